This design comes from an exercise in tuning for small area, a short achievable clock period and few clock cycles per item on the open sky130 flow, not from production work.
At most, simulation tests tie the RTL to the original design; equivalence was not proved.
The runs stand in the order in which they began. Some may have run side by side, so a run need not build on the results above it, and the first need not be the original design.
Not every run is shown, and edits may drop behaviour that the tests do not exercise.
For run 5, only the layout was checked, not whether the RTL still works.

[constraint.sdc]
create_clock -name core_clock -period 18.0 [get_ports {clk}]
set_input_delay 3.6000 -clock core_clock [delete_from_list [all_inputs] [get_ports {clk}]]
set_output_delay 3.6000 -clock core_clock [all_outputs]
set_load 0.01 [all_outputs]
[run.sh]
#!/bin/bash
# synth_recipe.tcl (not shown) runs the flow's synth.tcl, then flattens the netlist and writes it again
# the make line also repeats each setting of config.mk as NAME=value (left out here)
make -C /OpenROAD-flow-scripts/flow DESIGN_CONFIG=/design/flow/config.mk WORK_HOME=/design/flow/orfs CLKGATE_MAP_FILE= SYNTH_SCRIPT=/design/flow/synth_recipe.tcl finish
[config.mk]
export PLATFORM = sky130hd
export DESIGN_NAME = wfe_conv
export DESIGN_NICKNAME = wfe_conv
export VERILOG_FILES = /design/flow/design.v
export SDC_FILE = /design/flow/constraint.sdc
export NUM_CORES = 4
export LEC_CHECK = 0
export CAP_MARGIN = 20
export CORE_MARGIN = 2
export CORE_UTILIZATION = 40
export SLEW_MARGIN = 20
[design.v]
module wfe_conv (
    input  wire        clk,
    input  wire        rst,           
    input  wire        in_valid,
    output wire        in_ready,
    input  wire        mode,          
    input  wire [4:0]  bd,            
    input  wire [4:0]  rshift,        
    input  wire [24:0] clim,          
    input  wire [15:0] tap0,          
    input  wire [15:0] tap1,
    input  wire [15:0] tap2,
    input  wire [15:0] tap3,          
    input  wire [23:0] x0,            
    input  wire [23:0] x1,
    input  wire [23:0] x2,
    input  wire [23:0] x3,
    input  wire [23:0] x4,
    input  wire [23:0] x5,
    input  wire [23:0] x6,
    output reg         out_valid,
    input  wire        out_ready,
    output reg  [23:0] out_data
);
    localparam ACC_W = 48;
    wire [24:0] s06 = x0 + x6;
    wire [24:0] s15 = x1 + x5;
    wire [24:0] s24 = x2 + x4;
    wire signed [16:0] tc = $signed({tap3[15], tap3}) + 17'sd128;
    wire signed [ACC_W-1:0] p0 = $signed(tap0) * $signed({1'b0, s06});
    wire signed [ACC_W-1:0] p1 = $signed(tap1) * $signed({1'b0, s15});
    wire signed [ACC_W-1:0] p2 = $signed(tap2) * $signed({1'b0, s24});
    wire signed [ACC_W-1:0] p3 = tc * $signed({1'b0, x3});
    wire signed [ACC_W-1:0] conv = p0 + p1 + p2 + p3;
    wire [5:0] voff_exp = {1'b0, bd} + {1'b0, rshift} - 6'd1;
    wire signed [ACC_W-1:0] hoff = {{(ACC_W-1){1'b0}}, 1'b1} << (bd + 5'd6);
    wire signed [ACC_W-1:0] voff = -({{(ACC_W-1){1'b0}}, 1'b1} << voff_exp);
    wire signed [ACC_W-1:0] offset = mode ? voff : hoff;
    wire signed [ACC_W-1:0] half = (rshift == 5'd0) ? {ACC_W{1'b0}}
                                 : ({{(ACC_W-1){1'b0}}, 1'b1} << (rshift - 5'd1));
    wire signed [ACC_W-1:0] acc     = offset + conv + half;
    wire signed [ACC_W-1:0] shifted = acc >>> rshift;
    wire [24:0] res_max = ({24'd0, 1'b1} << bd) - 25'd1;
    wire [24:0] hi      = mode ? res_max : (clim - 25'd1);
    wire signed [ACC_W-1:0] hi_ext = $signed({{(ACC_W-25){1'b0}}, hi});
    wire [23:0] result = shifted[ACC_W-1]   ? 24'd0
                       : (shifted > hi_ext) ? hi[23:0]
                       :                      shifted[23:0];
    assign in_ready = !out_valid || out_ready;
    always @(posedge clk) begin
        if (rst) begin
            out_valid <= 1'b0;
            out_data  <= 24'd0;
        end else if (in_ready) begin
            out_valid <= in_valid;
            if (in_valid)
                out_data <= result;
        end
    end
endmodule
==> results of run 1 <==
[synthesized netlist by cell type (all sizes together), types with 36 or more instances]
cell    instances  area, um^2
and2          696        4360
nor2b         120         751
nor3           64         325
fa           1622       32500
nand3          61         310
xor2           36         315
nand2         898        3380
a211oi         50         390
ha            575        7190
nand2b         68         425
mux2i          61         611
a21oi         194         990
inv          1565        5870
buf            39         191
xnor2          93         822
o21ai         131         663
nor2          269        1010
clkbuf        299        1120
a21o           44         330
[final cells by class]
type / count / area, um^2 / area share
Multi-Input combinational cell: 5430 / 59900 / 0.768
Clock buffer: 4 / 78.8 / 0.00101
Tap cell: 2189 / 2740 / 0.0351
Timing Repair Buffer: 1039 / 8890 / 0.114
Antenna cell: 2 / 5.00 / 0.0000642
Sequential cell: 25 / 500 / 0.00642
Inverter: 1566 / 5880 / 0.0754
[sequential cells by signal (all words and copies together) (netlist names)]
register / flops
out_valid: 1
out_data: 24
[layer usage]
layer  vias to the layer above  global-route usage  wire (um)
met5                         -                   0         23
met4                         4               0.113      12700
met3                       346              0.0476      19100
met2                      1927               0.450     108000
met1                     27758               0.391      99300
li1                      23703                   -          -
[critical path: cells and delay by family]
family          cells  cell delay, ps
fa+ha+maj          13            6140
buf+inv            14            1890
mux                 4             860
xor+xnor            1             110
compound gates     26            4040
simple gates        7            1130
[per-stage QoR]
stage / utilization / hold WS, ps / setup WS (ps) / area (um^2)
6_report: 0.474 / 493 / 449 / 78000
3_5_place_dp: 0.460 / 479 / -1170 / 75600
2_1_floorplan: - / 499 / 41.4 / 66000
3_3_place_gp: 0.460 / 475 / -998 / 75600
5_1_grt: 0.474 / 524 / -76.0 / 78000
4_1_cts: 0.463 / 495 / 1.23 / 76200
[cell families (layout without fill, tap and decap cells)]
| family | Yosys count | in the layout | share of synthesized area |
|---|---|---|---|
| multiplexers | 102 | 102 | 0.0187 |
| AO/OA/AOI/OAI | 682 | 682 | 0.0702 |
| adder cells (fa/ha/maj) | 2197 | 2197 | 0.601 |
| flip-flops | 25 | 25 | 0.00759 |
| XOR/XNOR | 129 | 129 | 0.0172 |
| other | 1 | 3 | 0.0000569 |
| buffers and inverters | 1904 | 2609 | 0.109 |
| AND/OR/NAND/NOR | 2319 | 2319 | 0.176 |
[worst max path at each step]
| stage | depth (start not counted) | slack (ps) | startpoint | endpoint |
|---|---|---|---|---|
| floorplan | 67 | 40 | rshift[1] | out_data[11] |
| global placement | 62 | -1000 | x2[0] | out_data[3] |
| detailed placement | 67 | -1170 | x2[0] | out_data[3] |
| CTS | 64 | 1 | bd[1] | out_data[16] |
| global route | 64 | -80 | x0[2] | out_data[12] |
| finish | 65 | 450 | x1[3] | out_data[12] |
[repair_timing]
item	4_1_cts	5_1_grt
endpoints found under the setup margin	24	24
setup buffers	18	59
gates cloned	1	0
resized for setup	112	325
pin swaps	88	287
==> key figures, run 1 <==
Run status
  – Outcome: no timing/DRC/antenna violations

Worst setup path
  – RR Startpoint: out_valid
  – Crit-path slowest cell: fa_1
  – R2R setup slack: 15640 ps
  – Path depth of the worst reg2reg path: 5
  – Slowest stage delay, CP: 590 ps
  – CP Launch Type: input port
  – Critical path fanouts, max: 6
  – RR Endpoint: out_data[11]
  – Crit path kind: in -> reg
  – CP endpoint kind: flop
  – Data arrival time of the critical path: 17770 ps
  – Cell mode on critical path: fa_1
  – CP Data Required Time: 18220 ps

STA
  – Tcrit/Tclk final: 0.975
  – Rel. slew slack: 0.241
  – Worst slew pin tran: 1140 ps
  – Post-route setup TNS: 0 ps
  – Minimum clock period: around 18000 ps
  – Max Slew Vio Count: 0
  – Hold Fails Final Rpt: 0
  – Skew final: 7.49 ps
  – Max Freq: 57.0 MHz
  – Finish-stage setup viols: 0

Placed design
  – # port buffers: 297
  – RD Place Congestion: approximately 1.1
  – Placed Instances: 10172
  – Post-DP HPWL: 209000 um

CTS
  – Clock Latency Late Sink: 270 ps
  – Hold buffer count at CTS: 0
  – Worst-path clk slew: 70 ps
  – H-tree depth: 1
  – CTS root buffer: clkbuf_16
  – CTS sink cnt: 25
  – CTS tree: built
  – Bufs on Longest Clock Path: 2
  – TritonCTS Buffers: 3

Cells and area
  – Leading cell types in the layout, fill and taps excluded: fa_1, inv_1, nand2_1, buf_4, and2_1
  – Nets: 10534
  – Area grow syn2layout: 18.3%
  – Most common cell after layout, fill and taps aside: fa_1
  – Fillers: approximately 16000
  – Fraction of layout cells with a size suffix above 1: 0.149
  – Non-Filler Instances: 10255

Yosys
  – Yosys reg bits: 25
  – Mapped Cells: 7359
  – Sequential area share after synthesis: 0.00759
  – Mapped cell area: 65900 um^2
  – Post-synth EDFFs: 0
  – Post-synth ARST share: 0
  – Synth Flop Type: dfxtp_1
  – Ys Warns: 1
  – Mean Syn Cell Area: 8.96 um^2
  – Synth cell types: 109

Routing
  – DR iter-0 viols: a little under 4000
  – DRC: 0
  – DRT Pass-1 Iters: 5
  – Detail Route Antenna Nets: 0
  – Total number of vias: 53738
  – Routed WL: roughly 240000 um
  – DR vias/cell: around 5.2
  – Drt wl/cell: 23.3 um

GRT
  – Largest net degree at the start of global routing: 57
  – Remaining global-route overflow: 0
  – Vias in the first global route: around 57000
  – Initial antenna violation count: 7
  – First-pass GRT wire length: 359000 um
  – GR Util All Layers: 0.285

Floorplanning
  – Core footprint: 164000 um^2
  – Die Y: roughly 400 um
  – Core Rows: 149
  – Initial core utilization: 0.401
  – Die W: 410 um
  – I/O pin count: roughly 300
  – Die footprint: roughly 170000 um^2

Hold path
  – Worst hold stages: 2
  – Hold Path Class: reg -> reg
  – Hold Path End: out_data[13]
  – Hold Crit Start: out_data[13]

Run
  – Max-cap violations: 0
Testbench counts, summed over its fixed seeds: cycles 16,008, items 16,000.
Power of run 1 is not shown: default switching activity piles up to over one toggle a cycle in this logic, so the estimate is an artifact.
==> inputs of run 2 (changes only) <==
==> design.v (replaced) <==
module wfe_conv (
    input  wire        clk,
    input  wire        rst,           
    input  wire        in_valid,
    output wire        in_ready,
    input  wire        mode,          
    input  wire [4:0]  bd,            
    input  wire [4:0]  rshift,        
    input  wire [24:0] clim,          
    input  wire [15:0] tap0,          
    input  wire [15:0] tap1,
    input  wire [15:0] tap2,
    input  wire [15:0] tap3,          
    input  wire [23:0] x0,            
    input  wire [23:0] x1,
    input  wire [23:0] x2,
    input  wire [23:0] x3,
    input  wire [23:0] x4,
    input  wire [23:0] x5,
    input  wire [23:0] x6,
    output reg         out_valid,
    input  wire        out_ready,
    output reg  [23:0] out_data
);
    localparam V_W   = 26;            
    localparam ACC_W = 40;            
    localparam T_W   = 48;            
    reg  [3:0] pc;                    
    wire       adv = !out_valid || out_ready;
    wire fast = (tap0[15:4] == {12{tap0[4]}}) && (tap1[15:5] == {11{tap1[5]}})
             && (tap2[15:6] == {10{tap2[6]}}) && (tap3[15:7] == {9{tap3[7]}})
             && ~|{x0[23:15], x1[23:15], x2[23:15], x3[23:15], x4[23:15], x5[23:15], x6[23:15]};
    wire p0      = (pc == 4'd0);
    wire pc_last = (pc == 4'd10);
    wire last    = (p0 && fast) || pc_last;
    wire first   = p0 || (pc == 4'd1);
    wire issue   = !p0 || fast;           
    assign in_ready = adv && last;
    wire       op_hi = (pc != 4'd0) && (pc < 4'd6);
    wire [3:0] pcm   = (pc < 4'd6) ? pc - 4'd1 : pc - 4'd6;
    wire [2:0] tsel  = 3'd4 - pcm[2:0];
    function [14:0] odig(input [23:0] x, input hi);
        odig = hi ? {6'd0, x[23:15]} : x[14:0];
    endfunction
    wire [15:0] d0, d1, d2;
    wfe_add15 u_s06 (.a(odig(x0, op_hi)), .b(odig(x6, op_hi)), .s(d0[14:0]), .co(d0[15]));
    wfe_add15 u_s15 (.a(odig(x1, op_hi)), .b(odig(x5, op_hi)), .s(d1[14:0]), .co(d1[15]));
    wfe_add15 u_s24 (.a(odig(x2, op_hi)), .b(odig(x4, op_hi)), .s(d2[14:0]), .co(d2[15]));
    wire [14:0] d3 = odig(x3, op_hi);
    function [4:0] tdig(input [16:0] t, input [2:0] j);
        case (j)
            3'd0:    tdig = {2'b0, t[2:0]};
            3'd1:    tdig = {2'b0, t[5:3]};
            3'd2:    tdig = {2'b0, t[8:6]};
            3'd3:    tdig = {2'b0, t[11:9]};
            default: tdig = t[16:12];
        endcase
    endfunction
    wire [16:0] tc = {tap3[15], tap3} + 17'd128;
    wire [4:0] g0 = tdig({tap0[15], tap0}, tsel);
    wire [4:0] g1 = tdig({tap1[15], tap1}, tsel);
    wire [4:0] g2 = tdig({tap2[15], tap2}, tsel);
    wire [4:0] g3 = tdig(tc, tsel);
    wire [4:0] e0 = p0 ? tap0[4:0] : g0;
    wire [5:0] e1 = p0 ? tap1[5:0] : {g1[4], g1};
    wire [6:0] e2 = p0 ? tap2[6:0] : {{2{g2[4]}}, g2};
    wire [8:0] e3 = p0 ? {1'b0, ~tap3[7], tap3[6:0]} : {{4{g3[4]}}, g3};
    wire [V_W-1:0] va, vb;            
    wfe_mac u_mac (.d0(d0), .e0(e0), .d1(d1), .e1(e1), .d2(d2), .e2(e2), .d3(d3), .e3(e3),
                   .va(va), .vb(vb));
    wire [15:0] bd_max = ({15'd0, 1'b1} << bd[3:0]) - 16'd1;    
    wire [23:0] hi = mode ? (bd[4] ? 24'h00ffff : {8'd0, bd_max}) : clim[23:0] - 24'd1;
    wire       coll  = !mode && (rshift == bd + 5'd7);
    wire [5:0] e_pos = mode ? {1'b0, bd} + {1'b0, rshift} - 6'd1
                            : {1'b0, bd} + (coll ? 6'd7 : 6'd6);
    wire       hon   = (rshift != 5'd0) && !coll;
    reg                 s1_valid, s1_first, s1_last, s1_mode;
    reg  [4:0]          s1_rs;
    reg  [5:0]          s1_e;
    reg                 s1_hon;
    reg  [23:0]         s1_hi;
    reg  [V_W-1:0]      s1_va, s1_vb;
    always @(posedge clk) begin
        if (rst) begin
            s1_valid <= 1'b0;
            pc       <= 4'd0;
        end else if (adv) begin
            s1_valid <= in_valid && issue;
            if (in_valid)
                pc <= last ? 4'd0 : pc + 4'd1;
        end
    end
    always @(posedge clk) begin
        if (adv) begin
            s1_first <= first;
            s1_last  <= last;
            s1_mode  <= mode;
            s1_e     <= e_pos;
            s1_hon   <= hon;
            s1_rs    <= rshift;
            s1_hi    <= hi;
            s1_va    <= va;
            s1_vb    <= vb;
        end
    end
    reg  [ACC_W-1:0] acc;
    reg  [T_W-1:0] offh;
    integer p;
    always @(*) begin
        for (p = 0; p < T_W; p = p + 1) begin
            offh[p] = (s1_mode ? (p >= s1_e) : (p == s1_e))
                   || (s1_hon && p + 1 == s1_rs);
        end
    end
    wire [T_W-1:0] prev = s1_first ? {T_W{1'b0}} : {{(T_W-ACC_W-3){acc[ACC_W-1]}}, acc, 3'd0};
    wire [V_W-1:0] s1_v;
    wire           s1_v_co;
    wfe_add26 u_v (.a(s1_va), .b(s1_vb), .s(s1_v), .co(s1_v_co));
    wire [T_W-1:0] vext = {{(T_W-V_W){s1_v[V_W-1]}}, s1_v};
    wire [T_W-1:0] offl = s1_last ? offh : {T_W{1'b0}};
    wire [T_W-1:0] ts, tc3, tot;
    wire           tot_co;
    wfe_fa u_csa [T_W-1:0] (.a(prev), .b(vext), .c(offl), .s(ts), .co(tc3));
    wfe_add48 u_tot (.a(ts), .b({tc3[T_W-2:0], 1'b0}), .s(tot), .co(tot_co));
    wire [54:0]    tx   = {7'd0, tot};
    wire [54:0]    tsh  = tx >> s1_rs;
    wire [23:0]    low  = tsh[23:0];
    wire           ovf  = |tsh[46:24];
    wire           neg  = tot[T_W-1];
    wire [23:0] cmp_s;
    wire        hi_ge;
    wfe_add24c u_cmp (.a(s1_hi), .b(~low), .ci(1'b1), .s(cmp_s), .co(hi_ge));
    wire [23:0] result = neg             ? 24'd0
                       : (ovf || !hi_ge) ? s1_hi
                       :                  low;
    always @(posedge clk) begin
        if (rst) begin
            out_valid <= 1'b0;
        end else if (adv) begin
            out_valid <= s1_valid && s1_last;
        end
    end
    always @(posedge clk) begin
        if (adv) begin
            if (s1_last) out_data <= result;
            acc <= tot[ACC_W-1:0];
        end
    end
endmodule
module wfe_mac (
    input  wire [15:0] d0,
    input  wire [4:0] e0,
    input  wire [15:0] d1,
    input  wire [5:0] e1,
    input  wire [15:0] d2,
    input  wire [6:0] e2,
    input  wire [14:0] d3,
    input  wire [8:0] e3,
    output wire [25:0] va,
    output wire [25:0] vb
);
    wire p1 = e0[0] & d0[0];
    wire p2 = e0[0] & d0[1];
    wire p3 = e0[0] & d0[2];
    wire p4 = e0[0] & d0[3];
    wire p5 = e0[0] & d0[4];
    wire p6 = e0[0] & d0[5];
    wire p7 = e0[0] & d0[6];
    wire p8 = e0[0] & d0[7];
    wire p9 = e0[0] & d0[8];
    wire p10 = e0[0] & d0[9];
    wire p11 = e0[0] & d0[10];
    wire p12 = e0[0] & d0[11];
    wire p13 = e0[0] & d0[12];
    wire p14 = e0[0] & d0[13];
    wire p15 = e0[0] & d0[14];
    wire p16 = e0[0] & d0[15];
    wire p17 = e0[1] & d0[0];
    wire p18 = e0[1] & d0[1];
    wire p19 = e0[1] & d0[2];
    wire p20 = e0[1] & d0[3];
    wire p21 = e0[1] & d0[4];
    wire p22 = e0[1] & d0[5];
    wire p23 = e0[1] & d0[6];
    wire p24 = e0[1] & d0[7];
    wire p25 = e0[1] & d0[8];
    wire p26 = e0[1] & d0[9];
    wire p27 = e0[1] & d0[10];
    wire p28 = e0[1] & d0[11];
    wire p29 = e0[1] & d0[12];
    wire p30 = e0[1] & d0[13];
    wire p31 = e0[1] & d0[14];
    wire p32 = e0[1] & d0[15];
    wire p33 = e0[2] & d0[0];
    wire p34 = e0[2] & d0[1];
    wire p35 = e0[2] & d0[2];
    wire p36 = e0[2] & d0[3];
    wire p37 = e0[2] & d0[4];
    wire p38 = e0[2] & d0[5];
    wire p39 = e0[2] & d0[6];
    wire p40 = e0[2] & d0[7];
    wire p41 = e0[2] & d0[8];
    wire p42 = e0[2] & d0[9];
    wire p43 = e0[2] & d0[10];
    wire p44 = e0[2] & d0[11];
    wire p45 = e0[2] & d0[12];
    wire p46 = e0[2] & d0[13];
    wire p47 = e0[2] & d0[14];
    wire p48 = e0[2] & d0[15];
    wire p49 = e0[3] & d0[0];
    wire p50 = e0[3] & d0[1];
    wire p51 = e0[3] & d0[2];
    wire p52 = e0[3] & d0[3];
    wire p53 = e0[3] & d0[4];
    wire p54 = e0[3] & d0[5];
    wire p55 = e0[3] & d0[6];
    wire p56 = e0[3] & d0[7];
    wire p57 = e0[3] & d0[8];
    wire p58 = e0[3] & d0[9];
    wire p59 = e0[3] & d0[10];
    wire p60 = e0[3] & d0[11];
    wire p61 = e0[3] & d0[12];
    wire p62 = e0[3] & d0[13];
    wire p63 = e0[3] & d0[14];
    wire p64 = e0[3] & d0[15];
    wire p65 = ~(e0[4] & d0[0]);
    wire p66 = ~(e0[4] & d0[1]);
    wire p67 = ~(e0[4] & d0[2]);
    wire p68 = ~(e0[4] & d0[3]);
    wire p69 = ~(e0[4] & d0[4]);
    wire p70 = ~(e0[4] & d0[5]);
    wire p71 = ~(e0[4] & d0[6]);
    wire p72 = ~(e0[4] & d0[7]);
    wire p73 = ~(e0[4] & d0[8]);
    wire p74 = ~(e0[4] & d0[9]);
    wire p75 = ~(e0[4] & d0[10]);
    wire p76 = ~(e0[4] & d0[11]);
    wire p77 = ~(e0[4] & d0[12]);
    wire p78 = ~(e0[4] & d0[13]);
    wire p79 = ~(e0[4] & d0[14]);
    wire p80 = ~(e0[4] & d0[15]);
    wire p81 = e1[0] & d1[0];
    wire p82 = e1[0] & d1[1];
    wire p83 = e1[0] & d1[2];
    wire p84 = e1[0] & d1[3];
    wire p85 = e1[0] & d1[4];
    wire p86 = e1[0] & d1[5];
    wire p87 = e1[0] & d1[6];
    wire p88 = e1[0] & d1[7];
    wire p89 = e1[0] & d1[8];
    wire p90 = e1[0] & d1[9];
    wire p91 = e1[0] & d1[10];
    wire p92 = e1[0] & d1[11];
    wire p93 = e1[0] & d1[12];
    wire p94 = e1[0] & d1[13];
    wire p95 = e1[0] & d1[14];
    wire p96 = e1[0] & d1[15];
    wire p97 = e1[1] & d1[0];
    wire p98 = e1[1] & d1[1];
    wire p99 = e1[1] & d1[2];
    wire p100 = e1[1] & d1[3];
    wire p101 = e1[1] & d1[4];
    wire p102 = e1[1] & d1[5];
    wire p103 = e1[1] & d1[6];
    wire p104 = e1[1] & d1[7];
    wire p105 = e1[1] & d1[8];
    wire p106 = e1[1] & d1[9];
    wire p107 = e1[1] & d1[10];
    wire p108 = e1[1] & d1[11];
    wire p109 = e1[1] & d1[12];
    wire p110 = e1[1] & d1[13];
    wire p111 = e1[1] & d1[14];
    wire p112 = e1[1] & d1[15];
    wire p113 = e1[2] & d1[0];
    wire p114 = e1[2] & d1[1];
    wire p115 = e1[2] & d1[2];
    wire p116 = e1[2] & d1[3];
    wire p117 = e1[2] & d1[4];
    wire p118 = e1[2] & d1[5];
    wire p119 = e1[2] & d1[6];
    wire p120 = e1[2] & d1[7];
    wire p121 = e1[2] & d1[8];
    wire p122 = e1[2] & d1[9];
    wire p123 = e1[2] & d1[10];
    wire p124 = e1[2] & d1[11];
    wire p125 = e1[2] & d1[12];
    wire p126 = e1[2] & d1[13];
    wire p127 = e1[2] & d1[14];
    wire p128 = e1[2] & d1[15];
    wire p129 = e1[3] & d1[0];
    wire p130 = e1[3] & d1[1];
    wire p131 = e1[3] & d1[2];
    wire p132 = e1[3] & d1[3];
    wire p133 = e1[3] & d1[4];
    wire p134 = e1[3] & d1[5];
    wire p135 = e1[3] & d1[6];
    wire p136 = e1[3] & d1[7];
    wire p137 = e1[3] & d1[8];
    wire p138 = e1[3] & d1[9];
    wire p139 = e1[3] & d1[10];
    wire p140 = e1[3] & d1[11];
    wire p141 = e1[3] & d1[12];
    wire p142 = e1[3] & d1[13];
    wire p143 = e1[3] & d1[14];
    wire p144 = e1[3] & d1[15];
    wire p145 = e1[4] & d1[0];
    wire p146 = e1[4] & d1[1];
    wire p147 = e1[4] & d1[2];
    wire p148 = e1[4] & d1[3];
    wire p149 = e1[4] & d1[4];
    wire p150 = e1[4] & d1[5];
    wire p151 = e1[4] & d1[6];
    wire p152 = e1[4] & d1[7];
    wire p153 = e1[4] & d1[8];
    wire p154 = e1[4] & d1[9];
    wire p155 = e1[4] & d1[10];
    wire p156 = e1[4] & d1[11];
    wire p157 = e1[4] & d1[12];
    wire p158 = e1[4] & d1[13];
    wire p159 = e1[4] & d1[14];
    wire p160 = e1[4] & d1[15];
    wire p161 = ~(e1[5] & d1[0]);
    wire p162 = ~(e1[5] & d1[1]);
    wire p163 = ~(e1[5] & d1[2]);
    wire p164 = ~(e1[5] & d1[3]);
    wire p165 = ~(e1[5] & d1[4]);
    wire p166 = ~(e1[5] & d1[5]);
    wire p167 = ~(e1[5] & d1[6]);
    wire p168 = ~(e1[5] & d1[7]);
    wire p169 = ~(e1[5] & d1[8]);
    wire p170 = ~(e1[5] & d1[9]);
    wire p171 = ~(e1[5] & d1[10]);
    wire p172 = ~(e1[5] & d1[11]);
    wire p173 = ~(e1[5] & d1[12]);
    wire p174 = ~(e1[5] & d1[13]);
    wire p175 = ~(e1[5] & d1[14]);
    wire p176 = ~(e1[5] & d1[15]);
    wire p177 = e2[0] & d2[0];
    wire p178 = e2[0] & d2[1];
    wire p179 = e2[0] & d2[2];
    wire p180 = e2[0] & d2[3];
    wire p181 = e2[0] & d2[4];
    wire p182 = e2[0] & d2[5];
    wire p183 = e2[0] & d2[6];
    wire p184 = e2[0] & d2[7];
    wire p185 = e2[0] & d2[8];
    wire p186 = e2[0] & d2[9];
    wire p187 = e2[0] & d2[10];
    wire p188 = e2[0] & d2[11];
    wire p189 = e2[0] & d2[12];
    wire p190 = e2[0] & d2[13];
    wire p191 = e2[0] & d2[14];
    wire p192 = e2[0] & d2[15];
    wire p193 = e2[1] & d2[0];
    wire p194 = e2[1] & d2[1];
    wire p195 = e2[1] & d2[2];
    wire p196 = e2[1] & d2[3];
    wire p197 = e2[1] & d2[4];
    wire p198 = e2[1] & d2[5];
    wire p199 = e2[1] & d2[6];
    wire p200 = e2[1] & d2[7];
    wire p201 = e2[1] & d2[8];
    wire p202 = e2[1] & d2[9];
    wire p203 = e2[1] & d2[10];
    wire p204 = e2[1] & d2[11];
    wire p205 = e2[1] & d2[12];
    wire p206 = e2[1] & d2[13];
    wire p207 = e2[1] & d2[14];
    wire p208 = e2[1] & d2[15];
    wire p209 = e2[2] & d2[0];
    wire p210 = e2[2] & d2[1];
    wire p211 = e2[2] & d2[2];
    wire p212 = e2[2] & d2[3];
    wire p213 = e2[2] & d2[4];
    wire p214 = e2[2] & d2[5];
    wire p215 = e2[2] & d2[6];
    wire p216 = e2[2] & d2[7];
    wire p217 = e2[2] & d2[8];
    wire p218 = e2[2] & d2[9];
    wire p219 = e2[2] & d2[10];
    wire p220 = e2[2] & d2[11];
    wire p221 = e2[2] & d2[12];
    wire p222 = e2[2] & d2[13];
    wire p223 = e2[2] & d2[14];
    wire p224 = e2[2] & d2[15];
    wire p225 = e2[3] & d2[0];
    wire p226 = e2[3] & d2[1];
    wire p227 = e2[3] & d2[2];
    wire p228 = e2[3] & d2[3];
    wire p229 = e2[3] & d2[4];
    wire p230 = e2[3] & d2[5];
    wire p231 = e2[3] & d2[6];
    wire p232 = e2[3] & d2[7];
    wire p233 = e2[3] & d2[8];
    wire p234 = e2[3] & d2[9];
    wire p235 = e2[3] & d2[10];
    wire p236 = e2[3] & d2[11];
    wire p237 = e2[3] & d2[12];
    wire p238 = e2[3] & d2[13];
    wire p239 = e2[3] & d2[14];
    wire p240 = e2[3] & d2[15];
    wire p241 = e2[4] & d2[0];
    wire p242 = e2[4] & d2[1];
    wire p243 = e2[4] & d2[2];
    wire p244 = e2[4] & d2[3];
    wire p245 = e2[4] & d2[4];
    wire p246 = e2[4] & d2[5];
    wire p247 = e2[4] & d2[6];
    wire p248 = e2[4] & d2[7];
    wire p249 = e2[4] & d2[8];
    wire p250 = e2[4] & d2[9];
    wire p251 = e2[4] & d2[10];
    wire p252 = e2[4] & d2[11];
    wire p253 = e2[4] & d2[12];
    wire p254 = e2[4] & d2[13];
    wire p255 = e2[4] & d2[14];
    wire p256 = e2[4] & d2[15];
    wire p257 = e2[5] & d2[0];
    wire p258 = e2[5] & d2[1];
    wire p259 = e2[5] & d2[2];
    wire p260 = e2[5] & d2[3];
    wire p261 = e2[5] & d2[4];
    wire p262 = e2[5] & d2[5];
    wire p263 = e2[5] & d2[6];
    wire p264 = e2[5] & d2[7];
    wire p265 = e2[5] & d2[8];
    wire p266 = e2[5] & d2[9];
    wire p267 = e2[5] & d2[10];
    wire p268 = e2[5] & d2[11];
    wire p269 = e2[5] & d2[12];
    wire p270 = e2[5] & d2[13];
    wire p271 = e2[5] & d2[14];
    wire p272 = e2[5] & d2[15];
    wire p273 = ~(e2[6] & d2[0]);
    wire p274 = ~(e2[6] & d2[1]);
    wire p275 = ~(e2[6] & d2[2]);
    wire p276 = ~(e2[6] & d2[3]);
    wire p277 = ~(e2[6] & d2[4]);
    wire p278 = ~(e2[6] & d2[5]);
    wire p279 = ~(e2[6] & d2[6]);
    wire p280 = ~(e2[6] & d2[7]);
    wire p281 = ~(e2[6] & d2[8]);
    wire p282 = ~(e2[6] & d2[9]);
    wire p283 = ~(e2[6] & d2[10]);
    wire p284 = ~(e2[6] & d2[11]);
    wire p285 = ~(e2[6] & d2[12]);
    wire p286 = ~(e2[6] & d2[13]);
    wire p287 = ~(e2[6] & d2[14]);
    wire p288 = ~(e2[6] & d2[15]);
    wire p289 = e3[0] & d3[0];
    wire p290 = e3[0] & d3[1];
    wire p291 = e3[0] & d3[2];
    wire p292 = e3[0] & d3[3];
    wire p293 = e3[0] & d3[4];
    wire p294 = e3[0] & d3[5];
    wire p295 = e3[0] & d3[6];
    wire p296 = e3[0] & d3[7];
    wire p297 = e3[0] & d3[8];
    wire p298 = e3[0] & d3[9];
    wire p299 = e3[0] & d3[10];
    wire p300 = e3[0] & d3[11];
    wire p301 = e3[0] & d3[12];
    wire p302 = e3[0] & d3[13];
    wire p303 = e3[0] & d3[14];
    wire p304 = e3[1] & d3[0];
    wire p305 = e3[1] & d3[1];
    wire p306 = e3[1] & d3[2];
    wire p307 = e3[1] & d3[3];
    wire p308 = e3[1] & d3[4];
    wire p309 = e3[1] & d3[5];
    wire p310 = e3[1] & d3[6];
    wire p311 = e3[1] & d3[7];
    wire p312 = e3[1] & d3[8];
    wire p313 = e3[1] & d3[9];
    wire p314 = e3[1] & d3[10];
    wire p315 = e3[1] & d3[11];
    wire p316 = e3[1] & d3[12];
    wire p317 = e3[1] & d3[13];
    wire p318 = e3[1] & d3[14];
    wire p319 = e3[2] & d3[0];
    wire p320 = e3[2] & d3[1];
    wire p321 = e3[2] & d3[2];
    wire p322 = e3[2] & d3[3];
    wire p323 = e3[2] & d3[4];
    wire p324 = e3[2] & d3[5];
    wire p325 = e3[2] & d3[6];
    wire p326 = e3[2] & d3[7];
    wire p327 = e3[2] & d3[8];
    wire p328 = e3[2] & d3[9];
    wire p329 = e3[2] & d3[10];
    wire p330 = e3[2] & d3[11];
    wire p331 = e3[2] & d3[12];
    wire p332 = e3[2] & d3[13];
    wire p333 = e3[2] & d3[14];
    wire p334 = e3[3] & d3[0];
    wire p335 = e3[3] & d3[1];
    wire p336 = e3[3] & d3[2];
    wire p337 = e3[3] & d3[3];
    wire p338 = e3[3] & d3[4];
    wire p339 = e3[3] & d3[5];
    wire p340 = e3[3] & d3[6];
    wire p341 = e3[3] & d3[7];
    wire p342 = e3[3] & d3[8];
    wire p343 = e3[3] & d3[9];
    wire p344 = e3[3] & d3[10];
    wire p345 = e3[3] & d3[11];
    wire p346 = e3[3] & d3[12];
    wire p347 = e3[3] & d3[13];
    wire p348 = e3[3] & d3[14];
    wire p349 = e3[4] & d3[0];
    wire p350 = e3[4] & d3[1];
    wire p351 = e3[4] & d3[2];
    wire p352 = e3[4] & d3[3];
    wire p353 = e3[4] & d3[4];
    wire p354 = e3[4] & d3[5];
    wire p355 = e3[4] & d3[6];
    wire p356 = e3[4] & d3[7];
    wire p357 = e3[4] & d3[8];
    wire p358 = e3[4] & d3[9];
    wire p359 = e3[4] & d3[10];
    wire p360 = e3[4] & d3[11];
    wire p361 = e3[4] & d3[12];
    wire p362 = e3[4] & d3[13];
    wire p363 = e3[4] & d3[14];
    wire p364 = e3[5] & d3[0];
    wire p365 = e3[5] & d3[1];
    wire p366 = e3[5] & d3[2];
    wire p367 = e3[5] & d3[3];
    wire p368 = e3[5] & d3[4];
    wire p369 = e3[5] & d3[5];
    wire p370 = e3[5] & d3[6];
    wire p371 = e3[5] & d3[7];
    wire p372 = e3[5] & d3[8];
    wire p373 = e3[5] & d3[9];
    wire p374 = e3[5] & d3[10];
    wire p375 = e3[5] & d3[11];
    wire p376 = e3[5] & d3[12];
    wire p377 = e3[5] & d3[13];
    wire p378 = e3[5] & d3[14];
    wire p379 = e3[6] & d3[0];
    wire p380 = e3[6] & d3[1];
    wire p381 = e3[6] & d3[2];
    wire p382 = e3[6] & d3[3];
    wire p383 = e3[6] & d3[4];
    wire p384 = e3[6] & d3[5];
    wire p385 = e3[6] & d3[6];
    wire p386 = e3[6] & d3[7];
    wire p387 = e3[6] & d3[8];
    wire p388 = e3[6] & d3[9];
    wire p389 = e3[6] & d3[10];
    wire p390 = e3[6] & d3[11];
    wire p391 = e3[6] & d3[12];
    wire p392 = e3[6] & d3[13];
    wire p393 = e3[6] & d3[14];
    wire p394 = e3[7] & d3[0];
    wire p395 = e3[7] & d3[1];
    wire p396 = e3[7] & d3[2];
    wire p397 = e3[7] & d3[3];
    wire p398 = e3[7] & d3[4];
    wire p399 = e3[7] & d3[5];
    wire p400 = e3[7] & d3[6];
    wire p401 = e3[7] & d3[7];
    wire p402 = e3[7] & d3[8];
    wire p403 = e3[7] & d3[9];
    wire p404 = e3[7] & d3[10];
    wire p405 = e3[7] & d3[11];
    wire p406 = e3[7] & d3[12];
    wire p407 = e3[7] & d3[13];
    wire p408 = e3[7] & d3[14];
    wire p409 = ~(e3[8] & d3[0]);
    wire p410 = ~(e3[8] & d3[1]);
    wire p411 = ~(e3[8] & d3[2]);
    wire p412 = ~(e3[8] & d3[3]);
    wire p413 = ~(e3[8] & d3[4]);
    wire p414 = ~(e3[8] & d3[5]);
    wire p415 = ~(e3[8] & d3[6]);
    wire p416 = ~(e3[8] & d3[7]);
    wire p417 = ~(e3[8] & d3[8]);
    wire p418 = ~(e3[8] & d3[9]);
    wire p419 = ~(e3[8] & d3[10]);
    wire p420 = ~(e3[8] & d3[11]);
    wire p421 = ~(e3[8] & d3[12]);
    wire p422 = ~(e3[8] & d3[13]);
    wire p423 = ~(e3[8] & d3[14]);
    wire s424, c425;
    wfe_fa us424 (.a(p5), .b(p20), .c(p35), .s(s424), .co(c425));
    wire s426, c427;
    wfe_fa us426 (.a(p6), .b(p21), .c(p36), .s(s426), .co(c427));
    wire s428, c429;
    wfe_fa us428 (.a(p51), .b(p66), .c(p86), .s(s428), .co(c429));
    wire s430, c431;
    wfe_fa us430 (.a(p101), .b(p116), .c(p131), .s(s430), .co(c431));
    wire s432, c433;
    wfe_fa us432 (.a(p7), .b(p22), .c(p37), .s(s432), .co(c433));
    wire s434, c435;
    wfe_fa us434 (.a(p52), .b(p67), .c(p87), .s(s434), .co(c435));
    wire s436, c437;
    wfe_fa us436 (.a(p102), .b(p117), .c(p132), .s(s436), .co(c437));
    wire s438, c439;
    wfe_fa us438 (.a(p147), .b(p162), .c(p183), .s(s438), .co(c439));
    wire s440, c441;
    wfe_fa us440 (.a(p198), .b(p213), .c(p228), .s(s440), .co(c441));
    wire s442, c443;
    wfe_fa us442 (.a(p8), .b(p23), .c(p38), .s(s442), .co(c443));
    wire s444, c445;
    wfe_fa us444 (.a(p53), .b(p68), .c(p88), .s(s444), .co(c445));
    wire s446, c447;
    wfe_fa us446 (.a(p103), .b(p118), .c(p133), .s(s446), .co(c447));
    wire s448, c449;
    wfe_fa us448 (.a(p148), .b(p163), .c(p184), .s(s448), .co(c449));
    wire s450, c451;
    wfe_fa us450 (.a(p199), .b(p214), .c(p229), .s(s450), .co(c451));
    wire s452, c453;
    wfe_fa us452 (.a(p244), .b(p259), .c(p274), .s(s452), .co(c453));
    wire s454, c455;
    wfe_fa us454 (.a(p9), .b(p24), .c(p39), .s(s454), .co(c455));
    wire s456, c457;
    wfe_fa us456 (.a(p54), .b(p69), .c(p89), .s(s456), .co(c457));
    wire s458, c459;
    wfe_fa us458 (.a(p104), .b(p119), .c(p134), .s(s458), .co(c459));
    wire s460, c461;
    wfe_fa us460 (.a(p149), .b(p164), .c(p185), .s(s460), .co(c461));
    wire s462, c463;
    wfe_fa us462 (.a(p200), .b(p215), .c(p230), .s(s462), .co(c463));
    wire s464, c465;
    wfe_fa us464 (.a(p245), .b(p260), .c(p275), .s(s464), .co(c465));
    wire s466, c467;
    wfe_fa us466 (.a(p297), .b(p311), .c(p325), .s(s466), .co(c467));
    wire s468, c469;
    wfe_ha us468 (.a(p339), .b(p353), .s(s468), .co(c469));
    wire s470, c471;
    wfe_fa us470 (.a(p10), .b(p25), .c(p40), .s(s470), .co(c471));
    wire s472, c473;
    wfe_fa us472 (.a(p55), .b(p70), .c(p90), .s(s472), .co(c473));
    wire s474, c475;
    wfe_fa us474 (.a(p105), .b(p120), .c(p135), .s(s474), .co(c475));
    wire s476, c477;
    wfe_fa us476 (.a(p150), .b(p165), .c(p186), .s(s476), .co(c477));
    wire s478, c479;
    wfe_fa us478 (.a(p201), .b(p216), .c(p231), .s(s478), .co(c479));
    wire s480, c481;
    wfe_fa us480 (.a(p246), .b(p261), .c(p276), .s(s480), .co(c481));
    wire s482, c483;
    wfe_fa us482 (.a(p298), .b(p312), .c(p326), .s(s482), .co(c483));
    wire s484, c485;
    wfe_fa us484 (.a(p340), .b(p354), .c(p368), .s(s484), .co(c485));
    wire s486, c487;
    wfe_fa us486 (.a(p11), .b(p26), .c(p41), .s(s486), .co(c487));
    wire s488, c489;
    wfe_fa us488 (.a(p56), .b(p71), .c(p91), .s(s488), .co(c489));
    wire s490, c491;
    wfe_fa us490 (.a(p106), .b(p121), .c(p136), .s(s490), .co(c491));
    wire s492, c493;
    wfe_fa us492 (.a(p151), .b(p166), .c(p187), .s(s492), .co(c493));
    wire s494, c495;
    wfe_fa us494 (.a(p202), .b(p217), .c(p232), .s(s494), .co(c495));
    wire s496, c497;
    wfe_fa us496 (.a(p247), .b(p262), .c(p277), .s(s496), .co(c497));
    wire s498, c499;
    wfe_fa us498 (.a(p299), .b(p313), .c(p327), .s(s498), .co(c499));
    wire s500, c501;
    wfe_fa us500 (.a(p341), .b(p355), .c(p369), .s(s500), .co(c501));
    wire s502, c503;
    wfe_fa us502 (.a(p12), .b(p27), .c(p42), .s(s502), .co(c503));
    wire s504, c505;
    wfe_fa us504 (.a(p57), .b(p72), .c(p92), .s(s504), .co(c505));
    wire s506, c507;
    wfe_fa us506 (.a(p107), .b(p122), .c(p137), .s(s506), .co(c507));
    wire s508, c509;
    wfe_fa us508 (.a(p152), .b(p167), .c(p188), .s(s508), .co(c509));
    wire s510, c511;
    wfe_fa us510 (.a(p203), .b(p218), .c(p233), .s(s510), .co(c511));
    wire s512, c513;
    wfe_fa us512 (.a(p248), .b(p263), .c(p278), .s(s512), .co(c513));
    wire s514, c515;
    wfe_fa us514 (.a(p300), .b(p314), .c(p328), .s(s514), .co(c515));
    wire s516, c517;
    wfe_fa us516 (.a(p342), .b(p356), .c(p370), .s(s516), .co(c517));
    wire s518, c519;
    wfe_fa us518 (.a(p13), .b(p28), .c(p43), .s(s518), .co(c519));
    wire s520, c521;
    wfe_fa us520 (.a(p58), .b(p73), .c(p93), .s(s520), .co(c521));
    wire s522, c523;
    wfe_fa us522 (.a(p108), .b(p123), .c(p138), .s(s522), .co(c523));
    wire s524, c525;
    wfe_fa us524 (.a(p153), .b(p168), .c(p189), .s(s524), .co(c525));
    wire s526, c527;
    wfe_fa us526 (.a(p204), .b(p219), .c(p234), .s(s526), .co(c527));
    wire s528, c529;
    wfe_fa us528 (.a(p249), .b(p264), .c(p279), .s(s528), .co(c529));
    wire s530, c531;
    wfe_fa us530 (.a(p301), .b(p315), .c(p329), .s(s530), .co(c531));
    wire s532, c533;
    wfe_fa us532 (.a(p343), .b(p357), .c(p371), .s(s532), .co(c533));
    wire s534, c535;
    wfe_fa us534 (.a(p14), .b(p29), .c(p44), .s(s534), .co(c535));
    wire s536, c537;
    wfe_fa us536 (.a(p59), .b(p74), .c(p94), .s(s536), .co(c537));
    wire s538, c539;
    wfe_fa us538 (.a(p109), .b(p124), .c(p139), .s(s538), .co(c539));
    wire s540, c541;
    wfe_fa us540 (.a(p154), .b(p169), .c(p190), .s(s540), .co(c541));
    wire s542, c543;
    wfe_fa us542 (.a(p205), .b(p220), .c(p235), .s(s542), .co(c543));
    wire s544, c545;
    wfe_fa us544 (.a(p250), .b(p265), .c(p280), .s(s544), .co(c545));
    wire s546, c547;
    wfe_fa us546 (.a(p302), .b(p316), .c(p330), .s(s546), .co(c547));
    wire s548, c549;
    wfe_fa us548 (.a(p344), .b(p358), .c(p372), .s(s548), .co(c549));
    wire s550, c551;
    wfe_fa us550 (.a(p15), .b(p30), .c(p45), .s(s550), .co(c551));
    wire s552, c553;
    wfe_fa us552 (.a(p60), .b(p75), .c(p95), .s(s552), .co(c553));
    wire s554, c555;
    wfe_fa us554 (.a(p110), .b(p125), .c(p140), .s(s554), .co(c555));
    wire s556, c557;
    wfe_fa us556 (.a(p155), .b(p170), .c(p191), .s(s556), .co(c557));
    wire s558, c559;
    wfe_fa us558 (.a(p206), .b(p221), .c(p236), .s(s558), .co(c559));
    wire s560, c561;
    wfe_fa us560 (.a(p251), .b(p266), .c(p281), .s(s560), .co(c561));
    wire s562, c563;
    wfe_fa us562 (.a(p303), .b(p317), .c(p331), .s(s562), .co(c563));
    wire s564, c565;
    wfe_fa us564 (.a(p345), .b(p359), .c(p373), .s(s564), .co(c565));
    wire s566, c567;
    wfe_fa us566 (.a(p16), .b(p31), .c(p46), .s(s566), .co(c567));
    wire s568, c569;
    wfe_fa us568 (.a(p61), .b(p76), .c(p96), .s(s568), .co(c569));
    wire s570, c571;
    wfe_fa us570 (.a(p111), .b(p126), .c(p141), .s(s570), .co(c571));
    wire s572, c573;
    wfe_fa us572 (.a(p156), .b(p171), .c(p192), .s(s572), .co(c573));
    wire s574, c575;
    wfe_fa us574 (.a(p207), .b(p222), .c(p237), .s(s574), .co(c575));
    wire s576, c577;
    wfe_fa us576 (.a(p252), .b(p267), .c(p282), .s(s576), .co(c577));
    wire s578, c579;
    wfe_fa us578 (.a(p318), .b(p332), .c(p346), .s(s578), .co(c579));
    wire s580, c581;
    wfe_ha us580 (.a(p360), .b(p374), .s(s580), .co(c581));
    wire s582, c583;
    wfe_fa us582 (.a(p32), .b(p47), .c(p62), .s(s582), .co(c583));
    wire s584, c585;
    wfe_fa us584 (.a(p77), .b(p112), .c(p127), .s(s584), .co(c585));
    wire s586, c587;
    wfe_fa us586 (.a(p142), .b(p157), .c(p172), .s(s586), .co(c587));
    wire s588, c589;
    wfe_fa us588 (.a(p208), .b(p223), .c(p238), .s(s588), .co(c589));
    wire s590, c591;
    wfe_fa us590 (.a(p253), .b(p268), .c(p283), .s(s590), .co(c591));
    wire s592, c593;
    wfe_ha us592 (.a(p333), .b(p347), .s(s592), .co(c593));
    wire s594, c595;
    wfe_fa us594 (.a(p48), .b(p63), .c(p78), .s(s594), .co(c595));
    wire s596, c597;
    wfe_fa us596 (.a(p128), .b(p143), .c(p158), .s(s596), .co(c597));
    wire s598, c599;
    wfe_ha us598 (.a(p173), .b(p224), .s(s598), .co(c599));
    wire s600, c601;
    wfe_fa us600 (.a(p4), .b(p19), .c(p34), .s(s600), .co(c601));
    wire s602, c603;
    wfe_ha us602 (.a(p49), .b(p84), .s(s602), .co(c603));
    wire s604, c605;
    wfe_fa us604 (.a(p50), .b(p65), .c(p85), .s(s604), .co(c605));
    wire s606, c607;
    wfe_fa us606 (.a(p100), .b(p115), .c(p130), .s(s606), .co(c607));
    wire s608, c609;
    wfe_fa us608 (.a(p145), .b(p181), .c(p196), .s(s608), .co(c609));
    wire s610, c611;
    wfe_fa us610 (.a(p211), .b(p226), .c(p241), .s(s610), .co(c611));
    wire s612, c613;
    wfe_fa us612 (.a(p146), .b(p161), .c(p182), .s(s612), .co(c613));
    wire s614, c615;
    wfe_fa us614 (.a(p197), .b(p212), .c(p227), .s(s614), .co(c615));
    wire s616, c617;
    wfe_fa us616 (.a(p242), .b(p257), .c(p294), .s(s616), .co(c617));
    wire s618, c619;
    wfe_fa us618 (.a(p308), .b(p322), .c(p336), .s(s618), .co(c619));
    wire s620, c621;
    wfe_fa us620 (.a(p350), .b(p364), .c(1'b1), .s(s620), .co(c621));
    wire s622, c623;
    wfe_fa us622 (.a(p243), .b(p258), .c(p273), .s(s622), .co(c623));
    wire s624, c625;
    wfe_fa us624 (.a(p295), .b(p309), .c(p323), .s(s624), .co(c625));
    wire s626, c627;
    wfe_fa us626 (.a(p337), .b(p351), .c(p365), .s(s626), .co(c627));
    wire s628, c629;
    wfe_fa us628 (.a(p379), .b(1'b1), .c(c427), .s(s628), .co(c629));
    wire s630, c631;
    wfe_fa us630 (.a(c429), .b(c431), .c(s432), .s(s630), .co(c631));
    wire s632, c633;
    wfe_ha us632 (.a(s434), .b(s436), .s(s632), .co(c633));
    wire s634, c635;
    wfe_fa us634 (.a(p296), .b(p310), .c(p324), .s(s634), .co(c635));
    wire s636, c637;
    wfe_fa us636 (.a(p338), .b(p352), .c(p366), .s(s636), .co(c637));
    wire s638, c639;
    wfe_fa us638 (.a(p380), .b(p394), .c(c433), .s(s638), .co(c639));
    wire s640, c641;
    wfe_fa us640 (.a(c435), .b(c437), .c(c439), .s(s640), .co(c641));
    wire s642, c643;
    wfe_fa us642 (.a(c441), .b(s442), .c(s444), .s(s642), .co(c643));
    wire s644, c645;
    wfe_fa us644 (.a(s446), .b(s448), .c(s450), .s(s644), .co(c645));
    wire s646, c647;
    wfe_fa us646 (.a(p367), .b(p381), .c(p395), .s(s646), .co(c647));
    wire s648, c649;
    wfe_fa us648 (.a(p409), .b(1'b1), .c(c443), .s(s648), .co(c649));
    wire s650, c651;
    wfe_fa us650 (.a(c445), .b(c447), .c(c449), .s(s650), .co(c651));
    wire s652, c653;
    wfe_fa us652 (.a(c451), .b(c453), .c(s454), .s(s652), .co(c653));
    wire s654, c655;
    wfe_fa us654 (.a(s456), .b(s458), .c(s460), .s(s654), .co(c655));
    wire s656, c657;
    wfe_fa us656 (.a(s462), .b(s464), .c(s466), .s(s656), .co(c657));
    wire s658, c659;
    wfe_fa us658 (.a(p382), .b(p396), .c(p410), .s(s658), .co(c659));
    wire s660, c661;
    wfe_fa us660 (.a(c455), .b(c457), .c(c459), .s(s660), .co(c661));
    wire s662, c663;
    wfe_fa us662 (.a(c461), .b(c463), .c(c465), .s(s662), .co(c663));
    wire s664, c665;
    wfe_fa us664 (.a(c467), .b(c469), .c(s470), .s(s664), .co(c665));
    wire s666, c667;
    wfe_fa us666 (.a(s472), .b(s474), .c(s476), .s(s666), .co(c667));
    wire s668, c669;
    wfe_fa us668 (.a(s478), .b(s480), .c(s482), .s(s668), .co(c669));
    wire s670, c671;
    wfe_fa us670 (.a(p383), .b(p397), .c(p411), .s(s670), .co(c671));
    wire s672, c673;
    wfe_fa us672 (.a(c471), .b(c473), .c(c475), .s(s672), .co(c673));
    wire s674, c675;
    wfe_fa us674 (.a(c477), .b(c479), .c(c481), .s(s674), .co(c675));
    wire s676, c677;
    wfe_fa us676 (.a(c483), .b(c485), .c(s486), .s(s676), .co(c677));
    wire s678, c679;
    wfe_fa us678 (.a(s488), .b(s490), .c(s492), .s(s678), .co(c679));
    wire s680, c681;
    wfe_fa us680 (.a(s494), .b(s496), .c(s498), .s(s680), .co(c681));
    wire s682, c683;
    wfe_fa us682 (.a(p384), .b(p398), .c(p412), .s(s682), .co(c683));
    wire s684, c685;
    wfe_fa us684 (.a(c487), .b(c489), .c(c491), .s(s684), .co(c685));
    wire s686, c687;
    wfe_fa us686 (.a(c493), .b(c495), .c(c497), .s(s686), .co(c687));
    wire s688, c689;
    wfe_fa us688 (.a(c499), .b(c501), .c(s502), .s(s688), .co(c689));
    wire s690, c691;
    wfe_fa us690 (.a(s504), .b(s506), .c(s508), .s(s690), .co(c691));
    wire s692, c693;
    wfe_fa us692 (.a(s510), .b(s512), .c(s514), .s(s692), .co(c693));
    wire s694, c695;
    wfe_fa us694 (.a(p385), .b(p399), .c(p413), .s(s694), .co(c695));
    wire s696, c697;
    wfe_fa us696 (.a(c503), .b(c505), .c(c507), .s(s696), .co(c697));
    wire s698, c699;
    wfe_fa us698 (.a(c509), .b(c511), .c(c513), .s(s698), .co(c699));
    wire s700, c701;
    wfe_fa us700 (.a(c515), .b(c517), .c(s518), .s(s700), .co(c701));
    wire s702, c703;
    wfe_fa us702 (.a(s520), .b(s522), .c(s524), .s(s702), .co(c703));
    wire s704, c705;
    wfe_fa us704 (.a(s526), .b(s528), .c(s530), .s(s704), .co(c705));
    wire s706, c707;
    wfe_fa us706 (.a(p386), .b(p400), .c(p414), .s(s706), .co(c707));
    wire s708, c709;
    wfe_fa us708 (.a(c519), .b(c521), .c(c523), .s(s708), .co(c709));
    wire s710, c711;
    wfe_fa us710 (.a(c525), .b(c527), .c(c529), .s(s710), .co(c711));
    wire s712, c713;
    wfe_fa us712 (.a(c531), .b(c533), .c(s534), .s(s712), .co(c713));
    wire s714, c715;
    wfe_fa us714 (.a(s536), .b(s538), .c(s540), .s(s714), .co(c715));
    wire s716, c717;
    wfe_fa us716 (.a(s542), .b(s544), .c(s546), .s(s716), .co(c717));
    wire s718, c719;
    wfe_fa us718 (.a(p387), .b(p401), .c(p415), .s(s718), .co(c719));
    wire s720, c721;
    wfe_fa us720 (.a(c535), .b(c537), .c(c539), .s(s720), .co(c721));
    wire s722, c723;
    wfe_fa us722 (.a(c541), .b(c543), .c(c545), .s(s722), .co(c723));
    wire s724, c725;
    wfe_fa us724 (.a(c547), .b(c549), .c(s550), .s(s724), .co(c725));
    wire s726, c727;
    wfe_fa us726 (.a(s552), .b(s554), .c(s556), .s(s726), .co(c727));
    wire s728, c729;
    wfe_fa us728 (.a(s558), .b(s560), .c(s562), .s(s728), .co(c729));
    wire s730, c731;
    wfe_fa us730 (.a(p388), .b(p402), .c(p416), .s(s730), .co(c731));
    wire s732, c733;
    wfe_fa us732 (.a(c551), .b(c553), .c(c555), .s(s732), .co(c733));
    wire s734, c735;
    wfe_fa us734 (.a(c557), .b(c559), .c(c561), .s(s734), .co(c735));
    wire s736, c737;
    wfe_fa us736 (.a(c563), .b(c565), .c(s566), .s(s736), .co(c737));
    wire s738, c739;
    wfe_fa us738 (.a(s568), .b(s570), .c(s572), .s(s738), .co(c739));
    wire s740, c741;
    wfe_fa us740 (.a(s574), .b(s576), .c(s578), .s(s740), .co(c741));
    wire s742, c743;
    wfe_fa us742 (.a(p361), .b(p375), .c(p389), .s(s742), .co(c743));
    wire s744, c745;
    wfe_fa us744 (.a(p403), .b(p417), .c(c567), .s(s744), .co(c745));
    wire s746, c747;
    wfe_fa us746 (.a(c569), .b(c571), .c(c573), .s(s746), .co(c747));
    wire s748, c749;
    wfe_fa us748 (.a(c575), .b(c577), .c(c579), .s(s748), .co(c749));
    wire s750, c751;
    wfe_fa us750 (.a(c581), .b(s582), .c(s584), .s(s750), .co(c751));
    wire s752, c753;
    wfe_fa us752 (.a(s586), .b(s588), .c(s590), .s(s752), .co(c753));
    wire s754, c755;
    wfe_fa us754 (.a(p239), .b(p254), .c(p269), .s(s754), .co(c755));
    wire s756, c757;
    wfe_fa us756 (.a(p284), .b(p348), .c(p362), .s(s756), .co(c757));
    wire s758, c759;
    wfe_fa us758 (.a(p376), .b(p390), .c(p404), .s(s758), .co(c759));
    wire s760, c761;
    wfe_fa us760 (.a(p418), .b(c583), .c(c585), .s(s760), .co(c761));
    wire s762, c763;
    wfe_fa us762 (.a(c587), .b(c589), .c(c591), .s(s762), .co(c763));
    wire s764, c765;
    wfe_fa us764 (.a(c593), .b(s594), .c(s596), .s(s764), .co(c765));
    wire s766, c767;
    wfe_fa us766 (.a(p64), .b(p79), .c(p144), .s(s766), .co(c767));
    wire s768, c769;
    wfe_fa us768 (.a(p159), .b(p174), .c(p240), .s(s768), .co(c769));
    wire s770, c771;
    wfe_fa us770 (.a(p255), .b(p270), .c(p285), .s(s770), .co(c771));
    wire s772, c773;
    wfe_fa us772 (.a(p363), .b(p377), .c(p391), .s(s772), .co(c773));
    wire s774, c775;
    wfe_fa us774 (.a(p405), .b(p419), .c(c595), .s(s774), .co(c775));
    wire s776, c777;
    wfe_fa us776 (.a(p80), .b(p160), .c(p175), .s(s776), .co(c777));
    wire s778, c779;
    wfe_fa us778 (.a(p3), .b(p18), .c(p33), .s(s778), .co(c779));
    wire s780, c781;
    wfe_ha us780 (.a(p83), .b(p98), .s(s780), .co(c781));
    wire s782, c783;
    wfe_fa us782 (.a(p99), .b(p114), .c(p129), .s(s782), .co(c783));
    wire s784, c785;
    wfe_fa us784 (.a(p180), .b(p195), .c(p210), .s(s784), .co(c785));
    wire s786, c787;
    wfe_fa us786 (.a(p225), .b(p292), .c(p306), .s(s786), .co(c787));
    wire s788, c789;
    wfe_fa us788 (.a(p293), .b(p307), .c(p321), .s(s788), .co(c789));
    wire s790, c791;
    wfe_fa us790 (.a(p335), .b(p349), .c(1'b1), .s(s790), .co(c791));
    wire s792, c793;
    wfe_fa us792 (.a(s424), .b(c601), .c(c603), .s(s792), .co(c793));
    wire s794, c795;
    wfe_ha us794 (.a(s604), .b(s606), .s(s794), .co(c795));
    wire s796, c797;
    wfe_fa us796 (.a(c425), .b(s426), .c(s428), .s(s796), .co(c797));
    wire s798, c799;
    wfe_fa us798 (.a(s430), .b(c605), .c(c607), .s(s798), .co(c799));
    wire s800, c801;
    wfe_fa us800 (.a(c609), .b(c611), .c(s612), .s(s800), .co(c801));
    wire s802, c803;
    wfe_fa us802 (.a(s614), .b(s616), .c(s618), .s(s802), .co(c803));
    wire s804, c805;
    wfe_fa us804 (.a(s438), .b(s440), .c(c613), .s(s804), .co(c805));
    wire s806, c807;
    wfe_fa us806 (.a(c615), .b(c617), .c(c619), .s(s806), .co(c807));
    wire s808, c809;
    wfe_fa us808 (.a(c621), .b(s622), .c(s624), .s(s808), .co(c809));
    wire s810, c811;
    wfe_fa us810 (.a(s626), .b(s628), .c(s630), .s(s810), .co(c811));
    wire s812, c813;
    wfe_fa us812 (.a(s452), .b(c623), .c(c625), .s(s812), .co(c813));
    wire s814, c815;
    wfe_fa us814 (.a(c627), .b(c629), .c(c631), .s(s814), .co(c815));
    wire s816, c817;
    wfe_fa us816 (.a(c633), .b(s634), .c(s636), .s(s816), .co(c817));
    wire s818, c819;
    wfe_fa us818 (.a(s638), .b(s640), .c(s642), .s(s818), .co(c819));
    wire s820, c821;
    wfe_fa us820 (.a(s468), .b(c635), .c(c637), .s(s820), .co(c821));
    wire s822, c823;
    wfe_fa us822 (.a(c639), .b(c641), .c(c643), .s(s822), .co(c823));
    wire s824, c825;
    wfe_fa us824 (.a(c645), .b(s646), .c(s648), .s(s824), .co(c825));
    wire s826, c827;
    wfe_fa us826 (.a(s650), .b(s652), .c(s654), .s(s826), .co(c827));
    wire s828, c829;
    wfe_fa us828 (.a(s484), .b(c647), .c(c649), .s(s828), .co(c829));
    wire s830, c831;
    wfe_fa us830 (.a(c651), .b(c653), .c(c655), .s(s830), .co(c831));
    wire s832, c833;
    wfe_fa us832 (.a(c657), .b(s658), .c(s660), .s(s832), .co(c833));
    wire s834, c835;
    wfe_fa us834 (.a(s662), .b(s664), .c(s666), .s(s834), .co(c835));
    wire s836, c837;
    wfe_fa us836 (.a(s500), .b(c659), .c(c661), .s(s836), .co(c837));
    wire s838, c839;
    wfe_fa us838 (.a(c663), .b(c665), .c(c667), .s(s838), .co(c839));
    wire s840, c841;
    wfe_fa us840 (.a(c669), .b(s670), .c(s672), .s(s840), .co(c841));
    wire s842, c843;
    wfe_fa us842 (.a(s674), .b(s676), .c(s678), .s(s842), .co(c843));
    wire s844, c845;
    wfe_fa us844 (.a(s516), .b(c671), .c(c673), .s(s844), .co(c845));
    wire s846, c847;
    wfe_fa us846 (.a(c675), .b(c677), .c(c679), .s(s846), .co(c847));
    wire s848, c849;
    wfe_fa us848 (.a(c681), .b(s682), .c(s684), .s(s848), .co(c849));
    wire s850, c851;
    wfe_fa us850 (.a(s686), .b(s688), .c(s690), .s(s850), .co(c851));
    wire s852, c853;
    wfe_fa us852 (.a(s532), .b(c683), .c(c685), .s(s852), .co(c853));
    wire s854, c855;
    wfe_fa us854 (.a(c687), .b(c689), .c(c691), .s(s854), .co(c855));
    wire s856, c857;
    wfe_fa us856 (.a(c693), .b(s694), .c(s696), .s(s856), .co(c857));
    wire s858, c859;
    wfe_fa us858 (.a(s698), .b(s700), .c(s702), .s(s858), .co(c859));
    wire s860, c861;
    wfe_fa us860 (.a(s548), .b(c695), .c(c697), .s(s860), .co(c861));
    wire s862, c863;
    wfe_fa us862 (.a(c699), .b(c701), .c(c703), .s(s862), .co(c863));
    wire s864, c865;
    wfe_fa us864 (.a(c705), .b(s706), .c(s708), .s(s864), .co(c865));
    wire s866, c867;
    wfe_fa us866 (.a(s710), .b(s712), .c(s714), .s(s866), .co(c867));
    wire s868, c869;
    wfe_fa us868 (.a(s564), .b(c707), .c(c709), .s(s868), .co(c869));
    wire s870, c871;
    wfe_fa us870 (.a(c711), .b(c713), .c(c715), .s(s870), .co(c871));
    wire s872, c873;
    wfe_fa us872 (.a(c717), .b(s718), .c(s720), .s(s872), .co(c873));
    wire s874, c875;
    wfe_fa us874 (.a(s722), .b(s724), .c(s726), .s(s874), .co(c875));
    wire s876, c877;
    wfe_fa us876 (.a(s580), .b(c719), .c(c721), .s(s876), .co(c877));
    wire s878, c879;
    wfe_fa us878 (.a(c723), .b(c725), .c(c727), .s(s878), .co(c879));
    wire s880, c881;
    wfe_fa us880 (.a(c729), .b(s730), .c(s732), .s(s880), .co(c881));
    wire s882, c883;
    wfe_fa us882 (.a(s734), .b(s736), .c(s738), .s(s882), .co(c883));
    wire s884, c885;
    wfe_fa us884 (.a(s592), .b(c731), .c(c733), .s(s884), .co(c885));
    wire s886, c887;
    wfe_fa us886 (.a(c735), .b(c737), .c(c739), .s(s886), .co(c887));
    wire s888, c889;
    wfe_fa us888 (.a(c741), .b(s742), .c(s744), .s(s888), .co(c889));
    wire s890, c891;
    wfe_fa us890 (.a(s746), .b(s748), .c(s750), .s(s890), .co(c891));
    wire s892, c893;
    wfe_fa us892 (.a(s598), .b(c743), .c(c745), .s(s892), .co(c893));
    wire s894, c895;
    wfe_fa us894 (.a(c747), .b(c749), .c(c751), .s(s894), .co(c895));
    wire s896, c897;
    wfe_fa us896 (.a(c753), .b(s754), .c(s756), .s(s896), .co(c897));
    wire s898, c899;
    wfe_fa us898 (.a(s758), .b(s760), .c(s762), .s(s898), .co(c899));
    wire s900, c901;
    wfe_fa us900 (.a(c597), .b(c599), .c(c755), .s(s900), .co(c901));
    wire s902, c903;
    wfe_fa us902 (.a(c757), .b(c759), .c(c761), .s(s902), .co(c903));
    wire s904, c905;
    wfe_fa us904 (.a(c763), .b(c765), .c(s766), .s(s904), .co(c905));
    wire s906, c907;
    wfe_fa us906 (.a(s768), .b(s770), .c(s772), .s(s906), .co(c907));
    wire s908, c909;
    wfe_fa us908 (.a(p256), .b(p271), .c(p286), .s(s908), .co(c909));
    wire s910, c911;
    wfe_fa us910 (.a(p378), .b(p392), .c(p406), .s(s910), .co(c911));
    wire s912, c913;
    wfe_fa us912 (.a(p420), .b(c767), .c(c769), .s(s912), .co(c913));
    wire s914, c915;
    wfe_fa us914 (.a(c771), .b(c773), .c(c775), .s(s914), .co(c915));
    wire s916, c917;
    wfe_fa us916 (.a(p176), .b(p272), .c(p287), .s(s916), .co(c917));
    wire s918, c919;
    wfe_ha us918 (.a(p393), .b(p407), .s(s918), .co(c919));
    wire s920, c921;
    wfe_fa us920 (.a(p2), .b(p17), .c(p82), .s(s920), .co(c921));
    wire s922, c923;
    wfe_fa us922 (.a(p113), .b(p179), .c(p194), .s(s922), .co(c923));
    wire s924, c925;
    wfe_fa us924 (.a(p209), .b(p291), .c(p305), .s(s924), .co(c925));
    wire s926, c927;
    wfe_fa us926 (.a(p320), .b(p334), .c(s600), .s(s926), .co(c927));
    wire s928, c929;
    wfe_fa us928 (.a(s602), .b(c779), .c(c781), .s(s928), .co(c929));
    wire s930, c931;
    wfe_ha us930 (.a(s782), .b(s784), .s(s930), .co(c931));
    wire s932, c933;
    wfe_fa us932 (.a(s608), .b(s610), .c(c783), .s(s932), .co(c933));
    wire s934, c935;
    wfe_fa us934 (.a(c785), .b(c787), .c(s788), .s(s934), .co(c935));
    wire s936, c937;
    wfe_fa us936 (.a(s790), .b(s792), .c(s794), .s(s936), .co(c937));
    wire s938, c939;
    wfe_fa us938 (.a(s620), .b(c789), .c(c791), .s(s938), .co(c939));
    wire s940, c941;
    wfe_fa us940 (.a(c793), .b(c795), .c(s796), .s(s940), .co(c941));
    wire s942, c943;
    wfe_fa us942 (.a(s798), .b(s800), .c(s802), .s(s942), .co(c943));
    wire s944, c945;
    wfe_fa us944 (.a(s632), .b(c797), .c(c799), .s(s944), .co(c945));
    wire s946, c947;
    wfe_fa us946 (.a(c801), .b(c803), .c(s804), .s(s946), .co(c947));
    wire s948, c949;
    wfe_fa us948 (.a(s806), .b(s808), .c(s810), .s(s948), .co(c949));
    wire s950, c951;
    wfe_fa us950 (.a(s644), .b(c805), .c(c807), .s(s950), .co(c951));
    wire s952, c953;
    wfe_fa us952 (.a(c809), .b(c811), .c(s812), .s(s952), .co(c953));
    wire s954, c955;
    wfe_fa us954 (.a(s814), .b(s816), .c(s818), .s(s954), .co(c955));
    wire s956, c957;
    wfe_fa us956 (.a(s656), .b(c813), .c(c815), .s(s956), .co(c957));
    wire s958, c959;
    wfe_fa us958 (.a(c817), .b(c819), .c(s820), .s(s958), .co(c959));
    wire s960, c961;
    wfe_fa us960 (.a(s822), .b(s824), .c(s826), .s(s960), .co(c961));
    wire s962, c963;
    wfe_fa us962 (.a(s668), .b(c821), .c(c823), .s(s962), .co(c963));
    wire s964, c965;
    wfe_fa us964 (.a(c825), .b(c827), .c(s828), .s(s964), .co(c965));
    wire s966, c967;
    wfe_fa us966 (.a(s830), .b(s832), .c(s834), .s(s966), .co(c967));
    wire s968, c969;
    wfe_fa us968 (.a(s680), .b(c829), .c(c831), .s(s968), .co(c969));
    wire s970, c971;
    wfe_fa us970 (.a(c833), .b(c835), .c(s836), .s(s970), .co(c971));
    wire s972, c973;
    wfe_fa us972 (.a(s838), .b(s840), .c(s842), .s(s972), .co(c973));
    wire s974, c975;
    wfe_fa us974 (.a(s692), .b(c837), .c(c839), .s(s974), .co(c975));
    wire s976, c977;
    wfe_fa us976 (.a(c841), .b(c843), .c(s844), .s(s976), .co(c977));
    wire s978, c979;
    wfe_fa us978 (.a(s846), .b(s848), .c(s850), .s(s978), .co(c979));
    wire s980, c981;
    wfe_fa us980 (.a(s704), .b(c845), .c(c847), .s(s980), .co(c981));
    wire s982, c983;
    wfe_fa us982 (.a(c849), .b(c851), .c(s852), .s(s982), .co(c983));
    wire s984, c985;
    wfe_fa us984 (.a(s854), .b(s856), .c(s858), .s(s984), .co(c985));
    wire s986, c987;
    wfe_fa us986 (.a(s716), .b(c853), .c(c855), .s(s986), .co(c987));
    wire s988, c989;
    wfe_fa us988 (.a(c857), .b(c859), .c(s860), .s(s988), .co(c989));
    wire s990, c991;
    wfe_fa us990 (.a(s862), .b(s864), .c(s866), .s(s990), .co(c991));
    wire s992, c993;
    wfe_fa us992 (.a(s728), .b(c861), .c(c863), .s(s992), .co(c993));
    wire s994, c995;
    wfe_fa us994 (.a(c865), .b(c867), .c(s868), .s(s994), .co(c995));
    wire s996, c997;
    wfe_fa us996 (.a(s870), .b(s872), .c(s874), .s(s996), .co(c997));
    wire s998, c999;
    wfe_fa us998 (.a(s740), .b(c869), .c(c871), .s(s998), .co(c999));
    wire s1000, c1001;
    wfe_fa us1000 (.a(c873), .b(c875), .c(s876), .s(s1000), .co(c1001));
    wire s1002, c1003;
    wfe_fa us1002 (.a(s878), .b(s880), .c(s882), .s(s1002), .co(c1003));
    wire s1004, c1005;
    wfe_fa us1004 (.a(s752), .b(c877), .c(c879), .s(s1004), .co(c1005));
    wire s1006, c1007;
    wfe_fa us1006 (.a(c881), .b(c883), .c(s884), .s(s1006), .co(c1007));
    wire s1008, c1009;
    wfe_fa us1008 (.a(s886), .b(s888), .c(s890), .s(s1008), .co(c1009));
    wire s1010, c1011;
    wfe_fa us1010 (.a(s764), .b(c885), .c(c887), .s(s1010), .co(c1011));
    wire s1012, c1013;
    wfe_fa us1012 (.a(c889), .b(c891), .c(s892), .s(s1012), .co(c1013));
    wire s1014, c1015;
    wfe_fa us1014 (.a(s894), .b(s896), .c(s898), .s(s1014), .co(c1015));
    wire s1016, c1017;
    wfe_fa us1016 (.a(s774), .b(c893), .c(c895), .s(s1016), .co(c1017));
    wire s1018, c1019;
    wfe_fa us1018 (.a(c897), .b(c899), .c(s900), .s(s1018), .co(c1019));
    wire s1020, c1021;
    wfe_fa us1020 (.a(s902), .b(s904), .c(s906), .s(s1020), .co(c1021));
    wire s1022, c1023;
    wfe_fa us1022 (.a(s776), .b(c901), .c(c903), .s(s1022), .co(c1023));
    wire s1024, c1025;
    wfe_fa us1024 (.a(c905), .b(c907), .c(s908), .s(s1024), .co(c1025));
    wire s1026, c1027;
    wfe_fa us1026 (.a(s910), .b(s912), .c(s914), .s(s1026), .co(c1027));
    wire s1028, c1029;
    wfe_fa us1028 (.a(p421), .b(1'b1), .c(c777), .s(s1028), .co(c1029));
    wire s1030, c1031;
    wfe_fa us1030 (.a(c909), .b(c911), .c(c913), .s(s1030), .co(c1031));
    wire s1032, c1033;
    wfe_fa us1032 (.a(c915), .b(s916), .c(s918), .s(s1032), .co(c1033));
    wire s1034, c1035;
    wfe_fa us1034 (.a(p288), .b(p408), .c(p422), .s(s1034), .co(c1035));
    wire s1036, c1037;
    wfe_fa us1036 (.a(p97), .b(p178), .c(p193), .s(s1036), .co(c1037));
    wire s1038, c1039;
    wfe_fa us1038 (.a(p319), .b(s778), .c(s780), .s(s1038), .co(c1039));
    wire s1040, c1041;
    wfe_ha us1040 (.a(c921), .b(s922), .s(s1040), .co(c1041));
    wire s1042, c1043;
    wfe_fa us1042 (.a(s786), .b(c923), .c(c925), .s(s1042), .co(c1043));
    wire s1044, c1045;
    wfe_fa us1044 (.a(s926), .b(s928), .c(s930), .s(s1044), .co(c1045));
    wire s1046, c1047;
    wfe_fa us1046 (.a(c927), .b(c929), .c(c931), .s(s1046), .co(c1047));
    wire s1048, c1049;
    wfe_fa us1048 (.a(s932), .b(s934), .c(s936), .s(s1048), .co(c1049));
    wire s1050, c1051;
    wfe_fa us1050 (.a(c933), .b(c935), .c(c937), .s(s1050), .co(c1051));
    wire s1052, c1053;
    wfe_fa us1052 (.a(s938), .b(s940), .c(s942), .s(s1052), .co(c1053));
    wire s1054, c1055;
    wfe_fa us1054 (.a(c939), .b(c941), .c(c943), .s(s1054), .co(c1055));
    wire s1056, c1057;
    wfe_fa us1056 (.a(s944), .b(s946), .c(s948), .s(s1056), .co(c1057));
    wire s1058, c1059;
    wfe_fa us1058 (.a(c945), .b(c947), .c(c949), .s(s1058), .co(c1059));
    wire s1060, c1061;
    wfe_fa us1060 (.a(s950), .b(s952), .c(s954), .s(s1060), .co(c1061));
    wire s1062, c1063;
    wfe_fa us1062 (.a(c951), .b(c953), .c(c955), .s(s1062), .co(c1063));
    wire s1064, c1065;
    wfe_fa us1064 (.a(s956), .b(s958), .c(s960), .s(s1064), .co(c1065));
    wire s1066, c1067;
    wfe_fa us1066 (.a(c957), .b(c959), .c(c961), .s(s1066), .co(c1067));
    wire s1068, c1069;
    wfe_fa us1068 (.a(s962), .b(s964), .c(s966), .s(s1068), .co(c1069));
    wire s1070, c1071;
    wfe_fa us1070 (.a(c963), .b(c965), .c(c967), .s(s1070), .co(c1071));
    wire s1072, c1073;
    wfe_fa us1072 (.a(s968), .b(s970), .c(s972), .s(s1072), .co(c1073));
    wire s1074, c1075;
    wfe_fa us1074 (.a(c969), .b(c971), .c(c973), .s(s1074), .co(c1075));
    wire s1076, c1077;
    wfe_fa us1076 (.a(s974), .b(s976), .c(s978), .s(s1076), .co(c1077));
    wire s1078, c1079;
    wfe_fa us1078 (.a(c975), .b(c977), .c(c979), .s(s1078), .co(c1079));
    wire s1080, c1081;
    wfe_fa us1080 (.a(s980), .b(s982), .c(s984), .s(s1080), .co(c1081));
    wire s1082, c1083;
    wfe_fa us1082 (.a(c981), .b(c983), .c(c985), .s(s1082), .co(c1083));
    wire s1084, c1085;
    wfe_fa us1084 (.a(s986), .b(s988), .c(s990), .s(s1084), .co(c1085));
    wire s1086, c1087;
    wfe_fa us1086 (.a(c987), .b(c989), .c(c991), .s(s1086), .co(c1087));
    wire s1088, c1089;
    wfe_fa us1088 (.a(s992), .b(s994), .c(s996), .s(s1088), .co(c1089));
    wire s1090, c1091;
    wfe_fa us1090 (.a(c993), .b(c995), .c(c997), .s(s1090), .co(c1091));
    wire s1092, c1093;
    wfe_fa us1092 (.a(s998), .b(s1000), .c(s1002), .s(s1092), .co(c1093));
    wire s1094, c1095;
    wfe_fa us1094 (.a(c999), .b(c1001), .c(c1003), .s(s1094), .co(c1095));
    wire s1096, c1097;
    wfe_fa us1096 (.a(s1004), .b(s1006), .c(s1008), .s(s1096), .co(c1097));
    wire s1098, c1099;
    wfe_fa us1098 (.a(c1005), .b(c1007), .c(c1009), .s(s1098), .co(c1099));
    wire s1100, c1101;
    wfe_fa us1100 (.a(s1010), .b(s1012), .c(s1014), .s(s1100), .co(c1101));
    wire s1102, c1103;
    wfe_fa us1102 (.a(c1011), .b(c1013), .c(c1015), .s(s1102), .co(c1103));
    wire s1104, c1105;
    wfe_fa us1104 (.a(s1016), .b(s1018), .c(s1020), .s(s1104), .co(c1105));
    wire s1106, c1107;
    wfe_fa us1106 (.a(c1017), .b(c1019), .c(c1021), .s(s1106), .co(c1107));
    wire s1108, c1109;
    wfe_fa us1108 (.a(s1022), .b(s1024), .c(s1026), .s(s1108), .co(c1109));
    wire s1110, c1111;
    wfe_fa us1110 (.a(c1023), .b(c1025), .c(c1027), .s(s1110), .co(c1111));
    wire s1112, c1113;
    wfe_fa us1112 (.a(s1028), .b(s1030), .c(s1032), .s(s1112), .co(c1113));
    wire s1114, c1115;
    wfe_fa us1114 (.a(c917), .b(c919), .c(c1029), .s(s1114), .co(c1115));
    wire s1116, c1117;
    wfe_fa us1116 (.a(c1031), .b(c1033), .c(s1034), .s(s1116), .co(c1117));
    wire s1118, c1119;
    wfe_ha us1118 (.a(p1), .b(p81), .s(s1118), .co(c1119));
    wire s1120, c1121;
    wfe_fa us1120 (.a(p290), .b(p304), .c(s920), .s(s1120), .co(c1121));
    wire s1122, c1123;
    wfe_fa us1122 (.a(s924), .b(c1037), .c(s1038), .s(s1122), .co(c1123));
    wire s1124, c1125;
    wfe_fa us1124 (.a(c1039), .b(c1041), .c(s1042), .s(s1124), .co(c1125));
    wire s1126, c1127;
    wfe_fa us1126 (.a(c1043), .b(c1045), .c(s1046), .s(s1126), .co(c1127));
    wire s1128, c1129;
    wfe_fa us1128 (.a(c1047), .b(c1049), .c(s1050), .s(s1128), .co(c1129));
    wire s1130, c1131;
    wfe_fa us1130 (.a(c1051), .b(c1053), .c(s1054), .s(s1130), .co(c1131));
    wire s1132, c1133;
    wfe_fa us1132 (.a(c1055), .b(c1057), .c(s1058), .s(s1132), .co(c1133));
    wire s1134, c1135;
    wfe_fa us1134 (.a(c1059), .b(c1061), .c(s1062), .s(s1134), .co(c1135));
    wire s1136, c1137;
    wfe_fa us1136 (.a(c1063), .b(c1065), .c(s1066), .s(s1136), .co(c1137));
    wire s1138, c1139;
    wfe_fa us1138 (.a(c1067), .b(c1069), .c(s1070), .s(s1138), .co(c1139));
    wire s1140, c1141;
    wfe_fa us1140 (.a(c1071), .b(c1073), .c(s1074), .s(s1140), .co(c1141));
    wire s1142, c1143;
    wfe_fa us1142 (.a(c1075), .b(c1077), .c(s1078), .s(s1142), .co(c1143));
    wire s1144, c1145;
    wfe_fa us1144 (.a(c1079), .b(c1081), .c(s1082), .s(s1144), .co(c1145));
    wire s1146, c1147;
    wfe_fa us1146 (.a(c1083), .b(c1085), .c(s1086), .s(s1146), .co(c1147));
    wire s1148, c1149;
    wfe_fa us1148 (.a(c1087), .b(c1089), .c(s1090), .s(s1148), .co(c1149));
    wire s1150, c1151;
    wfe_fa us1150 (.a(c1091), .b(c1093), .c(s1094), .s(s1150), .co(c1151));
    wire s1152, c1153;
    wfe_fa us1152 (.a(c1095), .b(c1097), .c(s1098), .s(s1152), .co(c1153));
    wire s1154, c1155;
    wfe_fa us1154 (.a(c1099), .b(c1101), .c(s1102), .s(s1154), .co(c1155));
    wire s1156, c1157;
    wfe_fa us1156 (.a(c1103), .b(c1105), .c(s1106), .s(s1156), .co(c1157));
    wire s1158, c1159;
    wfe_fa us1158 (.a(c1107), .b(c1109), .c(s1110), .s(s1158), .co(c1159));
    wire s1160, c1161;
    wfe_fa us1160 (.a(c1111), .b(c1113), .c(s1114), .s(s1160), .co(c1161));
    wire s1162, c1163;
    wfe_fa us1162 (.a(p423), .b(c1035), .c(c1115), .s(s1162), .co(c1163));
    wire s1164, c1165;
    wfe_ha us1164 (.a(p177), .b(p289), .s(s1164), .co(c1165));
    wire s1166, c1167;
    wfe_fa us1166 (.a(s1036), .b(c1119), .c(s1120), .s(s1166), .co(c1167));
    wire s1168, c1169;
    wfe_fa us1168 (.a(s1040), .b(c1121), .c(s1122), .s(s1168), .co(c1169));
    wire s1170, c1171;
    wfe_fa us1170 (.a(s1044), .b(c1123), .c(s1124), .s(s1170), .co(c1171));
    wire s1172, c1173;
    wfe_fa us1172 (.a(s1048), .b(c1125), .c(s1126), .s(s1172), .co(c1173));
    wire s1174, c1175;
    wfe_fa us1174 (.a(s1052), .b(c1127), .c(s1128), .s(s1174), .co(c1175));
    wire s1176, c1177;
    wfe_fa us1176 (.a(s1056), .b(c1129), .c(s1130), .s(s1176), .co(c1177));
    wire s1178, c1179;
    wfe_fa us1178 (.a(s1060), .b(c1131), .c(s1132), .s(s1178), .co(c1179));
    wire s1180, c1181;
    wfe_fa us1180 (.a(s1064), .b(c1133), .c(s1134), .s(s1180), .co(c1181));
    wire s1182, c1183;
    wfe_fa us1182 (.a(s1068), .b(c1135), .c(s1136), .s(s1182), .co(c1183));
    wire s1184, c1185;
    wfe_fa us1184 (.a(s1072), .b(c1137), .c(s1138), .s(s1184), .co(c1185));
    wire s1186, c1187;
    wfe_fa us1186 (.a(s1076), .b(c1139), .c(s1140), .s(s1186), .co(c1187));
    wire s1188, c1189;
    wfe_fa us1188 (.a(s1080), .b(c1141), .c(s1142), .s(s1188), .co(c1189));
    wire s1190, c1191;
    wfe_fa us1190 (.a(s1084), .b(c1143), .c(s1144), .s(s1190), .co(c1191));
    wire s1192, c1193;
    wfe_fa us1192 (.a(s1088), .b(c1145), .c(s1146), .s(s1192), .co(c1193));
    wire s1194, c1195;
    wfe_fa us1194 (.a(s1092), .b(c1147), .c(s1148), .s(s1194), .co(c1195));
    wire s1196, c1197;
    wfe_fa us1196 (.a(s1096), .b(c1149), .c(s1150), .s(s1196), .co(c1197));
    wire s1198, c1199;
    wfe_fa us1198 (.a(s1100), .b(c1151), .c(s1152), .s(s1198), .co(c1199));
    wire s1200, c1201;
    wfe_fa us1200 (.a(s1104), .b(c1153), .c(s1154), .s(s1200), .co(c1201));
    wire s1202, c1203;
    wfe_fa us1202 (.a(s1108), .b(c1155), .c(s1156), .s(s1202), .co(c1203));
    wire s1204, c1205;
    wfe_fa us1204 (.a(s1112), .b(c1157), .c(s1158), .s(s1204), .co(c1205));
    wire s1206, c1207;
    wfe_fa us1206 (.a(s1116), .b(c1159), .c(s1160), .s(s1206), .co(c1207));
    wire s1208, c1209;
    wfe_fa us1208 (.a(c1117), .b(c1161), .c(s1162), .s(s1208), .co(c1209));
    wire [25:0] ra = {1'b1, 1'b1, c1163, c1207, c1205, c1203, c1201, c1199, c1197, c1195, c1193, c1191, c1189, c1187, c1185, c1183, c1181, c1179, c1177, c1175, c1173, c1171, c1169, c1167, c1165, s1118};
    wire [25:0] rb = {1'b0, 1'b0, c1209, s1208, s1206, s1204, s1202, s1200, s1198, s1196, s1194, s1192, s1190, s1188, s1186, s1184, s1182, s1180, s1178, s1176, s1174, s1172, s1170, s1168, s1166, s1164};
    assign va = ra;
    assign vb = rb;
endmodule
module wfe_fa (input wire a, input wire b, input wire c, output wire s, output wire co);
    assign s  = a ^ b ^ c;
    assign co = (a & b) | (a & c) | (b & c);
endmodule
module wfe_ha (input wire a, input wire b, output wire s, output wire co);
    assign s  = a ^ b;
    assign co = a & b;
endmodule
module wfe_add15 (
    input  wire [14:0] a,
    input  wire [14:0] b,
    output wire [14:0] s,
    output wire co
);
    wire [14:0] p = a ^ b;
    wire [14:0] g = a & b;
    wire G0_1 = g[1] | (p[1] & g[0]);
    wire P0_1 = p[1] & p[0];
    wire G0_3 = g[3] | (p[3] & g[2]);
    wire P0_3 = p[3] & p[2];
    wire G0_5 = g[5] | (p[5] & g[4]);
    wire P0_5 = p[5] & p[4];
    wire G0_7 = g[7] | (p[7] & g[6]);
    wire P0_7 = p[7] & p[6];
    wire G0_9 = g[9] | (p[9] & g[8]);
    wire P0_9 = p[9] & p[8];
    wire G0_11 = g[11] | (p[11] & g[10]);
    wire P0_11 = p[11] & p[10];
    wire G0_13 = g[13] | (p[13] & g[12]);
    wire P0_13 = p[13] & p[12];
    wire G1_2 = g[2] | (p[2] & G0_1);
    wire P1_2 = p[2] & P0_1;
    wire G1_3 = G0_3 | (P0_3 & G0_1);
    wire P1_3 = P0_3 & P0_1;
    wire G1_6 = g[6] | (p[6] & G0_5);
    wire P1_6 = p[6] & P0_5;
    wire G1_7 = G0_7 | (P0_7 & G0_5);
    wire P1_7 = P0_7 & P0_5;
    wire G1_10 = g[10] | (p[10] & G0_9);
    wire P1_10 = p[10] & P0_9;
    wire G1_11 = G0_11 | (P0_11 & G0_9);
    wire P1_11 = P0_11 & P0_9;
    wire G1_14 = g[14] | (p[14] & G0_13);
    wire P1_14 = p[14] & P0_13;
    wire G2_4 = g[4] | (p[4] & G1_3);
    wire P2_4 = p[4] & P1_3;
    wire G2_5 = G0_5 | (P0_5 & G1_3);
    wire P2_5 = P0_5 & P1_3;
    wire G2_6 = G1_6 | (P1_6 & G1_3);
    wire P2_6 = P1_6 & P1_3;
    wire G2_7 = G1_7 | (P1_7 & G1_3);
    wire P2_7 = P1_7 & P1_3;
    wire G2_12 = g[12] | (p[12] & G1_11);
    wire P2_12 = p[12] & P1_11;
    wire G2_13 = G0_13 | (P0_13 & G1_11);
    wire P2_13 = P0_13 & P1_11;
    wire G2_14 = G1_14 | (P1_14 & G1_11);
    wire P2_14 = P1_14 & P1_11;
    wire G3_8 = g[8] | (p[8] & G2_7);
    wire P3_8 = p[8] & P2_7;
    wire G3_9 = G0_9 | (P0_9 & G2_7);
    wire P3_9 = P0_9 & P2_7;
    wire G3_10 = G1_10 | (P1_10 & G2_7);
    wire P3_10 = P1_10 & P2_7;
    wire G3_11 = G1_11 | (P1_11 & G2_7);
    wire P3_11 = P1_11 & P2_7;
    wire G3_12 = G2_12 | (P2_12 & G2_7);
    wire P3_12 = P2_12 & P2_7;
    wire G3_13 = G2_13 | (P2_13 & G2_7);
    wire P3_13 = P2_13 & P2_7;
    wire G3_14 = G2_14 | (P2_14 & G2_7);
    wire P3_14 = P2_14 & P2_7;
    wire [14:0] c = {G3_13, G3_12, G3_11, G3_10, G3_9, G3_8, G2_7, G2_6, G2_5, G2_4, G1_3, G1_2, G0_1, g[0], 1'b0};
    assign s = p ^ c;
    assign co = G3_14;
endmodule
module wfe_add26 (
    input  wire [25:0] a,
    input  wire [25:0] b,
    output wire [25:0] s,
    output wire co
);
    wire [25:0] p = a ^ b;
    wire [25:0] g = a & b;
    wire G0_1 = g[1] | (p[1] & g[0]);
    wire P0_1 = p[1] & p[0];
    wire G0_3 = g[3] | (p[3] & g[2]);
    wire P0_3 = p[3] & p[2];
    wire G0_5 = g[5] | (p[5] & g[4]);
    wire P0_5 = p[5] & p[4];
    wire G0_7 = g[7] | (p[7] & g[6]);
    wire P0_7 = p[7] & p[6];
    wire G0_9 = g[9] | (p[9] & g[8]);
    wire P0_9 = p[9] & p[8];
    wire G0_11 = g[11] | (p[11] & g[10]);
    wire P0_11 = p[11] & p[10];
    wire G0_13 = g[13] | (p[13] & g[12]);
    wire P0_13 = p[13] & p[12];
    wire G0_15 = g[15] | (p[15] & g[14]);
    wire P0_15 = p[15] & p[14];
    wire G0_17 = g[17] | (p[17] & g[16]);
    wire P0_17 = p[17] & p[16];
    wire G0_19 = g[19] | (p[19] & g[18]);
    wire P0_19 = p[19] & p[18];
    wire G0_21 = g[21] | (p[21] & g[20]);
    wire P0_21 = p[21] & p[20];
    wire G0_23 = g[23] | (p[23] & g[22]);
    wire P0_23 = p[23] & p[22];
    wire G0_25 = g[25] | (p[25] & g[24]);
    wire P0_25 = p[25] & p[24];
    wire G1_2 = g[2] | (p[2] & G0_1);
    wire P1_2 = p[2] & P0_1;
    wire G1_3 = G0_3 | (P0_3 & G0_1);
    wire P1_3 = P0_3 & P0_1;
    wire G1_6 = g[6] | (p[6] & G0_5);
    wire P1_6 = p[6] & P0_5;
    wire G1_7 = G0_7 | (P0_7 & G0_5);
    wire P1_7 = P0_7 & P0_5;
    wire G1_10 = g[10] | (p[10] & G0_9);
    wire P1_10 = p[10] & P0_9;
    wire G1_11 = G0_11 | (P0_11 & G0_9);
    wire P1_11 = P0_11 & P0_9;
    wire G1_14 = g[14] | (p[14] & G0_13);
    wire P1_14 = p[14] & P0_13;
    wire G1_15 = G0_15 | (P0_15 & G0_13);
    wire P1_15 = P0_15 & P0_13;
    wire G1_18 = g[18] | (p[18] & G0_17);
    wire P1_18 = p[18] & P0_17;
    wire G1_19 = G0_19 | (P0_19 & G0_17);
    wire P1_19 = P0_19 & P0_17;
    wire G1_22 = g[22] | (p[22] & G0_21);
    wire P1_22 = p[22] & P0_21;
    wire G1_23 = G0_23 | (P0_23 & G0_21);
    wire P1_23 = P0_23 & P0_21;
    wire G2_4 = g[4] | (p[4] & G1_3);
    wire P2_4 = p[4] & P1_3;
    wire G2_5 = G0_5 | (P0_5 & G1_3);
    wire P2_5 = P0_5 & P1_3;
    wire G2_6 = G1_6 | (P1_6 & G1_3);
    wire P2_6 = P1_6 & P1_3;
    wire G2_7 = G1_7 | (P1_7 & G1_3);
    wire P2_7 = P1_7 & P1_3;
    wire G2_12 = g[12] | (p[12] & G1_11);
    wire P2_12 = p[12] & P1_11;
    wire G2_13 = G0_13 | (P0_13 & G1_11);
    wire P2_13 = P0_13 & P1_11;
    wire G2_14 = G1_14 | (P1_14 & G1_11);
    wire P2_14 = P1_14 & P1_11;
    wire G2_15 = G1_15 | (P1_15 & G1_11);
    wire P2_15 = P1_15 & P1_11;
    wire G2_20 = g[20] | (p[20] & G1_19);
    wire P2_20 = p[20] & P1_19;
    wire G2_21 = G0_21 | (P0_21 & G1_19);
    wire P2_21 = P0_21 & P1_19;
    wire G2_22 = G1_22 | (P1_22 & G1_19);
    wire P2_22 = P1_22 & P1_19;
    wire G2_23 = G1_23 | (P1_23 & G1_19);
    wire P2_23 = P1_23 & P1_19;
    wire G3_8 = g[8] | (p[8] & G2_7);
    wire P3_8 = p[8] & P2_7;
    wire G3_9 = G0_9 | (P0_9 & G2_7);
    wire P3_9 = P0_9 & P2_7;
    wire G3_10 = G1_10 | (P1_10 & G2_7);
    wire P3_10 = P1_10 & P2_7;
    wire G3_11 = G1_11 | (P1_11 & G2_7);
    wire P3_11 = P1_11 & P2_7;
    wire G3_12 = G2_12 | (P2_12 & G2_7);
    wire P3_12 = P2_12 & P2_7;
    wire G3_13 = G2_13 | (P2_13 & G2_7);
    wire P3_13 = P2_13 & P2_7;
    wire G3_14 = G2_14 | (P2_14 & G2_7);
    wire P3_14 = P2_14 & P2_7;
    wire G3_15 = G2_15 | (P2_15 & G2_7);
    wire P3_15 = P2_15 & P2_7;
    wire G3_24 = g[24] | (p[24] & G2_23);
    wire P3_24 = p[24] & P2_23;
    wire G3_25 = G0_25 | (P0_25 & G2_23);
    wire P3_25 = P0_25 & P2_23;
    wire G4_16 = g[16] | (p[16] & G3_15);
    wire P4_16 = p[16] & P3_15;
    wire G4_17 = G0_17 | (P0_17 & G3_15);
    wire P4_17 = P0_17 & P3_15;
    wire G4_18 = G1_18 | (P1_18 & G3_15);
    wire P4_18 = P1_18 & P3_15;
    wire G4_19 = G1_19 | (P1_19 & G3_15);
    wire P4_19 = P1_19 & P3_15;
    wire G4_20 = G2_20 | (P2_20 & G3_15);
    wire P4_20 = P2_20 & P3_15;
    wire G4_21 = G2_21 | (P2_21 & G3_15);
    wire P4_21 = P2_21 & P3_15;
    wire G4_22 = G2_22 | (P2_22 & G3_15);
    wire P4_22 = P2_22 & P3_15;
    wire G4_23 = G2_23 | (P2_23 & G3_15);
    wire P4_23 = P2_23 & P3_15;
    wire G4_24 = G3_24 | (P3_24 & G3_15);
    wire P4_24 = P3_24 & P3_15;
    wire G4_25 = G3_25 | (P3_25 & G3_15);
    wire P4_25 = P3_25 & P3_15;
    wire [25:0] c = {G4_24, G4_23, G4_22, G4_21, G4_20, G4_19, G4_18, G4_17, G4_16, G3_15, G3_14, G3_13, G3_12, G3_11, G3_10, G3_9, G3_8, G2_7, G2_6, G2_5, G2_4, G1_3, G1_2, G0_1, g[0], 1'b0};
    assign s = p ^ c;
    assign co = G4_25;
endmodule
module wfe_add48 (
    input  wire [47:0] a,
    input  wire [47:0] b,
    output wire [47:0] s,
    output wire co
);
    wire [47:0] p = a ^ b;
    wire [47:0] g = a & b;
    wire G0_1 = g[1] | (p[1] & g[0]);
    wire P0_1 = p[1] & p[0];
    wire G0_3 = g[3] | (p[3] & g[2]);
    wire P0_3 = p[3] & p[2];
    wire G0_5 = g[5] | (p[5] & g[4]);
    wire P0_5 = p[5] & p[4];
    wire G0_7 = g[7] | (p[7] & g[6]);
    wire P0_7 = p[7] & p[6];
    wire G0_9 = g[9] | (p[9] & g[8]);
    wire P0_9 = p[9] & p[8];
    wire G0_11 = g[11] | (p[11] & g[10]);
    wire P0_11 = p[11] & p[10];
    wire G0_13 = g[13] | (p[13] & g[12]);
    wire P0_13 = p[13] & p[12];
    wire G0_15 = g[15] | (p[15] & g[14]);
    wire P0_15 = p[15] & p[14];
    wire G0_17 = g[17] | (p[17] & g[16]);
    wire P0_17 = p[17] & p[16];
    wire G0_19 = g[19] | (p[19] & g[18]);
    wire P0_19 = p[19] & p[18];
    wire G0_21 = g[21] | (p[21] & g[20]);
    wire P0_21 = p[21] & p[20];
    wire G0_23 = g[23] | (p[23] & g[22]);
    wire P0_23 = p[23] & p[22];
    wire G0_25 = g[25] | (p[25] & g[24]);
    wire P0_25 = p[25] & p[24];
    wire G0_27 = g[27] | (p[27] & g[26]);
    wire P0_27 = p[27] & p[26];
    wire G0_29 = g[29] | (p[29] & g[28]);
    wire P0_29 = p[29] & p[28];
    wire G0_31 = g[31] | (p[31] & g[30]);
    wire P0_31 = p[31] & p[30];
    wire G0_33 = g[33] | (p[33] & g[32]);
    wire P0_33 = p[33] & p[32];
    wire G0_35 = g[35] | (p[35] & g[34]);
    wire P0_35 = p[35] & p[34];
    wire G0_37 = g[37] | (p[37] & g[36]);
    wire P0_37 = p[37] & p[36];
    wire G0_39 = g[39] | (p[39] & g[38]);
    wire P0_39 = p[39] & p[38];
    wire G0_41 = g[41] | (p[41] & g[40]);
    wire P0_41 = p[41] & p[40];
    wire G0_43 = g[43] | (p[43] & g[42]);
    wire P0_43 = p[43] & p[42];
    wire G0_45 = g[45] | (p[45] & g[44]);
    wire P0_45 = p[45] & p[44];
    wire G0_47 = g[47] | (p[47] & g[46]);
    wire P0_47 = p[47] & p[46];
    wire G1_2 = g[2] | (p[2] & G0_1);
    wire P1_2 = p[2] & P0_1;
    wire G1_3 = G0_3 | (P0_3 & G0_1);
    wire P1_3 = P0_3 & P0_1;
    wire G1_6 = g[6] | (p[6] & G0_5);
    wire P1_6 = p[6] & P0_5;
    wire G1_7 = G0_7 | (P0_7 & G0_5);
    wire P1_7 = P0_7 & P0_5;
    wire G1_10 = g[10] | (p[10] & G0_9);
    wire P1_10 = p[10] & P0_9;
    wire G1_11 = G0_11 | (P0_11 & G0_9);
    wire P1_11 = P0_11 & P0_9;
    wire G1_14 = g[14] | (p[14] & G0_13);
    wire P1_14 = p[14] & P0_13;
    wire G1_15 = G0_15 | (P0_15 & G0_13);
    wire P1_15 = P0_15 & P0_13;
    wire G1_18 = g[18] | (p[18] & G0_17);
    wire P1_18 = p[18] & P0_17;
    wire G1_19 = G0_19 | (P0_19 & G0_17);
    wire P1_19 = P0_19 & P0_17;
    wire G1_22 = g[22] | (p[22] & G0_21);
    wire P1_22 = p[22] & P0_21;
    wire G1_23 = G0_23 | (P0_23 & G0_21);
    wire P1_23 = P0_23 & P0_21;
    wire G1_26 = g[26] | (p[26] & G0_25);
    wire P1_26 = p[26] & P0_25;
    wire G1_27 = G0_27 | (P0_27 & G0_25);
    wire P1_27 = P0_27 & P0_25;
    wire G1_30 = g[30] | (p[30] & G0_29);
    wire P1_30 = p[30] & P0_29;
    wire G1_31 = G0_31 | (P0_31 & G0_29);
    wire P1_31 = P0_31 & P0_29;
    wire G1_34 = g[34] | (p[34] & G0_33);
    wire P1_34 = p[34] & P0_33;
    wire G1_35 = G0_35 | (P0_35 & G0_33);
    wire P1_35 = P0_35 & P0_33;
    wire G1_38 = g[38] | (p[38] & G0_37);
    wire P1_38 = p[38] & P0_37;
    wire G1_39 = G0_39 | (P0_39 & G0_37);
    wire P1_39 = P0_39 & P0_37;
    wire G1_42 = g[42] | (p[42] & G0_41);
    wire P1_42 = p[42] & P0_41;
    wire G1_43 = G0_43 | (P0_43 & G0_41);
    wire P1_43 = P0_43 & P0_41;
    wire G1_46 = g[46] | (p[46] & G0_45);
    wire P1_46 = p[46] & P0_45;
    wire G1_47 = G0_47 | (P0_47 & G0_45);
    wire P1_47 = P0_47 & P0_45;
    wire G2_4 = g[4] | (p[4] & G1_3);
    wire P2_4 = p[4] & P1_3;
    wire G2_5 = G0_5 | (P0_5 & G1_3);
    wire P2_5 = P0_5 & P1_3;
    wire G2_6 = G1_6 | (P1_6 & G1_3);
    wire P2_6 = P1_6 & P1_3;
    wire G2_7 = G1_7 | (P1_7 & G1_3);
    wire P2_7 = P1_7 & P1_3;
    wire G2_12 = g[12] | (p[12] & G1_11);
    wire P2_12 = p[12] & P1_11;
    wire G2_13 = G0_13 | (P0_13 & G1_11);
    wire P2_13 = P0_13 & P1_11;
    wire G2_14 = G1_14 | (P1_14 & G1_11);
    wire P2_14 = P1_14 & P1_11;
    wire G2_15 = G1_15 | (P1_15 & G1_11);
    wire P2_15 = P1_15 & P1_11;
    wire G2_20 = g[20] | (p[20] & G1_19);
    wire P2_20 = p[20] & P1_19;
    wire G2_21 = G0_21 | (P0_21 & G1_19);
    wire P2_21 = P0_21 & P1_19;
    wire G2_22 = G1_22 | (P1_22 & G1_19);
    wire P2_22 = P1_22 & P1_19;
    wire G2_23 = G1_23 | (P1_23 & G1_19);
    wire P2_23 = P1_23 & P1_19;
    wire G2_28 = g[28] | (p[28] & G1_27);
    wire P2_28 = p[28] & P1_27;
    wire G2_29 = G0_29 | (P0_29 & G1_27);
    wire P2_29 = P0_29 & P1_27;
    wire G2_30 = G1_30 | (P1_30 & G1_27);
    wire P2_30 = P1_30 & P1_27;
    wire G2_31 = G1_31 | (P1_31 & G1_27);
    wire P2_31 = P1_31 & P1_27;
    wire G2_36 = g[36] | (p[36] & G1_35);
    wire P2_36 = p[36] & P1_35;
    wire G2_37 = G0_37 | (P0_37 & G1_35);
    wire P2_37 = P0_37 & P1_35;
    wire G2_38 = G1_38 | (P1_38 & G1_35);
    wire P2_38 = P1_38 & P1_35;
    wire G2_39 = G1_39 | (P1_39 & G1_35);
    wire P2_39 = P1_39 & P1_35;
    wire G2_44 = g[44] | (p[44] & G1_43);
    wire P2_44 = p[44] & P1_43;
    wire G2_45 = G0_45 | (P0_45 & G1_43);
    wire P2_45 = P0_45 & P1_43;
    wire G2_46 = G1_46 | (P1_46 & G1_43);
    wire P2_46 = P1_46 & P1_43;
    wire G2_47 = G1_47 | (P1_47 & G1_43);
    wire P2_47 = P1_47 & P1_43;
    wire G3_8 = g[8] | (p[8] & G2_7);
    wire P3_8 = p[8] & P2_7;
    wire G3_9 = G0_9 | (P0_9 & G2_7);
    wire P3_9 = P0_9 & P2_7;
    wire G3_10 = G1_10 | (P1_10 & G2_7);
    wire P3_10 = P1_10 & P2_7;
    wire G3_11 = G1_11 | (P1_11 & G2_7);
    wire P3_11 = P1_11 & P2_7;
    wire G3_12 = G2_12 | (P2_12 & G2_7);
    wire P3_12 = P2_12 & P2_7;
    wire G3_13 = G2_13 | (P2_13 & G2_7);
    wire P3_13 = P2_13 & P2_7;
    wire G3_14 = G2_14 | (P2_14 & G2_7);
    wire P3_14 = P2_14 & P2_7;
    wire G3_15 = G2_15 | (P2_15 & G2_7);
    wire P3_15 = P2_15 & P2_7;
    wire G3_24 = g[24] | (p[24] & G2_23);
    wire P3_24 = p[24] & P2_23;
    wire G3_25 = G0_25 | (P0_25 & G2_23);
    wire P3_25 = P0_25 & P2_23;
    wire G3_26 = G1_26 | (P1_26 & G2_23);
    wire P3_26 = P1_26 & P2_23;
    wire G3_27 = G1_27 | (P1_27 & G2_23);
    wire P3_27 = P1_27 & P2_23;
    wire G3_28 = G2_28 | (P2_28 & G2_23);
    wire P3_28 = P2_28 & P2_23;
    wire G3_29 = G2_29 | (P2_29 & G2_23);
    wire P3_29 = P2_29 & P2_23;
    wire G3_30 = G2_30 | (P2_30 & G2_23);
    wire P3_30 = P2_30 & P2_23;
    wire G3_31 = G2_31 | (P2_31 & G2_23);
    wire P3_31 = P2_31 & P2_23;
    wire G3_40 = g[40] | (p[40] & G2_39);
    wire P3_40 = p[40] & P2_39;
    wire G3_41 = G0_41 | (P0_41 & G2_39);
    wire P3_41 = P0_41 & P2_39;
    wire G3_42 = G1_42 | (P1_42 & G2_39);
    wire P3_42 = P1_42 & P2_39;
    wire G3_43 = G1_43 | (P1_43 & G2_39);
    wire P3_43 = P1_43 & P2_39;
    wire G3_44 = G2_44 | (P2_44 & G2_39);
    wire P3_44 = P2_44 & P2_39;
    wire G3_45 = G2_45 | (P2_45 & G2_39);
    wire P3_45 = P2_45 & P2_39;
    wire G3_46 = G2_46 | (P2_46 & G2_39);
    wire P3_46 = P2_46 & P2_39;
    wire G3_47 = G2_47 | (P2_47 & G2_39);
    wire P3_47 = P2_47 & P2_39;
    wire G4_16 = g[16] | (p[16] & G3_15);
    wire P4_16 = p[16] & P3_15;
    wire G4_17 = G0_17 | (P0_17 & G3_15);
    wire P4_17 = P0_17 & P3_15;
    wire G4_18 = G1_18 | (P1_18 & G3_15);
    wire P4_18 = P1_18 & P3_15;
    wire G4_19 = G1_19 | (P1_19 & G3_15);
    wire P4_19 = P1_19 & P3_15;
    wire G4_20 = G2_20 | (P2_20 & G3_15);
    wire P4_20 = P2_20 & P3_15;
    wire G4_21 = G2_21 | (P2_21 & G3_15);
    wire P4_21 = P2_21 & P3_15;
    wire G4_22 = G2_22 | (P2_22 & G3_15);
    wire P4_22 = P2_22 & P3_15;
    wire G4_23 = G2_23 | (P2_23 & G3_15);
    wire P4_23 = P2_23 & P3_15;
    wire G4_24 = G3_24 | (P3_24 & G3_15);
    wire P4_24 = P3_24 & P3_15;
    wire G4_25 = G3_25 | (P3_25 & G3_15);
    wire P4_25 = P3_25 & P3_15;
    wire G4_26 = G3_26 | (P3_26 & G3_15);
    wire P4_26 = P3_26 & P3_15;
    wire G4_27 = G3_27 | (P3_27 & G3_15);
    wire P4_27 = P3_27 & P3_15;
    wire G4_28 = G3_28 | (P3_28 & G3_15);
    wire P4_28 = P3_28 & P3_15;
    wire G4_29 = G3_29 | (P3_29 & G3_15);
    wire P4_29 = P3_29 & P3_15;
    wire G4_30 = G3_30 | (P3_30 & G3_15);
    wire P4_30 = P3_30 & P3_15;
    wire G4_31 = G3_31 | (P3_31 & G3_15);
    wire P4_31 = P3_31 & P3_15;
    wire G5_32 = g[32] | (p[32] & G4_31);
    wire P5_32 = p[32] & P4_31;
    wire G5_33 = G0_33 | (P0_33 & G4_31);
    wire P5_33 = P0_33 & P4_31;
    wire G5_34 = G1_34 | (P1_34 & G4_31);
    wire P5_34 = P1_34 & P4_31;
    wire G5_35 = G1_35 | (P1_35 & G4_31);
    wire P5_35 = P1_35 & P4_31;
    wire G5_36 = G2_36 | (P2_36 & G4_31);
    wire P5_36 = P2_36 & P4_31;
    wire G5_37 = G2_37 | (P2_37 & G4_31);
    wire P5_37 = P2_37 & P4_31;
    wire G5_38 = G2_38 | (P2_38 & G4_31);
    wire P5_38 = P2_38 & P4_31;
    wire G5_39 = G2_39 | (P2_39 & G4_31);
    wire P5_39 = P2_39 & P4_31;
    wire G5_40 = G3_40 | (P3_40 & G4_31);
    wire P5_40 = P3_40 & P4_31;
    wire G5_41 = G3_41 | (P3_41 & G4_31);
    wire P5_41 = P3_41 & P4_31;
    wire G5_42 = G3_42 | (P3_42 & G4_31);
    wire P5_42 = P3_42 & P4_31;
    wire G5_43 = G3_43 | (P3_43 & G4_31);
    wire P5_43 = P3_43 & P4_31;
    wire G5_44 = G3_44 | (P3_44 & G4_31);
    wire P5_44 = P3_44 & P4_31;
    wire G5_45 = G3_45 | (P3_45 & G4_31);
    wire P5_45 = P3_45 & P4_31;
    wire G5_46 = G3_46 | (P3_46 & G4_31);
    wire P5_46 = P3_46 & P4_31;
    wire G5_47 = G3_47 | (P3_47 & G4_31);
    wire P5_47 = P3_47 & P4_31;
    wire [47:0] c = {G5_46, G5_45, G5_44, G5_43, G5_42, G5_41, G5_40, G5_39, G5_38, G5_37, G5_36, G5_35, G5_34, G5_33, G5_32, G4_31, G4_30, G4_29, G4_28, G4_27, G4_26, G4_25, G4_24, G4_23, G4_22, G4_21, G4_20, G4_19, G4_18, G4_17, G4_16, G3_15, G3_14, G3_13, G3_12, G3_11, G3_10, G3_9, G3_8, G2_7, G2_6, G2_5, G2_4, G1_3, G1_2, G0_1, g[0], 1'b0};
    assign s = p ^ c;
    assign co = G5_47;
endmodule
module wfe_add24c (
    input  wire [23:0] a,
    input  wire [23:0] b,
    input  wire ci,
    output wire [23:0] s,
    output wire co
);
    wire [23:0] p = a ^ b;
    wire [23:0] g = a & b;
    wire g0c = g[0] | (p[0] & ci);
    wire G0_1 = g[1] | (p[1] & g0c);
    wire P0_1 = p[1] & p[0];
    wire G0_3 = g[3] | (p[3] & g[2]);
    wire P0_3 = p[3] & p[2];
    wire G0_5 = g[5] | (p[5] & g[4]);
    wire P0_5 = p[5] & p[4];
    wire G0_7 = g[7] | (p[7] & g[6]);
    wire P0_7 = p[7] & p[6];
    wire G0_9 = g[9] | (p[9] & g[8]);
    wire P0_9 = p[9] & p[8];
    wire G0_11 = g[11] | (p[11] & g[10]);
    wire P0_11 = p[11] & p[10];
    wire G0_13 = g[13] | (p[13] & g[12]);
    wire P0_13 = p[13] & p[12];
    wire G0_15 = g[15] | (p[15] & g[14]);
    wire P0_15 = p[15] & p[14];
    wire G0_17 = g[17] | (p[17] & g[16]);
    wire P0_17 = p[17] & p[16];
    wire G0_19 = g[19] | (p[19] & g[18]);
    wire P0_19 = p[19] & p[18];
    wire G0_21 = g[21] | (p[21] & g[20]);
    wire P0_21 = p[21] & p[20];
    wire G0_23 = g[23] | (p[23] & g[22]);
    wire P0_23 = p[23] & p[22];
    wire G1_2 = g[2] | (p[2] & G0_1);
    wire P1_2 = p[2] & P0_1;
    wire G1_3 = G0_3 | (P0_3 & G0_1);
    wire P1_3 = P0_3 & P0_1;
    wire G1_6 = g[6] | (p[6] & G0_5);
    wire P1_6 = p[6] & P0_5;
    wire G1_7 = G0_7 | (P0_7 & G0_5);
    wire P1_7 = P0_7 & P0_5;
    wire G1_10 = g[10] | (p[10] & G0_9);
    wire P1_10 = p[10] & P0_9;
    wire G1_11 = G0_11 | (P0_11 & G0_9);
    wire P1_11 = P0_11 & P0_9;
    wire G1_14 = g[14] | (p[14] & G0_13);
    wire P1_14 = p[14] & P0_13;
    wire G1_15 = G0_15 | (P0_15 & G0_13);
    wire P1_15 = P0_15 & P0_13;
    wire G1_18 = g[18] | (p[18] & G0_17);
    wire P1_18 = p[18] & P0_17;
    wire G1_19 = G0_19 | (P0_19 & G0_17);
    wire P1_19 = P0_19 & P0_17;
    wire G1_22 = g[22] | (p[22] & G0_21);
    wire P1_22 = p[22] & P0_21;
    wire G1_23 = G0_23 | (P0_23 & G0_21);
    wire P1_23 = P0_23 & P0_21;
    wire G2_4 = g[4] | (p[4] & G1_3);
    wire P2_4 = p[4] & P1_3;
    wire G2_5 = G0_5 | (P0_5 & G1_3);
    wire P2_5 = P0_5 & P1_3;
    wire G2_6 = G1_6 | (P1_6 & G1_3);
    wire P2_6 = P1_6 & P1_3;
    wire G2_7 = G1_7 | (P1_7 & G1_3);
    wire P2_7 = P1_7 & P1_3;
    wire G2_12 = g[12] | (p[12] & G1_11);
    wire P2_12 = p[12] & P1_11;
    wire G2_13 = G0_13 | (P0_13 & G1_11);
    wire P2_13 = P0_13 & P1_11;
    wire G2_14 = G1_14 | (P1_14 & G1_11);
    wire P2_14 = P1_14 & P1_11;
    wire G2_15 = G1_15 | (P1_15 & G1_11);
    wire P2_15 = P1_15 & P1_11;
    wire G2_20 = g[20] | (p[20] & G1_19);
    wire P2_20 = p[20] & P1_19;
    wire G2_21 = G0_21 | (P0_21 & G1_19);
    wire P2_21 = P0_21 & P1_19;
    wire G2_22 = G1_22 | (P1_22 & G1_19);
    wire P2_22 = P1_22 & P1_19;
    wire G2_23 = G1_23 | (P1_23 & G1_19);
    wire P2_23 = P1_23 & P1_19;
    wire G3_8 = g[8] | (p[8] & G2_7);
    wire P3_8 = p[8] & P2_7;
    wire G3_9 = G0_9 | (P0_9 & G2_7);
    wire P3_9 = P0_9 & P2_7;
    wire G3_10 = G1_10 | (P1_10 & G2_7);
    wire P3_10 = P1_10 & P2_7;
    wire G3_11 = G1_11 | (P1_11 & G2_7);
    wire P3_11 = P1_11 & P2_7;
    wire G3_12 = G2_12 | (P2_12 & G2_7);
    wire P3_12 = P2_12 & P2_7;
    wire G3_13 = G2_13 | (P2_13 & G2_7);
    wire P3_13 = P2_13 & P2_7;
    wire G3_14 = G2_14 | (P2_14 & G2_7);
    wire P3_14 = P2_14 & P2_7;
    wire G3_15 = G2_15 | (P2_15 & G2_7);
    wire P3_15 = P2_15 & P2_7;
    wire G4_16 = g[16] | (p[16] & G3_15);
    wire P4_16 = p[16] & P3_15;
    wire G4_17 = G0_17 | (P0_17 & G3_15);
    wire P4_17 = P0_17 & P3_15;
    wire G4_18 = G1_18 | (P1_18 & G3_15);
    wire P4_18 = P1_18 & P3_15;
    wire G4_19 = G1_19 | (P1_19 & G3_15);
    wire P4_19 = P1_19 & P3_15;
    wire G4_20 = G2_20 | (P2_20 & G3_15);
    wire P4_20 = P2_20 & P3_15;
    wire G4_21 = G2_21 | (P2_21 & G3_15);
    wire P4_21 = P2_21 & P3_15;
    wire G4_22 = G2_22 | (P2_22 & G3_15);
    wire P4_22 = P2_22 & P3_15;
    wire G4_23 = G2_23 | (P2_23 & G3_15);
    wire P4_23 = P2_23 & P3_15;
    wire [23:0] c = {G4_22, G4_21, G4_20, G4_19, G4_18, G4_17, G4_16, G3_15, G3_14, G3_13, G3_12, G3_11, G3_10, G3_9, G3_8, G2_7, G2_6, G2_5, G2_4, G1_3, G1_2, G0_1, g0c, ci};
    assign s = p ^ c;
    assign co = G4_23;
endmodule
--- a/config.mk
+++ b/config.mk
@@ -9,3 +9,4 @@
 export CORE_MARGIN = 2
 export CORE_UTILIZATION = 40
 export SLEW_MARGIN = 20
+export SYNTH_HIERARCHICAL = 1
==> run 2 against run 1 <==
Net effect: highest routed layer is now met4; still clean on timing, DRC and antenna; first-iteration DRC count down 63%; sequential share of layout area up 13 points; global-route usage down 5.2 points; clock skew up 10 ps; routed wire length down 62%; largest cell class unchanged; design area down 55%; critical endpoint is now in_ready; worst setup slack better by 5900 ps; synthesized cell count down 60%.
==> key figures, run 2 <==
Run status
  – Outcome: no timing/DRC/antenna violations

Floorplanning
  – Die Y: 281 um
  – Die footprint: 79100 um^2
  – Initial core utilization: 0.404
  – Die W: 281 um
  – Core Rows: 101
  – Core footprint: 76100 um^2
  – I/O pin count: between 200 and 300

Cells and area
  – Leading cell types in the layout, fill and taps excluded: fa_1, and2_1, clkdlybuf4s50_1, nand2_1, ha_1
  – Fraction of layout cells with a size suffix above 1: 0.116
  – Max FFs per register: 40
  – ANT cells: 0
  – Biggest register: acc
  – Fillers: 7086
  – Top flop regs: acc x40, s1_va x26, s1_vb x26
  – Nets: around 4000
  – Area grow syn2layout: 13.2%
  – Most common cell after layout, fill and taps aside: fa_1

CTS
  – CTS tree: built
  – Hold buffer count at CTS: 0
  – TritonCTS Buffers: 17
  – Resize count post-CTS: 0
  – Clock Latency Late Sink: 460 ps
  – Setup Fix Bufs, Post-CTS: 0
  – Bufs on Longest Clock Path: 2
  – CTS sink cnt: approximately 160
  – CTS root buffer: clkbuf_16
  – H-tree depth: 4
  – Worst-path clk slew: 70 ps

GRT
  – First-pass GRT wire length: 144000 um
  – Largest net degree at the start of global routing: 70
  – Busiest grt layer: met2
  – Met3 usage: 0.0214
  – Remaining global-route overflow: 0
  – Met2 usage: 0.414
  – GR Util met1: 0.302
  – Vias in the first global route: approximately 25000
  – GR Util All Layers: 0.234
  – Initial antenna violation count: 0

Routing
  – Total number of vias: 23555
  – Routed WL: 91600 um
  – Detail Route Antenna Nets: 0
  – DRC: 0
  – DR vias/cell: 5.68
  – DR iter-0 viols: 1477
  – DRT Pass-1 Iters: 6
  – Drt wl/cell: about 22 um

STA
  – Rel. slew slack: 0.318
  – Minimum clock period: 11690 ps
  – Max Slew Vio Count: 0
  – Max Freq: ~86 MHz
  – Post-route setup TNS: 0 ps
  – RSZ-0062 raised after global routing: false
  – Hold Fails Final Rpt: 0
  – Tcrit/Tclk final: 0.649
  – Skew final: 17.6 ps
  – Finish-stage setup viols: 0
  – Worst slew pin tran: roughly 1000 ps

Yosys
  – Mapped cell area: ~31000 um^2
  – Mean Syn Cell Area: 10.5 um^2
  – Ys Warns: 7
  – Mapped Cells: 2935

Placed design
  – Post-DP HPWL: 75900 um
  – RD Place Congestion: 0.922
  – # port buffers: around 300

Worst setup path
  – Crit path kind: in -> out
  – Setup crit start: tap3[7]
  – RR Startpoint: s1_va[0]
  – Critical path fanouts, max: 6
  – Setup crit end: in_ready
  – RR Endpoint: out_data[1]
  – Path depth of the worst reg2reg path: 38
  – CP Launch Type: input port
  – CP endpoint kind: output pin
  – CP Data Required Time: 14400 ps
  – R2R setup slack: about 7100 ps
  – Data arrival time of the critical path: 8090 ps

Run
  – Max-cap violations: 0

Hold path
  – Worst hold stages: 2
  – Hold Path Class: reg -> reg
[run 2: final cells by class]
type | count | area, um^2 | share of cell area
Clock buffer | 17 | 425 | 0.0122
Clock inverter | 15 | 188 | 0.00539
Inverter | 86 | 323 | 0.00927
Multi-Input combinational cell | 2509 | 24600 | 0.707
Sequential cell | 161 | 4770 | 0.137
Tap cell | 1030 | 1290 | 0.0370
Timing Repair Buffer | 329 | 3210 | 0.0922
[run 2: how the worst min path moves through the flow]
stage | from | end | slack, ps
floorplan | s1_valid | out_valid | 440
global placement | s1_valid | out_valid | 460
detailed placement | s1_valid | out_valid | 470
CTS | s1_valid | out_valid | 480
global route | s1_valid | out_valid | 500
finish | s1_valid | out_valid | 480
[run 2: per-stage QoR]
stage / hold WS (ps) / cell area [um^2] / setup slack, ps / util / instances
floorplan: 439 / 30800 / 7110 / - / 2945
global placement: 455 / 34200 / 6390 / 0.449 / 4115
detailed placement: 473 / 34200 / 6390 / 0.449 / 4115
CTS: 483 / 34800 / 6380 / 0.457 / 4147
global route: 501 / 34800 / 6230 / 0.458 / 4147
finish: 475 / 34800 / 6310 / 0.458 / 4147
[run 2: worst max-delay path, cell delays in order]
cell,delay [ps]
clkdlybuf4s50_1,530
ha_1,490
nor4_1,510
nand4_1,140
or4_1,750
nor4b_1,820
a22oi_1,350
nor2_1,200
and2_1,140
clkdlybuf4s50_1,540
[run 2: routing by layer]
metal | part of all wire | routed length (um)
met1 | 0.43 | 39000
met2 | 0.51 | 46400
met3 | 0.042 | 3810
met4 | 0.026 | 2410
met5 | 0 | 0
Testbench counts for the RTL of run 2, summed over its fixed seeds: cycles 16,016, items 16,000.
Power of run 2 is left out for the same reason.
## Run 3: large edit since run 2, in outline
design.v: 1963 -> 1991 lines; modules unchanged: 3
  wfe_conv: edited, 149 -> 293 lines
  wfe_mac: edited, 1226 -> 1220 lines, shown in part
  wfe_add15: edited, 68 -> 82 lines
  wfe_add48c: new, 270 lines
  removed: wfe_add26, wfe_add48
==> module wfe_conv as of run 3 <==
module wfe_conv (
    input  wire        clk,
    input  wire        rst,           
    input  wire        in_valid,
    output wire        in_ready,
    input  wire        mode,          
    input  wire [4:0]  bd,            
    input  wire [4:0]  rshift,        
    input  wire [24:0] clim,          
    input  wire [15:0] tap0,          
    input  wire [15:0] tap1,
    input  wire [15:0] tap2,
    input  wire [15:0] tap3,          
    input  wire [23:0] x0,            
    input  wire [23:0] x1,
    input  wire [23:0] x2,
    input  wire [23:0] x3,
    input  wire [23:0] x4,
    input  wire [23:0] x5,
    input  wire [23:0] x6,
    output reg         out_valid,
    input  wire        out_ready,
    output reg  [23:0] out_data
);
    localparam V_W   = 25;            
    localparam [47:0] MAC_C = 48'hffffff100170;
    localparam ACC_W = 40;            
    localparam T_W   = 48;            
    reg  [3:0] pc;                    
    wire       adv = !out_valid || out_ready;
    wire fast = (tap0[15:4] == {12{tap0[4]}}) && (tap1[15:5] == {11{tap1[5]}})
             && (tap2[15:6] == {10{tap2[6]}}) && (tap3[15:7] == {9{tap3[7]}})
             && ~|{x0[23:15], x1[23:15], x2[23:15], x3[23:15], x4[23:15], x5[23:15], x6[23:15]};
    wire p0      = (pc == 4'd0);
    wire pc_last = (pc == 4'd10);
    wire last    = (p0 && fast) || pc_last;
    wire first   = p0 || (pc == 4'd1);
    wire issue   = !p0 || fast;           
    assign in_ready = adv && last;
    wire       op_hi = (pc != 4'd0) && (pc < 4'd6);
    wire [3:0] pcm   = (pc < 4'd6) ? pc - 4'd1 : pc - 4'd6;
    wire [2:0] tsel  = 3'd4 - pcm[2:0];
    function [14:0] odig(input [23:0] x, input hi);
        odig = hi ? {6'd0, x[23:15]} : x[14:0];
    endfunction
    wire [15:0] d0, d1, d2;
    wfe_add15 u_s06 (.a(odig(x0, op_hi)), .b(odig(x6, op_hi)), .s(d0[14:0]), .co(d0[15]));
    wfe_add15 u_s15 (.a(odig(x1, op_hi)), .b(odig(x5, op_hi)), .s(d1[14:0]), .co(d1[15]));
    wfe_add15 u_s24 (.a(odig(x2, op_hi)), .b(odig(x4, op_hi)), .s(d2[14:0]), .co(d2[15]));
    wire [14:0] d3 = odig(x3, op_hi);
    function [4:0] tdig(input [16:0] t, input [2:0] j);
        case (j)
            3'd0:    tdig = {2'b0, t[2:0]};
            3'd1:    tdig = {2'b0, t[5:3]};
            3'd2:    tdig = {2'b0, t[8:6]};
            3'd3:    tdig = {2'b0, t[11:9]};
            default: tdig = t[16:12];
        endcase
    endfunction
    wire [16:0] tc = {tap3[15], tap3} + 17'd128;
    wire [4:0] g0 = tdig({tap0[15], tap0}, tsel);
    wire [4:0] g1 = tdig({tap1[15], tap1}, tsel);
    wire [4:0] g2 = tdig({tap2[15], tap2}, tsel);
    wire [4:0] g3 = tdig(tc, tsel);
    wire [4:0] e0 = p0 ? tap0[4:0] : g0;
    wire [5:0] e1 = p0 ? tap1[5:0] : {g1[4], g1};
    wire [6:0] e2 = p0 ? tap2[6:0] : {{2{g2[4]}}, g2};
    wire [8:0] e3 = p0 ? {1'b0, ~tap3[7], tap3[6:0]} : {{4{g3[4]}}, g3};
    wire [V_W-1:0] na, nb;
    wfe_mac u_mac (.d0(d0), .e0(e0), .d1(d1), .e1(e1), .d2(d2), .e2(e2), .d3(d3), .e3(e3),
                   .na(na), .nb(nb));
    wire [15:0] bd_max = ({15'd0, 1'b1} << bd[3:0]) - 16'd1;    
    wire [23:0] hi = mode ? (bd[4] ? 24'h00ffff : {8'd0, bd_max}) : clim[23:0] - 24'd1;
    wire       coll  = !mode && (rshift == bd + 5'd7);
    wire [5:0] e_pos = mode ? {1'b0, bd} + {1'b0, rshift} - 6'd1
                            : {1'b0, bd} + (coll ? 6'd7 : 6'd6);
    wire       hon   = (rshift != 5'd0) && !coll;
    reg                 s1_valid, s1_first, s1_last, s1_mode;
    reg  [4:0]          s1_rs;
    reg  [5:0]          s1_e;
    reg                 s1_hon;
    reg  [23:0]         s1_hi;
    reg  [V_W-1:0]      s1_na, s1_nb;
    always @(posedge clk) begin
        if (rst) begin
            s1_valid <= 1'b0;
            pc       <= 4'd0;
        end else if (adv) begin
            s1_valid <= in_valid && issue;
            if (in_valid)
                pc <= last ? 4'd0 : pc + 4'd1;
        end
    end
    always @(posedge clk) begin
        if (adv) begin
            s1_first <= first;
            s1_last  <= last;
            s1_mode  <= mode;
            s1_e     <= e_pos;
            s1_hon   <= hon;
            s1_rs    <= rshift;
            s1_hi    <= hi;
            s1_na    <= na;
            s1_nb    <= nb;
        end
    end
    reg  [ACC_W-1:0] acc;
    reg  [T_W-1:0] offh;
    integer p;
    always @(*) begin
        for (p = 0; p < T_W; p = p + 1) begin
            offh[p] = (s1_mode ? (p >= s1_e) : (p == s1_e))
                   || (s1_hon && p + 1 == s1_rs);
        end
    end
    wire [T_W-1:0] prev = s1_first ? MAC_C : {{(T_W-ACC_W-3){acc[ACC_W-1]}}, acc, 3'd0};
    wire [T_W-1:0] offl = s1_last ? offh : {{3{MAC_C[T_W-1]}}, MAC_C[T_W-1:3]};
    wire [T_W-1:0] prev_n = ~prev;
    wire [T_W-1:0] offl_n = ~offl;
    wire ts1 = ~(prev_n[3] ^ offl_n[3]);
    wire tc2 = prev_n[3] | offl_n[3];
    wire ts4, tc5;
    wfe_fa tu6 (.a(prev_n[4]), .b(offl_n[4]), .c(s1_na[4]), .s(ts4), .co(tc5));
    wire ts7, tc8;
    wfe_fa tu9 (.a(prev_n[5]), .b(offl_n[5]), .c(s1_na[5]), .s(ts7), .co(tc8));
    wire ts10, tc11;
    wfe_fa tu12 (.a(prev_n[6]), .b(offl_n[6]), .c(s1_na[6]), .s(ts10), .co(tc11));
    wire ts13, tc14;
    wfe_fa tu15 (.a(prev_n[7]), .b(offl_n[7]), .c(s1_na[7]), .s(ts13), .co(tc14));
    wire ts16, tc17;
    wfe_fa tu18 (.a(prev_n[8]), .b(offl_n[8]), .c(s1_na[8]), .s(ts16), .co(tc17));
    wire ts19, tc20;
    wfe_fa tu21 (.a(prev_n[9]), .b(offl_n[9]), .c(s1_na[9]), .s(ts19), .co(tc20));
    wire ts22, tc23;
    wfe_fa tu24 (.a(prev_n[10]), .b(offl_n[10]), .c(s1_na[10]), .s(ts22), .co(tc23));
    wire ts25, tc26;
    wfe_fa tu27 (.a(prev_n[11]), .b(offl_n[11]), .c(s1_na[11]), .s(ts25), .co(tc26));
    wire ts28, tc29;
    wfe_fa tu30 (.a(prev_n[12]), .b(offl_n[12]), .c(s1_na[12]), .s(ts28), .co(tc29));
    wire ts31, tc32;
    wfe_fa tu33 (.a(prev_n[13]), .b(offl_n[13]), .c(s1_na[13]), .s(ts31), .co(tc32));
    wire ts34, tc35;
    wfe_fa tu36 (.a(prev_n[14]), .b(offl_n[14]), .c(s1_na[14]), .s(ts34), .co(tc35));
    wire ts37, tc38;
    wfe_fa tu39 (.a(prev_n[15]), .b(offl_n[15]), .c(s1_na[15]), .s(ts37), .co(tc38));
    wire ts40, tc41;
    wfe_fa tu42 (.a(prev_n[16]), .b(offl_n[16]), .c(s1_na[16]), .s(ts40), .co(tc41));
    wire ts43, tc44;
    wfe_fa tu45 (.a(prev_n[17]), .b(offl_n[17]), .c(s1_na[17]), .s(ts43), .co(tc44));
    wire ts46, tc47;
    wfe_fa tu48 (.a(prev_n[18]), .b(offl_n[18]), .c(s1_na[18]), .s(ts46), .co(tc47));
    wire ts49, tc50;
    wfe_fa tu51 (.a(prev_n[19]), .b(offl_n[19]), .c(s1_na[19]), .s(ts49), .co(tc50));
    wire ts52, tc53;
    wfe_fa tu54 (.a(prev_n[20]), .b(offl_n[20]), .c(s1_na[20]), .s(ts52), .co(tc53));
    wire ts55, tc56;
    wfe_fa tu57 (.a(prev_n[21]), .b(offl_n[21]), .c(s1_na[21]), .s(ts55), .co(tc56));
    wire ts58, tc59;
    wfe_fa tu60 (.a(prev_n[22]), .b(offl_n[22]), .c(s1_na[22]), .s(ts58), .co(tc59));
    wire ts61, tc62;
    wfe_fa tu63 (.a(prev_n[23]), .b(offl_n[23]), .c(s1_na[23]), .s(ts61), .co(tc62));
    wire ts64, tc65;
    wfe_fa tu66 (.a(prev_n[24]), .b(offl_n[24]), .c(s1_na[24]), .s(ts64), .co(tc65));
    wire ts67 = ~(offl_n[0] ^ s1_na[0]);
    wire tc68 = offl_n[0] | s1_na[0];
    wire ts70, tc71;
    wfe_fa tu72 (.a(offl_n[1]), .b(s1_na[1]), .c(s1_nb[1]), .s(ts70), .co(tc71));
    wire ts73, tc74;
    wfe_fa tu75 (.a(offl_n[2]), .b(s1_na[2]), .c(s1_nb[2]), .s(ts73), .co(tc74));
    wire ts76, tc77;
    wfe_fa tu78 (.a(s1_na[3]), .b(s1_nb[3]), .c(ts1), .s(ts76), .co(tc77));
    wire ts79, tc80;
    wfe_fa tu81 (.a(s1_nb[4]), .b(tc2), .c(ts4), .s(ts79), .co(tc80));
    wire ts82, tc83;
    wfe_fa tu84 (.a(s1_nb[5]), .b(tc5), .c(ts7), .s(ts82), .co(tc83));
    wire ts85, tc86;
    wfe_fa tu87 (.a(s1_nb[6]), .b(tc8), .c(ts10), .s(ts85), .co(tc86));
    wire ts88, tc89;
    wfe_fa tu90 (.a(s1_nb[7]), .b(tc11), .c(ts13), .s(ts88), .co(tc89));
    wire ts91, tc92;
    wfe_fa tu93 (.a(s1_nb[8]), .b(tc14), .c(ts16), .s(ts91), .co(tc92));
    wire ts94, tc95;
    wfe_fa tu96 (.a(s1_nb[9]), .b(tc17), .c(ts19), .s(ts94), .co(tc95));
    wire ts97, tc98;
    wfe_fa tu99 (.a(s1_nb[10]), .b(tc20), .c(ts22), .s(ts97), .co(tc98));
    wire ts100, tc101;
    wfe_fa tu102 (.a(s1_nb[11]), .b(tc23), .c(ts25), .s(ts100), .co(tc101));
    wire ts103, tc104;
    wfe_fa tu105 (.a(s1_nb[12]), .b(tc26), .c(ts28), .s(ts103), .co(tc104));
    wire ts106, tc107;
    wfe_fa tu108 (.a(s1_nb[13]), .b(tc29), .c(ts31), .s(ts106), .co(tc107));
    wire ts109, tc110;
    wfe_fa tu111 (.a(s1_nb[14]), .b(tc32), .c(ts34), .s(ts109), .co(tc110));
    wire ts112, tc113;
    wfe_fa tu114 (.a(s1_nb[15]), .b(tc35), .c(ts37), .s(ts112), .co(tc113));
    wire ts115, tc116;
    wfe_fa tu117 (.a(s1_nb[16]), .b(tc38), .c(ts40), .s(ts115), .co(tc116));
    wire ts118, tc119;
    wfe_fa tu120 (.a(s1_nb[17]), .b(tc41), .c(ts43), .s(ts118), .co(tc119));
    wire ts121, tc122;
    wfe_fa tu123 (.a(s1_nb[18]), .b(tc44), .c(ts46), .s(ts121), .co(tc122));
    wire ts124, tc125;
    wfe_fa tu126 (.a(s1_nb[19]), .b(tc47), .c(ts49), .s(ts124), .co(tc125));
    wire ts127, tc128;
    wfe_fa tu129 (.a(s1_nb[20]), .b(tc50), .c(ts52), .s(ts127), .co(tc128));
    wire ts130, tc131;
    wfe_fa tu132 (.a(s1_nb[21]), .b(tc53), .c(ts55), .s(ts130), .co(tc131));
    wire ts133, tc134;
    wfe_fa tu135 (.a(s1_nb[22]), .b(tc56), .c(ts58), .s(ts133), .co(tc134));
    wire ts136, tc137;
    wfe_fa tu138 (.a(s1_nb[23]), .b(tc59), .c(ts61), .s(ts136), .co(tc137));
    wire ts139, tc140;
    wfe_fa tu141 (.a(s1_nb[24]), .b(tc62), .c(ts64), .s(ts139), .co(tc140));
    wire ts142, tc143;
    wfe_fa tu144 (.a(prev_n[25]), .b(offl_n[25]), .c(tc65), .s(ts142), .co(tc143));
    wire ts145 = ~(prev_n[26] ^ offl_n[26]);
    wire tc146 = prev_n[26] | offl_n[26];
    wire ts148 = ~(prev_n[27] ^ offl_n[27]);
    wire tc149 = prev_n[27] | offl_n[27];
    wire ts151 = ~(prev_n[28] ^ offl_n[28]);
    wire tc152 = prev_n[28] | offl_n[28];
    wire ts154 = ~(prev_n[29] ^ offl_n[29]);
    wire tc155 = prev_n[29] | offl_n[29];
    wire ts157 = ~(prev_n[30] ^ offl_n[30]);
    wire tc158 = prev_n[30] | offl_n[30];
    wire ts160 = ~(prev_n[31] ^ offl_n[31]);
    wire tc161 = prev_n[31] | offl_n[31];
    wire ts163 = ~(prev_n[32] ^ offl_n[32]);
    wire tc164 = prev_n[32] | offl_n[32];
    wire ts166 = ~(prev_n[33] ^ offl_n[33]);
    wire tc167 = prev_n[33] | offl_n[33];
    wire ts169 = ~(prev_n[34] ^ offl_n[34]);
    wire tc170 = prev_n[34] | offl_n[34];
    wire ts172 = ~(prev_n[35] ^ offl_n[35]);
    wire tc173 = prev_n[35] | offl_n[35];
    wire ts175 = ~(prev_n[36] ^ offl_n[36]);
    wire tc176 = prev_n[36] | offl_n[36];
    wire ts178 = ~(prev_n[37] ^ offl_n[37]);
    wire tc179 = prev_n[37] | offl_n[37];
    wire ts181 = ~(prev_n[38] ^ offl_n[38]);
    wire tc182 = prev_n[38] | offl_n[38];
    wire ts184 = ~(prev_n[39] ^ offl_n[39]);
    wire tc185 = prev_n[39] | offl_n[39];
    wire ts187 = ~(prev_n[40] ^ offl_n[40]);
    wire tc188 = prev_n[40] | offl_n[40];
    wire ts190 = ~(prev_n[41] ^ offl_n[41]);
    wire tc191 = prev_n[41] | offl_n[41];
    wire ts193 = ~(prev_n[42] ^ offl_n[42]);
    wire tc194 = prev_n[42] | offl_n[42];
    wire ts196 = ~(prev_n[43] ^ offl_n[43]);
    wire tc197 = prev_n[43] | offl_n[43];
    wire ts199 = ~(prev_n[44] ^ offl_n[44]);
    wire tc200 = prev_n[44] | offl_n[44];
    wire ts202 = ~(prev_n[45] ^ offl_n[45]);
    wire tc203 = prev_n[45] | offl_n[45];
    wire ts205 = ~(prev_n[46] ^ offl_n[46]);
    wire tc206 = prev_n[46] | offl_n[46];
    wire ts208 = ~(prev_n[47] ^ offl_n[47]);
    wire tc209 = prev_n[47] | offl_n[47];
    wire [T_W-1:0] tot_n;
    wire           tot_co;
    wfe_add48c u_tot (.a({tc206, tc203, tc200, tc197, tc194, tc191, tc188, tc185, tc182, tc179, tc176, tc173, tc170, tc167, tc164, tc161, tc158, tc155, tc152, tc149, tc146, tc143, tc140, tc137, tc134, tc131, tc128, tc125, tc122, tc119, tc116, tc113, tc110, tc107, tc104, tc101, tc98, tc95, tc92, tc89, tc86, tc83, tc80, tc77, tc74, tc71, tc68, s1_nb[0]}), .b({ts208, ts205, ts202, ts199, ts196, ts193, ts190, ts187, ts184, ts181, ts178, ts175, ts172, ts169, ts166, ts163, ts160, ts157, ts154, ts151, ts148, ts145, ts142, ts139, ts136, ts133, ts130, ts127, ts124, ts121, ts118, ts115, ts112, ts109, ts106, ts103, ts100, ts97, ts94, ts91, ts88, ts85, ts82, ts79, ts76, ts73, ts70, ts67}), .ci(1'b1), .s(tot_n), .co(tot_co));
    wire [T_W-1:0] tot = ~tot_n;
    wire [54:0]    tx   = {7'd0, tot};
    wire [23:0]    low  = tx >> s1_rs;
    reg  [22:0]    ovm;
    integer q;
    always @(*) begin
        for (q = 0; q < 23; q = q + 1)
            ovm[q] = (q >= s1_rs);
    end
    wire           ovf  = |(tot[46:24] & ovm);
    wire           neg  = tot[T_W-1];
    wire [23:0] cmp_s;
    wire        hi_ge;
    wfe_add24c u_cmp (.a(s1_hi), .b(~low), .ci(1'b1), .s(cmp_s), .co(hi_ge));
    wire [23:0] result = neg             ? 24'd0
                       : (ovf || !hi_ge) ? s1_hi
                       :                  low;
    always @(posedge clk) begin
        if (rst) begin
            out_valid <= 1'b0;
        end else if (adv) begin
            out_valid <= s1_valid && s1_last;
        end
    end
    always @(posedge clk) begin
        if (adv) begin
            if (s1_last) out_data <= result;
            acc <= tot[ACC_W-1:0];
        end
    end
endmodule
==> module wfe_mac as of run 3, first 52 of 1220 lines <==
module wfe_mac (
    input  wire [15:0] d0,
    input  wire [4:0] e0,
    input  wire [15:0] d1,
    input  wire [5:0] e1,
    input  wire [15:0] d2,
    input  wire [6:0] e2,
    input  wire [14:0] d3,
    input  wire [8:0] e3,
    output wire [24:0] na,
    output wire [24:0] nb
);
    wire pn0_0_0 = ~(e0[0] & d0[0]);
    wire pn0_0_1 = ~(e0[0] & d0[1]);
    wire pn0_0_2 = ~(e0[0] & d0[2]);
    wire pn0_0_3 = ~(e0[0] & d0[3]);
    wire pn0_0_4 = ~(e0[0] & d0[4]);
    wire pn0_0_5 = ~(e0[0] & d0[5]);
    wire pn0_0_6 = ~(e0[0] & d0[6]);
    wire pn0_0_7 = ~(e0[0] & d0[7]);
    wire pn0_0_8 = ~(e0[0] & d0[8]);
    wire pn0_0_9 = ~(e0[0] & d0[9]);
    wire pn0_0_10 = ~(e0[0] & d0[10]);
    wire pn0_0_11 = ~(e0[0] & d0[11]);
    wire pn0_0_12 = ~(e0[0] & d0[12]);
    wire pn0_0_13 = ~(e0[0] & d0[13]);
    wire pn0_0_14 = ~(e0[0] & d0[14]);
    wire pn0_0_15 = ~(e0[0] & d0[15]);
    wire pn0_1_0 = ~(e0[1] & d0[0]);
    wire pn0_1_1 = ~(e0[1] & d0[1]);
    wire pn0_1_2 = ~(e0[1] & d0[2]);
    wire pn0_1_3 = ~(e0[1] & d0[3]);
    wire pn0_1_4 = ~(e0[1] & d0[4]);
    wire pn0_1_5 = ~(e0[1] & d0[5]);
    wire pn0_1_6 = ~(e0[1] & d0[6]);
    wire pn0_1_7 = ~(e0[1] & d0[7]);
    wire pn0_1_8 = ~(e0[1] & d0[8]);
    wire pn0_1_9 = ~(e0[1] & d0[9]);
    wire pn0_1_10 = ~(e0[1] & d0[10]);
    wire pn0_1_11 = ~(e0[1] & d0[11]);
    wire pn0_1_12 = ~(e0[1] & d0[12]);
    wire pn0_1_13 = ~(e0[1] & d0[13]);
    wire pn0_1_14 = ~(e0[1] & d0[14]);
    wire pn0_1_15 = ~(e0[1] & d0[15]);
    wire pn0_2_0 = ~(e0[2] & d0[0]);
    wire pn0_2_1 = ~(e0[2] & d0[1]);
    wire pn0_2_2 = ~(e0[2] & d0[2]);
    wire pn0_2_3 = ~(e0[2] & d0[3]);
    wire pn0_2_4 = ~(e0[2] & d0[4]);
    wire pn0_2_5 = ~(e0[2] & d0[5]);
    wire pn0_2_6 = ~(e0[2] & d0[6]);
    wire pn0_2_7 = ~(e0[2] & d0[7]);
==> module wfe_add15 as of run 3 <==
module wfe_add15 (
    input  wire [14:0] a,
    input  wire [14:0] b,
    output wire [14:0] s,
    output wire co
);
    wire [14:0] p = a ^ b;
    wire [14:0] g = a & b;
    wire [14:0] t = a | b;
    wire H0_1 = g[1] | (t[0] & g[0]);
    wire T0_1 = t[0] & 1'b0;
    wire H0_3 = g[3] | (t[2] & g[2]);
    wire T0_3 = t[2] & t[1];
    wire H0_5 = g[5] | (t[4] & g[4]);
    wire T0_5 = t[4] & t[3];
    wire H0_7 = g[7] | (t[6] & g[6]);
    wire T0_7 = t[6] & t[5];
    wire H0_9 = g[9] | (t[8] & g[8]);
    wire T0_9 = t[8] & t[7];
    wire H0_11 = g[11] | (t[10] & g[10]);
    wire T0_11 = t[10] & t[9];
    wire H0_13 = g[13] | (t[12] & g[12]);
    wire T0_13 = t[12] & t[11];
    wire H1_2 = g[2] | (t[1] & H0_1);
    wire T1_2 = t[1] & T0_1;
    wire H1_3 = H0_3 | (T0_3 & H0_1);
    wire T1_3 = T0_3 & T0_1;
    wire H1_6 = g[6] | (t[5] & H0_5);
    wire T1_6 = t[5] & T0_5;
    wire H1_7 = H0_7 | (T0_7 & H0_5);
    wire T1_7 = T0_7 & T0_5;
    wire H1_10 = g[10] | (t[9] & H0_9);
    wire T1_10 = t[9] & T0_9;
    wire H1_11 = H0_11 | (T0_11 & H0_9);
    wire T1_11 = T0_11 & T0_9;
    wire H1_14 = g[14] | (t[13] & H0_13);
    wire T1_14 = t[13] & T0_13;
    wire H2_4 = g[4] | (t[3] & H1_3);
    wire T2_4 = t[3] & T1_3;
    wire H2_5 = H0_5 | (T0_5 & H1_3);
    wire T2_5 = T0_5 & T1_3;
    wire H2_6 = H1_6 | (T1_6 & H1_3);
    wire T2_6 = T1_6 & T1_3;
    wire H2_7 = H1_7 | (T1_7 & H1_3);
    wire T2_7 = T1_7 & T1_3;
    wire H2_12 = g[12] | (t[11] & H1_11);
    wire T2_12 = t[11] & T1_11;
    wire H2_13 = H0_13 | (T0_13 & H1_11);
    wire T2_13 = T0_13 & T1_11;
    wire H2_14 = H1_14 | (T1_14 & H1_11);
    wire T2_14 = T1_14 & T1_11;
    wire H3_8 = g[8] | (t[7] & H2_7);
    wire T3_8 = t[7] & T2_7;
    wire H3_9 = H0_9 | (T0_9 & H2_7);
    wire T3_9 = T0_9 & T2_7;
    wire H3_10 = H1_10 | (T1_10 & H2_7);
    wire T3_10 = T1_10 & T2_7;
    wire H3_11 = H1_11 | (T1_11 & H2_7);
    wire T3_11 = T1_11 & T2_7;
    wire H3_12 = H2_12 | (T2_12 & H2_7);
    wire T3_12 = T2_12 & T2_7;
    wire H3_13 = H2_13 | (T2_13 & H2_7);
    wire T3_13 = T2_13 & T2_7;
    wire H3_14 = H2_14 | (T2_14 & H2_7);
    wire T3_14 = T2_14 & T2_7;
    assign s[0] = p[0];
    assign s[1] = p[1] ^ (t[0] & g[0]);
    assign s[2] = p[2] ^ (t[1] & H0_1);
    assign s[3] = p[3] ^ (t[2] & H1_2);
    assign s[4] = p[4] ^ (t[3] & H1_3);
    assign s[5] = p[5] ^ (t[4] & H2_4);
    assign s[6] = p[6] ^ (t[5] & H2_5);
    assign s[7] = p[7] ^ (t[6] & H2_6);
    assign s[8] = p[8] ^ (t[7] & H2_7);
    assign s[9] = p[9] ^ (t[8] & H3_8);
    assign s[10] = p[10] ^ (t[9] & H3_9);
    assign s[11] = p[11] ^ (t[10] & H3_10);
    assign s[12] = p[12] ^ (t[11] & H3_11);
    assign s[13] = p[13] ^ (t[12] & H3_12);
    assign s[14] = p[14] ^ (t[13] & H3_13);
    assign co = t[14] & H3_14;
endmodule
==> module wfe_add48c as of run 3 <==
module wfe_add48c (
    input  wire [47:0] a,
    input  wire [47:0] b,
    input  wire ci,
    output wire [47:0] s,
    output wire co
);
    wire [47:0] p = a ^ b;
    wire [47:0] g = a & b;
    wire g0c = g[0] | (p[0] & ci);
    wire G0_1 = g[1] | (p[1] & g0c);
    wire P0_1 = p[1] & p[0];
    wire G0_3 = g[3] | (p[3] & g[2]);
    wire P0_3 = p[3] & p[2];
    wire G0_5 = g[5] | (p[5] & g[4]);
    wire P0_5 = p[5] & p[4];
    wire G0_7 = g[7] | (p[7] & g[6]);
    wire P0_7 = p[7] & p[6];
    wire G0_9 = g[9] | (p[9] & g[8]);
    wire P0_9 = p[9] & p[8];
    wire G0_11 = g[11] | (p[11] & g[10]);
    wire P0_11 = p[11] & p[10];
    wire G0_13 = g[13] | (p[13] & g[12]);
    wire P0_13 = p[13] & p[12];
    wire G0_15 = g[15] | (p[15] & g[14]);
    wire P0_15 = p[15] & p[14];
    wire G0_17 = g[17] | (p[17] & g[16]);
    wire P0_17 = p[17] & p[16];
    wire G0_19 = g[19] | (p[19] & g[18]);
    wire P0_19 = p[19] & p[18];
    wire G0_21 = g[21] | (p[21] & g[20]);
    wire P0_21 = p[21] & p[20];
    wire G0_23 = g[23] | (p[23] & g[22]);
    wire P0_23 = p[23] & p[22];
    wire G0_25 = g[25] | (p[25] & g[24]);
    wire P0_25 = p[25] & p[24];
    wire G0_27 = g[27] | (p[27] & g[26]);
    wire P0_27 = p[27] & p[26];
    wire G0_29 = g[29] | (p[29] & g[28]);
    wire P0_29 = p[29] & p[28];
    wire G0_31 = g[31] | (p[31] & g[30]);
    wire P0_31 = p[31] & p[30];
    wire G0_33 = g[33] | (p[33] & g[32]);
    wire P0_33 = p[33] & p[32];
    wire G0_35 = g[35] | (p[35] & g[34]);
    wire P0_35 = p[35] & p[34];
    wire G0_37 = g[37] | (p[37] & g[36]);
    wire P0_37 = p[37] & p[36];
    wire G0_39 = g[39] | (p[39] & g[38]);
    wire P0_39 = p[39] & p[38];
    wire G0_41 = g[41] | (p[41] & g[40]);
    wire P0_41 = p[41] & p[40];
    wire G0_43 = g[43] | (p[43] & g[42]);
    wire P0_43 = p[43] & p[42];
    wire G0_45 = g[45] | (p[45] & g[44]);
    wire P0_45 = p[45] & p[44];
    wire G0_47 = g[47] | (p[47] & g[46]);
    wire P0_47 = p[47] & p[46];
    wire G1_2 = g[2] | (p[2] & G0_1);
    wire P1_2 = p[2] & P0_1;
    wire G1_3 = G0_3 | (P0_3 & G0_1);
    wire P1_3 = P0_3 & P0_1;
    wire G1_6 = g[6] | (p[6] & G0_5);
    wire P1_6 = p[6] & P0_5;
    wire G1_7 = G0_7 | (P0_7 & G0_5);
    wire P1_7 = P0_7 & P0_5;
    wire G1_10 = g[10] | (p[10] & G0_9);
    wire P1_10 = p[10] & P0_9;
    wire G1_11 = G0_11 | (P0_11 & G0_9);
    wire P1_11 = P0_11 & P0_9;
    wire G1_14 = g[14] | (p[14] & G0_13);
    wire P1_14 = p[14] & P0_13;
    wire G1_15 = G0_15 | (P0_15 & G0_13);
    wire P1_15 = P0_15 & P0_13;
    wire G1_18 = g[18] | (p[18] & G0_17);
    wire P1_18 = p[18] & P0_17;
    wire G1_19 = G0_19 | (P0_19 & G0_17);
    wire P1_19 = P0_19 & P0_17;
    wire G1_22 = g[22] | (p[22] & G0_21);
    wire P1_22 = p[22] & P0_21;
    wire G1_23 = G0_23 | (P0_23 & G0_21);
    wire P1_23 = P0_23 & P0_21;
    wire G1_26 = g[26] | (p[26] & G0_25);
    wire P1_26 = p[26] & P0_25;
    wire G1_27 = G0_27 | (P0_27 & G0_25);
    wire P1_27 = P0_27 & P0_25;
    wire G1_30 = g[30] | (p[30] & G0_29);
    wire P1_30 = p[30] & P0_29;
    wire G1_31 = G0_31 | (P0_31 & G0_29);
    wire P1_31 = P0_31 & P0_29;
    wire G1_34 = g[34] | (p[34] & G0_33);
    wire P1_34 = p[34] & P0_33;
    wire G1_35 = G0_35 | (P0_35 & G0_33);
    wire P1_35 = P0_35 & P0_33;
    wire G1_38 = g[38] | (p[38] & G0_37);
    wire P1_38 = p[38] & P0_37;
    wire G1_39 = G0_39 | (P0_39 & G0_37);
    wire P1_39 = P0_39 & P0_37;
    wire G1_42 = g[42] | (p[42] & G0_41);
    wire P1_42 = p[42] & P0_41;
    wire G1_43 = G0_43 | (P0_43 & G0_41);
    wire P1_43 = P0_43 & P0_41;
    wire G1_46 = g[46] | (p[46] & G0_45);
    wire P1_46 = p[46] & P0_45;
    wire G1_47 = G0_47 | (P0_47 & G0_45);
    wire P1_47 = P0_47 & P0_45;
    wire G2_4 = g[4] | (p[4] & G1_3);
    wire P2_4 = p[4] & P1_3;
    wire G2_5 = G0_5 | (P0_5 & G1_3);
    wire P2_5 = P0_5 & P1_3;
    wire G2_6 = G1_6 | (P1_6 & G1_3);
    wire P2_6 = P1_6 & P1_3;
    wire G2_7 = G1_7 | (P1_7 & G1_3);
    wire P2_7 = P1_7 & P1_3;
    wire G2_12 = g[12] | (p[12] & G1_11);
    wire P2_12 = p[12] & P1_11;
    wire G2_13 = G0_13 | (P0_13 & G1_11);
    wire P2_13 = P0_13 & P1_11;
    wire G2_14 = G1_14 | (P1_14 & G1_11);
    wire P2_14 = P1_14 & P1_11;
    wire G2_15 = G1_15 | (P1_15 & G1_11);
    wire P2_15 = P1_15 & P1_11;
    wire G2_20 = g[20] | (p[20] & G1_19);
    wire P2_20 = p[20] & P1_19;
    wire G2_21 = G0_21 | (P0_21 & G1_19);
    wire P2_21 = P0_21 & P1_19;
    wire G2_22 = G1_22 | (P1_22 & G1_19);
    wire P2_22 = P1_22 & P1_19;
    wire G2_23 = G1_23 | (P1_23 & G1_19);
    wire P2_23 = P1_23 & P1_19;
    wire G2_28 = g[28] | (p[28] & G1_27);
    wire P2_28 = p[28] & P1_27;
    wire G2_29 = G0_29 | (P0_29 & G1_27);
    wire P2_29 = P0_29 & P1_27;
    wire G2_30 = G1_30 | (P1_30 & G1_27);
    wire P2_30 = P1_30 & P1_27;
    wire G2_31 = G1_31 | (P1_31 & G1_27);
    wire P2_31 = P1_31 & P1_27;
    wire G2_36 = g[36] | (p[36] & G1_35);
    wire P2_36 = p[36] & P1_35;
    wire G2_37 = G0_37 | (P0_37 & G1_35);
    wire P2_37 = P0_37 & P1_35;
    wire G2_38 = G1_38 | (P1_38 & G1_35);
    wire P2_38 = P1_38 & P1_35;
    wire G2_39 = G1_39 | (P1_39 & G1_35);
    wire P2_39 = P1_39 & P1_35;
    wire G2_44 = g[44] | (p[44] & G1_43);
    wire P2_44 = p[44] & P1_43;
    wire G2_45 = G0_45 | (P0_45 & G1_43);
    wire P2_45 = P0_45 & P1_43;
    wire G2_46 = G1_46 | (P1_46 & G1_43);
    wire P2_46 = P1_46 & P1_43;
    wire G2_47 = G1_47 | (P1_47 & G1_43);
    wire P2_47 = P1_47 & P1_43;
    wire G3_8 = g[8] | (p[8] & G2_7);
    wire P3_8 = p[8] & P2_7;
    wire G3_9 = G0_9 | (P0_9 & G2_7);
    wire P3_9 = P0_9 & P2_7;
    wire G3_10 = G1_10 | (P1_10 & G2_7);
    wire P3_10 = P1_10 & P2_7;
    wire G3_11 = G1_11 | (P1_11 & G2_7);
    wire P3_11 = P1_11 & P2_7;
    wire G3_12 = G2_12 | (P2_12 & G2_7);
    wire P3_12 = P2_12 & P2_7;
    wire G3_13 = G2_13 | (P2_13 & G2_7);
    wire P3_13 = P2_13 & P2_7;
    wire G3_14 = G2_14 | (P2_14 & G2_7);
    wire P3_14 = P2_14 & P2_7;
    wire G3_15 = G2_15 | (P2_15 & G2_7);
    wire P3_15 = P2_15 & P2_7;
    wire G3_24 = g[24] | (p[24] & G2_23);
    wire P3_24 = p[24] & P2_23;
    wire G3_25 = G0_25 | (P0_25 & G2_23);
    wire P3_25 = P0_25 & P2_23;
    wire G3_26 = G1_26 | (P1_26 & G2_23);
    wire P3_26 = P1_26 & P2_23;
    wire G3_27 = G1_27 | (P1_27 & G2_23);
    wire P3_27 = P1_27 & P2_23;
    wire G3_28 = G2_28 | (P2_28 & G2_23);
    wire P3_28 = P2_28 & P2_23;
    wire G3_29 = G2_29 | (P2_29 & G2_23);
    wire P3_29 = P2_29 & P2_23;
    wire G3_30 = G2_30 | (P2_30 & G2_23);
    wire P3_30 = P2_30 & P2_23;
    wire G3_31 = G2_31 | (P2_31 & G2_23);
    wire P3_31 = P2_31 & P2_23;
    wire G3_40 = g[40] | (p[40] & G2_39);
    wire P3_40 = p[40] & P2_39;
    wire G3_41 = G0_41 | (P0_41 & G2_39);
    wire P3_41 = P0_41 & P2_39;
    wire G3_42 = G1_42 | (P1_42 & G2_39);
    wire P3_42 = P1_42 & P2_39;
    wire G3_43 = G1_43 | (P1_43 & G2_39);
    wire P3_43 = P1_43 & P2_39;
    wire G3_44 = G2_44 | (P2_44 & G2_39);
    wire P3_44 = P2_44 & P2_39;
    wire G3_45 = G2_45 | (P2_45 & G2_39);
    wire P3_45 = P2_45 & P2_39;
    wire G3_46 = G2_46 | (P2_46 & G2_39);
    wire P3_46 = P2_46 & P2_39;
    wire G3_47 = G2_47 | (P2_47 & G2_39);
    wire P3_47 = P2_47 & P2_39;
    wire G4_16 = g[16] | (p[16] & G3_15);
    wire P4_16 = p[16] & P3_15;
    wire G4_17 = G0_17 | (P0_17 & G3_15);
    wire P4_17 = P0_17 & P3_15;
    wire G4_18 = G1_18 | (P1_18 & G3_15);
    wire P4_18 = P1_18 & P3_15;
    wire G4_19 = G1_19 | (P1_19 & G3_15);
    wire P4_19 = P1_19 & P3_15;
    wire G4_20 = G2_20 | (P2_20 & G3_15);
    wire P4_20 = P2_20 & P3_15;
    wire G4_21 = G2_21 | (P2_21 & G3_15);
    wire P4_21 = P2_21 & P3_15;
    wire G4_22 = G2_22 | (P2_22 & G3_15);
    wire P4_22 = P2_22 & P3_15;
    wire G4_23 = G2_23 | (P2_23 & G3_15);
    wire P4_23 = P2_23 & P3_15;
    wire G4_24 = G3_24 | (P3_24 & G3_15);
    wire P4_24 = P3_24 & P3_15;
    wire G4_25 = G3_25 | (P3_25 & G3_15);
    wire P4_25 = P3_25 & P3_15;
    wire G4_26 = G3_26 | (P3_26 & G3_15);
    wire P4_26 = P3_26 & P3_15;
    wire G4_27 = G3_27 | (P3_27 & G3_15);
    wire P4_27 = P3_27 & P3_15;
    wire G4_28 = G3_28 | (P3_28 & G3_15);
    wire P4_28 = P3_28 & P3_15;
    wire G4_29 = G3_29 | (P3_29 & G3_15);
    wire P4_29 = P3_29 & P3_15;
    wire G4_30 = G3_30 | (P3_30 & G3_15);
    wire P4_30 = P3_30 & P3_15;
    wire G4_31 = G3_31 | (P3_31 & G3_15);
    wire P4_31 = P3_31 & P3_15;
    wire G5_32 = g[32] | (p[32] & G4_31);
    wire P5_32 = p[32] & P4_31;
    wire G5_33 = G0_33 | (P0_33 & G4_31);
    wire P5_33 = P0_33 & P4_31;
    wire G5_34 = G1_34 | (P1_34 & G4_31);
    wire P5_34 = P1_34 & P4_31;
    wire G5_35 = G1_35 | (P1_35 & G4_31);
    wire P5_35 = P1_35 & P4_31;
    wire G5_36 = G2_36 | (P2_36 & G4_31);
    wire P5_36 = P2_36 & P4_31;
    wire G5_37 = G2_37 | (P2_37 & G4_31);
    wire P5_37 = P2_37 & P4_31;
    wire G5_38 = G2_38 | (P2_38 & G4_31);
    wire P5_38 = P2_38 & P4_31;
    wire G5_39 = G2_39 | (P2_39 & G4_31);
    wire P5_39 = P2_39 & P4_31;
    wire G5_40 = G3_40 | (P3_40 & G4_31);
    wire P5_40 = P3_40 & P4_31;
    wire G5_41 = G3_41 | (P3_41 & G4_31);
    wire P5_41 = P3_41 & P4_31;
    wire G5_42 = G3_42 | (P3_42 & G4_31);
    wire P5_42 = P3_42 & P4_31;
    wire G5_43 = G3_43 | (P3_43 & G4_31);
    wire P5_43 = P3_43 & P4_31;
    wire G5_44 = G3_44 | (P3_44 & G4_31);
    wire P5_44 = P3_44 & P4_31;
    wire G5_45 = G3_45 | (P3_45 & G4_31);
    wire P5_45 = P3_45 & P4_31;
    wire G5_46 = G3_46 | (P3_46 & G4_31);
    wire P5_46 = P3_46 & P4_31;
    wire G5_47 = G3_47 | (P3_47 & G4_31);
    wire P5_47 = P3_47 & P4_31;
    wire [47:0] c = {G5_46, G5_45, G5_44, G5_43, G5_42, G5_41, G5_40, G5_39, G5_38, G5_37, G5_36, G5_35, G5_34, G5_33, G5_32, G4_31, G4_30, G4_29, G4_28, G4_27, G4_26, G4_25, G4_24, G4_23, G4_22, G4_21, G4_20, G4_19, G4_18, G4_17, G4_16, G3_15, G3_14, G3_13, G3_12, G3_11, G3_10, G3_9, G3_8, G2_7, G2_6, G2_5, G2_4, G1_3, G1_2, G0_1, g0c, ci};
    assign s = p ^ c;
    assign co = G5_47;
endmodule
==> run 3 against run 2 <==
Net effect: critical endpoint is now out_data[15]; largest cell class unchanged; non-clock buffer count is 14 lower; register-to-register slack worse by 80 ps; worst hold slack worse by 4.8 ps; synthesized area is 1.5% lower; critical path type is now reg -> reg; sequential share of layout area is 0.16 points higher; fmax is 6.4% higher; critical path depth is 25 higher.
==> key figures, run 3 <==
CTS
  – CTS root buffer: clkbuf_16
  – CTS sink cnt: 159
  – Setup Fix Bufs, Post-CTS: 0
  – TritonCTS Buffers: 17
  – Bufs on Longest Clock Path: 2
  – H-tree depth: 4
  – Hold buffer count at CTS: 0
  – CTS tree: built
  – Resize count post-CTS: 0
  – Clock Latency Late Sink: 450 ps
  – Worst-path clk slew: 70 ps

Worst setup path
  – Cell mode on critical path: a21o_1
  – Crit-path slowest cell: nor2_1
  – Data arrival time of the critical path: 11220 ps
  – Path depth of the worst reg2reg path: 35
  – CP endpoint kind: flop
  – Setup crit start: s1_rs[3]
  – RR Startpoint: s1_rs[3]
  – RR Endpoint: out_data[15]
  – Crit path kind: reg -> reg
  – R2R setup slack: 7010 ps
  – CP Data Required Time: 18230 ps
  – Critical path fanouts, max: 35
  – CP Launch Type: flop
  – Slowest stage delay, CP: 840 ps
  – Setup crit end: out_data[15]

STA
  – Tcrit/Tclk final: 0.610
  – Max Freq: 91.0 MHz
  – Setup WS post-layout: between 7000 and 8000 ps
  – Skew final: 10.4 ps
  – Minimum clock period: 10990 ps
  – Finish-stage setup viols: 0
  – Rel. slew slack: 0.281
  – Worst slew pin tran: 1050 ps
  – Hold Fails Final Rpt: 0
  – Post-route setup TNS: 0 ps
  – Max Slew Vio Count: 0
  – RSZ-0062 raised after global routing: false

Floorplanning
  – Core footprint: about 75000 um^2
  – Die footprint: 77900 um^2
  – Core Rows: 100
  – I/O pin count: 298
  – Initial core utilization: 0.405
  – Die Y: approximately 280 um
  – Die W: about 280 um

Hold path
  – Hold Path Class: reg -> reg
  – Hold Crit Start: s1_valid

Routing
  – DR vias/cell: 5.54
  – Drt wl/cell: 21.0 um
  – Detail Route Antenna Nets: 0
  – DRT Pass-1 Iters: 5
  – DRC: 0
  – Routed WL: 88200 um
  – DR iter-0 viols: between 1500 and 2000
  – Total number of vias: 23267

Placed design
  – RD Place Congestion: 0.928
  – Post-DP HPWL: 73600 um
  – # port buffers: 296
  – Pre-CTS setup slack: 6670 ps

Cells and area
  – Biggest register: acc
  – Nets: 4157
  – Fraction of layout cells with a size suffix above 1: 0.0920
  – Area grow syn2layout: 12.2%
  – Max FFs per register: 40
  – Fillers: 7130
  – Top flop regs: acc x40, s1_na x25, s1_nb x25
  – ANT cells: 0
  – Leading cell types in the layout, fill and taps excluded: nand2_1, fa_1, clkdlybuf4s50_1, inv_1, ha_1
  – Most common cell after layout, fill and taps aside: nand2_1

GRT
  – Vias in the first global route: 23800
  – Remaining global-route overflow: 0
  – GR Util All Layers: 0.226
  – First-pass GRT wire length: ~140000 um
  – Initial antenna violation count: 0
  – Largest net degree at the start of global routing: 69

Yosys
  – Mapped cell area: slightly above 30000 um^2
  – Mean Syn Cell Area: a little under 10 um^2
  – Ys Warns: 7
  – Mapped Cells: between 3000 and 4000

Run
  – Max-cap violations: 0

Run status
  – Outcome: no timing/DRC/antenna violations
-- run 3: through the flow --
step           std cells  area, um^2  utilization  hold WS, ps
6_report            4197       34000        0.455          470
4_1_cts             4197       34000        0.455          478
3_5_place_dp        4165       33400        0.447          467
5_1_grt             4197       34000        0.455          507
3_3_place_gp        4165       33400        0.447          462
2_1_floorplan       3076       30300            -          431
-- run 3: routing by layer --
| metal | wire length [um] | vias to the layer above | global-route usage |
|---|---|---|---|
| met5 | 0 | - | 0 |
| met4 | 2460 | 0 | 0.0713 |
| met3 | 4900 | 161 | 0.0253 |
| met2 | 42800 | 846 | 0.383 |
| met1 | 38000 | 11591 | 0.302 |
| li1 | - | 10669 | - |
-- run 3: worst min path at each step --
| stage | to | depth (start not counted) | slack, ps |
|---|---|---|---|
| floorplan | out_valid | 2 | 430 |
| global placement | out_valid | 2 | 460 |
| detailed placement | out_valid | 2 | 470 |
| CTS | out_valid | 2 | 480 |
| global route | out_valid | 2 | 510 |
| finish | out_valid | 2 | 470 |
-- run 3: area by class of cell --
| cell class | count | area, um^2 | share of cell area |
|---|---|---|---|
| Inverter | 281 | 1050 | 0.0310 |
| Sequential cell | 159 | 4710 | 0.139 |
| Tap cell | 969 | 1210 | 0.0357 |
| Clock inverter | 14 | 110 | 0.00324 |
| Clock buffer | 18 | 429 | 0.0126 |
| Timing Repair Buffer | 315 | 3110 | 0.0914 |
| Multi-Input combinational cell | 2441 | 23300 | 0.687 |
-- run 3: critical path, delay by kind of cell (launching register included) --
family / cells / cell delay (ps)
compound gates: 18 / 3930
xor+xnor: 1 / 150
fa+ha+maj: 4 / 1620
buf+inv: 4 / 1800
flops: 1 / 320
mux: 1 / 350
simple gates: 7 / 2540
Testbench counts for the RTL of run 3, summed over its fixed seeds: cycles 16,016, items 16,000.
Power of run 3 is left out for the same reason.
==> inputs of run 4 (changes only) <==
--- a/design.v
+++ b/design.v
@@ -28,15 +28,15 @@
     localparam T_W   = 48;            
     reg  [3:0] pc;                    
     wire       adv = !out_valid || out_ready;
-    wire fast = (tap0[15:4] == {12{tap0[4]}}) && (tap1[15:5] == {11{tap1[5]}})
-             && (tap2[15:6] == {10{tap2[6]}}) && (tap3[15:7] == {9{tap3[7]}})
-             && ~|{x0[23:15], x1[23:15], x2[23:15], x3[23:15], x4[23:15], x5[23:15], x6[23:15]};
     wire p0      = (pc == 4'd0);
     wire pc_last = (pc == 4'd10);
-    wire last    = (p0 && fast) || pc_last;
+    wire fast, last;
+    wfe_rdy u_rdy (.tap0(tap0[15:4]), .tap1(tap1[15:5]), .tap2(tap2[15:6]), .tap3(tap3[15:7]),
+                   .xhi({x0[23:15], x1[23:15], x2[23:15], x3[23:15], x4[23:15], x5[23:15], x6[23:15]}),
+                   .p0(p0), .pc_last(pc_last), .out_valid(out_valid), .out_ready(out_ready),
+                   .fast(fast), .last(last), .in_ready(in_ready));
     wire first   = p0 || (pc == 4'd1);
     wire issue   = !p0 || fast;           
-    assign in_ready = adv && last;
     wire       op_hi = (pc != 4'd0) && (pc < 4'd6);
     wire [3:0] pcm   = (pc < 4'd6) ? pc - 4'd1 : pc - 4'd6;
     wire [2:0] tsel  = 3'd4 - pcm[2:0];
@@ -117,102 +117,102 @@
     wire [T_W-1:0] offl = s1_last ? offh : {{3{MAC_C[T_W-1]}}, MAC_C[T_W-1:3]};
     wire [T_W-1:0] prev_n = ~prev;
     wire [T_W-1:0] offl_n = ~offl;
-    wire ts1 = ~(prev_n[3] ^ offl_n[3]);
-    wire tc2 = prev_n[3] | offl_n[3];
+    wire ts1 = ~(s1_na[3] ^ s1_nb[3]);
+    wire tc2 = s1_na[3] | s1_nb[3];
     wire ts4, tc5;
-    wfe_fa tu6 (.a(prev_n[4]), .b(offl_n[4]), .c(s1_na[4]), .s(ts4), .co(tc5));
+    wfe_fa tu6 (.a(s1_na[4]), .b(s1_nb[4]), .c(prev_n[4]), .s(ts4), .co(tc5));
     wire ts7, tc8;
-    wfe_fa tu9 (.a(prev_n[5]), .b(offl_n[5]), .c(s1_na[5]), .s(ts7), .co(tc8));
+    wfe_fa tu9 (.a(s1_na[5]), .b(s1_nb[5]), .c(prev_n[5]), .s(ts7), .co(tc8));
     wire ts10, tc11;
-    wfe_fa tu12 (.a(prev_n[6]), .b(offl_n[6]), .c(s1_na[6]), .s(ts10), .co(tc11));
+    wfe_fa tu12 (.a(s1_na[6]), .b(s1_nb[6]), .c(prev_n[6]), .s(ts10), .co(tc11));
     wire ts13, tc14;
-    wfe_fa tu15 (.a(prev_n[7]), .b(offl_n[7]), .c(s1_na[7]), .s(ts13), .co(tc14));
+    wfe_fa tu15 (.a(s1_na[7]), .b(s1_nb[7]), .c(prev_n[7]), .s(ts13), .co(tc14));
     wire ts16, tc17;
-    wfe_fa tu18 (.a(prev_n[8]), .b(offl_n[8]), .c(s1_na[8]), .s(ts16), .co(tc17));
+    wfe_fa tu18 (.a(s1_na[8]), .b(s1_nb[8]), .c(prev_n[8]), .s(ts16), .co(tc17));
     wire ts19, tc20;
-    wfe_fa tu21 (.a(prev_n[9]), .b(offl_n[9]), .c(s1_na[9]), .s(ts19), .co(tc20));
+    wfe_fa tu21 (.a(s1_na[9]), .b(s1_nb[9]), .c(prev_n[9]), .s(ts19), .co(tc20));
     wire ts22, tc23;
-    wfe_fa tu24 (.a(prev_n[10]), .b(offl_n[10]), .c(s1_na[10]), .s(ts22), .co(tc23));
+    wfe_fa tu24 (.a(s1_na[10]), .b(s1_nb[10]), .c(prev_n[10]), .s(ts22), .co(tc23));
     wire ts25, tc26;
-    wfe_fa tu27 (.a(prev_n[11]), .b(offl_n[11]), .c(s1_na[11]), .s(ts25), .co(tc26));
+    wfe_fa tu27 (.a(s1_na[11]), .b(s1_nb[11]), .c(prev_n[11]), .s(ts25), .co(tc26));
     wire ts28, tc29;
-    wfe_fa tu30 (.a(prev_n[12]), .b(offl_n[12]), .c(s1_na[12]), .s(ts28), .co(tc29));
+    wfe_fa tu30 (.a(s1_na[12]), .b(s1_nb[12]), .c(prev_n[12]), .s(ts28), .co(tc29));
     wire ts31, tc32;
-    wfe_fa tu33 (.a(prev_n[13]), .b(offl_n[13]), .c(s1_na[13]), .s(ts31), .co(tc32));
+    wfe_fa tu33 (.a(s1_na[13]), .b(s1_nb[13]), .c(prev_n[13]), .s(ts31), .co(tc32));
     wire ts34, tc35;
-    wfe_fa tu36 (.a(prev_n[14]), .b(offl_n[14]), .c(s1_na[14]), .s(ts34), .co(tc35));
+    wfe_fa tu36 (.a(s1_na[14]), .b(s1_nb[14]), .c(prev_n[14]), .s(ts34), .co(tc35));
     wire ts37, tc38;
-    wfe_fa tu39 (.a(prev_n[15]), .b(offl_n[15]), .c(s1_na[15]), .s(ts37), .co(tc38));
+    wfe_fa tu39 (.a(s1_na[15]), .b(s1_nb[15]), .c(prev_n[15]), .s(ts37), .co(tc38));
     wire ts40, tc41;
-    wfe_fa tu42 (.a(prev_n[16]), .b(offl_n[16]), .c(s1_na[16]), .s(ts40), .co(tc41));
+    wfe_fa tu42 (.a(s1_na[16]), .b(s1_nb[16]), .c(prev_n[16]), .s(ts40), .co(tc41));
     wire ts43, tc44;
-    wfe_fa tu45 (.a(prev_n[17]), .b(offl_n[17]), .c(s1_na[17]), .s(ts43), .co(tc44));
+    wfe_fa tu45 (.a(s1_na[17]), .b(s1_nb[17]), .c(prev_n[17]), .s(ts43), .co(tc44));
     wire ts46, tc47;
-    wfe_fa tu48 (.a(prev_n[18]), .b(offl_n[18]), .c(s1_na[18]), .s(ts46), .co(tc47));
+    wfe_fa tu48 (.a(s1_na[18]), .b(s1_nb[18]), .c(prev_n[18]), .s(ts46), .co(tc47));
     wire ts49, tc50;
-    wfe_fa tu51 (.a(prev_n[19]), .b(offl_n[19]), .c(s1_na[19]), .s(ts49), .co(tc50));
+    wfe_fa tu51 (.a(s1_na[19]), .b(s1_nb[19]), .c(prev_n[19]), .s(ts49), .co(tc50));
     wire ts52, tc53;
-    wfe_fa tu54 (.a(prev_n[20]), .b(offl_n[20]), .c(s1_na[20]), .s(ts52), .co(tc53));
+    wfe_fa tu54 (.a(s1_na[20]), .b(s1_nb[20]), .c(prev_n[20]), .s(ts52), .co(tc53));
     wire ts55, tc56;
-    wfe_fa tu57 (.a(prev_n[21]), .b(offl_n[21]), .c(s1_na[21]), .s(ts55), .co(tc56));
+    wfe_fa tu57 (.a(s1_na[21]), .b(s1_nb[21]), .c(prev_n[21]), .s(ts55), .co(tc56));
     wire ts58, tc59;
-    wfe_fa tu60 (.a(prev_n[22]), .b(offl_n[22]), .c(s1_na[22]), .s(ts58), .co(tc59));
+    wfe_fa tu60 (.a(s1_na[22]), .b(s1_nb[22]), .c(prev_n[22]), .s(ts58), .co(tc59));
     wire ts61, tc62;
-    wfe_fa tu63 (.a(prev_n[23]), .b(offl_n[23]), .c(s1_na[23]), .s(ts61), .co(tc62));
+    wfe_fa tu63 (.a(s1_na[23]), .b(s1_nb[23]), .c(prev_n[23]), .s(ts61), .co(tc62));
     wire ts64, tc65;
-    wfe_fa tu66 (.a(prev_n[24]), .b(offl_n[24]), .c(s1_na[24]), .s(ts64), .co(tc65));
-    wire ts67 = ~(offl_n[0] ^ s1_na[0]);
-    wire tc68 = offl_n[0] | s1_na[0];
+    wfe_fa tu66 (.a(s1_na[24]), .b(s1_nb[24]), .c(prev_n[24]), .s(ts64), .co(tc65));
+    wire ts67 = ~(s1_na[0] ^ s1_nb[0]);
+    wire tc68 = s1_na[0] | s1_nb[0];
     wire ts70, tc71;
-    wfe_fa tu72 (.a(offl_n[1]), .b(s1_na[1]), .c(s1_nb[1]), .s(ts70), .co(tc71));
+    wfe_fa tu72 (.a(s1_na[1]), .b(s1_nb[1]), .c(offl_n[1]), .s(ts70), .co(tc71));
     wire ts73, tc74;
-    wfe_fa tu75 (.a(offl_n[2]), .b(s1_na[2]), .c(s1_nb[2]), .s(ts73), .co(tc74));
+    wfe_fa tu75 (.a(s1_na[2]), .b(s1_nb[2]), .c(offl_n[2]), .s(ts73), .co(tc74));
     wire ts76, tc77;
-    wfe_fa tu78 (.a(s1_na[3]), .b(s1_nb[3]), .c(ts1), .s(ts76), .co(tc77));
+    wfe_fa tu78 (.a(prev_n[3]), .b(ts1), .c(offl_n[3]), .s(ts76), .co(tc77));
     wire ts79, tc80;
-    wfe_fa tu81 (.a(s1_nb[4]), .b(tc2), .c(ts4), .s(ts79), .co(tc80));
+    wfe_fa tu81 (.a(tc2), .b(ts4), .c(offl_n[4]), .s(ts79), .co(tc80));
     wire ts82, tc83;
-    wfe_fa tu84 (.a(s1_nb[5]), .b(tc5), .c(ts7), .s(ts82), .co(tc83));
+    wfe_fa tu84 (.a(tc5), .b(ts7), .c(offl_n[5]), .s(ts82), .co(tc83));
     wire ts85, tc86;
-    wfe_fa tu87 (.a(s1_nb[6]), .b(tc8), .c(ts10), .s(ts85), .co(tc86));
+    wfe_fa tu87 (.a(tc8), .b(ts10), .c(offl_n[6]), .s(ts85), .co(tc86));
     wire ts88, tc89;
-    wfe_fa tu90 (.a(s1_nb[7]), .b(tc11), .c(ts13), .s(ts88), .co(tc89));
+    wfe_fa tu90 (.a(tc11), .b(ts13), .c(offl_n[7]), .s(ts88), .co(tc89));
     wire ts91, tc92;
-    wfe_fa tu93 (.a(s1_nb[8]), .b(tc14), .c(ts16), .s(ts91), .co(tc92));
+    wfe_fa tu93 (.a(tc14), .b(ts16), .c(offl_n[8]), .s(ts91), .co(tc92));
     wire ts94, tc95;
-    wfe_fa tu96 (.a(s1_nb[9]), .b(tc17), .c(ts19), .s(ts94), .co(tc95));
+    wfe_fa tu96 (.a(tc17), .b(ts19), .c(offl_n[9]), .s(ts94), .co(tc95));
     wire ts97, tc98;
-    wfe_fa tu99 (.a(s1_nb[10]), .b(tc20), .c(ts22), .s(ts97), .co(tc98));
+    wfe_fa tu99 (.a(tc20), .b(ts22), .c(offl_n[10]), .s(ts97), .co(tc98));
     wire ts100, tc101;
-    wfe_fa tu102 (.a(s1_nb[11]), .b(tc23), .c(ts25), .s(ts100), .co(tc101));
+    wfe_fa tu102 (.a(tc23), .b(ts25), .c(offl_n[11]), .s(ts100), .co(tc101));
     wire ts103, tc104;
-    wfe_fa tu105 (.a(s1_nb[12]), .b(tc26), .c(ts28), .s(ts103), .co(tc104));
+    wfe_fa tu105 (.a(tc26), .b(ts28), .c(offl_n[12]), .s(ts103), .co(tc104));
     wire ts106, tc107;
-    wfe_fa tu108 (.a(s1_nb[13]), .b(tc29), .c(ts31), .s(ts106), .co(tc107));
+    wfe_fa tu108 (.a(tc29), .b(ts31), .c(offl_n[13]), .s(ts106), .co(tc107));
     wire ts109, tc110;
-    wfe_fa tu111 (.a(s1_nb[14]), .b(tc32), .c(ts34), .s(ts109), .co(tc110));
+    wfe_fa tu111 (.a(tc32), .b(ts34), .c(offl_n[14]), .s(ts109), .co(tc110));
     wire ts112, tc113;
-    wfe_fa tu114 (.a(s1_nb[15]), .b(tc35), .c(ts37), .s(ts112), .co(tc113));
+    wfe_fa tu114 (.a(tc35), .b(ts37), .c(offl_n[15]), .s(ts112), .co(tc113));
     wire ts115, tc116;
-    wfe_fa tu117 (.a(s1_nb[16]), .b(tc38), .c(ts40), .s(ts115), .co(tc116));
+    wfe_fa tu117 (.a(tc38), .b(ts40), .c(offl_n[16]), .s(ts115), .co(tc116));
     wire ts118, tc119;
-    wfe_fa tu120 (.a(s1_nb[17]), .b(tc41), .c(ts43), .s(ts118), .co(tc119));
+    wfe_fa tu120 (.a(tc41), .b(ts43), .c(offl_n[17]), .s(ts118), .co(tc119));
     wire ts121, tc122;
-    wfe_fa tu123 (.a(s1_nb[18]), .b(tc44), .c(ts46), .s(ts121), .co(tc122));
+    wfe_fa tu123 (.a(tc44), .b(ts46), .c(offl_n[18]), .s(ts121), .co(tc122));
     wire ts124, tc125;
-    wfe_fa tu126 (.a(s1_nb[19]), .b(tc47), .c(ts49), .s(ts124), .co(tc125));
+    wfe_fa tu126 (.a(tc47), .b(ts49), .c(offl_n[19]), .s(ts124), .co(tc125));
     wire ts127, tc128;
-    wfe_fa tu129 (.a(s1_nb[20]), .b(tc50), .c(ts52), .s(ts127), .co(tc128));
+    wfe_fa tu129 (.a(tc50), .b(ts52), .c(offl_n[20]), .s(ts127), .co(tc128));
     wire ts130, tc131;
-    wfe_fa tu132 (.a(s1_nb[21]), .b(tc53), .c(ts55), .s(ts130), .co(tc131));
+    wfe_fa tu132 (.a(tc53), .b(ts55), .c(offl_n[21]), .s(ts130), .co(tc131));
     wire ts133, tc134;
-    wfe_fa tu135 (.a(s1_nb[22]), .b(tc56), .c(ts58), .s(ts133), .co(tc134));
+    wfe_fa tu135 (.a(tc56), .b(ts58), .c(offl_n[22]), .s(ts133), .co(tc134));
     wire ts136, tc137;
-    wfe_fa tu138 (.a(s1_nb[23]), .b(tc59), .c(ts61), .s(ts136), .co(tc137));
+    wfe_fa tu138 (.a(tc59), .b(ts61), .c(offl_n[23]), .s(ts136), .co(tc137));
     wire ts139, tc140;
-    wfe_fa tu141 (.a(s1_nb[24]), .b(tc62), .c(ts64), .s(ts139), .co(tc140));
+    wfe_fa tu141 (.a(tc62), .b(ts64), .c(offl_n[24]), .s(ts139), .co(tc140));
     wire ts142, tc143;
-    wfe_fa tu144 (.a(prev_n[25]), .b(offl_n[25]), .c(tc65), .s(ts142), .co(tc143));
+    wfe_fa tu144 (.a(prev_n[25]), .b(tc65), .c(offl_n[25]), .s(ts142), .co(tc143));
     wire ts145 = ~(prev_n[26] ^ offl_n[26]);
     wire tc146 = prev_n[26] | offl_n[26];
     wire ts148 = ~(prev_n[27] ^ offl_n[27]);
@@ -259,7 +259,7 @@
     wire tc209 = prev_n[47] | offl_n[47];
     wire [T_W-1:0] tot_n;
     wire           tot_co;
-    wfe_add48c u_tot (.a({tc206, tc203, tc200, tc197, tc194, tc191, tc188, tc185, tc182, tc179, tc176, tc173, tc170, tc167, tc164, tc161, tc158, tc155, tc152, tc149, tc146, tc143, tc140, tc137, tc134, tc131, tc128, tc125, tc122, tc119, tc116, tc113, tc110, tc107, tc104, tc101, tc98, tc95, tc92, tc89, tc86, tc83, tc80, tc77, tc74, tc71, tc68, s1_nb[0]}), .b({ts208, ts205, ts202, ts199, ts196, ts193, ts190, ts187, ts184, ts181, ts178, ts175, ts172, ts169, ts166, ts163, ts160, ts157, ts154, ts151, ts148, ts145, ts142, ts139, ts136, ts133, ts130, ts127, ts124, ts121, ts118, ts115, ts112, ts109, ts106, ts103, ts100, ts97, ts94, ts91, ts88, ts85, ts82, ts79, ts76, ts73, ts70, ts67}), .ci(1'b1), .s(tot_n), .co(tot_co));
+    wfe_add48c u_tot (.a({tc206, tc203, tc200, tc197, tc194, tc191, tc188, tc185, tc182, tc179, tc176, tc173, tc170, tc167, tc164, tc161, tc158, tc155, tc152, tc149, tc146, tc143, tc140, tc137, tc134, tc131, tc128, tc125, tc122, tc119, tc116, tc113, tc110, tc107, tc104, tc101, tc98, tc95, tc92, tc89, tc86, tc83, tc80, tc77, tc74, tc71, tc68, offl_n[0]}), .b({ts208, ts205, ts202, ts199, ts196, ts193, ts190, ts187, ts184, ts181, ts178, ts175, ts172, ts169, ts166, ts163, ts160, ts157, ts154, ts151, ts148, ts145, ts142, ts139, ts136, ts133, ts130, ts127, ts124, ts121, ts118, ts115, ts112, ts109, ts106, ts103, ts100, ts97, ts94, ts91, ts88, ts85, ts82, ts79, ts76, ts73, ts70, ts67}), .ci(1'b1), .s(tot_n), .co(tot_co));
     wire [T_W-1:0] tot = ~tot_n;
     wire [54:0]    tx   = {7'd0, tot};
     wire [23:0]    low  = tx >> s1_rs;
@@ -291,6 +291,25 @@
         end
     end
 endmodule
+module wfe_rdy (
+    input  wire [11:0] tap0,          
+    input  wire [10:0] tap1,          
+    input  wire [9:0]  tap2,          
+    input  wire [8:0]  tap3,          
+    input  wire [62:0] xhi,           
+    input  wire        p0,
+    input  wire        pc_last,
+    input  wire        out_valid,
+    input  wire        out_ready,
+    output wire        fast,
+    output wire        last,
+    output wire        in_ready
+);
+    assign fast = (tap0 == {12{tap0[0]}}) && (tap1 == {11{tap1[0]}})
+               && (tap2 == {10{tap2[0]}}) && (tap3 == {9{tap3[0]}}) && ~|xhi;
+    assign last = (p0 && fast) || pc_last;
+    assign in_ready = (!out_valid || out_ready) && last;
+endmodule
 module wfe_mac (
     input  wire [15:0] d0,
     input  wire [4:0] e0,
@@ -929,21 +948,21 @@
     wire ms301, mc302;
     wfe_fa mu303 (.a(pn3_2_4), .b(pn3_3_3), .c(pn3_4_2), .s(ms301), .co(mc302));
     wire ms304, mc305;
-    wfe_fa mu306 (.a(pn3_5_1), .b(pn3_6_0), .c(mc5), .s(ms304), .co(mc305));
+    wfe_fa mu306 (.a(pn3_5_1), .b(pn3_6_0), .c(mc11), .s(ms304), .co(mc305));
     wire ms307, mc308;
-    wfe_fa mu309 (.a(mc8), .b(mc11), .c(ms13), .s(ms307), .co(mc308));
-    wire ms310 = ~(ms16 ^ ms19);
-    wire mc311 = ms16 | ms19;
+    wfe_fa mu309 (.a(ms25), .b(mc5), .c(mc8), .s(ms307), .co(mc308));
+    wire ms310 = ~(ms13 ^ ms16);
+    wire mc311 = ms13 | ms16;
     wire ms313, mc314;
     wfe_fa mu315 (.a(pn3_0_7), .b(pn3_1_6), .c(pn3_2_5), .s(ms313), .co(mc314));
     wire ms316, mc317;
     wfe_fa mu318 (.a(pn3_3_4), .b(pn3_4_3), .c(pn3_5_2), .s(ms316), .co(mc317));
     wire ms319, mc320;
-    wfe_fa mu321 (.a(pn3_6_1), .b(pn3_7_0), .c(mc14), .s(ms319), .co(mc320));
+    wfe_fa mu321 (.a(pn3_6_1), .b(pn3_7_0), .c(mc26), .s(ms319), .co(mc320));
     wire ms322, mc323;
-    wfe_fa mu324 (.a(mc17), .b(mc20), .c(mc23), .s(ms322), .co(mc323));
+    wfe_fa mu324 (.a(mc14), .b(mc17), .c(mc20), .s(ms322), .co(mc323));
     wire ms325, mc326;
-    wfe_fa mu327 (.a(mc26), .b(ms28), .c(ms31), .s(ms325), .co(mc326));
+    wfe_fa mu327 (.a(mc23), .b(ms28), .c(ms31), .s(ms325), .co(mc326));
     wire ms328, mc329;
     wfe_fa mu330 (.a(ms34), .b(ms37), .c(ms40), .s(ms328), .co(mc329));
     wire ms331, mc332;
@@ -961,23 +980,23 @@
     wire ms349, mc350;
     wfe_fa mu351 (.a(pn3_5_4), .b(pn3_6_3), .c(pn3_7_2), .s(ms349), .co(mc350));
     wire ms352, mc353;
-    wfe_fa mu354 (.a(pn3_8_1), .b(mc47), .c(mc50), .s(ms352), .co(mc353));
+    wfe_fa mu354 (.a(pn3_8_1), .b(ms88), .c(mc47), .s(ms352), .co(mc353));
     wire ms355, mc356;
-    wfe_fa mu357 (.a(mc53), .b(mc56), .c(mc59), .s(ms355), .co(mc356));
+    wfe_fa mu357 (.a(mc50), .b(mc53), .c(mc56), .s(ms355), .co(mc356));
     wire ms358, mc359;
-    wfe_fa mu360 (.a(mc62), .b(mc65), .c(ms67), .s(ms358), .co(mc359));
+    wfe_fa mu360 (.a(mc59), .b(mc62), .c(mc65), .s(ms358), .co(mc359));
     wire ms361, mc362;
-    wfe_fa mu363 (.a(ms70), .b(ms73), .c(ms76), .s(ms361), .co(mc362));
+    wfe_fa mu363 (.a(ms67), .b(ms70), .c(ms73), .s(ms361), .co(mc362));
     wire ms364, mc365;
-    wfe_fa mu366 (.a(ms79), .b(ms82), .c(ms85), .s(ms364), .co(mc365));
+    wfe_fa mu366 (.a(ms76), .b(ms79), .c(ms82), .s(ms364), .co(mc365));
     wire ms367, mc368;
     wfe_fa mu369 (.a(pn3_6_4), .b(pn3_7_3), .c(pn3_8_2), .s(ms367), .co(mc368));
     wire ms370, mc371;
-    wfe_fa mu372 (.a(mc68), .b(mc71), .c(mc74), .s(ms370), .co(mc371));
+    wfe_fa mu372 (.a(mc89), .b(mc68), .c(mc71), .s(ms370), .co(mc371));
     wire ms373, mc374;
-    wfe_fa mu375 (.a(mc77), .b(mc80), .c(mc83), .s(ms373), .co(mc374));
+    wfe_fa mu375 (.a(mc74), .b(mc77), .c(mc80), .s(ms373), .co(mc374));
     wire ms376, mc377;
-    wfe_fa mu378 (.a(mc86), .b(mc89), .c(ms91), .s(ms376), .co(mc377));
+    wfe_fa mu378 (.a(mc83), .b(mc86), .c(ms91), .s(ms376), .co(mc377));
     wire ms379, mc380;
     wfe_fa mu381 (.a(ms94), .b(ms97), .c(ms100), .s(ms379), .co(mc380));
     wire ms382, mc383;
@@ -1033,27 +1052,27 @@
     wire ms457, mc458;
     wfe_fa mu459 (.a(pn3_6_9), .b(pn3_7_8), .c(pn3_8_7), .s(ms457), .co(mc458));
     wire ms460, mc461;
-    wfe_fa mu462 (.a(mc188), .b(mc191), .c(mc194), .s(ms460), .co(mc461));
+    wfe_fa mu462 (.a(ms232), .b(mc188), .c(mc191), .s(ms460), .co(mc461));
     wire ms463, mc464;
-    wfe_fa mu465 (.a(mc197), .b(mc200), .c(mc203), .s(ms463), .co(mc464));
+    wfe_fa mu465 (.a(mc194), .b(mc197), .c(mc200), .s(ms463), .co(mc464));
     wire ms466, mc467;
-    wfe_fa mu468 (.a(mc206), .b(mc209), .c(ms211), .s(ms466), .co(mc467));
+    wfe_fa mu468 (.a(mc203), .b(mc206), .c(mc209), .s(ms466), .co(mc467));
     wire ms469, mc470;
-    wfe_fa mu471 (.a(ms214), .b(ms217), .c(ms220), .s(ms469), .co(mc470));
+    wfe_fa mu471 (.a(ms211), .b(ms214), .c(ms217), .s(ms469), .co(mc470));
     wire ms472, mc473;
-    wfe_fa mu474 (.a(ms223), .b(ms226), .c(ms229), .s(ms472), .co(mc473));
+    wfe_fa mu474 (.a(ms220), .b(ms223), .c(ms226), .s(ms472), .co(mc473));
     wire ms475, mc476;
     wfe_fa mu477 (.a(pn3_4_12), .b(pn3_5_11), .c(pn3_6_10), .s(ms475), .co(mc476));
     wire ms478, mc479;
-    wfe_fa mu480 (.a(pn3_7_9), .b(pn3_8_8), .c(mc212), .s(ms478), .co(mc479));
+    wfe_fa mu480 (.a(pn3_7_9), .b(pn3_8_8), .c(mc233), .s(ms478), .co(mc479));
     wire ms481, mc482;
-    wfe_fa mu483 (.a(mc215), .b(mc218), .c(mc221), .s(ms481), .co(mc482));
+    wfe_fa mu483 (.a(ms250), .b(mc212), .c(mc215), .s(ms481), .co(mc482));
     wire ms484, mc485;
-    wfe_fa mu486 (.a(mc224), .b(mc227), .c(mc230), .s(ms484), .co(mc485));
+    wfe_fa mu486 (.a(mc218), .b(mc221), .c(mc224), .s(ms484), .co(mc485));
     wire ms487, mc488;
-    wfe_fa mu489 (.a(mc233), .b(ms235), .c(ms238), .s(ms487), .co(mc488));
+    wfe_fa mu489 (.a(mc227), .b(mc230), .c(ms235), .s(ms487), .co(mc488));
     wire ms490, mc491;
-    wfe_fa mu492 (.a(ms241), .b(ms244), .c(ms247), .s(ms490), .co(mc491));
+    wfe_fa mu492 (.a(ms238), .b(ms241), .c(ms244), .s(ms490), .co(mc491));
     wire ms493, mc494;
     wfe_fa mu495 (.a(pn2_3_14), .b(pn2_4_13), .c(pn2_5_12), .s(ms493), .co(mc494));
     wire ms496, mc497;
@@ -1061,11 +1080,11 @@
     wire ms499, mc500;
     wfe_fa mu501 (.a(pn3_5_12), .b(pn3_6_11), .c(pn3_7_10), .s(ms499), .co(mc500));
     wire ms502, mc503;
-    wfe_fa mu504 (.a(pn3_8_9), .b(mc236), .c(mc239), .s(ms502), .co(mc503));
+    wfe_fa mu504 (.a(pn3_8_9), .b(mc251), .c(ms259), .s(ms502), .co(mc503));
     wire ms505, mc506;
-    wfe_fa mu507 (.a(mc242), .b(mc245), .c(mc248), .s(ms505), .co(mc506));
+    wfe_fa mu507 (.a(mc236), .b(mc239), .c(mc242), .s(ms505), .co(mc506));
     wire ms508, mc509;
-    wfe_fa mu510 (.a(mc251), .b(ms253), .c(ms256), .s(ms508), .co(mc509));
+    wfe_fa mu510 (.a(mc245), .b(mc248), .c(ms253), .s(ms508), .co(mc509));
     wire ms511, mc512;
     wfe_fa mu513 (.a(pn0_3_15), .b(pn0_4_14), .c(pn1_3_15), .s(ms511), .co(mc512));
     wire ms514, mc515;
@@ -1075,7 +1094,7 @@
     wire ms520, mc521;
     wfe_fa mu522 (.a(pn3_4_14), .b(pn3_5_13), .c(pn3_6_12), .s(ms520), .co(mc521));
     wire ms523, mc524;
-    wfe_fa mu525 (.a(pn3_7_11), .b(pn3_8_10), .c(mc254), .s(ms523), .co(mc524));
+    wfe_fa mu525 (.a(pn3_7_11), .b(pn3_8_10), .c(mc260), .s(ms523), .co(mc524));
     wire ms526, mc527;
     wfe_fa mu528 (.a(pn0_4_15), .b(pn1_4_15), .c(pn1_5_14), .s(ms526), .co(mc527));
     wire ms529, mc530;
@@ -1093,121 +1112,121 @@
     wire ms547, mc548;
     wfe_fa mu549 (.a(pn3_2_2), .b(pn3_3_1), .c(pn3_4_0), .s(ms547), .co(mc548));
     wire ms550, mc551;
-    wfe_fa mu552 (.a(ms1), .b(mc263), .c(mc266), .s(ms550), .co(mc551));
+    wfe_fa mu552 (.a(mc266), .b(ms1), .c(mc263), .s(ms550), .co(mc551));
     wire ms553 = ~(ms268 ^ ms271);
     wire mc554 = ms268 | ms271;
     wire ms556, mc557;
-    wfe_fa mu558 (.a(mc2), .b(ms4), .c(ms7), .s(ms556), .co(mc557));
+    wfe_fa mu558 (.a(mc2), .b(ms10), .c(mc269), .s(ms556), .co(mc557));
     wire ms559, mc560;
-    wfe_fa mu561 (.a(ms10), .b(mc269), .c(mc272), .s(ms559), .co(mc560));
+    wfe_fa mu561 (.a(mc272), .b(mc275), .c(mc278), .s(ms559), .co(mc560));
     wire ms562, mc563;
-    wfe_fa mu564 (.a(mc275), .b(mc278), .c(ms280), .s(ms562), .co(mc563));
+    wfe_fa mu564 (.a(ms4), .b(ms7), .c(ms280), .s(ms562), .co(mc563));
     wire ms565, mc566;
     wfe_fa mu567 (.a(ms283), .b(ms286), .c(ms289), .s(ms565), .co(mc566));
     wire ms568, mc569;
-    wfe_fa mu570 (.a(ms22), .b(ms25), .c(mc281), .s(ms568), .co(mc569));
+    wfe_fa mu570 (.a(mc281), .b(mc284), .c(mc287), .s(ms568), .co(mc569));
     wire ms571, mc572;
-    wfe_fa mu573 (.a(mc284), .b(mc287), .c(mc290), .s(ms571), .co(mc572));
+    wfe_fa mu573 (.a(mc290), .b(mc293), .c(ms19), .s(ms571), .co(mc572));
     wire ms574, mc575;
-    wfe_fa mu576 (.a(mc293), .b(ms295), .c(ms298), .s(ms574), .co(mc575));
+    wfe_fa mu576 (.a(ms22), .b(ms295), .c(ms298), .s(ms574), .co(mc575));
     wire ms577, mc578;
-    wfe_fa mu579 (.a(ms301), .b(ms304), .c(ms307), .s(ms577), .co(mc578));
+    wfe_fa mu579 (.a(ms301), .b(ms304), .c(ms310), .s(ms577), .co(mc578));
     wire ms580, mc581;
-    wfe_fa mu582 (.a(ms43), .b(mc296), .c(mc299), .s(ms580), .co(mc581));
+    wfe_fa mu582 (.a(mc296), .b(mc299), .c(mc302), .s(ms580), .co(mc581));
     wire ms583, mc584;
-    wfe_fa mu585 (.a(mc302), .b(mc305), .c(mc308), .s(ms583), .co(mc584));
+    wfe_fa mu585 (.a(ms43), .b(ms313), .c(ms316), .s(ms583), .co(mc584));
     wire ms586, mc587;
-    wfe_fa mu588 (.a(mc311), .b(ms313), .c(ms316), .s(ms586), .co(mc587));
+    wfe_fa mu588 (.a(mc305), .b(ms319), .c(mc311), .s(ms586), .co(mc587));
     wire ms589, mc590;
-    wfe_fa mu591 (.a(ms319), .b(ms322), .c(ms325), .s(ms589), .co(mc590));
+    wfe_fa mu591 (.a(mc308), .b(ms322), .c(ms325), .s(ms589), .co(mc590));
     wire ms592, mc593;
-    wfe_fa mu594 (.a(ms64), .b(mc314), .c(mc317), .s(ms592), .co(mc593));
+    wfe_fa mu594 (.a(mc314), .b(mc317), .c(ms64), .s(ms592), .co(mc593));
     wire ms595, mc596;
-    wfe_fa mu597 (.a(mc320), .b(mc323), .c(mc326), .s(ms595), .co(mc596));
+    wfe_fa mu597 (.a(ms331), .b(ms334), .c(mc320), .s(ms595), .co(mc596));
     wire ms598, mc599;
-    wfe_fa mu600 (.a(mc329), .b(ms331), .c(ms334), .s(ms598), .co(mc599));
+    wfe_fa mu600 (.a(mc323), .b(mc326), .c(mc329), .s(ms598), .co(mc599));
     wire ms601, mc602;
     wfe_fa mu603 (.a(ms337), .b(ms340), .c(ms343), .s(ms601), .co(mc602));
     wire ms604, mc605;
-    wfe_fa mu606 (.a(ms88), .b(mc332), .c(mc335), .s(ms604), .co(mc605));
+    wfe_fa mu606 (.a(mc332), .b(mc335), .c(ms85), .s(ms604), .co(mc605));
     wire ms607, mc608;
-    wfe_fa mu609 (.a(mc338), .b(mc341), .c(mc344), .s(ms607), .co(mc608));
+    wfe_fa mu609 (.a(ms349), .b(mc338), .c(mc341), .s(ms607), .co(mc608));
     wire ms610, mc611;
-    wfe_fa mu612 (.a(mc347), .b(ms349), .c(ms352), .s(ms610), .co(mc611));
+    wfe_fa mu612 (.a(ms352), .b(mc344), .c(mc347), .s(ms610), .co(mc611));
     wire ms613, mc614;
     wfe_fa mu615 (.a(ms355), .b(ms358), .c(ms361), .s(ms613), .co(mc614));
     wire ms616, mc617;
-    wfe_fa mu618 (.a(ms112), .b(mc350), .c(mc353), .s(ms616), .co(mc617));
+    wfe_fa mu618 (.a(mc350), .b(ms112), .c(ms367), .s(ms616), .co(mc617));
     wire ms619, mc620;
-    wfe_fa mu621 (.a(mc356), .b(mc359), .c(mc362), .s(ms619), .co(mc620));
+    wfe_fa mu621 (.a(mc353), .b(mc356), .c(mc359), .s(ms619), .co(mc620));
     wire ms622, mc623;
-    wfe_fa mu624 (.a(mc365), .b(ms367), .c(ms370), .s(ms622), .co(mc623));
+    wfe_fa mu624 (.a(ms370), .b(mc362), .c(mc365), .s(ms622), .co(mc623));
     wire ms625, mc626;
     wfe_fa mu627 (.a(ms373), .b(ms376), .c(ms379), .s(ms625), .co(mc626));
     wire ms628, mc629;
-    wfe_fa mu630 (.a(ms136), .b(mc368), .c(mc371), .s(ms628), .co(mc629));
+    wfe_fa mu630 (.a(mc368), .b(ms136), .c(ms385), .s(ms628), .co(mc629));
     wire ms631, mc632;
-    wfe_fa mu633 (.a(mc374), .b(mc377), .c(mc380), .s(ms631), .co(mc632));
+    wfe_fa mu633 (.a(mc371), .b(mc374), .c(mc377), .s(ms631), .co(mc632));
     wire ms634, mc635;
-    wfe_fa mu636 (.a(mc383), .b(ms385), .c(ms388), .s(ms634), .co(mc635));
+    wfe_fa mu636 (.a(mc380), .b(mc383), .c(ms388), .s(ms634), .co(mc635));
     wire ms637, mc638;
     wfe_fa mu639 (.a(ms391), .b(ms394), .c(ms397), .s(ms637), .co(mc638));
     wire ms640, mc641;
-    wfe_fa mu642 (.a(ms160), .b(mc386), .c(mc389), .s(ms640), .co(mc641));
+    wfe_fa mu642 (.a(mc386), .b(ms160), .c(ms403), .s(ms640), .co(mc641));
     wire ms643, mc644;
-    wfe_fa mu645 (.a(mc392), .b(mc395), .c(mc398), .s(ms643), .co(mc644));
+    wfe_fa mu645 (.a(mc389), .b(mc392), .c(mc395), .s(ms643), .co(mc644));
     wire ms646, mc647;
-    wfe_fa mu648 (.a(mc401), .b(ms403), .c(ms406), .s(ms646), .co(mc647));
+    wfe_fa mu648 (.a(mc398), .b(mc401), .c(ms406), .s(ms646), .co(mc647));
     wire ms649, mc650;
     wfe_fa mu651 (.a(ms409), .b(ms412), .c(ms415), .s(ms649), .co(mc650));
     wire ms652, mc653;
-    wfe_fa mu654 (.a(ms184), .b(mc404), .c(mc407), .s(ms652), .co(mc653));
+    wfe_fa mu654 (.a(mc404), .b(ms184), .c(ms421), .s(ms652), .co(mc653));
     wire ms655, mc656;
-    wfe_fa mu657 (.a(mc410), .b(mc413), .c(mc416), .s(ms655), .co(mc656));
+    wfe_fa mu657 (.a(mc407), .b(mc410), .c(mc413), .s(ms655), .co(mc656));
     wire ms658, mc659;
-    wfe_fa mu660 (.a(mc419), .b(ms421), .c(ms424), .s(ms658), .co(mc659));
+    wfe_fa mu660 (.a(mc416), .b(mc419), .c(ms424), .s(ms658), .co(mc659));
     wire ms661, mc662;
     wfe_fa mu663 (.a(ms427), .b(ms430), .c(ms433), .s(ms661), .co(mc662));
     wire ms664, mc665;
-    wfe_fa mu666 (.a(ms208), .b(mc422), .c(mc425), .s(ms664), .co(mc665));
+    wfe_fa mu666 (.a(mc422), .b(ms208), .c(ms439), .s(ms664), .co(mc665));
     wire ms667, mc668;
-    wfe_fa mu669 (.a(mc428), .b(mc431), .c(mc434), .s(ms667), .co(mc668));
+    wfe_fa mu669 (.a(mc425), .b(mc428), .c(mc431), .s(ms667), .co(mc668));
     wire ms670, mc671;
-    wfe_fa mu672 (.a(mc437), .b(ms439), .c(ms442), .s(ms670), .co(mc671));
+    wfe_fa mu672 (.a(mc434), .b(mc437), .c(ms442), .s(ms670), .co(mc671));
     wire ms673, mc674;
     wfe_fa mu675 (.a(ms445), .b(ms448), .c(ms451), .s(ms673), .co(mc674));
     wire ms676, mc677;
-    wfe_fa mu678 (.a(ms232), .b(mc440), .c(mc443), .s(ms676), .co(mc677));
+    wfe_fa mu678 (.a(mc440), .b(ms229), .c(ms457), .s(ms676), .co(mc677));
     wire ms679, mc680;
-    wfe_fa mu681 (.a(mc446), .b(mc449), .c(mc452), .s(ms679), .co(mc680));
+    wfe_fa mu681 (.a(mc443), .b(mc446), .c(mc449), .s(ms679), .co(mc680));
     wire ms682, mc683;
-    wfe_fa mu684 (.a(mc455), .b(ms457), .c(ms460), .s(ms682), .co(mc683));
+    wfe_fa mu684 (.a(ms460), .b(mc452), .c(mc455), .s(ms682), .co(mc683));
     wire ms685, mc686;
     wfe_fa mu687 (.a(ms463), .b(ms466), .c(ms469), .s(ms685), .co(mc686));
     wire ms688, mc689;
-    wfe_fa mu690 (.a(ms250), .b(mc458), .c(mc461), .s(ms688), .co(mc689));
+    wfe_fa mu690 (.a(mc458), .b(ms247), .c(ms475), .s(ms688), .co(mc689));
     wire ms691, mc692;
-    wfe_fa mu693 (.a(mc464), .b(mc467), .c(mc470), .s(ms691), .co(mc692));
+    wfe_fa mu693 (.a(ms478), .b(mc461), .c(mc464), .s(ms691), .co(mc692));
     wire ms694, mc695;
-    wfe_fa mu696 (.a(mc473), .b(ms475), .c(ms478), .s(ms694), .co(mc695));
+    wfe_fa mu696 (.a(mc467), .b(ms481), .c(mc470), .s(ms694), .co(mc695));
     wire ms697, mc698;
-    wfe_fa mu699 (.a(ms481), .b(ms484), .c(ms487), .s(ms697), .co(mc698));
+    wfe_fa mu699 (.a(mc473), .b(ms484), .c(ms487), .s(ms697), .co(mc698));
     wire ms700, mc701;
-    wfe_fa mu702 (.a(ms259), .b(mc476), .c(mc479), .s(ms700), .co(mc701));
+    wfe_fa mu702 (.a(mc476), .b(ms256), .c(ms493), .s(ms700), .co(mc701));
     wire ms703, mc704;
-    wfe_fa mu705 (.a(mc482), .b(mc485), .c(mc488), .s(ms703), .co(mc704));
+    wfe_fa mu705 (.a(ms496), .b(ms499), .c(mc479), .s(ms703), .co(mc704));
     wire ms706, mc707;
-    wfe_fa mu708 (.a(mc491), .b(ms493), .c(ms496), .s(ms706), .co(mc707));
+    wfe_fa mu708 (.a(ms502), .b(mc482), .c(mc485), .s(ms706), .co(mc707));
     wire ms709, mc710;
-    wfe_fa mu711 (.a(ms499), .b(ms502), .c(ms505), .s(ms709), .co(mc710));
+    wfe_fa mu711 (.a(mc488), .b(mc491), .c(ms505), .s(ms709), .co(mc710));
     wire ms712, mc713;
-    wfe_fa mu714 (.a(mc257), .b(mc260), .c(mc494), .s(ms712), .co(mc713));
+    wfe_fa mu714 (.a(mc254), .b(mc257), .c(mc494), .s(ms712), .co(mc713));
     wire ms715, mc716;
-    wfe_fa mu717 (.a(mc497), .b(mc500), .c(mc503), .s(ms715), .co(mc716));
+    wfe_fa mu717 (.a(mc497), .b(mc500), .c(ms511), .s(ms715), .co(mc716));
     wire ms718, mc719;
-    wfe_fa mu720 (.a(mc506), .b(mc509), .c(ms511), .s(ms718), .co(mc719));
+    wfe_fa mu720 (.a(ms514), .b(ms517), .c(ms520), .s(ms718), .co(mc719));
     wire ms721, mc722;
-    wfe_fa mu723 (.a(ms514), .b(ms517), .c(ms520), .s(ms721), .co(mc722));
+    wfe_fa mu723 (.a(mc503), .b(ms523), .c(mc506), .s(ms721), .co(mc722));
     wire ms724, mc725;
     wfe_fa mu726 (.a(pn2_4_15), .b(pn2_5_14), .c(pn2_6_13), .s(ms724), .co(mc725));
     wire ms727, mc728;
@@ -1215,7 +1234,7 @@
     wire ms730, mc731;
     wfe_fa mu732 (.a(pn3_8_11), .b(mc512), .c(mc515), .s(ms730), .co(mc731));
     wire ms733, mc734;
-    wfe_fa mu735 (.a(mc518), .b(mc521), .c(mc524), .s(ms733), .co(mc734));
+    wfe_fa mu735 (.a(mc518), .b(mc521), .c(ms526), .s(ms733), .co(mc734));
     wire ms736, mc737;
     wfe_fa mu738 (.a(pn1_5_15), .b(pn2_5_15), .c(pn2_6_14), .s(ms736), .co(mc737));
     wire ms739, mc740;
@@ -1225,259 +1244,259 @@
     wire ms745, mc746;
     wfe_fa mu747 (.a(pn2_2_0), .b(pn3_0_2), .c(pn3_1_1), .s(ms745), .co(mc746));
     wire ms748, mc749;
-    wfe_fa mu750 (.a(pn3_2_1), .b(pn3_3_0), .c(ms262), .s(ms748), .co(mc749));
+    wfe_fa mu750 (.a(pn3_2_1), .b(pn3_3_0), .c(mc533), .s(ms748), .co(mc749));
     wire ms751, mc752;
-    wfe_fa mu753 (.a(ms265), .b(mc530), .c(mc533), .s(ms751), .co(mc752));
+    wfe_fa mu753 (.a(ms265), .b(mc530), .c(ms262), .s(ms751), .co(mc752));
     wire ms754 = ~(ms535 ^ ms538);
     wire mc755 = ms535 | ms538;
     wire ms757, mc758;
-    wfe_fa mu759 (.a(ms274), .b(ms277), .c(mc536), .s(ms757), .co(mc758));
+    wfe_fa mu759 (.a(mc536), .b(mc539), .c(mc542), .s(ms757), .co(mc758));
     wire ms760, mc761;
-    wfe_fa mu762 (.a(mc539), .b(mc542), .c(ms544), .s(ms760), .co(mc761));
+    wfe_fa mu762 (.a(ms274), .b(ms277), .c(ms544), .s(ms760), .co(mc761));
     wire ms763, mc764;
-    wfe_fa mu765 (.a(ms547), .b(ms550), .c(ms553), .s(ms763), .co(mc764));
+    wfe_fa mu765 (.a(ms547), .b(ms553), .c(ms550), .s(ms763), .co(mc764));
     wire ms766, mc767;
-    wfe_fa mu768 (.a(ms292), .b(mc545), .c(mc548), .s(ms766), .co(mc767));
+    wfe_fa mu768 (.a(mc545), .b(mc548), .c(ms292), .s(ms766), .co(mc767));
     wire ms769, mc770;
-    wfe_fa mu771 (.a(mc551), .b(mc554), .c(ms556), .s(ms769), .co(mc770));
+    wfe_fa mu771 (.a(mc554), .b(mc551), .c(ms556), .s(ms769), .co(mc770));
     wire ms772, mc773;
     wfe_fa mu774 (.a(ms559), .b(ms562), .c(ms565), .s(ms772), .co(mc773));
     wire ms775, mc776;
-    wfe_fa mu777 (.a(ms310), .b(mc557), .c(mc560), .s(ms775), .co(mc776));
+    wfe_fa mu777 (.a(mc557), .b(mc560), .c(ms307), .s(ms775), .co(mc776));
     wire ms778, mc779;
     wfe_fa mu780 (.a(mc563), .b(mc566), .c(ms568), .s(ms778), .co(mc779));
     wire ms781, mc782;
     wfe_fa mu783 (.a(ms571), .b(ms574), .c(ms577), .s(ms781), .co(mc782));
     wire ms784, mc785;
-    wfe_fa mu786 (.a(ms328), .b(mc569), .c(mc572), .s(ms784), .co(mc785));
+    wfe_fa mu786 (.a(mc569), .b(mc572), .c(mc575), .s(ms784), .co(mc785));
     wire ms787, mc788;
-    wfe_fa mu789 (.a(mc575), .b(mc578), .c(ms580), .s(ms787), .co(mc788));
+    wfe_fa mu789 (.a(ms580), .b(ms328), .c(ms583), .s(ms787), .co(mc788));
     wire ms790, mc791;
-    wfe_fa mu792 (.a(ms583), .b(ms586), .c(ms589), .s(ms790), .co(mc791));
+    wfe_fa mu792 (.a(mc578), .b(ms586), .c(ms589), .s(ms790), .co(mc791));
     wire ms793, mc794;
-    wfe_fa mu795 (.a(ms346), .b(mc581), .c(mc584), .s(ms793), .co(mc794));
+    wfe_fa mu795 (.a(mc581), .b(mc584), .c(ms592), .s(ms793), .co(mc794));
     wire ms796, mc797;
-    wfe_fa mu798 (.a(mc587), .b(mc590), .c(ms592), .s(ms796), .co(mc797));
+    wfe_fa mu798 (.a(ms346), .b(ms595), .c(mc587), .s(ms796), .co(mc797));
     wire ms799, mc800;
-    wfe_fa mu801 (.a(ms595), .b(ms598), .c(ms601), .s(ms799), .co(mc800));
+    wfe_fa mu801 (.a(mc590), .b(ms598), .c(ms601), .s(ms799), .co(mc800));
     wire ms802, mc803;
-    wfe_fa mu804 (.a(ms364), .b(mc593), .c(mc596), .s(ms802), .co(mc803));
+    wfe_fa mu804 (.a(mc593), .b(ms604), .c(mc596), .s(ms802), .co(mc803));
     wire ms805, mc806;
-    wfe_fa mu807 (.a(mc599), .b(mc602), .c(ms604), .s(ms805), .co(mc806));
+    wfe_fa mu807 (.a(ms364), .b(mc599), .c(ms607), .s(ms805), .co(mc806));
     wire ms808, mc809;
-    wfe_fa mu810 (.a(ms607), .b(ms610), .c(ms613), .s(ms808), .co(mc809));
+    wfe_fa mu810 (.a(mc602), .b(ms610), .c(ms613), .s(ms808), .co(mc809));
     wire ms811, mc812;
-    wfe_fa mu813 (.a(ms382), .b(mc605), .c(mc608), .s(ms811), .co(mc812));
+    wfe_fa mu813 (.a(mc605), .b(ms616), .c(ms382), .s(ms811), .co(mc812));
     wire ms814, mc815;
-    wfe_fa mu816 (.a(mc611), .b(mc614), .c(ms616), .s(ms814), .co(mc815));
+    wfe_fa mu816 (.a(mc608), .b(ms619), .c(mc611), .s(ms814), .co(mc815));
     wire ms817, mc818;
-    wfe_fa mu819 (.a(ms619), .b(ms622), .c(ms625), .s(ms817), .co(mc818));
+    wfe_fa mu819 (.a(mc614), .b(ms622), .c(ms625), .s(ms817), .co(mc818));
     wire ms820, mc821;
-    wfe_fa mu822 (.a(ms400), .b(mc617), .c(mc620), .s(ms820), .co(mc821));
+    wfe_fa mu822 (.a(mc617), .b(ms628), .c(ms400), .s(ms820), .co(mc821));
     wire ms823, mc824;
-    wfe_fa mu825 (.a(mc623), .b(mc626), .c(ms628), .s(ms823), .co(mc824));
+    wfe_fa mu825 (.a(mc620), .b(mc623), .c(ms631), .s(ms823), .co(mc824));
     wire ms826, mc827;
-    wfe_fa mu828 (.a(ms631), .b(ms634), .c(ms637), .s(ms826), .co(mc827));
+    wfe_fa mu828 (.a(mc626), .b(ms634), .c(ms637), .s(ms826), .co(mc827));
     wire ms829, mc830;
-    wfe_fa mu831 (.a(ms418), .b(mc629), .c(mc632), .s(ms829), .co(mc830));
+    wfe_fa mu831 (.a(mc629), .b(ms640), .c(ms418), .s(ms829), .co(mc830));
     wire ms832, mc833;
-    wfe_fa mu834 (.a(mc635), .b(mc638), .c(ms640), .s(ms832), .co(mc833));
+    wfe_fa mu834 (.a(mc632), .b(mc635), .c(ms643), .s(ms832), .co(mc833));
     wire ms835, mc836;
-    wfe_fa mu837 (.a(ms643), .b(ms646), .c(ms649), .s(ms835), .co(mc836));
+    wfe_fa mu837 (.a(mc638), .b(ms646), .c(ms649), .s(ms835), .co(mc836));
     wire ms838, mc839;
-    wfe_fa mu840 (.a(ms436), .b(mc641), .c(mc644), .s(ms838), .co(mc839));
+    wfe_fa mu840 (.a(mc641), .b(ms652), .c(ms436), .s(ms838), .co(mc839));
     wire ms841, mc842;
-    wfe_fa mu843 (.a(mc647), .b(mc650), .c(ms652), .s(ms841), .co(mc842));
+    wfe_fa mu843 (.a(mc644), .b(mc647), .c(ms655), .s(ms841), .co(mc842));
     wire ms844, mc845;
-    wfe_fa mu846 (.a(ms655), .b(ms658), .c(ms661), .s(ms844), .co(mc845));
+    wfe_fa mu846 (.a(mc650), .b(ms658), .c(ms661), .s(ms844), .co(mc845));
     wire ms847, mc848;
-    wfe_fa mu849 (.a(ms454), .b(mc653), .c(mc656), .s(ms847), .co(mc848));
+    wfe_fa mu849 (.a(mc653), .b(ms664), .c(ms454), .s(ms847), .co(mc848));
     wire ms850, mc851;
-    wfe_fa mu852 (.a(mc659), .b(mc662), .c(ms664), .s(ms850), .co(mc851));
+    wfe_fa mu852 (.a(mc656), .b(mc659), .c(ms667), .s(ms850), .co(mc851));
     wire ms853, mc854;
-    wfe_fa mu855 (.a(ms667), .b(ms670), .c(ms673), .s(ms853), .co(mc854));
+    wfe_fa mu855 (.a(mc662), .b(ms670), .c(ms673), .s(ms853), .co(mc854));
     wire ms856, mc857;
-    wfe_fa mu858 (.a(ms472), .b(mc665), .c(mc668), .s(ms856), .co(mc857));
+    wfe_fa mu858 (.a(mc665), .b(ms676), .c(ms472), .s(ms856), .co(mc857));
     wire ms859, mc860;
-    wfe_fa mu861 (.a(mc671), .b(mc674), .c(ms676), .s(ms859), .co(mc860));
+    wfe_fa mu861 (.a(mc668), .b(mc671), .c(ms679), .s(ms859), .co(mc860));
     wire ms862, mc863;
-    wfe_fa mu864 (.a(ms679), .b(ms682), .c(ms685), .s(ms862), .co(mc863));
+    wfe_fa mu864 (.a(mc674), .b(ms682), .c(ms685), .s(ms862), .co(mc863));
     wire ms865, mc866;
-    wfe_fa mu867 (.a(ms490), .b(mc677), .c(mc680), .s(ms865), .co(mc866));
+    wfe_fa mu867 (.a(mc677), .b(ms688), .c(ms490), .s(ms865), .co(mc866));
     wire ms868, mc869;
-    wfe_fa mu870 (.a(mc683), .b(mc686), .c(ms688), .s(ms868), .co(mc869));
+    wfe_fa mu870 (.a(mc680), .b(ms691), .c(mc683), .s(ms868), .co(mc869));
     wire ms871, mc872;
-    wfe_fa mu873 (.a(ms691), .b(ms694), .c(ms697), .s(ms871), .co(mc872));
+    wfe_fa mu873 (.a(mc686), .b(ms694), .c(ms697), .s(ms871), .co(mc872));
     wire ms874, mc875;
-    wfe_fa mu876 (.a(ms508), .b(mc689), .c(mc692), .s(ms874), .co(mc875));
+    wfe_fa mu876 (.a(mc689), .b(ms508), .c(ms700), .s(ms874), .co(mc875));
     wire ms877, mc878;
-    wfe_fa mu879 (.a(mc695), .b(mc698), .c(ms700), .s(ms877), .co(mc878));
+    wfe_fa mu879 (.a(ms703), .b(mc692), .c(mc695), .s(ms877), .co(mc878));
     wire ms880, mc881;
-    wfe_fa mu882 (.a(ms703), .b(ms706), .c(ms709), .s(ms880), .co(mc881));
+    wfe_fa mu882 (.a(ms706), .b(mc698), .c(ms709), .s(ms880), .co(mc881));
     wire ms883, mc884;
-    wfe_fa mu885 (.a(ms523), .b(mc701), .c(mc704), .s(ms883), .co(mc884));
+    wfe_fa mu885 (.a(mc509), .b(mc701), .c(ms712), .s(ms883), .co(mc884));
     wire ms886, mc887;
-    wfe_fa mu888 (.a(mc707), .b(mc710), .c(ms712), .s(ms886), .co(mc887));
+    wfe_fa mu888 (.a(ms715), .b(mc704), .c(ms718), .s(ms886), .co(mc887));
     wire ms889, mc890;
-    wfe_fa mu891 (.a(ms715), .b(ms718), .c(ms721), .s(ms889), .co(mc890));
+    wfe_fa mu891 (.a(mc707), .b(ms721), .c(mc710), .s(ms889), .co(mc890));
     wire ms892, mc893;
-    wfe_fa mu894 (.a(ms526), .b(mc713), .c(mc716), .s(ms892), .co(mc893));
+    wfe_fa mu894 (.a(ms724), .b(ms727), .c(mc524), .s(ms892), .co(mc893));
     wire ms895, mc896;
-    wfe_fa mu897 (.a(mc719), .b(mc722), .c(ms724), .s(ms895), .co(mc896));
+    wfe_fa mu897 (.a(mc713), .b(mc716), .c(ms730), .s(ms895), .co(mc896));
     wire ms898, mc899;
-    wfe_fa mu900 (.a(ms727), .b(ms730), .c(ms733), .s(ms898), .co(mc899));
+    wfe_fa mu900 (.a(mc719), .b(ms733), .c(mc722), .s(ms898), .co(mc899));
     wire ms901, mc902;
     wfe_fa mu903 (.a(pn3_6_14), .b(pn3_7_13), .c(pn3_8_12), .s(ms901), .co(mc902));
     wire ms904, mc905;
     wfe_fa mu906 (.a(mc527), .b(mc725), .c(mc728), .s(ms904), .co(mc905));
     wire ms907, mc908;
-    wfe_fa mu909 (.a(mc731), .b(mc734), .c(ms736), .s(ms907), .co(mc908));
+    wfe_fa mu909 (.a(ms736), .b(mc731), .c(mc734), .s(ms907), .co(mc908));
     wire ms910 = ~(pn2_6_15 ^ pn3_7_14);
     wire mc911 = pn2_6_15 | pn3_7_14;
     wire ms913, mc914;
     wfe_fa mu915 (.a(pn1_1_0), .b(pn2_0_1), .c(pn2_1_0), .s(ms913), .co(mc914));
     wire ms916, mc917;
-    wfe_fa mu918 (.a(pn3_2_0), .b(ms529), .c(ms532), .s(ms916), .co(mc917));
-    wire ms919 = ~(mc740 ^ ms742);
-    wire mc920 = mc740 | ms742;
+    wfe_fa mu918 (.a(pn3_2_0), .b(ms532), .c(mc740), .s(ms916), .co(mc917));
+    wire ms919 = ~(ms529 ^ ms742);
+    wire mc920 = ms529 | ms742;
     wire ms922, mc923;
-    wfe_fa mu924 (.a(ms541), .b(mc743), .c(mc746), .s(ms922), .co(mc923));
+    wfe_fa mu924 (.a(mc743), .b(mc746), .c(ms541), .s(ms922), .co(mc923));
     wire ms925, mc926;
-    wfe_fa mu927 (.a(ms748), .b(ms751), .c(ms754), .s(ms925), .co(mc926));
+    wfe_fa mu927 (.a(ms748), .b(ms754), .c(ms751), .s(ms925), .co(mc926));
     wire ms928, mc929;
-    wfe_fa mu930 (.a(mc749), .b(mc752), .c(mc755), .s(ms928), .co(mc929));
+    wfe_fa mu930 (.a(mc749), .b(mc755), .c(mc752), .s(ms928), .co(mc929));
     wire ms931, mc932;
     wfe_fa mu933 (.a(ms757), .b(ms760), .c(ms763), .s(ms931), .co(mc932));
     wire ms934, mc935;
-    wfe_fa mu936 (.a(mc758), .b(mc761), .c(mc764), .s(ms934), .co(mc935));
+    wfe_fa mu936 (.a(mc758), .b(mc761), .c(ms766), .s(ms934), .co(mc935));
     wire ms937, mc938;
-    wfe_fa mu939 (.a(ms766), .b(ms769), .c(ms772), .s(ms937), .co(mc938));
+    wfe_fa mu939 (.a(mc764), .b(ms769), .c(ms772), .s(ms937), .co(mc938));
     wire ms940, mc941;
-    wfe_fa mu942 (.a(mc767), .b(mc770), .c(mc773), .s(ms940), .co(mc941));
+    wfe_fa mu942 (.a(mc767), .b(mc770), .c(ms775), .s(ms940), .co(mc941));
     wire ms943, mc944;
-    wfe_fa mu945 (.a(ms775), .b(ms778), .c(ms781), .s(ms943), .co(mc944));
+    wfe_fa mu945 (.a(mc773), .b(ms778), .c(ms781), .s(ms943), .co(mc944));
     wire ms946, mc947;
-    wfe_fa mu948 (.a(mc776), .b(mc779), .c(mc782), .s(ms946), .co(mc947));
+    wfe_fa mu948 (.a(mc776), .b(mc779), .c(ms784), .s(ms946), .co(mc947));
     wire ms949, mc950;
-    wfe_fa mu951 (.a(ms784), .b(ms787), .c(ms790), .s(ms949), .co(mc950));
+    wfe_fa mu951 (.a(ms787), .b(mc782), .c(ms790), .s(ms949), .co(mc950));
     wire ms952, mc953;
-    wfe_fa mu954 (.a(mc785), .b(mc788), .c(mc791), .s(ms952), .co(mc953));
+    wfe_fa mu954 (.a(mc785), .b(mc788), .c(ms793), .s(ms952), .co(mc953));
     wire ms955, mc956;
-    wfe_fa mu957 (.a(ms793), .b(ms796), .c(ms799), .s(ms955), .co(mc956));
+    wfe_fa mu957 (.a(ms796), .b(mc791), .c(ms799), .s(ms955), .co(mc956));
     wire ms958, mc959;
-    wfe_fa mu960 (.a(mc794), .b(mc797), .c(mc800), .s(ms958), .co(mc959));
+    wfe_fa mu960 (.a(mc794), .b(ms802), .c(mc797), .s(ms958), .co(mc959));
     wire ms961, mc962;
-    wfe_fa mu963 (.a(ms802), .b(ms805), .c(ms808), .s(ms961), .co(mc962));
+    wfe_fa mu963 (.a(ms805), .b(mc800), .c(ms808), .s(ms961), .co(mc962));
     wire ms964, mc965;
-    wfe_fa mu966 (.a(mc803), .b(mc806), .c(mc809), .s(ms964), .co(mc965));
+    wfe_fa mu966 (.a(mc803), .b(ms811), .c(mc806), .s(ms964), .co(mc965));
     wire ms967, mc968;
-    wfe_fa mu969 (.a(ms811), .b(ms814), .c(ms817), .s(ms967), .co(mc968));
+    wfe_fa mu969 (.a(ms814), .b(mc809), .c(ms817), .s(ms967), .co(mc968));
     wire ms970, mc971;
-    wfe_fa mu972 (.a(mc812), .b(mc815), .c(mc818), .s(ms970), .co(mc971));
+    wfe_fa mu972 (.a(mc812), .b(ms820), .c(mc815), .s(ms970), .co(mc971));
     wire ms973, mc974;
-    wfe_fa mu975 (.a(ms820), .b(ms823), .c(ms826), .s(ms973), .co(mc974));
+    wfe_fa mu975 (.a(ms823), .b(mc818), .c(ms826), .s(ms973), .co(mc974));
     wire ms976, mc977;
-    wfe_fa mu978 (.a(mc821), .b(mc824), .c(mc827), .s(ms976), .co(mc977));
+    wfe_fa mu978 (.a(mc821), .b(ms829), .c(mc824), .s(ms976), .co(mc977));
     wire ms979, mc980;
-    wfe_fa mu981 (.a(ms829), .b(ms832), .c(ms835), .s(ms979), .co(mc980));
+    wfe_fa mu981 (.a(ms832), .b(mc827), .c(ms835), .s(ms979), .co(mc980));
     wire ms982, mc983;
-    wfe_fa mu984 (.a(mc830), .b(mc833), .c(mc836), .s(ms982), .co(mc983));
+    wfe_fa mu984 (.a(mc830), .b(ms838), .c(mc833), .s(ms982), .co(mc983));
     wire ms985, mc986;
-    wfe_fa mu987 (.a(ms838), .b(ms841), .c(ms844), .s(ms985), .co(mc986));
+    wfe_fa mu987 (.a(ms841), .b(mc836), .c(ms844), .s(ms985), .co(mc986));
     wire ms988, mc989;
-    wfe_fa mu990 (.a(mc839), .b(mc842), .c(mc845), .s(ms988), .co(mc989));
+    wfe_fa mu990 (.a(mc839), .b(ms847), .c(mc842), .s(ms988), .co(mc989));
     wire ms991, mc992;
-    wfe_fa mu993 (.a(ms847), .b(ms850), .c(ms853), .s(ms991), .co(mc992));
+    wfe_fa mu993 (.a(ms850), .b(mc845), .c(ms853), .s(ms991), .co(mc992));
     wire ms994, mc995;
-    wfe_fa mu996 (.a(mc848), .b(mc851), .c(mc854), .s(ms994), .co(mc995));
+    wfe_fa mu996 (.a(mc848), .b(ms856), .c(mc851), .s(ms994), .co(mc995));
     wire ms997, mc998;
-    wfe_fa mu999 (.a(ms856), .b(ms859), .c(ms862), .s(ms997), .co(mc998));
+    wfe_fa mu999 (.a(ms859), .b(mc854), .c(ms862), .s(ms997), .co(mc998));
     wire ms1000, mc1001;
-    wfe_fa mu1002 (.a(mc857), .b(mc860), .c(mc863), .s(ms1000), .co(mc1001));
+    wfe_fa mu1002 (.a(mc857), .b(ms865), .c(mc860), .s(ms1000), .co(mc1001));
     wire ms1003, mc1004;
-    wfe_fa mu1005 (.a(ms865), .b(ms868), .c(ms871), .s(ms1003), .co(mc1004));
+    wfe_fa mu1005 (.a(ms868), .b(mc863), .c(ms871), .s(ms1003), .co(mc1004));
     wire ms1006, mc1007;
-    wfe_fa mu1008 (.a(mc866), .b(mc869), .c(mc872), .s(ms1006), .co(mc1007));
+    wfe_fa mu1008 (.a(mc866), .b(ms874), .c(mc869), .s(ms1006), .co(mc1007));
     wire ms1009, mc1010;
-    wfe_fa mu1011 (.a(ms874), .b(ms877), .c(ms880), .s(ms1009), .co(mc1010));
+    wfe_fa mu1011 (.a(ms877), .b(mc872), .c(ms880), .s(ms1009), .co(mc1010));
     wire ms1012, mc1013;
-    wfe_fa mu1014 (.a(mc875), .b(mc878), .c(mc881), .s(ms1012), .co(mc1013));
+    wfe_fa mu1014 (.a(mc875), .b(ms883), .c(ms886), .s(ms1012), .co(mc1013));
     wire ms1015, mc1016;
-    wfe_fa mu1017 (.a(ms883), .b(ms886), .c(ms889), .s(ms1015), .co(mc1016));
+    wfe_fa mu1017 (.a(mc878), .b(mc881), .c(ms889), .s(ms1015), .co(mc1016));
     wire ms1018, mc1019;
-    wfe_fa mu1020 (.a(mc884), .b(mc887), .c(mc890), .s(ms1018), .co(mc1019));
+    wfe_fa mu1020 (.a(ms892), .b(mc884), .c(ms895), .s(ms1018), .co(mc1019));
     wire ms1021, mc1022;
-    wfe_fa mu1023 (.a(ms892), .b(ms895), .c(ms898), .s(ms1021), .co(mc1022));
+    wfe_fa mu1023 (.a(mc887), .b(ms898), .c(mc890), .s(ms1021), .co(mc1022));
     wire ms1024, mc1025;
-    wfe_fa mu1026 (.a(mc893), .b(mc896), .c(mc899), .s(ms1024), .co(mc1025));
+    wfe_fa mu1026 (.a(ms901), .b(ms904), .c(mc893), .s(ms1024), .co(mc1025));
     wire ms1027, mc1028;
-    wfe_fa mu1029 (.a(ms901), .b(ms904), .c(ms907), .s(ms1027), .co(mc1028));
+    wfe_fa mu1029 (.a(mc896), .b(ms907), .c(mc899), .s(ms1027), .co(mc1028));
     wire ms1030, mc1031;
-    wfe_fa mu1032 (.a(pn3_8_13), .b(mc737), .c(mc902), .s(ms1030), .co(mc1031));
+    wfe_fa mu1032 (.a(pn3_8_13), .b(ms910), .c(mc737), .s(ms1030), .co(mc1031));
     wire ms1033, mc1034;
-    wfe_fa mu1035 (.a(mc905), .b(mc908), .c(ms910), .s(ms1033), .co(mc1034));
+    wfe_fa mu1035 (.a(mc902), .b(mc905), .c(mc908), .s(ms1033), .co(mc1034));
     wire ms1036 = ~(pn0_0_0 ^ pn1_0_0);
     wire mc1037 = pn0_0_0 | pn1_0_0;
     wire ms1039, mc1040;
     wfe_fa mu1041 (.a(pn3_0_1), .b(pn3_1_0), .c(ms739), .s(ms1039), .co(mc1040));
     wire ms1042, mc1043;
-    wfe_fa mu1044 (.a(ms745), .b(mc914), .c(ms916), .s(ms1042), .co(mc1043));
+    wfe_fa mu1044 (.a(mc914), .b(ms745), .c(ms919), .s(ms1042), .co(mc1043));
     wire ms1045, mc1046;
-    wfe_fa mu1047 (.a(mc917), .b(mc920), .c(ms922), .s(ms1045), .co(mc1046));
+    wfe_fa mu1047 (.a(mc920), .b(mc917), .c(ms922), .s(ms1045), .co(mc1046));
     wire ms1048, mc1049;
     wfe_fa mu1050 (.a(mc923), .b(mc926), .c(ms928), .s(ms1048), .co(mc1049));
     wire ms1051, mc1052;
-    wfe_fa mu1053 (.a(mc929), .b(mc932), .c(ms934), .s(ms1051), .co(mc1052));
+    wfe_fa mu1053 (.a(mc929), .b(ms934), .c(mc932), .s(ms1051), .co(mc1052));
     wire ms1054, mc1055;
-    wfe_fa mu1056 (.a(mc935), .b(mc938), .c(ms940), .s(ms1054), .co(mc1055));
+    wfe_fa mu1056 (.a(mc935), .b(ms940), .c(mc938), .s(ms1054), .co(mc1055));
     wire ms1057, mc1058;
-    wfe_fa mu1059 (.a(mc941), .b(mc944), .c(ms946), .s(ms1057), .co(mc1058));
+    wfe_fa mu1059 (.a(mc941), .b(ms946), .c(mc944), .s(ms1057), .co(mc1058));
     wire ms1060, mc1061;
-    wfe_fa mu1062 (.a(mc947), .b(mc950), .c(ms952), .s(ms1060), .co(mc1061));
+    wfe_fa mu1062 (.a(mc947), .b(ms952), .c(mc950), .s(ms1060), .co(mc1061));
     wire ms1063, mc1064;
-    wfe_fa mu1065 (.a(mc953), .b(mc956), .c(ms958), .s(ms1063), .co(mc1064));
+    wfe_fa mu1065 (.a(mc953), .b(ms958), .c(mc956), .s(ms1063), .co(mc1064));
     wire ms1066, mc1067;
-    wfe_fa mu1068 (.a(mc959), .b(mc962), .c(ms964), .s(ms1066), .co(mc1067));
+    wfe_fa mu1068 (.a(mc959), .b(ms964), .c(mc962), .s(ms1066), .co(mc1067));
     wire ms1069, mc1070;
-    wfe_fa mu1071 (.a(mc965), .b(mc968), .c(ms970), .s(ms1069), .co(mc1070));
+    wfe_fa mu1071 (.a(mc965), .b(ms970), .c(mc968), .s(ms1069), .co(mc1070));
     wire ms1072, mc1073;
-    wfe_fa mu1074 (.a(mc971), .b(mc974), .c(ms976), .s(ms1072), .co(mc1073));
+    wfe_fa mu1074 (.a(mc971), .b(ms976), .c(mc974), .s(ms1072), .co(mc1073));
     wire ms1075, mc1076;
-    wfe_fa mu1077 (.a(mc977), .b(mc980), .c(ms982), .s(ms1075), .co(mc1076));
+    wfe_fa mu1077 (.a(mc977), .b(ms982), .c(mc980), .s(ms1075), .co(mc1076));
     wire ms1078, mc1079;
-    wfe_fa mu1080 (.a(mc983), .b(mc986), .c(ms988), .s(ms1078), .co(mc1079));
+    wfe_fa mu1080 (.a(mc983), .b(ms988), .c(mc986), .s(ms1078), .co(mc1079));
     wire ms1081, mc1082;
-    wfe_fa mu1083 (.a(mc989), .b(mc992), .c(ms994), .s(ms1081), .co(mc1082));
+    wfe_fa mu1083 (.a(mc989), .b(ms994), .c(mc992), .s(ms1081), .co(mc1082));
     wire ms1084, mc1085;
-    wfe_fa mu1086 (.a(mc995), .b(mc998), .c(ms1000), .s(ms1084), .co(mc1085));
+    wfe_fa mu1086 (.a(mc995), .b(ms1000), .c(mc998), .s(ms1084), .co(mc1085));
     wire ms1087, mc1088;
-    wfe_fa mu1089 (.a(mc1001), .b(mc1004), .c(ms1006), .s(ms1087), .co(mc1088));
+    wfe_fa mu1089 (.a(mc1001), .b(ms1006), .c(mc1004), .s(ms1087), .co(mc1088));
     wire ms1090, mc1091;
-    wfe_fa mu1092 (.a(mc1007), .b(mc1010), .c(ms1012), .s(ms1090), .co(mc1091));
+    wfe_fa mu1092 (.a(ms1012), .b(mc1007), .c(mc1010), .s(ms1090), .co(mc1091));
     wire ms1093, mc1094;
-    wfe_fa mu1095 (.a(mc1013), .b(mc1016), .c(ms1018), .s(ms1093), .co(mc1094));
+    wfe_fa mu1095 (.a(ms1018), .b(mc1013), .c(ms1021), .s(ms1093), .co(mc1094));
     wire ms1096, mc1097;
-    wfe_fa mu1098 (.a(mc1019), .b(mc1022), .c(ms1024), .s(ms1096), .co(mc1097));
+    wfe_fa mu1098 (.a(ms1024), .b(mc1019), .c(ms1027), .s(ms1096), .co(mc1097));
     wire ms1099, mc1100;
-    wfe_fa mu1101 (.a(mc1025), .b(mc1028), .c(ms1030), .s(ms1099), .co(mc1100));
+    wfe_fa mu1101 (.a(ms1030), .b(mc1025), .c(ms1033), .s(ms1099), .co(mc1100));
     wire ms1102, mc1103;
     wfe_fa mu1104 (.a(pn3_8_14), .b(mc911), .c(mc1031), .s(ms1102), .co(mc1103));
     wire ms1105 = ~(pn2_0_0 ^ pn3_0_0);
     wire mc1106 = pn2_0_0 | pn3_0_0;
     wire ms1108, mc1109;
-    wfe_fa mu1110 (.a(ms913), .b(mc1037), .c(ms1039), .s(ms1108), .co(mc1109));
+    wfe_fa mu1110 (.a(mc1037), .b(ms913), .c(ms1039), .s(ms1108), .co(mc1109));
     wire ms1111, mc1112;
-    wfe_fa mu1113 (.a(ms919), .b(mc1040), .c(ms1042), .s(ms1111), .co(mc1112));
+    wfe_fa mu1113 (.a(ms916), .b(mc1040), .c(ms1042), .s(ms1111), .co(mc1112));
     wire ms1114, mc1115;
-    wfe_fa mu1116 (.a(ms925), .b(mc1043), .c(ms1045), .s(ms1114), .co(mc1115));
+    wfe_fa mu1116 (.a(mc1043), .b(ms925), .c(ms1045), .s(ms1114), .co(mc1115));
     wire ms1117, mc1118;
-    wfe_fa mu1119 (.a(ms931), .b(mc1046), .c(ms1048), .s(ms1117), .co(mc1118));
+    wfe_fa mu1119 (.a(mc1046), .b(ms931), .c(ms1048), .s(ms1117), .co(mc1118));
     wire ms1120, mc1121;
-    wfe_fa mu1122 (.a(ms937), .b(mc1049), .c(ms1051), .s(ms1120), .co(mc1121));
+    wfe_fa mu1122 (.a(mc1049), .b(ms937), .c(ms1051), .s(ms1120), .co(mc1121));
     wire ms1123, mc1124;
-    wfe_fa mu1125 (.a(ms943), .b(mc1052), .c(ms1054), .s(ms1123), .co(mc1124));
+    wfe_fa mu1125 (.a(mc1052), .b(ms943), .c(ms1054), .s(ms1123), .co(mc1124));
     wire ms1126, mc1127;
-    wfe_fa mu1128 (.a(ms949), .b(mc1055), .c(ms1057), .s(ms1126), .co(mc1127));
+    wfe_fa mu1128 (.a(mc1055), .b(ms949), .c(ms1057), .s(ms1126), .co(mc1127));
     wire ms1129, mc1130;
     wfe_fa mu1131 (.a(ms955), .b(mc1058), .c(ms1060), .s(ms1129), .co(mc1130));
     wire ms1132, mc1133;
@@ -1501,13 +1520,13 @@
     wire ms1159, mc1160;
     wfe_fa mu1161 (.a(ms1015), .b(mc1088), .c(ms1090), .s(ms1159), .co(mc1160));
     wire ms1162, mc1163;
-    wfe_fa mu1164 (.a(ms1021), .b(mc1091), .c(ms1093), .s(ms1162), .co(mc1163));
+    wfe_fa mu1164 (.a(mc1016), .b(mc1091), .c(ms1093), .s(ms1162), .co(mc1163));
     wire ms1165, mc1166;
-    wfe_fa mu1167 (.a(ms1027), .b(mc1094), .c(ms1096), .s(ms1165), .co(mc1166));
+    wfe_fa mu1167 (.a(mc1022), .b(ms1096), .c(mc1094), .s(ms1165), .co(mc1166));
     wire ms1168, mc1169;
-    wfe_fa mu1170 (.a(ms1033), .b(mc1097), .c(ms1099), .s(ms1168), .co(mc1169));
+    wfe_fa mu1170 (.a(mc1028), .b(ms1099), .c(mc1097), .s(ms1168), .co(mc1169));
     wire ms1171, mc1172;
-    wfe_fa mu1173 (.a(mc1034), .b(mc1100), .c(ms1102), .s(ms1171), .co(mc1172));
+    wfe_fa mu1173 (.a(ms1102), .b(mc1034), .c(mc1100), .s(ms1171), .co(mc1172));
     assign na = {1'b1, mc1103, mc1169, mc1166, mc1163, mc1160, mc1157, mc1154, mc1151, mc1148, mc1145, mc1142, mc1139, mc1136, mc1133, mc1130, mc1127, mc1124, mc1121, mc1118, mc1115, mc1112, mc1109, mc1106, ms1036};
     assign nb = {1'b1, mc1172, ms1171, ms1168, ms1165, ms1162, ms1159, ms1156, ms1153, ms1150, ms1147, ms1144, ms1141, ms1138, ms1135, ms1132, ms1129, ms1126, ms1123, ms1120, ms1117, ms1114, ms1111, ms1108, ms1105};
 endmodule
==> flow/run.sh (new file) <==
#!/bin/bash
export BUFFER_PORTS_ARGS="-buffer_cell sky130_fd_sc_hd__buf_1"
export SETUP_SLACK_MARGIN=9
export REMOVE_ABC_BUFFERS=1
bash standard.sh > standard.log 2>&1
==> standard.sh (new file) <==
#!/bin/bash
# synth_recipe.tcl (not shown) runs the flow's synth.tcl, then flattens the netlist and writes it again
# the make line also repeats each setting of config.mk as NAME=value (left out here)
make -C /OpenROAD-flow-scripts/flow DESIGN_CONFIG=/design/flow/config.mk WORK_HOME=/design/flow/orfs CLKGATE_MAP_FILE= SYNTH_SCRIPT=/design/flow/synth_recipe.tcl "${@:-finish}"
--- a/config.mk
+++ b/config.mk
@@ -7,6 +7,7 @@
 export LEC_CHECK = 0
 export CAP_MARGIN = 20
 export CORE_MARGIN = 2
-export CORE_UTILIZATION = 40
+export CORE_UTILIZATION = 60
+export PLACE_DENSITY = 0.7
 export SLEW_MARGIN = 20
 export SYNTH_HIERARCHICAL = 1
removed: run.sh
==> run 4 against run 3 <==
Net effect: sequential share of layout area is 0.20 points higher; sequential cell count stayed put; clock skew is 4.3 ps higher; routed wire length is 4.9% higher; count of clock-buffer cells in the layout stayed put; via count is 7.4% higher; critical endpoint is now in_ready; largest cell class unchanged; highest routed layer unchanged.
==> key figures, run 4 <==
Cells and area
  – Area grow syn2layout: 10.2%
  – Area occupied by multi-input gates: about 24000 um^2
  – Seq. cell area: 4710 um^2
  – Nets: 4282
  – Top flop regs: acc x40, s1_na x25, s1_nb x25
  – Most common cell after layout, fill and taps aside: nand2_1
  – Biggest register: acc
  – Leading cell types in the layout, fill and taps excluded: nand2_1, fa_1, buf_1, inv_1, ha_1
  – Fraction of layout cells with a size suffix above 1: 0.139
  – Fillers: about 4000
  – Max FFs per register: 40
  – Finished Cell Area: 33500 um^2

Floorplanning
  – Die footprint: between 50000 and 60000 um^2
  – Die W: 229 um
  – Core footprint: 50100 um^2
  – Die Y: 229 um
  – Initial core utilization: 0.607
  – I/O pin count: 298
  – Core Rows: roughly 80

Routing
  – DRT Pass-1 Iters: 8
  – Routed WL: 92500 um
  – Total number of vias: 24997
  – DR vias/cell: around 6.2
  – DR iter-0 viols: 2019
  – Drt wl/cell: 23.0 um
  – Detail Route Antenna Nets: 0
  – DRC: 0

GRT
  – Remaining global-route overflow: 0
  – Largest net degree at the start of global routing: 100
  – GR Util All Layers: 0.352
  – Initial antenna violation count: 0
  – First-pass GRT wire length: 143000 um
  – Vias in the first global route: 26100

Worst setup path
  – Slowest stage delay, CP: 480 ps
  – WP buf/inv: 3
  – CP Data Required Time: 14400 ps
  – R2R setup slack: 9100 ps
  – Cell mode on critical path: buf_1
  – Crit path kind: in -> out
  – Crit path depth: 8
  – Top Family by Delay on Critical Path: simple AND/OR/NAND/NOR gates
  – Setup crit start: x3[20]
  – Data arrival time of the critical path: 5330 ps
  – Crit-path slowest cell: nor4_1
  – CP endpoint kind: output pin
  – Setup crit end: in_ready
  – Critical path fanouts, max: 2
  – CP Launch Type: input port
  – RR Endpoint: out_data[14]
  – Path depth of the worst reg2reg path: 33
  – Crit-path cells: buf_1 -> nor4_1 -> nand4_1 -> nor4_4 -> buf_4 -> and3_1 -> a22o_2 -> buf_1
  – RR Startpoint: s1_e[3]

CTS
  – Bufs on Longest Clock Path: 2
  – H-tree depth: 4
  – CTS tree: built
  – Hold buffer count at CTS: 0
  – TritonCTS Buffers: 17
  – Worst-path clk slew: 70 ps
  – CTS root buffer: clkbuf_16
  – CTS sink cnt: 159
  – Clock Latency Late Sink: approximately 460 ps

STA
  – Max Freq: 112 MHz
  – Worst slew pin tran: 1080 ps
  – Post-route setup TNS: 0 ps
  – Skew final: between 10 and 15 ps
  – Tcrit/Tclk final: 0.496
  – RSZ-0062 raised after global routing: true
  – Minimum clock period: 8930 ps
  – Finish-stage setup viols: 0
  – Max Slew Vio Count: 0
  – Rel. slew slack: 0.283
  – Hold Fails Final Rpt: 0

Yosys
  – Mapped Cells: 3132
  – Mean Syn Cell Area: ~9.7 um^2
  – Mapped cell area: 30400 um^2
  – Ys Warns: 7

Placed design
  – RD Place Congestion: 0.989
  – Placed inst area: 31400 um^2
  – # port buffers: 296
  – Post-DP HPWL: roughly 74000 um

Hold path
  – Hold Path Class: reg -> reg

Run status
  – Outcome: no timing/DRC/antenna violations

Run
  – Max-cap violations: 0
run 4: cell type report:
class / instances / area share
Antenna cell: 1 / 0.0000747
Clock buffer: 18 / 0.0128
Clock inverter: 13 / 0.00460
Inverter: 284 / 0.0321
Multi-Input combinational cell: 2494 / 0.727
Sequential cell: 159 / 0.141
Tap cell: 672 / 0.0251
Timing Repair Buffer: 384 / 0.0575
run 4: worst register-to-register path: cells and delay by family, from the launching register on:
family | cells | cell delay [ps]
adder cells (fa/ha/maj) | 3 | 1060
flip-flops | 1 | 570
multiplexers | 1 | 270
AND/OR/NAND/NOR | 10 | 2400
AO/OA/AOI/OAI | 16 | 3490
XOR/XNOR | 1 | 440
buffers and inverters | 2 | 420
run 4: worst min path at each step:
stage / cells past startpoint / from / endpoint
after floorplan: 2 / s1_valid / out_valid
after global placement: 2 / s1_valid / out_valid
final: 2 / s1_valid / out_valid
after global routing: 2 / s1_valid / s1_valid
after detailed placement: 2 / s1_valid / s1_valid
after CTS: 2 / s1_valid / out_valid
run 4: through the flow:
step	hold slack, ps	setup WS [ps]	cells	util
finish	481	9070	4025	0.669
global placement	456	7490	3935	0.627
floorplan	439	8280	2937	-
global route	515	8850	4024	0.669
detailed placement	480	7360	3935	0.627
CTS	484	9000	3998	0.652
run 4: layer usage:
layer,wire length [um],track usage
met5,0,0
met4,4530,0.157
met2,46900,0.625
met1,34700,0.425
met3,6290,0.0508
run 4: repair_timing:
item	in CTS	in global routing
setup endpoints to repair	47	49
gates resized for setup	72	116
pin swaps	13	39
gates cloned	1	1
setup buffers	31	25
Testbench counts for the RTL of run 4, summed over its fixed seeds: cycles 16,016, items 16,000.
Power of run 4 is left out for the same reason.
==> inputs of run 5 (changes only) <==
--- a/design.v
+++ b/design.v
@@ -1538,79 +1538,65 @@
 );
     wire [14:0] p = a ^ b;
     wire [14:0] g = a & b;
-    wire [14:0] t = a | b;
-    wire H0_1 = g[1] | (t[0] & g[0]);
-    wire T0_1 = t[0] & 1'b0;
-    wire H0_3 = g[3] | (t[2] & g[2]);
-    wire T0_3 = t[2] & t[1];
-    wire H0_5 = g[5] | (t[4] & g[4]);
-    wire T0_5 = t[4] & t[3];
-    wire H0_7 = g[7] | (t[6] & g[6]);
-    wire T0_7 = t[6] & t[5];
-    wire H0_9 = g[9] | (t[8] & g[8]);
-    wire T0_9 = t[8] & t[7];
-    wire H0_11 = g[11] | (t[10] & g[10]);
-    wire T0_11 = t[10] & t[9];
-    wire H0_13 = g[13] | (t[12] & g[12]);
-    wire T0_13 = t[12] & t[11];
-    wire H1_2 = g[2] | (t[1] & H0_1);
-    wire T1_2 = t[1] & T0_1;
-    wire H1_3 = H0_3 | (T0_3 & H0_1);
-    wire T1_3 = T0_3 & T0_1;
-    wire H1_6 = g[6] | (t[5] & H0_5);
-    wire T1_6 = t[5] & T0_5;
-    wire H1_7 = H0_7 | (T0_7 & H0_5);
-    wire T1_7 = T0_7 & T0_5;
-    wire H1_10 = g[10] | (t[9] & H0_9);
-    wire T1_10 = t[9] & T0_9;
-    wire H1_11 = H0_11 | (T0_11 & H0_9);
-    wire T1_11 = T0_11 & T0_9;
-    wire H1_14 = g[14] | (t[13] & H0_13);
-    wire T1_14 = t[13] & T0_13;
-    wire H2_4 = g[4] | (t[3] & H1_3);
-    wire T2_4 = t[3] & T1_3;
-    wire H2_5 = H0_5 | (T0_5 & H1_3);
-    wire T2_5 = T0_5 & T1_3;
-    wire H2_6 = H1_6 | (T1_6 & H1_3);
-    wire T2_6 = T1_6 & T1_3;
-    wire H2_7 = H1_7 | (T1_7 & H1_3);
-    wire T2_7 = T1_7 & T1_3;
-    wire H2_12 = g[12] | (t[11] & H1_11);
-    wire T2_12 = t[11] & T1_11;
-    wire H2_13 = H0_13 | (T0_13 & H1_11);
-    wire T2_13 = T0_13 & T1_11;
-    wire H2_14 = H1_14 | (T1_14 & H1_11);
-    wire T2_14 = T1_14 & T1_11;
-    wire H3_8 = g[8] | (t[7] & H2_7);
-    wire T3_8 = t[7] & T2_7;
-    wire H3_9 = H0_9 | (T0_9 & H2_7);
-    wire T3_9 = T0_9 & T2_7;
-    wire H3_10 = H1_10 | (T1_10 & H2_7);
-    wire T3_10 = T1_10 & T2_7;
-    wire H3_11 = H1_11 | (T1_11 & H2_7);
-    wire T3_11 = T1_11 & T2_7;
-    wire H3_12 = H2_12 | (T2_12 & H2_7);
-    wire T3_12 = T2_12 & T2_7;
-    wire H3_13 = H2_13 | (T2_13 & H2_7);
-    wire T3_13 = T2_13 & T2_7;
-    wire H3_14 = H2_14 | (T2_14 & H2_7);
-    wire T3_14 = T2_14 & T2_7;
-    assign s[0] = p[0];
-    assign s[1] = p[1] ^ (t[0] & g[0]);
-    assign s[2] = p[2] ^ (t[1] & H0_1);
-    assign s[3] = p[3] ^ (t[2] & H1_2);
-    assign s[4] = p[4] ^ (t[3] & H1_3);
-    assign s[5] = p[5] ^ (t[4] & H2_4);
-    assign s[6] = p[6] ^ (t[5] & H2_5);
-    assign s[7] = p[7] ^ (t[6] & H2_6);
-    assign s[8] = p[8] ^ (t[7] & H2_7);
-    assign s[9] = p[9] ^ (t[8] & H3_8);
-    assign s[10] = p[10] ^ (t[9] & H3_9);
-    assign s[11] = p[11] ^ (t[10] & H3_10);
-    assign s[12] = p[12] ^ (t[11] & H3_11);
-    assign s[13] = p[13] ^ (t[12] & H3_12);
-    assign s[14] = p[14] ^ (t[13] & H3_13);
-    assign co = t[14] & H3_14;
+    wire G0_1 = g[1] | (p[1] & g[0]);
+    wire P0_1 = p[1] & p[0];
+    wire G0_3 = g[3] | (p[3] & g[2]);
+    wire P0_3 = p[3] & p[2];
+    wire G0_5 = g[5] | (p[5] & g[4]);
+    wire P0_5 = p[5] & p[4];
+    wire G0_7 = g[7] | (p[7] & g[6]);
+    wire P0_7 = p[7] & p[6];
+    wire G0_9 = g[9] | (p[9] & g[8]);
+    wire P0_9 = p[9] & p[8];
+    wire G0_11 = g[11] | (p[11] & g[10]);
+    wire P0_11 = p[11] & p[10];
+    wire G0_13 = g[13] | (p[13] & g[12]);
+    wire P0_13 = p[13] & p[12];
+    wire G1_2 = g[2] | (p[2] & G0_1);
+    wire P1_2 = p[2] & P0_1;
+    wire G1_3 = G0_3 | (P0_3 & G0_1);
+    wire P1_3 = P0_3 & P0_1;
+    wire G1_6 = g[6] | (p[6] & G0_5);
+    wire P1_6 = p[6] & P0_5;
+    wire G1_7 = G0_7 | (P0_7 & G0_5);
+    wire P1_7 = P0_7 & P0_5;
+    wire G1_10 = g[10] | (p[10] & G0_9);
+    wire P1_10 = p[10] & P0_9;
+    wire G1_11 = G0_11 | (P0_11 & G0_9);
+    wire P1_11 = P0_11 & P0_9;
+    wire G1_14 = g[14] | (p[14] & G0_13);
+    wire P1_14 = p[14] & P0_13;
+    wire G2_4 = g[4] | (p[4] & G1_3);
+    wire P2_4 = p[4] & P1_3;
+    wire G2_5 = G0_5 | (P0_5 & G1_3);
+    wire P2_5 = P0_5 & P1_3;
+    wire G2_6 = G1_6 | (P1_6 & G1_3);
+    wire P2_6 = P1_6 & P1_3;
+    wire G2_7 = G1_7 | (P1_7 & G1_3);
+    wire P2_7 = P1_7 & P1_3;
+    wire G2_12 = g[12] | (p[12] & G1_11);
+    wire P2_12 = p[12] & P1_11;
+    wire G2_13 = G0_13 | (P0_13 & G1_11);
+    wire P2_13 = P0_13 & P1_11;
+    wire G2_14 = G1_14 | (P1_14 & G1_11);
+    wire P2_14 = P1_14 & P1_11;
+    wire G3_8 = g[8] | (p[8] & G2_7);
+    wire P3_8 = p[8] & P2_7;
+    wire G3_9 = G0_9 | (P0_9 & G2_7);
+    wire P3_9 = P0_9 & P2_7;
+    wire G3_10 = G1_10 | (P1_10 & G2_7);
+    wire P3_10 = P1_10 & P2_7;
+    wire G3_11 = G1_11 | (P1_11 & G2_7);
+    wire P3_11 = P1_11 & P2_7;
+    wire G3_12 = G2_12 | (P2_12 & G2_7);
+    wire P3_12 = P2_12 & P2_7;
+    wire G3_13 = G2_13 | (P2_13 & G2_7);
+    wire P3_13 = P2_13 & P2_7;
+    wire G3_14 = G2_14 | (P2_14 & G2_7);
+    wire P3_14 = P2_14 & P2_7;
+    wire [14:0] c = {G3_13, G3_12, G3_11, G3_10, G3_9, G3_8, G2_7, G2_6, G2_5, G2_4, G1_3, G1_2, G0_1, g[0], 1'b0};
+    assign s = p ^ c;
+    assign co = G3_14;
 endmodule
 module wfe_add48c (
     input  wire [47:0] a,
==> run 5 against run 4 <==
Net effect: still clean; final cell count shrank 0.32%; design area grew 0.12%; global-route usage grew 2.4 points; via count is 3.1% higher; routed wire length grew 5.2%; worst hold slack worse by 9.6 ps; critical endpoint is now s1_nb[10].
==> key figures, run 5 <==
Run status
  – Outcome: no timing/DRC/antenna violations

Floorplanning
  – Core Rows: 81
  – Core footprint: roughly 49000 um^2
  – I/O pin count: 298
  – Die W: about 230 um
  – Initial core utilization: 0.609
  – Die footprint: 51500 um^2
  – Die Y: 227 um

CTS
  – H-tree depth: 4
  – Hold buffer count at CTS: 0
  – CTS sink cnt: 159
  – TritonCTS Buffers: 17
  – CTS tree: built
  – Worst-path clk slew: 70 ps
  – CTS root buffer: clkbuf_16
  – Bufs on Longest Clock Path: 2
  – Clock Latency Late Sink: 470 ps

Yosys
  – Mapped Cells: between 3000 and 4000
  – Mean Syn Cell Area: 9.52 um^2
  – Ys Warns: 7
  – Mapped cell area: a little under 30000 um^2

STA
  – Max Slew Vio Count: 0
  – Rel. slew slack: 0.192
  – RSZ-0062 raised after global routing: true
  – Post-route setup TNS: 0 ps
  – Worst slew pin tran: 1210 ps
  – Max Freq: 109 MHz
  – Minimum clock period: 9160 ps
  – Tcrit/Tclk final: 0.509
  – Finish-stage setup viols: 0
  – Hold Fails Final Rpt: 0
  – Skew final: roughly 12 ps

Cells and area
  – ANT cells: 0
  – Seq. cell area: ~4700 um^2
  – Fillers: around 3800
  – Max FFs per register: 40
  – Top flop regs: acc x40, s1_na x25, s1_nb x25
  – Finished Cell Area: 33500 um^2
  – Fraction of layout cells with a size suffix above 1: 0.165
  – Area grow syn2layout: 12.5%
  – Layout Utilization: 0.685
  – Biggest register: acc
  – Most common cell after layout, fill and taps aside: nand2_1
  – Area occupied by multi-input gates: ~24000 um^2
  – Leading cell types in the layout, fill and taps excluded: nand2_1, fa_1, buf_1, inv_1, nor2_1
  – Nets: approximately 4200

Worst setup path
  – Crit path kind: in -> reg
  – Path depth of the worst reg2reg path: 36
  – CP Launch Type: input port
  – Data arrival time of the critical path: roughly 9400 ps
  – Cell mode on critical path: fa_2
  – Slowest stage delay, CP: 560 ps
  – Critical path fanouts, max: 4
  – CP endpoint kind: flop
  – Crit-path cells: buf_6 -> mux2_4 -> ha_4 -> fa_2 -> a21o_1 -> and4_4 -> o21bai_4 -> nand2_2 -> fa_2 -> xor2_4 -> buf_12 -> buf_4 -> nand2_2 -> fa_2 -> fa_1 -> fa_2 -> fa_1 -> fa_2 -> fa_2 -> fa_2
  – Crit-path slowest cell: fa_2
  – CP Data Required Time: 18200 ps

GRT
  – Largest net degree at the start of global routing: 92
  – First-pass GRT wire length: 147000 um
  – Initial antenna violation count: 2
  – Vias in the first global route: 26658
  – Remaining global-route overflow: 0
  – GR Util All Layers: 0.376

Placed design
  – RD Place Congestion: a little over 1
  – Post-DP HPWL: 75300 um
  – # port buffers: 296
  – Placed inst area: 30800 um^2

Routing
  – DRC: 0
  – Detail Route Antenna Nets: 0
  – Drt wl/cell: between 20 and 25 um
  – DR vias/cell: about 6.4
  – Max layer used: met5
  – Met1 WL: 34800 um
  – DR WL met2: 48800 um
  – Routed WL: 97300 um
  – Total number of vias: between 20000 and 30000
  – DR iter-0 viols: 2278
  – Met3 WL: between 7000 and 8000 um
  – DRT Pass-1 Iters: 8

Run
  – Max-cap violations: 0

Hold path
  – Worst hold stages: 2
  – Hold Path Class: reg -> reg
## run 5: area by class of cell
class	count	share of cell area
multi-input combinational	2544	0.727
inverter	211	0.0241
tap	664	0.0248
timing repair inverter	1	0.000149
timing repair buffer	401	0.0650
clock inverter	14	0.00511
sequential	159	0.141
clock buffer	18	0.0128
## run 5: worst paths after layout
path / startpoint / endpoint / slack (ps)
max: x5[15] / s1_nb[10] / 8840
min: s1_valid / out_valid / 470
max reg2reg: s1_e[5] / out_data[8] / 9060
min reg2reg: s1_valid / out_valid / 470
## run 5: per-layer routing
| layer | track usage | vias to the layer above |
|---|---|---|
| li1 | - | 11223 |
| met1 | 0.435 | 12663 |
| met2 | 0.661 | 1508 |
| met3 | 0.0638 | 373 |
| met4 | 0.212 | 4 |
| met5 | 0 | - |
## run 5: worst max-delay path, delay by kind of cell
family	cells	cell delay, ps
AOI/OAI and AO/OA	2	350
xor gates and xnor gates	1	230
adders and majority gates	10	4250
buffers and inverters	3	340
muxes	1	280
and+or+nand+nor	3	300
## run 5: per-stage QoR
step / setup WS, ps / hold slack [ps] / instances
after floorplan: 7550 / 439 / 2913
after global placement: 6570 / 456 / 3904
after detailed placement: 7160 / 471 / 3905
after CTS: 8800 / 474 / 3970
after global routing: 8780 / 505 / 4012
final: 8840 / 471 / 4012
## run 5: timing repair
item / 4_1_cts / 5_1_grt
setup buffers: 31 / 37
setup endpoints to repair: 54 / 51
resized for setup: 151 / 161
gates cloned: 2 / 5
pin swaps: 41 / 76
Power of run 5 is left out for the same reason.

## static timing again, ports no longer ideal
The results above use ideal ports. As a check the final layouts listed here were re-extracted and re-timed, cells and wires unchanged. Step 1: set_driving_cell puts a clkbuf_16 on clk and a buf_2 on each other input, an assumption about the parent block. Step 2 times the ports against the registers' clock, not the clock port: input delays grow and output delays shrink by t, the midpoint of the rising clock arrivals with the driver on. Three values: no drivers, after step 1, after step 2; two values: the first two.
| run | shift t [ns] | setup slack, ns | worst hold slack (ns) | worst setup path at the end |
|---|---|---|---|---|
| run 1 | 0.304 | 0.449 / 0.456 / 0.152 | 0.493 / 0.493 / 0.493 | input to register |
| run 2 | 0.504 | 6.315 / 6.290 / 6.290 | 0.475 / 0.475 / 0.475 | input to output |
| run 3 | 0.491 | 7.014 / 7.004 / 7.004 | 0.470 / 0.470 / 0.470 | input to output |
| run 4 | 0.506 | 9.070 / 9.049 / 8.611 | 0.481 / 0.481 / 0.481 | input to register |
| run 5 | 0.514 | 8.835 / 8.856 / 8.342 | 0.471 / 0.471 / 0.471 | input to register |
After both steps every run listed still meets setup and hold. For run 5, which loses most, drivers alone change the setup slack by +0.021 ns; drivers and shift together by -0.493 ns.
